This is an optimization exercise on Yosys and OpenROAD, whose aim is small area, a short achievable clock period and few clock cycles per item, not a production implementation. Only simulation tests tie the RTL to the original design; equivalence was not proved. The runs stand in the order in which they began. Some may have run side by side, so a run need not build on the results above it, and the first need not be the original design. Some runs may be left out. An edit can pass the tests and still lose a function that they never use. Power is estimated from default activity; no workload was simulated.

--- flow/run.sh ---
#!/bin/bash
# synth_recipe.tcl (not shown) runs the flow's synth.tcl, then flattens the netlist and writes it again
# the make line also repeats each setting of config.mk as NAME=value (left out here)
make -C /OpenROAD-flow-scripts/flow DESIGN_CONFIG=/design/flow/config.mk WORK_HOME=/design/flow/orfs CLKGATE_MAP_FILE= SYNTH_SCRIPT=/design/flow/synth_recipe.tcl finish
--- flow/config.mk ---
export PLATFORM = sky130hd
export DESIGN_NAME = payload_parser
export DESIGN_NICKNAME = payload_parser
export VERILOG_FILES = /design/flow/design.v
export SDC_FILE = /design/flow/constraint.sdc
export NUM_CORES = 4
export LEC_CHECK = 0
export CAP_MARGIN = 20
export CORE_MARGIN = 2
export CORE_UTILIZATION = 40
export SLEW_MARGIN = 20
export SYNTH_MEMORY_MAX_BITS = 8192
--- flow/constraint.sdc ---
create_clock -name core_clock -period 12.5 [get_ports {clk}]
set_input_delay 2.5000 -clock core_clock [delete_from_list [all_inputs] [get_ports {clk}]]
set_output_delay 2.5000 -clock core_clock [all_outputs]
set_load 0.01 [all_outputs]
--- flow/design.v ---
module pp_div #(
    parameter XW = 79,
    parameter YW = 56,
    parameter QW = 32
) (
    input  wire          clk,
    input  wire          rst,
    input  wire          start,
    input  wire [XW-1:0] x,
    input  wire [YW-1:0] y,
    output reg  [QW-1:0] q,
    output reg           busy
);
    reg [YW-1:0] rem;
    reg [QW-1:0] lo;       
    reg [YW-1:0] div;
    reg [6:0]    cnt;
    wire [YW:0]   shifted = {rem, lo[QW-1]};
    wire [YW+1:0] diff    = {1'b0, shifted} - {2'b00, div};
    wire          fits    = ~diff[YW+1];
    always @(posedge clk) begin
        if (rst) begin
            busy <= 1'b0;
            cnt  <= 7'd0;
        end else if (start) begin
            rem  <= {{(YW-(XW-QW)){1'b0}}, x[XW-1:QW]};
            lo   <= x[QW-1:0];
            div  <= y;
            q    <= {QW{1'b0}};
            cnt  <= 7'd0;
            busy <= 1'b1;
        end else if (busy) begin
            rem <= fits ? diff[YW-1:0] : shifted[YW-1:0];
            lo  <= {lo[QW-2:0], 1'b0};
            q   <= {q[QW-2:0], fits};
            cnt <= cnt + 7'd1;
            if (cnt == QW - 1)
                busy <= 1'b0;
        end
    end
endmodule
module pp_lnlut (
    input  wire [7:0]         h,
    output reg  signed [27:0] lnlut
);
    always @(*) begin
        case ({1'b0, h})
      9'd0: lnlut = -28'sd77261935;
      9'd1: lnlut = -28'sd77261935;
      9'd2: lnlut = -28'sd77261935;
      9'd3: lnlut = -28'sd74600984;
      9'd4: lnlut = -28'sd69774480;
      9'd5: lnlut = -28'sd66030752;
      9'd6: lnlut = -28'sd62971904;
      9'd7: lnlut = -28'sd60385685;
      9'd8: lnlut = -28'sd58145400;
      9'd9: lnlut = -28'sd56169328;
      9'd10: lnlut = -28'sd54401672;
      9'd11: lnlut = -28'sd52802633;
      9'd12: lnlut = -28'sd51342824;
      9'd13: lnlut = -28'sd49999930;
      9'd14: lnlut = -28'sd48756605;
      9'd15: lnlut = -28'sd47599097;
      9'd16: lnlut = -28'sd46516320;
      9'd17: lnlut = -28'sd45499207;
      9'd18: lnlut = -28'sd44540248;
      9'd19: lnlut = -28'sd43633151;
      9'd20: lnlut = -28'sd42772592;
      9'd21: lnlut = -28'sd41954029;
      9'd22: lnlut = -28'sd41173553;
      9'd23: lnlut = -28'sd40427776;
      9'd24: lnlut = -28'sd39713744;
      9'd25: lnlut = -28'sd39028865;
      9'd26: lnlut = -28'sd38370850;
      9'd27: lnlut = -28'sd37737673;
      9'd28: lnlut = -28'sd37127525;
      9'd29: lnlut = -28'sd36538790;
      9'd30: lnlut = -28'sd35970017;
      9'd31: lnlut = -28'sd35419895;
      9'd32: lnlut = -28'sd34887240;
      9'd33: lnlut = -28'sd34370977;
      9'd34: lnlut = -28'sd33870128;
      9'd35: lnlut = -28'sd33383797;
      9'd36: lnlut = -28'sd32911168;
      9'd37: lnlut = -28'sd32451490;
      9'd38: lnlut = -28'sd32004071;
      9'd39: lnlut = -28'sd31568275;
      9'd40: lnlut = -28'sd31143512;
      9'd41: lnlut = -28'sd30729239;
      9'd42: lnlut = -28'sd30324949;
      9'd43: lnlut = -28'sd29930173;
      9'd44: lnlut = -28'sd29544473;
      9'd45: lnlut = -28'sd29167441;
      9'd46: lnlut = -28'sd28798696;
      9'd47: lnlut = -28'sd28437882;
      9'd48: lnlut = -28'sd28084664;
      9'd49: lnlut = -28'sd27738730;
      9'd50: lnlut = -28'sd27399785;
      9'd51: lnlut = -28'sd27067552;
      9'd52: lnlut = -28'sd26741770;
      9'd53: lnlut = -28'sd26422195;
      9'd54: lnlut = -28'sd26108593;
      9'd55: lnlut = -28'sd25800745;
      9'd56: lnlut = -28'sd25498445;
      9'd57: lnlut = -28'sd25201495;
      9'd58: lnlut = -28'sd24909710;
      9'd59: lnlut = -28'sd24622913;
      9'd60: lnlut = -28'sd24340937;
      9'd61: lnlut = -28'sd24063621;
      9'd62: lnlut = -28'sd23790815;
      9'd63: lnlut = -28'sd23522374;
      9'd64: lnlut = -28'sd23258160;
      9'd65: lnlut = -28'sd22998043;
      9'd66: lnlut = -28'sd22741897;
      9'd67: lnlut = -28'sd22489603;
      9'd68: lnlut = -28'sd22241048;
      9'd69: lnlut = -28'sd21996120;
      9'd70: lnlut = -28'sd21754717;
      9'd71: lnlut = -28'sd21516739;
      9'd72: lnlut = -28'sd21282089;
      9'd73: lnlut = -28'sd21050675;
      9'd74: lnlut = -28'sd20822410;
      9'd75: lnlut = -28'sd20597209;
      9'd76: lnlut = -28'sd20374991;
      9'd77: lnlut = -28'sd20155678;
      9'd78: lnlut = -28'sd19939195;
      9'd79: lnlut = -28'sd19725469;
      9'd80: lnlut = -28'sd19514432;
      9'd81: lnlut = -28'sd19306017;
      9'd82: lnlut = -28'sd19100159;
      9'd83: lnlut = -28'sd18896796;
      9'd84: lnlut = -28'sd18695869;
      9'd85: lnlut = -28'sd18497320;
      9'd86: lnlut = -28'sd18301093;
      9'd87: lnlut = -28'sd18107135;
      9'd88: lnlut = -28'sd17915393;
      9'd89: lnlut = -28'sd17725818;
      9'd90: lnlut = -28'sd17538361;
      9'd91: lnlut = -28'sd17352975;
      9'd92: lnlut = -28'sd17169616;
      9'd93: lnlut = -28'sd16988239;
      9'd94: lnlut = -28'sd16808802;
      9'd95: lnlut = -28'sd16631263;
      9'd96: lnlut = -28'sd16455584;
      9'd97: lnlut = -28'sd16281726;
      9'd98: lnlut = -28'sd16109650;
      9'd99: lnlut = -28'sd15939321;
      9'd100: lnlut = -28'sd15770705;
      9'd101: lnlut = -28'sd15603766;
      9'd102: lnlut = -28'sd15438472;
      9'd103: lnlut = -28'sd15274790;
      9'd104: lnlut = -28'sd15112690;
      9'd105: lnlut = -28'sd14952142;
      9'd106: lnlut = -28'sd14793115;
      9'd107: lnlut = -28'sd14635581;
      9'd108: lnlut = -28'sd14479513;
      9'd109: lnlut = -28'sd14324883;
      9'd110: lnlut = -28'sd14171665;
      9'd111: lnlut = -28'sd14019834;
      9'd112: lnlut = -28'sd13869365;
      9'd113: lnlut = -28'sd13720233;
      9'd114: lnlut = -28'sd13572415;
      9'd115: lnlut = -28'sd13425889;
      9'd116: lnlut = -28'sd13280630;
      9'd117: lnlut = -28'sd13136619;
      9'd118: lnlut = -28'sd12993833;
      9'd119: lnlut = -28'sd12852253;
      9'd120: lnlut = -28'sd12711857;
      9'd121: lnlut = -28'sd12572626;
      9'd122: lnlut = -28'sd12434541;
      9'd123: lnlut = -28'sd12297583;
      9'd124: lnlut = -28'sd12161735;
      9'd125: lnlut = -28'sd12026977;
      9'd126: lnlut = -28'sd11893294;
      9'd127: lnlut = -28'sd11760667;
      9'd128: lnlut = -28'sd11629080;
      9'd129: lnlut = -28'sd11498517;
      9'd130: lnlut = -28'sd11368963;
      9'd131: lnlut = -28'sd11240401;
      9'd132: lnlut = -28'sd11112817;
      9'd133: lnlut = -28'sd10986196;
      9'd134: lnlut = -28'sd10860523;
      9'd135: lnlut = -28'sd10735785;
      9'd136: lnlut = -28'sd10611968;
      9'd137: lnlut = -28'sd10489057;
      9'd138: lnlut = -28'sd10367040;
      9'd139: lnlut = -28'sd10245905;
      9'd140: lnlut = -28'sd10125637;
      9'd141: lnlut = -28'sd10006226;
      9'd142: lnlut = -28'sd9887659;
      9'd143: lnlut = -28'sd9769923;
      9'd144: lnlut = -28'sd9653009;
      9'd145: lnlut = -28'sd9536903;
      9'd146: lnlut = -28'sd9421595;
      9'd147: lnlut = -28'sd9307074;
      9'd148: lnlut = -28'sd9193330;
      9'd149: lnlut = -28'sd9080352;
      9'd150: lnlut = -28'sd8968129;
      9'd151: lnlut = -28'sd8856652;
      9'd152: lnlut = -28'sd8745911;
      9'd153: lnlut = -28'sd8635896;
      9'd154: lnlut = -28'sd8526598;
      9'd155: lnlut = -28'sd8418007;
      9'd156: lnlut = -28'sd8310115;
      9'd157: lnlut = -28'sd8202912;
      9'd158: lnlut = -28'sd8096389;
      9'd159: lnlut = -28'sd7990539;
      9'd160: lnlut = -28'sd7885352;
      9'd161: lnlut = -28'sd7780821;
      9'd162: lnlut = -28'sd7676937;
      9'd163: lnlut = -28'sd7573692;
      9'd164: lnlut = -28'sd7471079;
      9'd165: lnlut = -28'sd7369090;
      9'd166: lnlut = -28'sd7267716;
      9'd167: lnlut = -28'sd7166952;
      9'd168: lnlut = -28'sd7066789;
      9'd169: lnlut = -28'sd6967221;
      9'd170: lnlut = -28'sd6868240;
      9'd171: lnlut = -28'sd6769840;
      9'd172: lnlut = -28'sd6672013;
      9'd173: lnlut = -28'sd6574754;
      9'd174: lnlut = -28'sd6478055;
      9'd175: lnlut = -28'sd6381910;
      9'd176: lnlut = -28'sd6286313;
      9'd177: lnlut = -28'sd6191258;
      9'd178: lnlut = -28'sd6096738;
      9'd179: lnlut = -28'sd6002748;
      9'd180: lnlut = -28'sd5909281;
      9'd181: lnlut = -28'sd5816332;
      9'd182: lnlut = -28'sd5723895;
      9'd183: lnlut = -28'sd5631965;
      9'd184: lnlut = -28'sd5540536;
      9'd185: lnlut = -28'sd5449602;
      9'd186: lnlut = -28'sd5359159;
      9'd187: lnlut = -28'sd5269201;
      9'd188: lnlut = -28'sd5179722;
      9'd189: lnlut = -28'sd5090718;
      9'd190: lnlut = -28'sd5002184;
      9'd191: lnlut = -28'sd4914114;
      9'd192: lnlut = -28'sd4826504;
      9'd193: lnlut = -28'sd4739350;
      9'd194: lnlut = -28'sd4652646;
      9'd195: lnlut = -28'sd4566387;
      9'd196: lnlut = -28'sd4480570;
      9'd197: lnlut = -28'sd4395190;
      9'd198: lnlut = -28'sd4310242;
      9'd199: lnlut = -28'sd4225721;
      9'd200: lnlut = -28'sd4141625;
      9'd201: lnlut = -28'sd4057948;
      9'd202: lnlut = -28'sd3974686;
      9'd203: lnlut = -28'sd3891835;
      9'd204: lnlut = -28'sd3809392;
      9'd205: lnlut = -28'sd3727352;
      9'd206: lnlut = -28'sd3645710;
      9'd207: lnlut = -28'sd3564465;
      9'd208: lnlut = -28'sd3483610;
      9'd209: lnlut = -28'sd3403144;
      9'd210: lnlut = -28'sd3323062;
      9'd211: lnlut = -28'sd3243360;
      9'd212: lnlut = -28'sd3164035;
      9'd213: lnlut = -28'sd3085083;
      9'd214: lnlut = -28'sd3006501;
      9'd215: lnlut = -28'sd2928285;
      9'd216: lnlut = -28'sd2850433;
      9'd217: lnlut = -28'sd2772940;
      9'd218: lnlut = -28'sd2695803;
      9'd219: lnlut = -28'sd2619019;
      9'd220: lnlut = -28'sd2542585;
      9'd221: lnlut = -28'sd2466498;
      9'd222: lnlut = -28'sd2390754;
      9'd223: lnlut = -28'sd2315351;
      9'd224: lnlut = -28'sd2240285;
      9'd225: lnlut = -28'sd2165553;
      9'd226: lnlut = -28'sd2091153;
      9'd227: lnlut = -28'sd2017082;
      9'd228: lnlut = -28'sd1943335;
      9'd229: lnlut = -28'sd1869912;
      9'd230: lnlut = -28'sd1796809;
      9'd231: lnlut = -28'sd1724022;
      9'd232: lnlut = -28'sd1651550;
      9'd233: lnlut = -28'sd1579390;
      9'd234: lnlut = -28'sd1507539;
      9'd235: lnlut = -28'sd1435994;
      9'd236: lnlut = -28'sd1364753;
      9'd237: lnlut = -28'sd1293814;
      9'd238: lnlut = -28'sd1223173;
      9'd239: lnlut = -28'sd1152828;
      9'd240: lnlut = -28'sd1082777;
      9'd241: lnlut = -28'sd1013017;
      9'd242: lnlut = -28'sd943546;
      9'd243: lnlut = -28'sd874361;
      9'd244: lnlut = -28'sd805461;
      9'd245: lnlut = -28'sd736842;
      9'd246: lnlut = -28'sd668503;
      9'd247: lnlut = -28'sd600442;
      9'd248: lnlut = -28'sd532655;
      9'd249: lnlut = -28'sd465141;
      9'd250: lnlut = -28'sd397897;
      9'd251: lnlut = -28'sd330922;
      9'd252: lnlut = -28'sd264214;
      9'd253: lnlut = -28'sd197769;
      9'd254: lnlut = -28'sd131587;
      9'd255: lnlut = -28'sd65664;
      9'd256: lnlut = 28'sd0;
      default: lnlut = 28'sd0;
        endcase
    end
endmodule
module pp_dewpoint (
    input  wire               clk,
    input  wire               rst,
    input  wire               start,
    input  wire signed [15:0] t_in,
    input  wire [7:0]         h_in,
    output wire               busy,
    output wire [31:0]        dew
);
    localparam S_IDLE = 2'd0, S_LD = 2'd1, S_NM = 2'd2, S_DIV = 2'd3;
    reg [1:0] state;
    wire signed [27:0] lut_out;
    pp_lnlut u_lut (.h(h_in), .lnlut(lut_out));
    reg signed [15:0] t_r;
    reg signed [27:0] l_r;
    reg signed [22:0] d_r;        
    wire signed [63:0] n_w = $signed(l_r) * $signed(d_r)
                           + 64'sd7392460800 * $signed(t_r);
    wire signed [63:0] m_w = 64'sd295698432 * $signed(d_r) - n_w;
    reg signed [50:0] n_r;        
    reg        [49:0] m_r;        
    wire signed [50:0] n_neg = -n_r;
    wire        [49:0] n_abs = n_r[50] ? n_neg[49:0] : n_r[49:0];
    wire        [78:0] num   = ({29'd0, n_abs} * 79'd398196736) * 79'd2
                             + {29'd0, m_r} * 79'd25;
    wire        [55:0] den   = {6'd0, m_r} * 56'd50;
    reg         neg;
    reg         div_start;
    wire        div_busy;
    wire [31:0] q;
    pp_div #(.XW(79), .YW(56), .QW(32)) u_div (
        .clk(clk), .rst(rst), .start(div_start),
        .x(num), .y(den), .q(q), .busy(div_busy)
    );
    assign busy = (state != S_IDLE);
    assign dew  = neg ? -q : q;
    always @(posedge clk) begin
        if (rst) begin
            state     <= S_IDLE;
            div_start <= 1'b0;
        end else begin
            div_start <= 1'b0;
            case (state)
                S_IDLE: if (start) begin
                    t_r   <= t_in;
                    l_r   <= lut_out;
                    d_r   <= 23'sd25 * t_in + 23'sd1555456;
                    state <= S_LD;
                end
                S_LD: begin
                    n_r   <= n_w[50:0];
                    m_r   <= m_w[49:0];
                    state <= S_NM;
                end
                S_NM: begin
                    neg       <= n_r[50];
                    div_start <= 1'b1;
                    state     <= S_DIV;
                end
                S_DIV: if (!div_start && !div_busy)
                    state <= S_IDLE;
            endcase
        end
    end
endmodule
module payload_parser (
    input  wire        clk,
    input  wire        rst,        
    input  wire        we,
    input  wire [6:0]  addr,
    input  wire [31:0] wdata,
    output reg  [31:0] rdata,
    output wire        irq
);
    localparam P_IDLE = 2'd0, P_HDR = 2'd1, P_WALK = 2'd2, P_DONE = 2'd3;
    localparam E_NONE = 2'd0, E_PORT = 2'd1, E_FORMAT = 2'd2, E_TRUNC = 2'd3;
    localparam [31:0] ERROR_NONE_WORD = 32'h6E6F6E65;
    reg [31:0] port_r;
    reg [7:0]  plen;
    reg [7:0]  pbuf [0:15];
    reg        ie;
    reg [1:0]  phase;
    reg [3:0]  widx;
    reg [3:0]  cur;
    reg [7:0]  flags;
    reg [1:0]  err;
    reg [6:0]  valid;
    reg [31:0] rec [0:6];
    reg        env_wait;           
    wire busy_phase = (phase == P_HDR) || (phase == P_WALK);
    assign irq = (phase == P_DONE) && ie;
    wire        is_pbuf  = (addr[6:4] == 3'b100);
    wire        is_word  = ~addr[6];
    wire [3:0]  word     = addr[5:2];
    wire wr_ctrl = we && is_word && (word == 4'h0);
    wire wr_port = we && is_word && (word == 4'h2);
    wire wr_plen = we && is_word && (word == 4'h3);
    wire wr_pbuf = we && is_pbuf;
    wire cmd_clear = wr_ctrl && wdata[1];
    wire cmd_start = wr_ctrl && !wdata[1] && wdata[0];
    wire [31:0] status = {22'd0, phase, 2'd0, err, 1'b0,
                          (phase == P_DONE) && (err == E_NONE),
                          (phase == P_DONE), busy_phase};
    always @(*) begin
        rdata = 32'd0;
        if (is_pbuf) begin
            rdata = {24'd0, pbuf[addr[3:0]]};
        end else if (is_word) begin
            case (word)
                4'h0: rdata = {29'd0, ie, 2'b00};
                4'h1: rdata = status;
                4'h2: rdata = port_r;
                4'h3: rdata = {24'd0, plen};
                4'h4: rdata = {24'd0, flags};
                4'h5: rdata = {28'd0, cur};
                4'h6: rdata = {28'd0, widx};
                4'h7: rdata = {25'd0, valid};
                4'h8: rdata = rec[0];
                4'h9: rdata = rec[1];
                4'hA: rdata = rec[2];
                4'hB: rdata = rec[3];
                4'hC: rdata = rec[4];
                4'hD: rdata = rec[5];
                4'hE: rdata = rec[6];
                default: rdata = 32'd0;
            endcase
        end
    end
    wire [7:0] b0 = pbuf[cur];
    wire [7:0] b1 = pbuf[cur + 4'd1];
    wire [7:0] b2 = pbuf[cur + 4'd2];
    wire [7:0] b3 = pbuf[cur + 4'd3];
    wire [7:0] b4 = pbuf[cur + 4'd4];
    wire [8:0] cur_end2 = {5'd0, cur} + 9'd2;
    wire [8:0] cur_end1 = {5'd0, cur} + 9'd1;
    wire [8:0] cur_end5 = {5'd0, cur} + 9'd5;
    wire fits2 = cur_end2 <= {1'b0, plen};
    wire fits1 = cur_end1 <= {1'b0, plen};
    wire fits5 = cur_end5 <= {1'b0, plen};
    wire flag_set = flags[widx[2:0]];
    wire signed [15:0] t_raw = {b0, b1};
    wire        [15:0] p_raw = {b2, b3};
    wire        [7:0]  h_raw = b4;
    reg  env_start;
    wire dew_busy;
    wire pdiv_busy;
    wire [31:0] dew;
    wire [31:0] p_q;
    pp_dewpoint u_dew (
        .clk(clk), .rst(rst), .start(env_start),
        .t_in(t_raw), .h_in(h_raw), .busy(dew_busy), .dew(dew)
    );
    wire [34:0] p_num = {2'b00, p_raw, 17'd0} + 35'd25;
    pp_div #(.XW(35), .YW(6), .QW(32)) u_pdiv (
        .clk(clk), .rst(rst), .start(env_start),
        .x(p_num), .y(6'd50), .q(p_q), .busy(pdiv_busy)
    );
    wire env_ready = env_wait && !env_start && !dew_busy && !pdiv_busy;
    wire [31:0] tempc_w = {{8{t_raw[15]}}, t_raw, 8'd0};
    wire [31:0] rh_w    = {h_raw, 8'd0} * 32'd100;
    integer i;
    task clear_results;
        begin
            valid <= 7'd0;
            for (i = 0; i < 7; i = i + 1)
                rec[i] <= 32'd0;
        end
    endtask
    always @(posedge clk) begin
        if (rst) begin
            port_r    <= 32'd0;
            plen      <= 8'd0;
            for (i = 0; i < 16; i = i + 1)
                pbuf[i] <= 8'd0;
            ie        <= 1'b0;
            phase     <= P_IDLE;
            widx      <= 4'd0;
            cur       <= 4'd0;
            flags     <= 8'd0;
            err       <= E_NONE;
            env_wait  <= 1'b0;
            env_start <= 1'b0;
            clear_results;
        end else begin
            env_start <= 1'b0;
            if (wr_ctrl)
                ie <= wdata[2];
            if (!busy_phase) begin
                if (wr_port) port_r <= wdata;
                if (wr_plen) plen <= wdata[7:0];
                if (wr_pbuf) pbuf[addr[3:0]] <= wdata[7:0];
                if (cmd_clear || cmd_start) begin
                    clear_results;
                    flags <= 8'd0;
                    cur   <= 4'd0;
                    widx  <= 4'd0;
                    err   <= E_NONE;
                    phase <= cmd_start ? P_HDR : P_IDLE;
                end
            end
            case (phase)
                P_HDR: begin
                    if (port_r != 32'd1) begin
                        err <= E_PORT;  phase <= P_DONE;
                    end else if (plen < 8'd1) begin
                        err <= E_TRUNC; phase <= P_DONE;
                    end else if (pbuf[0] != 8'h27) begin
                        err <= E_FORMAT; phase <= P_DONE;
                    end else if (plen < 8'd2) begin
                        err <= E_TRUNC; phase <= P_DONE;
                    end else begin
                        flags <= pbuf[1];
                        cur   <= 4'd2;
                        widx  <= 4'd0;
                        phase <= P_WALK;
                    end
                end
                P_WALK: begin
                    if (widx == 4'd8) begin
                        phase <= P_DONE;                        
                    end else if (!flag_set) begin
                        widx <= widx + 4'd1;                    
                    end else begin
                        case (widx)
                            4'd0: begin                         
                                if (!fits2) begin
                                    err <= E_TRUNC; phase <= P_DONE;
                                    clear_results;
                                end else begin
                                    rec[0]   <= {{12{b0[7]}}, b0, b1, 4'd0};
                                    valid[0] <= 1'b1;
                                    cur      <= cur + 4'd2;
                                    widx     <= widx + 4'd1;
                                end
                            end
                            4'd1: begin                         
                                if (!fits1) begin
                                    err <= E_TRUNC; phase <= P_DONE;
                                    clear_results;
                                end else begin
                                    rec[1]   <= {24'd0, b0};
                                    valid[1] <= 1'b1;
                                    cur      <= cur + 4'd1;
                                    widx     <= widx + 4'd1;
                                end
                            end
                            4'd3: begin                         
                                if (!fits5) begin
                                    err <= E_TRUNC; phase <= P_DONE;
                                    clear_results;
                                end else if (!env_wait) begin
                                    env_start <= 1'b1;
                                    env_wait  <= 1'b1;
                                end else if (env_ready) begin
                                    rec[2]   <= tempc_w;
                                    rec[3]   <= p_q;
                                    rec[4]   <= rh_w;
                                    rec[5]   <= dew;
                                    rec[6]   <= ERROR_NONE_WORD;
                                    valid[6:2] <= 5'b11111;
                                    env_wait <= 1'b0;
                                    cur      <= cur + 4'd5;
                                    widx     <= widx + 4'd1;
                                end
                            end
                            default: widx <= widx + 4'd1;       
                        endcase
                    end
                end
                default: ;
            endcase
        end
    end
endmodule
==> results.env, run 1 <==
PLACE.PORT_BUFFERS=74
SYNTH_TOP_AREA_CELL='fa_1'
UNREPAIRED_SETUP_ENDPOINTS_AFTER_GLOBAL_ROUTING='false'
NUMBER_OF_I_O_PINS=75
YS_TYPES=98
CRITPATHMAXSTAGEDELAY_NS=0.56
MIN-DELAY-PATH-CLASS='reg2reg'
NUMBER_OF_BUFFER_AND_INVERTER_INSTANCES_ALONG_THE_WORST_SETUP_PATH=9
TIMING.CRITICAL_PATH.FANOUT_MAX=7
RUN_STATUS='complete, no violations'
FINAL.PERIOD_UTILIZATION=0.941
BUFFER_TYPE_AT_THE_CLOCK_TREE_ROOT='clkbuf_16'
PLACE_HPWL_MM=280
CRIT_TYPE='reg2reg'
POSTROUTEWIRELENGTH_MM=366
POSTSYNTH.ASYNCRESETSHARE=0
DIE_AREA_SQ_UM=271000
CTS_POST_SETUP_BUFFERS_INSERTED=0
CRIT_TOP_CELL='fa_1'
FINAL_PERIOD_MINUS_WORST_SETUP_SLACK_NS=11.77
SYNTH_FP_NETS=13616
REMAINING_DESIGN_RULE_VIOLATION_COUNT=0
FINALCLOCKSKEW_NS=0.0742
DESIGN.CORE.AREA_SQ_UM=265000
CPLARGESTDELAYFAMILY='adder cells'
PATH_CLK_SLEW_NS=0.06
GP_ROUTABILITY_CONGESTION=1.02
ROUTE.DETAILED.WL_PER_INST_MICRONS=24.6
SYNTH_EDF_COUNT=537
SYNTH.TOP_CELL.AREA_SHARE=0.231
WORST_SKEW_PAIR.LATE_LATENCY_NS=0.81
TIMING.SLEW.HEADROOM=0.181
CRITICAL_PATH.SLOWEST_CELL='fa_1'
FINAL.SETUP.WORST_SLACK_NS=0.735
YOSYS_WARNINGS=6
TIMING.CRITICAL_PATH.TO_TYPE='flop'
VIAS=85533
YOSYS_REGISTER_BITS=850
YOSYSSEQAREASHARE=0.210
INITIAL_CORE_UTIL=0.402
DRTANTENNAVIOLNETS=0
SYNTHTOPCELLSBYCOUNT='1914 x inv_1, 1227 x fa_1, 993 x nand2_1, 971 x ha_1, 613 x a21oi_1'
DRT_PASS1_ITERATIONS=7
GRT_START_MAX_NET_PINS=131
VIASPERCELL=5.75
YS_TOP_CELLS_BY_AREA='fa_1 23%, edfxtp_1 15%, ha_1 11%'
MAXCAPVIOLATIONS=0
GLOBAL_ROUTE.OVERFLOW_TOTAL=0
CLOCK_TREE.BUFFER_DEPTH=3
CLOCK-SINKS=850
CRITPATHLAUNCHTYPE='flop'
LAYOUT-DRIVE-GT1-SHARE=0.0737
FLOW.AREA_GROWTH_FROM_SYNTHESIS_PCT=8.37
INITIAL_ANTENNA_VIOLATION_COUNT=12
CRIT_ARRIVAL_NS=12.27
WORST_EP_REQUIRED_TIME_NS=13.01
TRITONCTS.NUM_BUFFERS=101
DIEWIDTH_MICRONS=520
FIRST_ITER_VIOLATIONS=7697
MAX_SLEW_VIO_COUNT=0
TIMING.FINAL.HOLD_VIOLATIONS=0
CTS-HTREE-LEVELS=3
TIMING.SETUP.TNS_NS=0
CLOCK_TREE_FROM_TRITONCTS='built'
FMAX_MHz=85.0
YOSYS.CELL_COUNT.TOP_TYPE='inv_1'
FIRST_PASS_GRT_WIRE_LENGTH_MM=552
VIAS_IN_THE_FIRST_GLOBAL_ROUTE=87936
DP_WORST_SETUP_SLACK_NS=0.569
DIEHEIGHT_MICRONS=520
FLOORPLAN.ROWS=189
MAPPEDNETLISTAREA_SQ_UM=107000
NETLIST_INSTANCES=11376
SETUP_VIOL=0
TIMING_WORST_SLEW_PIN_VALUE_NS=1.22
FIN_NETS=13486
SYN-MEAN-INSTANCE-AREA_SQ_UM=9.37
GRT_UTIL_ALL_LAYERS=0.268
SYNTH-MAIN-FF-CELL='edfxtp_1'
## final timing paths
path              slack [ns]            end  cells after the start          from
hold / removal          0.45      rec[6][6]                      1     rec[6][6]
setup reg to reg        0.73  u_dew.m_r[49]                     45  u_dew.t_r[6]
hold reg to reg         0.45      rec[6][6]                      1     rec[6][6]
setup / recovery        0.73  u_dew.m_r[49]                     45  u_dew.t_r[6]
## metal layers
metal | GRT usage | part of all wire | routed length, microns
met3 | 0.0471 | 0.075 | 27300
met1 | 0.337 | 0.40 | 146000
met5 | 0 | 0.000096 | 35
met2 | 0.445 | 0.47 | 172000
met4 | 0.128 | 0.056 | 20500
## cells by family after synthesis
| family | synth area share |
|---|---|
| AOI/OAI and AO/OA | 0.138 |
| xor gates and xnor gates | 0.0385 |
| adders and majority gates | 0.345 |
| buffers and inverters | 0.0882 |
| DFF | 0.210 |
| muxes | 0.0505 |
| and+or+nand+nor | 0.130 |
## worst register-to-register path, delay by kind of cell, from the launching register on
kind | cells | cell delay, ns
XOR/XNOR | 4 | 0.87
buffers and inverters | 9 | 0.47
flip-flops | 1 | 0.51
AO/OA/AOI/OAI | 11 | 1.54
AND/OR/NAND/NOR | 6 | 1.22
adder cells (fa/ha/maj) | 15 | 6.89
## stage by stage
step,cell area [sq um],utilization,hold WS [ns],cells
final,115000,0.436,0.452,14872
after detailed placement,112000,0.422,0.439,14675
after global placement,112000,0.422,0.436,14674
after floorplan,107000,-,0.421,11376
after CTS,115000,0.435,0.453,14866
after global routing,115000,0.436,0.466,14869
## sequential cells by signal, indices dropped and copies added, names as in the netlist, 50 cells and up
name	flops
u_dew.m_r	50
rec	224
u_dew.n_r	50
u_dew.u_div.div	55
u_dew.u_div.rem	56
pbuf	128
## area by class of cell
type	count	area, sq um
fillers	25472	150000
multi-input cells	8037	75200
flip-flops and latches	850	22400
inverters	1921	7210
well taps	3533	4420
repair buffers	335	2790
clock buffers	132	2730
clock inverters	59	746
diodes	5	12.5
## placed cells by master (no fill, tap or decap), types with 177 or more instances in the layout
cell,instances
buf_4,253
edfxtp_1,537
and2_1,337
xnor2_1,285
fa_1,1227
ha_1,967
nor2_1,556
a21oi_1,611
nand2_1,993
nand3_1,177
a22oi_1,187
o21ai_0,366
dfxtp_1,309
inv_1,1912
a21o_1,182
mux4_2,200
## repair_timing
action	4_1_cts	5_1_grt
hold buffers	0	0
gates resized for setup	0	8
setup endpoints to repair	0	2
Testbench counts, summed over its fixed seeds: cycles 30,854, items 480.
Power of run 1 is left out: the tool's default activity adds up to more than one toggle a clock period on the data nets, which glitch-free logic cannot reach.
==> run 2, diff against run 1 <==
--- a/flow/design.v
+++ b/flow/design.v
@@ -1,41 +1,25 @@
-module pp_div #(
-    parameter XW = 79,
-    parameter YW = 56,
-    parameter QW = 32
-) (
-    input  wire          clk,
-    input  wire          rst,
-    input  wire          start,
-    input  wire [XW-1:0] x,
-    input  wire [YW-1:0] y,
-    output reg  [QW-1:0] q,
-    output reg           busy
+module pp_div (
+    input  wire        clk,
+    input  wire        load,       
+    input  wire        run,        
+    input  wire [15:0] praw,
+    input  wire        en,         
+    output reg  [27:0] q
 );
-    reg [YW-1:0] rem;
-    reg [QW-1:0] lo;       
-    reg [YW-1:0] div;
-    reg [6:0]    cnt;
-    wire [YW:0]   shifted = {rem, lo[QW-1]};
-    wire [YW+1:0] diff    = {1'b0, shifted} - {2'b00, div};
-    wire          fits    = ~diff[YW+1];
+    reg  [4:0] rem;
+    wire [5:0] r1  = {rem, q[27]};
+    wire       f1  = r1 >= 6'd25;
+    wire [4:0] m1  = f1 ? r1 - 6'd25 : r1[4:0];
+    wire [5:0] r2  = {m1, q[26]};
+    wire       f2  = r2 >= 6'd25;
+    wire [4:0] m2  = f2 ? r2 - 6'd25 : r2[4:0];
     always @(posedge clk) begin
-        if (rst) begin
-            busy <= 1'b0;
-            cnt  <= 7'd0;
-        end else if (start) begin
-            rem  <= {{(YW-(XW-QW)){1'b0}}, x[XW-1:QW]};
-            lo   <= x[QW-1:0];
-            div  <= y;
-            q    <= {QW{1'b0}};
-            cnt  <= 7'd0;
-            busy <= 1'b1;
-        end else if (busy) begin
-            rem <= fits ? diff[YW-1:0] : shifted[YW-1:0];
-            lo  <= {lo[QW-2:0], 1'b0};
-            q   <= {q[QW-2:0], fits};
-            cnt <= cnt + 7'd1;
-            if (cnt == QW - 1)
-                busy <= 1'b0;
+        if (load) begin
+            rem <= en ? {1'b0, praw[15:12]} : 5'd0;
+            q   <= en ? {praw[11:0], 16'h000C} : 28'd0;
+        end else if (run) begin
+            rem <= m2;
+            q   <= {q[25:0], f1, f2};
         end
     end
 endmodule
@@ -309,65 +293,144 @@
 module pp_dewpoint (
     input  wire               clk,
     input  wire               rst,
-    input  wire               start,
+    input  wire               start,      
     input  wire signed [15:0] t_in,
     input  wire [7:0]         h_in,
-    output wire               busy,
-    output wire [31:0]        dew
+    output wire               fin,        
+    output wire               pstep,      
+    output wire [24:0]        dew
 );
-    localparam S_IDLE = 2'd0, S_LD = 2'd1, S_NM = 2'd2, S_DIV = 2'd3;
-    reg [1:0] state;
-    wire signed [27:0] lut_out;
-    pp_lnlut u_lut (.h(h_in), .lnlut(lut_out));
-    reg signed [15:0] t_r;
-    reg signed [27:0] l_r;
-    reg signed [22:0] d_r;        
-    wire signed [63:0] n_w = $signed(l_r) * $signed(d_r)
-                           + 64'sd7392460800 * $signed(t_r);
-    wire signed [63:0] m_w = 64'sd295698432 * $signed(d_r) - n_w;
-    reg signed [50:0] n_r;        
-    reg        [49:0] m_r;        
-    wire signed [50:0] n_neg = -n_r;
-    wire        [49:0] n_abs = n_r[50] ? n_neg[49:0] : n_r[49:0];
-    wire        [78:0] num   = ({29'd0, n_abs} * 79'd398196736) * 79'd2
-                             + {29'd0, m_r} * 79'd25;
-    wire        [55:0] den   = {6'd0, m_r} * 56'd50;
-    reg         neg;
-    reg         div_start;
-    wire        div_busy;
-    wire [31:0] q;
-    pp_div #(.XW(79), .YW(56), .QW(32)) u_div (
-        .clk(clk), .rst(rst), .start(div_start),
-        .x(num), .y(den), .q(q), .busy(div_busy)
-    );
-    assign busy = (state != S_IDLE);
-    assign dew  = neg ? -q : q;
+    localparam R   = 5;                           
+    localparam KA  = (22 + R - 1) / R;            
+    localparam KD  = (11 + R - 1) / R;            
+    localparam KQ  = (25 + R - 1) / R;            
+    localparam SA  = KA * R;                      
+    localparam SD  = KD * R;
+    localparam NQ  = KQ * R;                      
+    localparam E   = NQ - 25;
+    localparam B   = 6 + E;                       
+    localparam F   = 60 + E;                      
+    localparam W   = F + 3;                       
+    localparam K_N   = KA + 1;                    
+    localparam K_D0  = KA + 2;                    
+    localparam K_Q0  = K_D0 + KD;                 
+    localparam K_FIN = K_Q0 + KQ;                 
+    localparam [63:0] C0A = 64'd459945900244992 >> SA;    
+    reg  [4:0]  k;
+    reg         run;
+    reg  [21:0] dreg;
+    reg  [W-1:0] y;
+    reg  [W-1:0] s, c;
+    reg  [W-1:0] r;
+    reg         sn;
+    reg  [NQ-1:0] qp, qm;
+    wire signed [27:0] lut;
+    pp_lnlut u_lut (.h(h_in), .lnlut(lut));
+    wire [7:0]  v_hi = {lut[27], lut[27:21]} + 8'd141;
+    wire [28:0] v_in = {v_hi, lut[20:0]};
+    wire [21:0] d_in = $signed({{6{t_in[15]}}, t_in}) * 22'sd25 + 22'sd1555456;
+    wire pass_a = run && (k <= KA);
+    wire pass_d = run && (k >= K_D0) && (k < K_Q0);
+    wire pass_q = run && (k >= K_Q0) && (k < K_FIN);
+    localparam [SD-1:0] C1519 = 1519;
+    wire [SA-1:0] dpad = {{(SA-22){1'b0}}, dreg};
+    reg  [W-1:0] rs [0:R];
+    reg  [W-1:0] rc [0:R];
+    reg  [R-1:0] qd_p, qd_n;       
+    integer j;
+    reg  [W-1:0] s2, c2, a;
+    reg  [3:0]   est;
+    reg          pos, neg;
+    always @(*) begin
+        rs[0] = s;
+        rc[0] = c;
+        qd_p = {R{1'b0}};
+        qd_n = {R{1'b0}};
+        for (j = 0; j < R; j = j + 1) begin
+            s2  = {rs[j][W-2:0], 1'b0};
+            c2  = {rc[j][W-2:0], 1'b0};
+            est = s2[W-1:W-4] + c2[W-1:W-4];
+            pos = 1'b0;
+            neg = 1'b0;
+            if (pass_a) begin
+                pos = dpad[SA - 1 - ((k - 1) * R + j)];
+            end else if (pass_d) begin
+                pos = C1519[SD - 1 - ((k - K_D0) * R + j)] & ~sn;
+                neg = C1519[SD - 1 - ((k - K_D0) * R + j)] &  sn;
+            end else if (pass_q) begin
+                neg = ~est[3];
+                pos = est[3] & ~(&est);
+                qd_p[R-1-j] = ~est[3];
+                qd_n[R-1-j] = est[3] & ~(&est);
+            end
+            a = pos ? y : (neg ? ~y : {W{1'b0}});
+            rs[j+1] = s2 ^ c2 ^ a;
+            rc[j+1] = {((s2 & c2) | (s2 & a) | (c2 & a)), 1'b0} | {{(W-1){1'b0}}, neg};
+        end
+    end
+    wire signed [R+1:0] dv = $signed({2'b00, qd_p}) - $signed({2'b00, qd_n});
+    wire signed [R+1:0] dv1 = dv - 1;
+    wire [NQ-1:0] qp_n = {(dv[R+1] ? qm : qp), dv[R-1:0]};
+    wire [NQ-1:0] qm_n = {(dv1[R+1] ? qm : qp), dv1[R-1:0]};
+    reg  [W-1:0] xa, xb;
+    reg          cin;
+    always @(*) begin
+        xa = s;  xb = c;  cin = 1'b0;
+        case (k)
+            5'd1: begin xa = {dreg, 4'd0};  xb = dreg; end                
+            5'd2: begin xa = {r[W-2:0], 1'b0}; xb = dreg; end             
+            5'd3: begin xa = {r[W-3:0], 2'b00}; xb = dreg; end            
+            K_D0: begin xa = {r[W-22:0], 21'd0}; xb = ~y; cin = 1'b1; end  
+            K_D0 + 1,
+            K_D0 + 2: begin xa = {r[W-3:0], 2'b00}; xb = r; end           
+            default: ;
+        endcase
+    end
+    wire [W-1:0] sum = xa + xb + {{(W-1){1'b0}}, cin};
+    wire [NQ-1:0] q2 = sum[W-1] ? qm : qp;
+    wire [24:0]   qh = {1'b0, q2[24:1]} ^ {25{sn}};
+    assign dew = qh + {24'd0, q2[0] ^ sn};
+    assign fin = run && (k == K_FIN);
+    assign pstep = run && (k <= 5'd14);
     always @(posedge clk) begin
         if (rst) begin
-            state     <= S_IDLE;
-            div_start <= 1'b0;
+            run <= 1'b0;
+            k   <= 5'd0;
+        end else if (start) begin
+            run <= 1'b1;
+            k   <= 5'd1;
+        end else if (run) begin
+            k <= k + 5'd1;
+            if (k == K_FIN) run <= 1'b0;
+        end
+        if (start) begin
+            dreg <= d_in;
+            y    <= {{(W-29){1'b0}}, v_in};
+            s    <= -C0A[W-1:0];
+            c    <= {W{1'b0}};
         end else begin
-            div_start <= 1'b0;
-            case (state)
-                S_IDLE: if (start) begin
-                    t_r   <= t_in;
-                    l_r   <= lut_out;
-                    d_r   <= 23'sd25 * t_in + 23'sd1555456;
-                    state <= S_LD;
-                end
-                S_LD: begin
-                    n_r   <= n_w[50:0];
-                    m_r   <= m_w[49:0];
-                    state <= S_NM;
-                end
-                S_NM: begin
-                    neg       <= n_r[50];
-                    div_start <= 1'b1;
-                    state     <= S_DIV;
-                end
-                S_DIV: if (!div_start && !div_busy)
-                    state <= S_IDLE;
-            endcase
+            if (k == K_N) begin
+                s <= {W{1'b0}};
+                c <= {W{1'b0}};
+            end else begin
+                s <= rs[R];
+                c <= rc[R];
+            end
+            if (k == 5'd1 || k == 5'd2 || k == 5'd3 || k == K_D0 || k == K_D0 + 1)
+                r <= sum;
+            if (k == K_N) begin
+                y  <= sum;
+                sn <= sum[W-1];
+            end
+            if (k == K_D0 + 2)
+                y <= {sum[W-1-B:0], {B{1'b0}}};
+            if (pass_q) begin
+                qp <= qp_n;
+                qm <= qm_n;
+            end else if (k == K_D0 + 2) begin
+                qp <= {NQ{1'b0}};
+                qm <= {NQ{1'b1}};
+            end
         end
     end
 endmodule
@@ -380,9 +443,8 @@
     output reg  [31:0] rdata,
     output wire        irq
 );
-    localparam P_IDLE = 2'd0, P_HDR = 2'd1, P_WALK = 2'd2, P_DONE = 2'd3;
+    localparam P_IDLE = 2'd0, P_WALK = 2'd2, P_DONE = 2'd3;
     localparam E_NONE = 2'd0, E_PORT = 2'd1, E_FORMAT = 2'd2, E_TRUNC = 2'd3;
-    localparam [31:0] ERROR_NONE_WORD = 32'h6E6F6E65;
     reg [31:0] port_r;
     reg [7:0]  plen;
     reg [7:0]  pbuf [0:15];
@@ -392,10 +454,14 @@
     reg [3:0]  cur;
     reg [7:0]  flags;
     reg [1:0]  err;
-    reg [6:0]  valid;
-    reg [31:0] rec [0:6];
-    reg        env_wait;           
-    wire busy_phase = (phase == P_HDR) || (phase == P_WALK);
+    reg        val0, val1, valenv;
+    reg [15:0] r_vbat;
+    reg [7:0]  r_boot;
+    reg [15:0] r_temp;
+    reg [7:0]  r_hum;
+    reg [24:0] r_dew;
+    wire [27:0] r_p;
+    wire busy = (phase == P_WALK);
     assign irq = (phase == P_DONE) && ie;
     wire        is_pbuf  = (addr[6:4] == 3'b100);
     wire        is_word  = ~addr[6];
@@ -404,11 +470,12 @@
     wire wr_port = we && is_word && (word == 4'h2);
     wire wr_plen = we && is_word && (word == 4'h3);
     wire wr_pbuf = we && is_pbuf;
-    wire cmd_clear = wr_ctrl && wdata[1];
-    wire cmd_start = wr_ctrl && !wdata[1] && wdata[0];
+    wire cmd_clear = wr_ctrl && wdata[1] && !busy;
+    wire cmd_start = wr_ctrl && !wdata[1] && wdata[0] && !busy;
     wire [31:0] status = {22'd0, phase, 2'd0, err, 1'b0,
                           (phase == P_DONE) && (err == E_NONE),
-                          (phase == P_DONE), busy_phase};
+                          (phase == P_DONE), busy};
+    wire [14:0] hum100 = {r_hum, 6'd0} + {1'b0, r_hum, 5'd0} + {5'd0, r_hum, 2'd0};
     always @(*) begin
         rdata = 32'd0;
         if (is_pbuf) begin
@@ -422,161 +489,130 @@
                 4'h4: rdata = {24'd0, flags};
                 4'h5: rdata = {28'd0, cur};
                 4'h6: rdata = {28'd0, widx};
-                4'h7: rdata = {25'd0, valid};
-                4'h8: rdata = rec[0];
-                4'h9: rdata = rec[1];
-                4'hA: rdata = rec[2];
-                4'hB: rdata = rec[3];
-                4'hC: rdata = rec[4];
-                4'hD: rdata = rec[5];
-                4'hE: rdata = rec[6];
+                4'h7: rdata = {25'd0, {5{valenv}}, val1, val0};
+                4'h8: rdata = {{12{r_vbat[15]}}, r_vbat, 4'd0};
+                4'h9: rdata = {24'd0, r_boot};
+                4'hA: rdata = {{8{r_temp[15]}}, r_temp, 8'd0};
+                4'hB: rdata = {4'd0, r_p};
+                4'hC: rdata = {9'd0, hum100, 8'd0};
+                4'hD: rdata = {{7{r_dew[24]}}, r_dew};
+                4'hE: rdata = valenv ? 32'h6E6F6E65 : 32'd0;
                 default: rdata = 32'd0;
             endcase
         end
     end
-    wire [7:0] b0 = pbuf[cur];
-    wire [7:0] b1 = pbuf[cur + 4'd1];
-    wire [7:0] b2 = pbuf[cur + 4'd2];
-    wire [7:0] b3 = pbuf[cur + 4'd3];
-    wire [7:0] b4 = pbuf[cur + 4'd4];
-    wire [8:0] cur_end2 = {5'd0, cur} + 9'd2;
-    wire [8:0] cur_end1 = {5'd0, cur} + 9'd1;
-    wire [8:0] cur_end5 = {5'd0, cur} + 9'd5;
-    wire fits2 = cur_end2 <= {1'b0, plen};
-    wire fits1 = cur_end1 <= {1'b0, plen};
-    wire fits5 = cur_end5 <= {1'b0, plen};
-    wire flag_set = flags[widx[2:0]];
-    wire signed [15:0] t_raw = {b0, b1};
-    wire        [15:0] p_raw = {b2, b3};
-    wire        [7:0]  h_raw = b4;
-    reg  env_start;
-    wire dew_busy;
-    wire pdiv_busy;
-    wire [31:0] dew;
-    wire [31:0] p_q;
+    wire [7:0] f      = pbuf[1];
+    wire hdr_port_bad = (port_r != 32'd1);
+    wire hdr_len0     = (plen == 8'd0);
+    wire hdr_tag_bad  = (pbuf[0] != 8'h27);
+    wire hdr_len1     = (plen < 8'd2);
+    wire hdr_bad      = hdr_port_bad | hdr_len0 | hdr_tag_bad | hdr_len1;
+    wire [3:0] c1 = f[0] ? 4'd4 : 4'd2;            
+    wire [3:0] c2 = c1 + {3'd0, f[1]};             
+    wire [3:0] c3 = c2 + (f[3] ? 4'd5 : 4'd0);     
+    wire fail0 = f[0] && (plen < 8'd4);
+    wire fail1 = !fail0 && f[1] && (plen < {4'd0, c1} + 8'd1);
+    wire fail3 = !fail0 && !fail1 && f[3] && (plen < {4'd0, c2} + 8'd5);
+    wire walk_ok = !fail0 && !fail1 && !fail3;
+    wire ok = !hdr_bad && walk_ok;
+    reg [1:0] n_err;
+    reg [3:0] n_cur, n_widx;
+    always @(*) begin
+        if (hdr_port_bad)     begin n_err = E_PORT;   n_cur = 4'd0; n_widx = 4'd0; end
+        else if (hdr_len0)    begin n_err = E_TRUNC;  n_cur = 4'd0; n_widx = 4'd0; end
+        else if (hdr_tag_bad) begin n_err = E_FORMAT; n_cur = 4'd0; n_widx = 4'd0; end
+        else if (hdr_len1)    begin n_err = E_TRUNC;  n_cur = 4'd0; n_widx = 4'd0; end
+        else if (fail0)       begin n_err = E_TRUNC;  n_cur = 4'd2; n_widx = 4'd0; end
+        else if (fail1)       begin n_err = E_TRUNC;  n_cur = c1;   n_widx = 4'd1; end
+        else if (fail3)       begin n_err = E_TRUNC;  n_cur = c2;   n_widx = 4'd3; end
+        else                  begin n_err = E_NONE;   n_cur = c3;   n_widx = 4'd8; end
+    end
+    wire [7:0] boot_b = f[0] ? pbuf[4] : pbuf[2];
+    reg  [7:0] e0, e1, e2, e3, e4;
+    always @(*) begin
+        case (c2[1:0])
+            2'd2:    begin e0 = pbuf[2]; e1 = pbuf[3]; e2 = pbuf[4]; e3 = pbuf[5]; e4 = pbuf[6]; end
+            2'd3:    begin e0 = pbuf[3]; e1 = pbuf[4]; e2 = pbuf[5]; e3 = pbuf[6]; e4 = pbuf[7]; end
+            2'd0:    begin e0 = pbuf[4]; e1 = pbuf[5]; e2 = pbuf[6]; e3 = pbuf[7]; e4 = pbuf[8]; end
+            default: begin e0 = pbuf[5]; e1 = pbuf[6]; e2 = pbuf[7]; e3 = pbuf[8]; e4 = pbuf[9]; end
+        endcase
+    end
+    wire v0 = ok && f[0];
+    wire v1 = ok && f[1];
+    wire ve = ok && f[3];
+    wire dew_start = cmd_start && ve;
+    wire dew_fin;
+    wire dew_pstep;
+    wire [24:0] dew_q;
     pp_dewpoint u_dew (
-        .clk(clk), .rst(rst), .start(env_start),
-        .t_in(t_raw), .h_in(h_raw), .busy(dew_busy), .dew(dew)
+        .clk(clk), .rst(rst), .start(dew_start),
+        .t_in({e0, e1}), .h_in(e4), .fin(dew_fin), .pstep(dew_pstep), .dew(dew_q)
     );
-    wire [34:0] p_num = {2'b00, p_raw, 17'd0} + 35'd25;
-    pp_div #(.XW(35), .YW(6), .QW(32)) u_pdiv (
-        .clk(clk), .rst(rst), .start(env_start),
-        .x(p_num), .y(6'd50), .q(p_q), .busy(pdiv_busy)
+    pp_div u_pdiv (
+        .clk(clk), .load(rst || cmd_start || cmd_clear), .run(dew_pstep),
+        .praw({e2, e3}), .en(!rst && cmd_start && ve), .q(r_p)
     );
-    wire env_ready = env_wait && !env_start && !dew_busy && !pdiv_busy;
-    wire [31:0] tempc_w = {{8{t_raw[15]}}, t_raw, 8'd0};
-    wire [31:0] rh_w    = {h_raw, 8'd0} * 32'd100;
     integer i;
-    task clear_results;
-        begin
-            valid <= 7'd0;
-            for (i = 0; i < 7; i = i + 1)
-                rec[i] <= 32'd0;
-        end
-    endtask
     always @(posedge clk) begin
         if (rst) begin
-            port_r    <= 32'd0;
-            plen      <= 8'd0;
+            port_r <= 32'd0;
+            plen   <= 8'd0;
             for (i = 0; i < 16; i = i + 1)
                 pbuf[i] <= 8'd0;
-            ie        <= 1'b0;
-            phase     <= P_IDLE;
-            widx      <= 4'd0;
-            cur       <= 4'd0;
-            flags     <= 8'd0;
-            err       <= E_NONE;
-            env_wait  <= 1'b0;
-            env_start <= 1'b0;
-            clear_results;
+            ie     <= 1'b0;
+            phase  <= P_IDLE;
+            widx   <= 4'd0;
+            cur    <= 4'd0;
+            flags  <= 8'd0;
+            err    <= E_NONE;
+            val0   <= 1'b0;
+            val1   <= 1'b0;
+            valenv <= 1'b0;
+            r_vbat <= 16'd0;
+            r_boot <= 8'd0;
+            r_temp <= 16'd0;
+            r_hum  <= 8'd0;
+            r_dew  <= 25'd0;
         end else begin
-            env_start <= 1'b0;
             if (wr_ctrl)
                 ie <= wdata[2];
-            if (!busy_phase) begin
+            if (!busy) begin
                 if (wr_port) port_r <= wdata;
                 if (wr_plen) plen <= wdata[7:0];
                 if (wr_pbuf) pbuf[addr[3:0]] <= wdata[7:0];
-                if (cmd_clear || cmd_start) begin
-                    clear_results;
-                    flags <= 8'd0;
-                    cur   <= 4'd0;
-                    widx  <= 4'd0;
-                    err   <= E_NONE;
-                    phase <= cmd_start ? P_HDR : P_IDLE;
-                end
             end
-            case (phase)
-                P_HDR: begin
-                    if (port_r != 32'd1) begin
-                        err <= E_PORT;  phase <= P_DONE;
-                    end else if (plen < 8'd1) begin
-                        err <= E_TRUNC; phase <= P_DONE;
-                    end else if (pbuf[0] != 8'h27) begin
-                        err <= E_FORMAT; phase <= P_DONE;
-                    end else if (plen < 8'd2) begin
-                        err <= E_TRUNC; phase <= P_DONE;
-                    end else begin
-                        flags <= pbuf[1];
-                        cur   <= 4'd2;
-                        widx  <= 4'd0;
-                        phase <= P_WALK;
-                    end
-                end
-                P_WALK: begin
-                    if (widx == 4'd8) begin
-                        phase <= P_DONE;                        
-                    end else if (!flag_set) begin
-                        widx <= widx + 4'd1;                    
-                    end else begin
-                        case (widx)
-                            4'd0: begin                         
-                                if (!fits2) begin
-                                    err <= E_TRUNC; phase <= P_DONE;
-                                    clear_results;
-                                end else begin
-                                    rec[0]   <= {{12{b0[7]}}, b0, b1, 4'd0};
-                                    valid[0] <= 1'b1;
-                                    cur      <= cur + 4'd2;
-                                    widx     <= widx + 4'd1;
-                                end
-                            end
-                            4'd1: begin                         
-                                if (!fits1) begin
-                                    err <= E_TRUNC; phase <= P_DONE;
-                                    clear_results;
-                                end else begin
-                                    rec[1]   <= {24'd0, b0};
-                                    valid[1] <= 1'b1;
-                                    cur      <= cur + 4'd1;
-                                    widx     <= widx + 4'd1;
-                                end
-                            end
-                            4'd3: begin                         
-                                if (!fits5) begin
-                                    err <= E_TRUNC; phase <= P_DONE;
-                                    clear_results;
-                                end else if (!env_wait) begin
-                                    env_start <= 1'b1;
-                                    env_wait  <= 1'b1;
-                                end else if (env_ready) begin
-                                    rec[2]   <= tempc_w;
-                                    rec[3]   <= p_q;
-                                    rec[4]   <= rh_w;
-                                    rec[5]   <= dew;
-                                    rec[6]   <= ERROR_NONE_WORD;
-                                    valid[6:2] <= 5'b11111;
-                                    env_wait <= 1'b0;
-                                    cur      <= cur + 4'd5;
-                                    widx     <= widx + 4'd1;
-                                end
-                            end
-                            default: widx <= widx + 4'd1;       
-                        endcase
-                    end
-                end
-                default: ;
-            endcase
+            if (cmd_clear) begin
+                phase  <= P_IDLE;
+                widx   <= 4'd0;
+                cur    <= 4'd0;
+                flags  <= 8'd0;
+                err    <= E_NONE;
+                val0   <= 1'b0;
+                val1   <= 1'b0;
+                valenv <= 1'b0;
+                r_vbat <= 16'd0;
+                r_boot <= 8'd0;
+                r_temp <= 16'd0;
+                r_hum  <= 8'd0;
+                r_dew  <= 25'd0;
+            end else if (cmd_start) begin
+                phase  <= ve ? P_WALK : P_DONE;
+                widx   <= n_widx;
+                cur    <= n_cur;
+                flags  <= hdr_bad ? 8'd0 : f;
+                err    <= n_err;
+                val0   <= v0;
+                val1   <= v1;
+                valenv <= ve;
+                r_vbat <= v0 ? {pbuf[2], pbuf[3]} : 16'd0;
+                r_boot <= v1 ? boot_b : 8'd0;
+                r_temp <= ve ? {e0, e1} : 16'd0;
+                r_hum  <= ve ? e4 : 8'd0;
+                r_dew  <= 25'd0;
+            end else if (dew_fin) begin
+                r_dew  <= dew_q;
+                phase  <= P_DONE;
+            end
         end
     end
 endmodule
==> run 2 against run 1 <==
The layout now fails its checks (setup timing). Sequential share of layout area increased by 5.1 points. Non-clock buffer count is 156 higher. Final area fell by 44%. Die area decreased by 47%. Wire length shrank 36%. Final cell count shrank 43%. Clock skew down 0.028 ns. Worst hold slack got worse by 0.0066 ns. Highest routed layer unchanged.
==> results.env, run 2 <==
NUMBER_OF_I_O_PINS=75  # unchanged
YOSYS_WARNINGS=6  # unchanged
POWER_REPORT.INTERNAL_TOTAL_uW=5500
POSTROUTEWIRELENGTH_MM=233  # -36%
CTS-HTREE-LEVELS=3  # unchanged
COMMONEST_CELLS_AFTER_ROUTING_FILL_AND_TAPS_ASIDE='699 x nand2_1, 591 x nor2_1, 563 x a21oi_1'
POWER_SWITCHING_SHARE=0.401
TIMING.REG2REG.SETUP_SLACK_NS=-0.78  # -1.52 ns
FLOW.AREA_GROWTH_FROM_SYNTHESIS_PCT=15.4
SYNTH-MAIN-FF-CELL='edfxtp_1'
CRIT_TYPE='reg2reg'
YS_TYPES=102  # +4.1%
TRITONCTS.NUM_BUFFERS=75  # -26%
GRT_START_MAX_NET_PINS=131  # unchanged
YOSYS_REGISTER_BITS=627  # -26%
FINALCLOCKSKEW_NS=0.0459  # -0.0282 ns
SETUP_VIOL=172  # +172
TIMING.CRITICAL_PATH.FANOUT_MAX=6  # -1
VIAS=54406  # -36%
GP_ROUTABILITY_CONGESTION=1.03  # +0.73%
FINAL_PERIOD_MINUS_WORST_SETUP_SLACK_NS=13.28  # +1.52 ns
FINAL_CELLS=8531  # -43%
PLACEDINSTANCEAREA_SQ_UM=59600  # -47%
YS_TOP_CELLS_BY_AREA='edfxtp_1 17%, fa_1 12%, dfxtp_1 11%'
WORST_SKEW_PAIR.LATE_LATENCY_NS=0.71  # -0.10 ns
TIMING.CRITICAL_PATH.TO_TYPE='flop'
FMAX_MHz=75.3  # -11%
ROUTE.DETAILED.WL_PER_INST_MICRONS=27.3  # +11%
NETLIST_INSTANCES=6586  # -42%
MIN-DELAY-PATH-CLASS='reg2reg'
FIRST_ITER_VIOLATIONS=7861  # +2.1%
YOSYS.CELL_COUNT.TOP_TYPE='nand2_1'
LAYOUT-DRIVE-GT1-SHARE=0.146  # +0.0726
IRDROPWORSTVDD_mV=0.140
VIOLATEDCHECKS='setup timing'
PART_OF_THE_TOTAL_POWER_DISSIPATED_IN_SEQUENTIAL_ELEMENTS=0.276
GLOBAL_ROUTE.OVERFLOW_TOTAL=0  # unchanged
FINAL.SETUP.WORST_SLACK_NS=-0.783  # -1.52 ns
VIAS_IN_THE_FIRST_GLOBAL_ROUTE=52329  # -40%
NUMBER_OF_BUFFER_AND_INVERTER_INSTANCES_ALONG_THE_WORST_SETUP_PATH=10  # +1
CRITPATHMAXSTAGEDELAY_NS=0.61  # +0.05 ns
RR_ENDPOINT='u_dew.qm[13]'
VIASPERCELL=6.38  # +11%
PLACE.PORT_BUFFERS=74  # unchanged
FIRST_PASS_GRT_WIRE_LENGTH_MM=341  # -38%
SEQ_AREA_SQ_UM=15800  # -29%
POWER.LEAKAGE_uW=0.0264
REGISTERS.TOP_BY_FF_COUNT='pbuf'
DRT_PASS1_ITERATIONS=11  # +4
SYNTHTOPCELLSBYCOUNT='729 x nand2_1, 605 x nor2_1, 577 x a21oi_1, 468 x clkbuf_1, 425 x inv_1'
GRT_UTIL_ALL_LAYERS=0.314  # +0.0462
HOLDPATHSTAGES=2  # +1
TIMING.SLEW.HEADROOM=0.210  # +0.0291
MIN_FROM='val1'
YOSYSSEQAREASHARE=0.283  # +0.0724
SYNTH_FP_NETS=7189  # -47%
LARGEST_REGISTER_FF_COUNT=128  # -43%
FLOORPLAN.ROWS=137  # -28%
SYNTH.TOP_CELL.AREA_SHARE=0.175  # -0.0557
CLOCK-SINKS=627  # -26%
REMAINING_DESIGN_RULE_VIOLATION_COUNT=0  # unchanged
R2R_START='u_dew.k[0]'
DIE_AREA_SQ_UM=143000  # -47%
TIMING.SETUP.TNS_NS=-100.22  # -100.22 ns
CPLARGESTDELAYFAMILY='adder cells'
MULTI_INPUT_GATE_AREA_IN_THE_FINAL_LAYOUT_SQ_UM=37800  # -50%
DIEHEIGHT_MICRONS=378  # -27%
SYN-MEAN-INSTANCE-AREA_SQ_UM=8.50  # -9.2%
CRIT_TOP_CELL='ha_4'
COMB_POWER_SHARE=0.473
CLOCK_TREE.BUFFER_DEPTH=3  # unchanged
MAPPEDNETLISTAREA_SQ_UM=56000  # -47%
INITIAL_CORE_UTIL=0.402  # about the same
TIMING_WORST_SLEW_PIN_VALUE_NS=1.18  # -0.0410 ns
PLACE_HPWL_MM=160  # -43%
MAXCAPVIOLATIONS=0  # unchanged
CRITICAL_PATH.SLOWEST_CELL='fa_1'
CRITPATHLAUNCHTYPE='flop'
FILLCELLCOUNT=13451  # -47%
INITIAL_ANTENNA_VIOLATION_COUNT=5  # -7
POWER_uW=9180
DIEWIDTH_MICRONS=378  # -27%
UNREPAIRED_SETUP_ENDPOINTS_AFTER_GLOBAL_ROUTING='true'
BUFFER_TYPE_AT_THE_CLOCK_TREE_ROOT='clkbuf_16'
CLOCK_TREE_FROM_TRITONCTS='built'
NUMPLACEDINSTANCES=8251  # -44%
FINAL.PERIOD_UTILIZATION=1.06  # +0.121
TIMING.REG2REG.WORST_PATH_DEPTH=69  # +53%
NETSWITCHINGPOWER_uW=3680
WORST_EP_REQUIRED_TIME_NS=12.92  # -0.09 ns
TIMING.FINAL.HOLD_VIOLATIONS=0  # unchanged
POWER_DENSITY_nW_PER_UM2=142
SYNTH_EDF_COUNT=326  # -39%
SYNTH_TOP_AREA_CELL='edfxtp_1'
CRIT_ARRIVAL_NS=13.70  # +1.43 ns
MAX_SLEW_VIO_COUNT=0  # unchanged
POSTSYNTH.ASYNCRESETSHARE=0  # unchanged
LAYOUT_COMMONEST_CELL='nand2_1'
DRTANTENNAVIOLNETS=0  # unchanged
DESIGN.CORE.AREA_SQ_UM=139000  # -47%
FIN_NETS=7191  # -47%
PATH_CLK_SLEW_NS=0.06  # about the same
POWER.CLOCK.FRACTION=0.251
RUN_STATUS='complete, but fails checks'
DP_WORST_SETUP_SLACK_NS=-1.10  # -1.67 ns
FINAL_DESIGN_AREA_NO_FILL_SQ_UM=64600  # -44%
WORSTHOLDENDPOINT='val1'
[run 2: cell types whose count changed after synthesis, moves of 132 or more]
| cell | previous run | this run |
|---|---|---|
| and2_1 | 338 | 161 |
| xnor2_1 | 297 | 136 |
| inv_1 | 1914 | 425 |
| fa_1 | 1227 | 332 |
| nand2_1 | 993 | 729 |
| ha_1 | 971 | 229 |
| mux4_2 | 200 | 68 |
| edfxtp_1 | 537 | 326 |
[run 2: per-stage QoR]
stage	hold WS [ns]	utilization
finish	0.446	0.464
global route	0.473	0.464
CTS	0.443	0.456
detailed placement	0.435	0.428
global placement	0.430	0.428
floorplan	0.416	-
[run 2: worst min-delay path, cell delays in order (launching register included)]
cell	delay, ns
dfxtp_1	0.31
nand2_1	0.05
nand2_1	0.04
[run 2: logic make-up (layout without fill, tap and decap cells)]
logic type               count (synthesis)  in the layout  share of synthesized area
multiplexers                           219            219                     0.0549
flip-flops                             627            627                      0.283
other                                    0              4                          0
buffers and inverters                  998           1063                     0.0679
AND/OR/NAND/NOR                       2084           2084                      0.170
AO/OA/AOI/OAI                         1908           1908                      0.224
adder cells (fa/ha/maj)                561            561                      0.170
XOR/XNOR                               189            189                     0.0307
[run 2: final cells by class]
cell class                 instances  share of cell area
timing repair buffer             491              0.0678
antenna                            4            0.000155
multi-input combinational       4961               0.586
clock buffer                     103              0.0323
sequential                       627               0.245
inverter                         432              0.0256
tap                             1876              0.0363
clock inverter                    37             0.00720
[run 2: layer usage]
| metal | vias up | track usage | part of all wire |
|---|---|---|---|
| li1 | 23620 | - | - |
| met4 | 2 | 0.156 | 0.058 |
| met3 | 786 | 0.0654 | 0.10 |
| met5 | - | 0 | 0.000047 |
| met1 | 26650 | 0.423 | 0.40 |
| met2 | 3348 | 0.477 | 0.44 |
[run 2: power by group through the flow]
stage | combinational (uW) | sequential [uW] | clock, uW
4_1_cts | 4080 | 2520 | 2340
6_report | 4340 | 2530 | 2310
2_1_floorplan | 2740 | 2460 | 0
5_1_grt | 4790 | 2540 | 2410
3_5_place_dp | 3830 | 2560 | 0
3_3_place_gp | 3760 | 2560 | 0
[run 2: repair_timing]
action | 4_1_cts | 5_1_grt
setup endpoints to repair | 175 | 175
pin swaps | 26 | 58
hold endpoints to repair | 0 | 0
cloned | 3 | 12
hold buffers | 0 | 0
setup buffers | 104 | 25
gates resized for setup | 84 | 200
[run 2: how the worst max path moves through the flow]
stage | endpoint | slack (ns) | cells after the start | startpoint
6_report | u_dew.qm[13] | -0.78 | 69 | u_dew.k[0]
5_1_grt | u_dew.qm[14] | -1.34 | 70 | u_dew.k[0]
4_1_cts | u_dew.qm[23] | -0.32 | 64 | u_dew.k[0]
3_5_place_dp | u_dew.qm[20] | -1.10 | 63 | u_dew.k[0]
3_3_place_gp | u_dew.qm[8] | -0.87 | 66 | u_dew.k[0]
2_1_floorplan | u_dew.qm[16] | -1.24 | 73 | u_dew.k[0]
Testbench counts for the RTL of run 2, summed over its fixed seeds: cycles 17,212, items 480.
==> run 3, diff against run 2 <==
==> flow/design.v (replaced) <==
module pp_div (
    input  wire        clk,
    input  wire        load,       
    input  wire        run,        
    input  wire [15:0] praw,
    input  wire        en,         
    output reg  [27:0] q
);
    reg  [4:0] rem;
    reg  [4:0] m [0:2];
    reg  [1:0] qb;
    reg  [5:0] t;
    integer i;
    always @(*) begin
        m[0] = rem;
        for (i = 0; i < 2; i = i + 1) begin
            t = {m[i], q[27 - i]};
            qb[1 - i] = (t >= 6'd25);
            m[i + 1] = qb[1 - i] ? t - 6'd25 : t[4:0];
        end
    end
    always @(posedge clk) begin
        if (load) begin
            rem <= en ? {1'b0, praw[15:12]} : 5'd0;
            q   <= en ? {praw[11:0], 16'h000C} : 28'd0;
        end else if (run) begin
            rem <= m[2];
            q   <= {q[25:0], qb};
        end
    end
endmodule
module pp_add #(parameter N = 63) (
    input  wire [N-1:0] a,
    input  wire [N-1:0] b,
    input  wire         cin,
    output wire [N-1:0] s
);
    reg [N:0] g, p;
    integer l, i;
    always @(*) begin
        g = {a & b, cin};
        p = {a ^ b, 1'b0};
        for (l = 0; (1 << l) <= N; l = l + 1)
            for (i = N; i >= 0; i = i - 1)
                if (((i + 1) % (1 << (l + 1))) == 0 && i >= (1 << l)) begin
                    g[i] = g[i] | (p[i] & g[i - (1 << l)]);
                    p[i] = p[i] & p[i - (1 << l)];
                end
        for (l = 7; l >= 0; l = l - 1)    
            for (i = N; i >= 0; i = i - 1)
                if ((1 << (l + 1)) <= N + 1 && ((i + 1) % (1 << (l + 1))) == (1 << l) && i >= (1 << (l + 1))) begin
                    g[i] = g[i] | (p[i] & g[i - (1 << l)]);
                    p[i] = p[i] & p[i - (1 << l)];
                end
    end
    assign s = (a ^ b) ^ g[N-1:0];
endmodule
module pp_lnlut (
    input  wire [7:0]         h,
    output wire [28:0]        v,         
    output wire signed [27:0] lnlut      
);
    reg  [2:0]  s;
    reg  [7:0]  m;
    always @(*) begin
        casez (h)
            8'b1???????: begin s = 3'd0; m = h;               end
            8'b01??????: begin s = 3'd1; m = {h[6:0], 1'b0};  end
            8'b001?????: begin s = 3'd2; m = {h[5:0], 2'b0};  end
            8'b0001????: begin s = 3'd3; m = {h[4:0], 3'b0};  end
            8'b00001???: begin s = 3'd4; m = {h[3:0], 4'b0};  end
            8'b000001??: begin s = 3'd5; m = {h[2:0], 5'b0};  end
            default:     begin s = 3'd6; m = {h[1:0], 6'b0};  end
        endcase
    end
    reg [28:0] tv;
    always @(*) begin
        case (m[6:0])
            7'd0: tv = 29'd284069352;
            7'd1: tv = 29'd284199915;
            7'd2: tv = 29'd284329469;
            7'd3: tv = 29'd284458031;
            7'd4: tv = 29'd284585615;
            7'd5: tv = 29'd284712236;
            7'd6: tv = 29'd284837909;
            7'd7: tv = 29'd284962647;
            7'd8: tv = 29'd285086464;
            7'd9: tv = 29'd285209375;
            7'd10: tv = 29'd285331392;
            7'd11: tv = 29'd285452527;
            7'd12: tv = 29'd285572795;
            7'd13: tv = 29'd285692206;
            7'd14: tv = 29'd285810773;
            7'd15: tv = 29'd285928509;
            7'd16: tv = 29'd286045423;
            7'd17: tv = 29'd286161529;
            7'd18: tv = 29'd286276837;
            7'd19: tv = 29'd286391358;
            7'd20: tv = 29'd286505102;
            7'd21: tv = 29'd286618080;
            7'd22: tv = 29'd286730303;
            7'd23: tv = 29'd286841780;
            7'd24: tv = 29'd286952521;
            7'd25: tv = 29'd287062536;
            7'd26: tv = 29'd287171834;
            7'd27: tv = 29'd287280425;
            7'd28: tv = 29'd287388317;
            7'd29: tv = 29'd287495520;
            7'd30: tv = 29'd287602043;
            7'd31: tv = 29'd287707893;
            7'd32: tv = 29'd287813080;
            7'd33: tv = 29'd287917611;
            7'd34: tv = 29'd288021495;
            7'd35: tv = 29'd288124740;
            7'd36: tv = 29'd288227353;
            7'd37: tv = 29'd288329342;
            7'd38: tv = 29'd288430716;
            7'd39: tv = 29'd288531480;
            7'd40: tv = 29'd288631643;
            7'd41: tv = 29'd288731211;
            7'd42: tv = 29'd288830192;
            7'd43: tv = 29'd288928592;
            7'd44: tv = 29'd289026419;
            7'd45: tv = 29'd289123678;
            7'd46: tv = 29'd289220377;
            7'd47: tv = 29'd289316522;
            7'd48: tv = 29'd289412119;
            7'd49: tv = 29'd289507174;
            7'd50: tv = 29'd289601694;
            7'd51: tv = 29'd289695684;
            7'd52: tv = 29'd289789151;
            7'd53: tv = 29'd289882100;
            7'd54: tv = 29'd289974537;
            7'd55: tv = 29'd290066467;
            7'd56: tv = 29'd290157896;
            7'd57: tv = 29'd290248830;
            7'd58: tv = 29'd290339273;
            7'd59: tv = 29'd290429231;
            7'd60: tv = 29'd290518710;
            7'd61: tv = 29'd290607714;
            7'd62: tv = 29'd290696248;
            7'd63: tv = 29'd290784318;
            7'd64: tv = 29'd290871928;
            7'd65: tv = 29'd290959082;
            7'd66: tv = 29'd291045786;
            7'd67: tv = 29'd291132045;
            7'd68: tv = 29'd291217862;
            7'd69: tv = 29'd291303242;
            7'd70: tv = 29'd291388190;
            7'd71: tv = 29'd291472711;
            7'd72: tv = 29'd291556807;
            7'd73: tv = 29'd291640484;
            7'd74: tv = 29'd291723746;
            7'd75: tv = 29'd291806597;
            7'd76: tv = 29'd291889040;
            7'd77: tv = 29'd291971080;
            7'd78: tv = 29'd292052722;
            7'd79: tv = 29'd292133967;
            7'd80: tv = 29'd292214822;
            7'd81: tv = 29'd292295288;
            7'd82: tv = 29'd292375370;
            7'd83: tv = 29'd292455072;
            7'd84: tv = 29'd292534397;
            7'd85: tv = 29'd292613349;
            7'd86: tv = 29'd292691931;
            7'd87: tv = 29'd292770147;
            7'd88: tv = 29'd292847999;
            7'd89: tv = 29'd292925492;
            7'd90: tv = 29'd293002629;
            7'd91: tv = 29'd293079413;
            7'd92: tv = 29'd293155847;
            7'd93: tv = 29'd293231934;
            7'd94: tv = 29'd293307678;
            7'd95: tv = 29'd293383081;
            7'd96: tv = 29'd293458147;
            7'd97: tv = 29'd293532879;
            7'd98: tv = 29'd293607279;
            7'd99: tv = 29'd293681350;
            7'd100: tv = 29'd293755097;
            7'd101: tv = 29'd293828520;
            7'd102: tv = 29'd293901623;
            7'd103: tv = 29'd293974410;
            7'd104: tv = 29'd294046882;
            7'd105: tv = 29'd294119042;
            7'd106: tv = 29'd294190893;
            7'd107: tv = 29'd294262438;
            7'd108: tv = 29'd294333679;
            7'd109: tv = 29'd294404618;
            7'd110: tv = 29'd294475259;
            7'd111: tv = 29'd294545604;
            7'd112: tv = 29'd294615655;
            7'd113: tv = 29'd294685415;
            7'd114: tv = 29'd294754886;
            7'd115: tv = 29'd294824071;
            7'd116: tv = 29'd294892971;
            7'd117: tv = 29'd294961590;
            7'd118: tv = 29'd295029929;
            7'd119: tv = 29'd295097990;
            7'd120: tv = 29'd295165777;
            7'd121: tv = 29'd295233291;
            7'd122: tv = 29'd295300535;
            7'd123: tv = 29'd295367510;
            7'd124: tv = 29'd295434218;
            7'd125: tv = 29'd295500663;
            7'd126: tv = 29'd295566845;
            7'd127: tv = 29'd295632768;
            default: tv = 29'd0;
        endcase
    end
    reg [28:0] kn;
    always @(*) begin
        case (s)
            3'd0: kn = 29'd0;
            3'd1: kn = 29'd525241832;
            3'd2: kn = 29'd513612752;
            3'd3: kn = 29'd501983672;
            3'd4: kn = 29'd490354592;
            3'd5: kn = 29'd478725512;
            3'd6: kn = 29'd467096432;
            default: kn = 29'd0;
        endcase
    end
    reg fix;
    always @(*) begin
        case (h[6:0])
            7'd9: fix = 1'b1;
            7'd17: fix = 1'b1;
            7'd18: fix = 1'b1;
            7'd36: fix = 1'b1;
            7'd95: fix = 1'b1;
            7'd99: fix = 1'b1;
            default: fix = 1'b0;
        endcase
    end
    wire [28:0] vn    = tv + kn + {28'd0, fix & ~h[7]};
    wire        clamp = (h < 8'd3);
    assign v     = clamp ? 29'd218436497 : vn;
    assign lnlut = $signed({1'b0, v}) - 30'sd295698432;
endmodule
module pp_dewpoint (
    input  wire               clk,
    input  wire               rst,
    input  wire               start,      
    input  wire signed [15:0] t_in,       
    input  wire [7:0]         h_in,       
    output wire               fin,        
    output wire               pstep,      
    output wire [24:0]        dew
);
    localparam R     = 4;
    localparam F     = 60;                        
    localparam W     = F + 3;                     
    localparam K_N   = 6;
    localparam K_D0  = 7;
    localparam K_Q0  = 10;
    localparam K_FIN = 16;
    localparam [63:0] C0A = 64'd459945900244992 >> 22;    
    reg  [4:0]   k;
    reg          run;
    reg  [60:0]  y;                 
    reg  [W-1:0] s, c;
    reg  [49:0]  r;                 
    reg          sn;                
    reg          pq;                
    reg  [R-1:0] bpos, bneg;        
    reg  [23:0]  qp, qn;            
    wire [W-1:0] yx = {{(W-61){y[60]}}, y};
    wire [W-1:0] rw = {{(W-50){1'b0}}, r};
    wire [28:0] v_in;
    pp_lnlut u_lut (.h(h_in), .v(v_in), .lnlut());
    wire [21:0] d = $signed({{6{t_in[15]}}, t_in}) * 22'sd25 + 22'sd1555456;
    function [1:0] next_digit;       
        input [W-1:0] sj, cj, aj;
        input         nj;
        reg   [W-1:0] u, v, so, co;
        reg   [3:0]   e;
        begin
            u  = {sj[W-2:0], 1'b0};
            v  = {cj[W-2:0], 1'b0};
            so = u ^ v ^ aj;
            co = {((u & v) | (u & aj) | (v & aj)), 1'b0} | {{(W-1){1'b0}}, nj};
            e  = so[W-2:W-5] + co[W-2:W-5];
            next_digit = {~e[3], e[3] & ~(&e)};
        end
    endfunction
    reg  [W-1:0] rs [0:R];
    reg  [W-1:0] rc [0:R];
    reg  [R-1:0] dp, dn;            
    reg  [R-1:0] pos, neg;          
    integer j;
    reg  [W-1:0] s2, c2, a;
    reg  [3:0]   est;
    reg  [1:0]   cp, cm, cz;
    always @(*) begin
        rs[0] = s;
        rc[0] = c;
        for (j = 0; j < R; j = j + 1) begin
            if (j == 0) begin
                s2  = {s[W-2:0], 1'b0};
                c2  = {c[W-2:0], 1'b0};
                est = s2[W-1:W-4] + c2[W-1:W-4];
                dp[R-1] = ~est[3];
                dn[R-1] = est[3] & ~(&est);
            end else begin
                cp = next_digit(rs[j-1], rc[j-1], yx, 1'b0);
                cm = next_digit(rs[j-1], rc[j-1], ~yx, 1'b1);
                cz = next_digit(rs[j-1], rc[j-1], {W{1'b0}}, 1'b0);
                {dp[R-1-j], dn[R-1-j]} = pos[R-j] ? cp : (neg[R-j] ? cm : cz);
            end
            pos[R-1-j] = pq ? dn[R-1-j] : bpos[R-1-j];
            neg[R-1-j] = pq ? dp[R-1-j] : bneg[R-1-j];
            s2 = {rs[j][W-2:0], 1'b0};
            c2 = {rc[j][W-2:0], 1'b0};
            a  = ({W{pos[R-1-j]}} & yx) | ({W{neg[R-1-j]}} & ~yx);
            rs[j+1] = s2 ^ c2 ^ a;
            rc[j+1] = {((s2 & c2) | (s2 & a) | (c2 & a)), 1'b0} | {{(W-1){1'b0}}, neg[R-1-j]};
        end
    end
    reg  [W-1:0] xa, xb, xc;
    reg          cin;
    always @(*) begin
        xa = rs[1];  xb = rc[1];  xc = {W{1'b0}};  cin = 1'b0;      
        case (k)
            5'd1:     begin xa = {rw[W-2:0], 1'b0}; xb = rw; end                           
            5'd2:     begin xa = {rw[W-6:0], 5'd0}; xb = {rw[W-5:0], 4'd0}; xc = ~rw; cin = 1'b1; end  
            K_N:      begin xa = rs[2]; xb = rc[2]; end                        
            K_Q0 - 2: begin xa = {rw[W-22:0], 21'd0}; xb = ~yx; cin = 1'b1; end    
            K_Q0 - 1: begin xa = {rw[W-5:0], 4'd0}; xb = {rw[W-4:0], 3'd0}; xc = rw; end  
            default: ;
        endcase
    end
    wire [W-1:0] xs = xa ^ xb ^ xc;
    wire [W-1:0] xk = {((xa & xb) | (xa & xc) | (xb & xc)), 1'b0};
    wire [W-1:0] sum;
    pp_add #(.N(W)) u_add (.a(xs), .b(xk), .cin(cin), .s(sum));
    wire [24:0] qu  = {qp, dp[R-1]} - {qn, dn[R-1]};
    wire [24:0] qh  = {1'b0, qu[24:1]} ^ {25{sn}};
    wire [24:0] qh1 = qh + 25'd1;
    wire        inc = (qu[0] & ~sum[W-1]) ^ sn;
    assign dew   = inc ? qh1 : qh;
    assign fin   = run && (k == K_FIN);
    assign pstep = run && (k <= 5'd14);
    localparam [11:0] C1519 = 12'd1519;
    wire [4:0]   kn = k + 5'd1;
    reg  [R-1:0] nb;
    reg          nneg;
    always @(*) begin
        nb = {R{1'b0}};
        nneg = 1'b0;
        if (!run)
            nb = d[21:18];
        else case (kn)
            5'd2: nb = d[17:14];
            5'd3: nb = d[13:10];
            5'd4: nb = d[9:6];
            5'd5: nb = d[5:2];
            5'd6: nb = {d[1:0], 2'b00};
            5'd7: begin nb = C1519[11:8]; nneg = sum[W-1]; end
            5'd8: begin nb = C1519[7:4];  nneg = sn; end
            5'd9: begin nb = C1519[3:0];  nneg = sn; end
            default: ;
        endcase
    end
    always @(posedge clk) begin
        if (rst) begin
            run <= 1'b0;
            k   <= 5'd0;
        end else if (start) begin
            run <= 1'b1;
            k   <= 5'd1;
        end else if (run) begin
            k <= k + 5'd1;
            if (k == K_FIN) run <= 1'b0;
        end
        bpos <= nb & ~{R{nneg}};
        bneg <= nb & {R{nneg}};
        if (!run) begin
            r  <= {28'd0, d};
            y  <= {32'd0, v_in};
            s  <= -C0A[W-1:0];
            c  <= {W{1'b0}};
            pq <= 1'b0;
        end else begin
            pq <= (kn >= K_Q0) && (kn <= K_FIN);
            if (k == K_N) begin
                s <= {W{1'b0}};
                c <= {W{1'b0}};
            end else begin
                s <= rs[R];
                c <= rc[R];
            end
            if (k == 5'd1 || k == 5'd2 || k == K_Q0 - 2)
                r <= sum[49:0];
            if (k == K_N) begin
                y  <= sum[60:0];
                sn <= sum[W-1];
            end
            if (k == K_Q0 - 1)
                y <= {sum[54:0], 6'd0};
            if (pq) begin
                qp <= {qp[19:0], dp};
                qn <= {qn[19:0], dn};
            end
        end
    end
endmodule
module payload_parser (
    input  wire        clk,
    input  wire        rst,        
    input  wire        we,
    input  wire [6:0]  addr,
    input  wire [31:0] wdata,
    output reg  [31:0] rdata,
    output wire        irq
);
    localparam P_IDLE = 2'd0, P_WALK = 2'd2, P_DONE = 2'd3;
    localparam E_NONE = 2'd0, E_PORT = 2'd1, E_FORMAT = 2'd2, E_TRUNC = 2'd3;
    reg [31:0] port_r;
    reg [7:0]  plen;
    reg [7:0]  pbuf [0:15];
    reg        ie;
    reg [1:0]  phase;
    reg [3:0]  widx;
    reg [3:0]  cur;
    reg [7:0]  flags;
    reg [1:0]  err;
    reg        val0, val1, valenv;
    reg [15:0] r_vbat;
    reg [7:0]  r_boot;
    reg [15:0] r_temp;
    reg [7:0]  r_hum;
    reg [24:0] r_dew;
    wire [27:0] r_p;
    wire busy = (phase == P_WALK);
    assign irq = (phase == P_DONE) && ie;
    wire        is_pbuf  = (addr[6:4] == 3'b100);
    wire        is_word  = ~addr[6];
    wire [3:0]  word     = addr[5:2];
    wire wr_ctrl = we && is_word && (word == 4'h0);
    wire wr_port = we && is_word && (word == 4'h2);
    wire wr_plen = we && is_word && (word == 4'h3);
    wire wr_pbuf = we && is_pbuf;
    wire cmd_clear = wr_ctrl && wdata[1] && !busy;
    wire cmd_start = wr_ctrl && !wdata[1] && wdata[0] && !busy;
    wire [31:0] status = {22'd0, phase, 2'd0, err, 1'b0,
                          (phase == P_DONE) && (err == E_NONE),
                          (phase == P_DONE), busy};
    wire [14:0] hum100 = {r_hum, 6'd0} + {1'b0, r_hum, 5'd0} + {5'd0, r_hum, 2'd0};
    always @(*) begin
        rdata = 32'd0;
        if (is_pbuf) begin
            rdata = {24'd0, pbuf[addr[3:0]]};
        end else if (is_word) begin
            case (word)
                4'h0: rdata = {29'd0, ie, 2'b00};
                4'h1: rdata = status;
                4'h2: rdata = port_r;
                4'h3: rdata = {24'd0, plen};
                4'h4: rdata = {24'd0, flags};
                4'h5: rdata = {28'd0, cur};
                4'h6: rdata = {28'd0, widx};
                4'h7: rdata = {25'd0, {5{valenv}}, val1, val0};
                4'h8: rdata = {{12{r_vbat[15]}}, r_vbat, 4'd0};
                4'h9: rdata = {24'd0, r_boot};
                4'hA: rdata = {{8{r_temp[15]}}, r_temp, 8'd0};
                4'hB: rdata = {4'd0, r_p};
                4'hC: rdata = {9'd0, hum100, 8'd0};
                4'hD: rdata = {{7{r_dew[24]}}, r_dew};
                4'hE: rdata = valenv ? 32'h6E6F6E65 : 32'd0;
                default: rdata = 32'd0;
            endcase
        end
    end
    wire [7:0] f      = pbuf[1];
    wire hdr_port_bad = (port_r != 32'd1);
    wire hdr_len0     = (plen == 8'd0);
    wire hdr_tag_bad  = (pbuf[0] != 8'h27);
    wire hdr_len1     = (plen < 8'd2);
    wire hdr_bad      = hdr_port_bad | hdr_len0 | hdr_tag_bad | hdr_len1;
    wire [3:0] c1 = f[0] ? 4'd4 : 4'd2;            
    wire [3:0] c2 = c1 + {3'd0, f[1]};             
    wire [3:0] c3 = c2 + (f[3] ? 4'd5 : 4'd0);     
    wire fail0 = f[0] && (plen < 8'd4);
    wire fail1 = !fail0 && f[1] && (plen < {4'd0, c1} + 8'd1);
    wire fail3 = !fail0 && !fail1 && f[3] && (plen < {4'd0, c2} + 8'd5);
    wire walk_ok = !fail0 && !fail1 && !fail3;
    wire ok = !hdr_bad && walk_ok;
    reg [1:0] n_err;
    reg [3:0] n_cur, n_widx;
    always @(*) begin
        if (hdr_port_bad)     begin n_err = E_PORT;   n_cur = 4'd0; n_widx = 4'd0; end
        else if (hdr_len0)    begin n_err = E_TRUNC;  n_cur = 4'd0; n_widx = 4'd0; end
        else if (hdr_tag_bad) begin n_err = E_FORMAT; n_cur = 4'd0; n_widx = 4'd0; end
        else if (hdr_len1)    begin n_err = E_TRUNC;  n_cur = 4'd0; n_widx = 4'd0; end
        else if (fail0)       begin n_err = E_TRUNC;  n_cur = 4'd2; n_widx = 4'd0; end
        else if (fail1)       begin n_err = E_TRUNC;  n_cur = c1;   n_widx = 4'd1; end
        else if (fail3)       begin n_err = E_TRUNC;  n_cur = c2;   n_widx = 4'd3; end
        else                  begin n_err = E_NONE;   n_cur = c3;   n_widx = 4'd8; end
    end
    wire [7:0] boot_b = f[0] ? pbuf[4] : pbuf[2];
    reg  [7:0] e0, e1, e2, e3, e4;
    always @(*) begin
        case (c2[1:0])
            2'd2:    begin e0 = pbuf[2]; e1 = pbuf[3]; e2 = pbuf[4]; e3 = pbuf[5]; e4 = pbuf[6]; end
            2'd3:    begin e0 = pbuf[3]; e1 = pbuf[4]; e2 = pbuf[5]; e3 = pbuf[6]; e4 = pbuf[7]; end
            2'd0:    begin e0 = pbuf[4]; e1 = pbuf[5]; e2 = pbuf[6]; e3 = pbuf[7]; e4 = pbuf[8]; end
            default: begin e0 = pbuf[5]; e1 = pbuf[6]; e2 = pbuf[7]; e3 = pbuf[8]; e4 = pbuf[9]; end
        endcase
    end
    wire v0 = ok && f[0];
    wire v1 = ok && f[1];
    wire ve = ok && f[3];
    wire dew_start = cmd_start && ve;
    wire dew_fin;
    wire dew_pstep;
    wire [24:0] dew_q;
    pp_dewpoint u_dew (
        .clk(clk), .rst(rst), .start(dew_start),
        .t_in(busy ? r_temp : {e0, e1}), .h_in(e4), .fin(dew_fin), .pstep(dew_pstep), .dew(dew_q)
    );
    pp_div u_pdiv (
        .clk(clk), .load(rst || cmd_start || cmd_clear), .run(dew_pstep),
        .praw({e2, e3}), .en(!rst && cmd_start && ve), .q(r_p)
    );
    integer i;
    always @(posedge clk) begin
        if (rst) begin
            port_r <= 32'd0;
            plen   <= 8'd0;
            for (i = 0; i < 16; i = i + 1)
                pbuf[i] <= 8'd0;
            ie     <= 1'b0;
            phase  <= P_IDLE;
            widx   <= 4'd0;
            cur    <= 4'd0;
            flags  <= 8'd0;
            err    <= E_NONE;
            val0   <= 1'b0;
            val1   <= 1'b0;
            valenv <= 1'b0;
            r_vbat <= 16'd0;
            r_boot <= 8'd0;
            r_temp <= 16'd0;
            r_hum  <= 8'd0;
            r_dew  <= 25'd0;
        end else begin
            if (wr_ctrl)
                ie <= wdata[2];
            if (!busy) begin
                if (wr_port) port_r <= wdata;
                if (wr_plen) plen <= wdata[7:0];
                if (wr_pbuf) pbuf[addr[3:0]] <= wdata[7:0];
            end
            if (cmd_clear) begin
                phase  <= P_IDLE;
                widx   <= 4'd0;
                cur    <= 4'd0;
                flags  <= 8'd0;
                err    <= E_NONE;
                val0   <= 1'b0;
                val1   <= 1'b0;
                valenv <= 1'b0;
                r_vbat <= 16'd0;
                r_boot <= 8'd0;
                r_temp <= 16'd0;
                r_hum  <= 8'd0;
                r_dew  <= 25'd0;
            end else if (cmd_start) begin
                phase  <= ve ? P_WALK : P_DONE;
                widx   <= n_widx;
                cur    <= n_cur;
                flags  <= hdr_bad ? 8'd0 : f;
                err    <= n_err;
                val0   <= v0;
                val1   <= v1;
                valenv <= ve;
                r_vbat <= v0 ? {pbuf[2], pbuf[3]} : 16'd0;
                r_boot <= v1 ? boot_b : 8'd0;
                r_temp <= ve ? {e0, e1} : 16'd0;
                r_hum  <= ve ? e4 : 8'd0;
                r_dew  <= 25'd0;
            end else if (dew_fin) begin
                r_dew  <= dew_q;
                phase  <= P_DONE;
            end
        end
    end
endmodule
--- a/flow/config.mk
+++ b/flow/config.mk
@@ -5,8 +5,10 @@
 export SDC_FILE = /design/flow/constraint.sdc
 export NUM_CORES = 4
 export LEC_CHECK = 0
+export ABC_CLOCK_PERIOD_IN_PS = 5000
 export CAP_MARGIN = 20
 export CORE_MARGIN = 2
 export CORE_UTILIZATION = 40
+export SETUP_SLACK_MARGIN = 5
 export SLEW_MARGIN = 20
 export SYNTH_MEMORY_MAX_BITS = 8192
==> run 3 against run 2 <==
Now clean on timing, DRC and antenna. Clock skew is 0.012 ns lower. Highest routed layer unchanged. Sequential power decreased by 3%. Critical path depth is 32 lower. Fmax rose by 58%. Die area fell by 6.3%. Combinational power increased by 18%. Sequential share of layout area is 0.77 points lower. Clock power fell by 5%. Worst setup slack better by 4.9 ns.
==> results.env, run 3 <==
FIRST_ITER_VIOLATIONS=6434  # -18%
YOSYS.CELL_COUNT.TOP_TYPE='nand2_1'
ROUTE.DETAILED.WL_PER_INST_MICRONS=25.2  # -7.9%
MAXCAPVIOLATIONS=0  # unchanged
FINAL_PERIOD_MINUS_WORST_SETUP_SLACK_NS=8.39  # -4.89 ns
TIMING.CRITICAL_PATH.FANOUT_MAX=5  # -1
DESIGN.CORE.AREA_SQ_UM=130000  # -6.7%
DIE_AREA_SQ_UM=134000  # -6.3%
TIMING.FINAL.HOLD_VIOLATIONS=0  # unchanged
DIEWIDTH_MICRONS=366  # -3.2%
VIASPERCELL=6.17  # -3.3%
CLOCK_TREE_FROM_TRITONCTS='built'
POSTSYNTH.ASYNCRESETSHARE=0  # unchanged
MAX_SLEW_VIO_COUNT=0  # unchanged
MAPPEDNETLISTAREA_SQ_UM=52400  # -6.3%
YOSYSSEQAREASHARE=0.277  # -0.00549
SETUP_VIOL=0  # -100%
MIN-DELAY-PATH-CLASS='reg2reg'
INITIAL_ANTENNA_VIOLATION_COUNT=6  # +1
RR_ENDPOINT='r_dew[8]'
WORST_SKEW_PAIR.LATE_LATENCY_NS=0.71  # about the same
YS_TYPES=101  # -0.98%
CTS.HOLD.BUFFERS_ADDED=0  # unchanged
TIMING.SLEW.HEADROOM=0.281  # +0.0709
PATH_CLK_SLEW_NS=0.06  # about the same
FIRST_PASS_GRT_WIRE_LENGTH_MM=297  # -13%
SYNTH_FP_NETS=6832  # -5.0%
NUMBER_OF_I_O_PINS=75  # unchanged
VIAS_IN_THE_FIRST_GLOBAL_ROUTE=46703  # -11%
FINAL.PERIOD_UTILIZATION=0.672  # -0.391
LARGEST_REGISTER_FF_COUNT=128  # unchanged
DRT_PASS1_ITERATIONS=12  # +1
POWER_DENSITY_nW_PER_UM2=160  # +12%
PLACE_HPWL_MM=136  # -15%
INITIAL_CORE_UTIL=0.404  # +0.00169
CRIT_TYPE='reg2reg'
R2R_START='u_dew.c[57]'
POWER.LEAKAGE_uW=0.0250  # -5.3%
PLACE.PORT_BUFFERS=74  # unchanged
YOSYS_REGISTER_BITS=595  # -5.1%
LAYOUT-DRIVE-GT1-SHARE=0.149  # +0.00230
POSTROUTEWIRELENGTH_MM=199  # -14%
CRIT_ARRIVAL_NS=8.98  # -4.72 ns
FLOW.AREA_GROWTH_FROM_SYNTHESIS_PCT=17.0
FINALCLOCKSKEW_NS=0.0336  # -0.0124 ns
HOLD_SLACK_NS=0.446  # -0.000192 ns
TIMING.SETUP.TNS_NS=0  # +100.22 ns
GRT_UTIL_ALL_LAYERS=0.284  # -0.0297
REGISTERS.TOP_BY_FF_COUNT='pbuf'
SYNTHTOPCELLSBYCOUNT='760 x nand2_1, 543 x a21oi_1, 515 x nor2_1, 449 x inv_1, 396 x o21ai_0'
DRTANTENNAVIOLNETS=0  # unchanged
TIMING.CRITICAL_PATH.TO_TYPE='flop'
DIEHEIGHT_MICRONS=366  # -3.2%
HOLDPATHSTAGES=2  # unchanged
BUFFER_TYPE_AT_THE_CLOCK_TREE_ROOT='clkbuf_16'
COMMONEST_CELLS_AFTER_ROUTING_FILL_AND_TAPS_ASIDE='734 x nand2_1, 489 x a21oi_1, 483 x nor2_1'
CRITPATHMAXSTAGEDELAY_NS=0.62  # about the same
TIMING_WORST_SLEW_PIN_VALUE_NS=1.08  # -0.105 ns
YOSYS_WARNINGS=8  # +2
NETLIST_INSTANCES=6149  # -6.6%
CRITPATHCAPTURE='r_dew[8]'
LAYOUT_COMMONEST_CELL='nand2_1'
SYNTH.TOP_CELL.AREA_SHARE=0.149  # -0.0254
GP_ROUTABILITY_CONGESTION=0.955  # -7.2%
TRITONCTS.NUM_BUFFERS=73  # -2.7%
CTS-HTREE-LEVELS=3  # unchanged
TIMING.REG2REG.WORST_PATH_DEPTH=37  # -46%
TIMING.REG2REG.SETUP_SLACK_NS=4.11  # +4.89 ns
IRDROPWORSTVDD_mV=0.137  # -2.0%
WORST_EP_REQUIRED_TIME_NS=13.09  # +0.17 ns
STARTPOINT='u_dew.c[57]'
SYNTH-MAIN-FF-CELL='dfxtp_1'
SYNTH_EDF_COUNT=261  # -20%
FLOORPLAN.ROWS=132  # -3.6%
YS_TOP_CELLS_BY_AREA='edfxtp_1 15%, fa_1 15%, dfxtp_1 13%'
CLOCK-SINKS=595  # -5.1%
SYN-MEAN-INSTANCE-AREA_SQ_UM=8.53  # +0.31%
RUN_STATUS='complete, no violations'
VIAS=48849  # -10%
REMAINING_DESIGN_RULE_VIOLATION_COUNT=0  # unchanged
UNREPAIRED_SETUP_ENDPOINTS_AFTER_GLOBAL_ROUTING='true'
CRITICAL_PATH.SLOWEST_CELL='fa_1'
FMAX_MHz=119  # +58%
FIN_NETS=6802  # -5.4%
GRT_START_MAX_NET_PINS=190  # +45%
BIGGESTREGSBYFLOPS='pbuf: 128 flops, u_dew.s: 62 flops'
CLOCK_TREE.BUFFER_DEPTH=3  # unchanged
SYNTH_TOP_AREA_CELL='edfxtp_1'
CRITPATHLAUNCHTYPE='flop'
GLOBAL_ROUTE.OVERFLOW_TOTAL=0  # unchanged
-- run 3: cell count changes in the layout (fill, tap and decap cells not counted), moves of 53 or more --
cell,previous run,this run
a21oi_1,563,489
nor2_1,591,483
a31oi_1,87,34
buf_4,374,188
fa_1,265,355
o21ai_0,401,342
edfxtp_1,326,261
-- run 3: worst min path at each step --
| stage | startpoint | end |
|---|---|---|
| 3_5_place_dp | val1 | val1 |
| 2_1_floorplan | val0 | val0 |
| 6_report | val1 | val1 |
| 4_1_cts | val1 | val1 |
| 3_3_place_gp | val0 | val0 |
| 5_1_grt | u_dew.qn[6] | u_dew.qn[10] |
-- run 3: metal layers --
layer	GRT usage	up-vias	share of wire
li1	-	21719	-
met1	0.406	24049	0.43
met2	0.432	2636	0.44
met3	0.0463	439	0.097
met4	0.105	6	0.039
met5	0	-	0.00023
-- run 3: kinds of logic after synthesis --
logic type,synth area share
adder cells (fa/ha/maj),0.208
AND/OR/NAND/NOR,0.166
multiplexers,0.0335
AO/OA/AOI/OAI,0.218
buffers and inverters,0.0664
flip-flops,0.277
XOR/XNOR,0.0308
-- run 3: timing repair --
item	CTS	global route
setup buffers	122	60
pin swaps	139	128
setup endpoints to repair	291	254
resized for setup	399	237
gates cloned	11	7
-- run 3: report_power, final --
part / total, uW / internal [uW] / switching (uW)
clock network: 2200 / 1240 / 963
logic: 5130 / 2120 / 3000
registers: 2460 / 2180 / 283
-- run 3: per-stage QoR --
stage	power, uW	cells	area [sq um]	setup slack [ns]	utilization
3_3_place_gp	6470	7585	54500	2.67	0.420
4_1_cts	9320	7852	59800	4.21	0.461
2_1_floorplan	5110	6149	52600	4.74	-
5_1_grt	10300	7920	61400	3.87	0.473
3_5_place_dp	6500	7585	54500	2.65	0.420
6_report	9790	7921	61400	4.11	0.473
-- run 3: critical path: cells and delay by family, from the launching register on --
| kind | cells | cell delay [ns] |
|---|---|---|
| adders and majority gates | 6 | 2.50 |
| AOI/OAI and AO/OA | 11 | 2.17 |
| buffers and inverters | 12 | 1.32 |
| and+or+nand+nor | 5 | 1.31 |
| xor gates and xnor gates | 3 | 0.59 |
| DFF | 1 | 0.37 |
-- run 3: layout make-up --
type / instances / area (sq um)
sequential: 595 / 14600
inverter: 458 / 1780
tap: 1742 / 2180
clock inverter: 35 / 408
multi-input combinational: 4638 / 36900
clock buffer: 99 / 2060
antenna: 1 / 2.50
timing repair buffer: 353 / 3530
fill: 12513 / 68400
Testbench counts for the RTL of run 3, summed over its fixed seeds: cycles 17,608, items 480.
==> run 4, diff against run 3 <==
--- a/flow/design.v
+++ b/flow/design.v
@@ -29,35 +29,11 @@
         end
     end
 endmodule
-module pp_add #(parameter N = 63) (
-    input  wire [N-1:0] a,
-    input  wire [N-1:0] b,
-    input  wire         cin,
-    output wire [N-1:0] s
-);
-    reg [N:0] g, p;
-    integer l, i;
-    always @(*) begin
-        g = {a & b, cin};
-        p = {a ^ b, 1'b0};
-        for (l = 0; (1 << l) <= N; l = l + 1)
-            for (i = N; i >= 0; i = i - 1)
-                if (((i + 1) % (1 << (l + 1))) == 0 && i >= (1 << l)) begin
-                    g[i] = g[i] | (p[i] & g[i - (1 << l)]);
-                    p[i] = p[i] & p[i - (1 << l)];
-                end
-        for (l = 7; l >= 0; l = l - 1)    
-            for (i = N; i >= 0; i = i - 1)
-                if ((1 << (l + 1)) <= N + 1 && ((i + 1) % (1 << (l + 1))) == (1 << l) && i >= (1 << (l + 1))) begin
-                    g[i] = g[i] | (p[i] & g[i - (1 << l)]);
-                    p[i] = p[i] & p[i - (1 << l)];
-                end
-    end
-    assign s = (a ^ b) ^ g[N-1:0];
-endmodule
 module pp_lnlut (
     input  wire [7:0]         h,
-    output wire [28:0]        v,         
+    output wire [28:0]        tva,       
+    output wire [28:0]        kna,
+    output wire               fixa,
     output wire signed [27:0] lnlut      
 );
     reg  [2:0]  s;
@@ -232,10 +208,11 @@
             default: fix = 1'b0;
         endcase
     end
-    wire [28:0] vn    = tv + kn + {28'd0, fix & ~h[7]};
-    wire        clamp = (h < 8'd3);
-    assign v     = clamp ? 29'd218436497 : vn;
-    assign lnlut = $signed({1'b0, v}) - 30'sd295698432;
+    wire clamp = (h < 8'd3);
+    assign tva   = clamp ? 29'd218436497 : tv;
+    assign kna   = clamp ? 29'd0 : kn;
+    assign fixa  = ~clamp & fix & ~h[7];
+    assign lnlut = $signed({1'b0, tva + kna + {28'd0, fixa}}) - 30'sd295698432;
 endmodule
 module pp_dewpoint (
     input  wire               clk,
@@ -245,7 +222,9 @@
     input  wire [7:0]         h_in,       
     output wire               fin,        
     output wire               pstep,      
-    output wire [24:0]        dew
+    output wire [24:0]        dew0,       
+    output wire [24:0]        dew1,
+    output wire               dinc
 );
     localparam R     = 4;
     localparam F     = 60;                        
@@ -263,11 +242,14 @@
     reg          sn;                
     reg          pq;                
     reg  [R-1:0] bpos, bneg;        
-    reg  [23:0]  qp, qn;            
+    reg          ylast;             
+    wire [23:0]  qp = r[23:0];      
+    wire [23:0]  qn = r[47:24];
     wire [W-1:0] yx = {{(W-61){y[60]}}, y};
     wire [W-1:0] rw = {{(W-50){1'b0}}, r};
-    wire [28:0] v_in;
-    pp_lnlut u_lut (.h(h_in), .v(v_in), .lnlut());
+    wire [28:0] tva, kna;
+    wire        fixa;
+    pp_lnlut u_lut (.h(h_in), .tva(tva), .kna(kna), .fixa(fixa), .lnlut());
     wire [21:0] d = $signed({{6{t_in[15]}}, t_in}) * 22'sd25 + 22'sd1555456;
     function [1:0] next_digit;       
         input [W-1:0] sj, cj, aj;
@@ -320,10 +302,13 @@
     reg          cin;
     always @(*) begin
         xa = rs[1];  xb = rc[1];  xc = {W{1'b0}};  cin = 1'b0;      
-        case (k)
+        if (!run) begin                                                   
+            xa = {34'd0, tva};  xb = {34'd0, kna};  cin = fixa;
+        end else case (k)
             5'd1:     begin xa = {rw[W-2:0], 1'b0}; xb = rw; end                           
             5'd2:     begin xa = {rw[W-6:0], 5'd0}; xb = {rw[W-5:0], 4'd0}; xc = ~rw; cin = 1'b1; end  
-            K_N:      begin xa = rs[2]; xb = rc[2]; end                        
+            K_N:      begin xa = {rs[1][W-2:0], 1'b0}; xb = {rc[1][W-2:0], 1'b0};   
+                            xc = {W{ylast}} & yx; end                          
             K_Q0 - 2: begin xa = {rw[W-22:0], 21'd0}; xb = ~yx; cin = 1'b1; end    
             K_Q0 - 1: begin xa = {rw[W-5:0], 4'd0}; xb = {rw[W-4:0], 3'd0}; xc = rw; end  
             default: ;
@@ -331,13 +316,13 @@
     end
     wire [W-1:0] xs = xa ^ xb ^ xc;
     wire [W-1:0] xk = {((xa & xb) | (xa & xc) | (xb & xc)), 1'b0};
-    wire [W-1:0] sum;
-    pp_add #(.N(W)) u_add (.a(xs), .b(xk), .cin(cin), .s(sum));
+    wire [W-1:0] sum = xs + xk + {{(W-1){1'b0}}, cin};
     wire [24:0] qu  = {qp, dp[R-1]} - {qn, dn[R-1]};
     wire [24:0] qh  = {1'b0, qu[24:1]} ^ {25{sn}};
     wire [24:0] qh1 = qh + 25'd1;
-    wire        inc = (qu[0] & ~sum[W-1]) ^ sn;
-    assign dew   = inc ? qh1 : qh;
+    assign dinc  = (qu[0] & ~sum[W-1]) ^ sn;     
+    assign dew0  = qh;
+    assign dew1  = qh1;
     assign fin   = run && (k == K_FIN);
     assign pstep = run && (k <= 5'd14);
     localparam [11:0] C1519 = 12'd1519;
@@ -354,7 +339,7 @@
             5'd3: nb = d[13:10];
             5'd4: nb = d[9:6];
             5'd5: nb = d[5:2];
-            5'd6: nb = {d[1:0], 2'b00};
+            5'd6: nb = {d[1], 3'b000};
             5'd7: begin nb = C1519[11:8]; nneg = sum[W-1]; end
             5'd8: begin nb = C1519[7:4];  nneg = sn; end
             5'd9: begin nb = C1519[3:0];  nneg = sn; end
@@ -374,9 +359,11 @@
         end
         bpos <= nb & ~{R{nneg}};
         bneg <= nb & {R{nneg}};
+        ylast <= d[0];
         if (!run) begin
+            sn <= 1'b0;
             r  <= {28'd0, d};
-            y  <= {32'd0, v_in};
+            y  <= {32'd0, sum[28:0]};
             s  <= -C0A[W-1:0];
             c  <= {W{1'b0}};
             pq <= 1'b0;
@@ -397,10 +384,8 @@
             end
             if (k == K_Q0 - 1)
                 y <= {sum[54:0], 6'd0};
-            if (pq) begin
-                qp <= {qp[19:0], dp};
-                qn <= {qn[19:0], dn};
-            end
+            if (pq)
+                r <= {2'b00, qn[19:0], dn, qp[19:0], dp};
         end
     end
 endmodule
@@ -513,10 +498,12 @@
     wire dew_start = cmd_start && ve;
     wire dew_fin;
     wire dew_pstep;
-    wire [24:0] dew_q;
+    wire [24:0] dew0, dew1;
+    wire        dinc;
     pp_dewpoint u_dew (
         .clk(clk), .rst(rst), .start(dew_start),
-        .t_in(busy ? r_temp : {e0, e1}), .h_in(e4), .fin(dew_fin), .pstep(dew_pstep), .dew(dew_q)
+        .t_in(busy ? r_temp : {e0, e1}), .h_in(e4), .fin(dew_fin), .pstep(dew_pstep),
+        .dew0(dew0), .dew1(dew1), .dinc(dinc)
     );
     pp_div u_pdiv (
         .clk(clk), .load(rst || cmd_start || cmd_clear), .run(dew_pstep),
@@ -542,7 +529,6 @@
             r_boot <= 8'd0;
             r_temp <= 16'd0;
             r_hum  <= 8'd0;
-            r_dew  <= 25'd0;
         end else begin
             if (wr_ctrl)
                 ie <= wdata[2];
@@ -564,7 +550,6 @@
                 r_boot <= 8'd0;
                 r_temp <= 16'd0;
                 r_hum  <= 8'd0;
-                r_dew  <= 25'd0;
             end else if (cmd_start) begin
                 phase  <= ve ? P_WALK : P_DONE;
                 widx   <= n_widx;
@@ -578,11 +563,14 @@
                 r_boot <= v1 ? boot_b : 8'd0;
                 r_temp <= ve ? {e0, e1} : 16'd0;
                 r_hum  <= ve ? e4 : 8'd0;
-                r_dew  <= 25'd0;
             end else if (dew_fin) begin
-                r_dew  <= dew_q;
                 phase  <= P_DONE;
             end
         end
     end
+    wire        dew_zero = rst || cmd_clear || cmd_start;
+    wire [24:0] dew_c0 = dew_zero ? 25'd0 : (dew_fin ? dew0 : r_dew);
+    wire [24:0] dew_c1 = dew_zero ? 25'd0 : (dew_fin ? dew1 : r_dew);
+    always @(posedge clk)
+        r_dew <= dinc ? dew_c1 : dew_c0;
 endmodule
==> run 4 against run 3 <==
Via count increased by 8.6%. Final cell count increased by 3.8%. Worst setup slack improved by 0.46 ns. First-iteration DRC count increased by 26%. Largest cell class unchanged. Count of clock-buffer cells in the layout decreased by 1.
==> results.env, run 4 <==
MAXCAPVIOLATIONS=0  # unchanged
SYNTH_FP_NETS=7030  # +2.9%
FIN_NETS=7052  # +3.7%
TRITONCTS.NUM_BUFFERS=72  # -1.4%
POSTSYNTH.ASYNCRESETSHARE=0  # unchanged
TIMING.CRITICAL_PATH.TO_TYPE='flop'
R2R_START='pbuf[1][0]'
INITIAL_CORE_UTIL=0.404  # about the same
CTS-HTREE-LEVELS=3  # unchanged
DIEWIDTH_MICRONS=366  # about the same
FIRST_ITER_VIOLATIONS=8102  # +26%
COMMONEST_CELLS_AFTER_ROUTING_FILL_AND_TAPS_ASIDE='809 x nand2_1, 487 x inv_1, 426 x o21ai_0'
CTS.HOLD.BUFFERS_ADDED=0  # unchanged
RUN_STATUS='complete, no violations'
GRT_START_MAX_NET_PINS=115  # -39%
GRT_UTIL_ALL_LAYERS=0.335  # +0.0511
UNREPAIRED_SETUP_ENDPOINTS_AFTER_GLOBAL_ROUTING='true'
DESIGN.CORE.AREA_SQ_UM=130000  # unchanged
FLOORPLAN.ROWS=132  # unchanged
TIMING.SETUP.TNS_NS=0  # unchanged
LARGEST_REGISTER_FF_COUNT=128  # unchanged
CRITICAL_PATH.SLOWEST_CELL='a222oi_1'
FINAL.PERIOD_UTILIZATION=0.634  # -0.0372
DIEHEIGHT_MICRONS=366  # about the same
BUFFER_TYPE_AT_THE_CLOCK_TREE_ROOT='clkbuf_16'
CRITPATHLAUNCHTYPE='flop'
WORSTSETUPPATHDEPTH=34  # -8.1%
ROUTE.DETAILED.WL_PER_INST_MICRONS=29.2  # +16%
DIE_AREA_SQ_UM=134000  # about the same
MAPPEDNETLISTAREA_SQ_UM=52400  # about the same
SYNTHTOPCELLSBYCOUNT='833 x nand2_1, 507 x inv_1, 504 x a21oi_1, 459 x o21ai_0, 449 x nor2_1'
LAYOUT_COMMONEST_CELL='nand2_1'
CRIT_TYPE='reg2reg'
FLOW.AREA_GROWTH_FROM_SYNTHESIS_PCT=19.3
STARTPOINT='pbuf[1][0]'
SYNTH_EDF_COUNT=237  # -9.2%
GP_ROUTABILITY_CONGESTION=1.01  # +5.4%
DRT_PASS1_ITERATIONS=12  # unchanged
HOLD_SLACK_NS=0.447  # +0.00109 ns
DRTANTENNAVIOLNETS=0  # unchanged
IRDROPWORSTVDD_mV=0.125  # -8.3%
FINALCLOCKSKEW_NS=0.0405  # +0.00688 ns
NETLIST_INSTANCES=6392  # +4.0%
VIASPERCELL=6.45  # +4.7%
CPLARGESTDELAYFAMILY='compound AO/OA/AOI/OAI gates'
CLOCK_TREE_FROM_TRITONCTS='built'
REMAINING_DESIGN_RULE_VIOLATION_COUNT=0  # unchanged
POWER.LEAKAGE_uW=0.0247  # -1.1%
HOLDPATHSTAGES=2  # unchanged
VIAS=53048  # +8.6%
WORST_EP_REQUIRED_TIME_NS=13.05  # -0.04 ns
GLOBAL_ROUTE.OVERFLOW_TOTAL=0  # unchanged
MIN-DELAY-PATH-CLASS='reg2reg'
NUMBER_OF_I_O_PINS=75  # unchanged
SETUP_VIOL=0  # unchanged
CLOCK_TREE.BUFFER_DEPTH=3  # unchanged
YS_TOP_CELLS_BY_AREA='edfxtp_1 14%, fa_1 14%, dfxtp_1 12%'
YOSYS_WARNINGS=7  # -1
POWER_DENSITY_nW_PER_UM2=148  # -7.3%
PLACE_HPWL_MM=164  # +21%
FINAL_PERIOD_MINUS_WORST_SETUP_SLACK_NS=7.93  # -0.465 ns
TIMING.REG2REG.WORST_PATH_DEPTH=34  # -8.1%
MAX_SLEW_VIO_COUNT=0  # unchanged
SYN-MEAN-INSTANCE-AREA_SQ_UM=8.20  # -3.8%
PATH_CLK_SLEW_NS=0.06  # about the same
TIMING.CRITICAL_PATH.FANOUT_MAX=8  # +3
WORST_SKEW_PAIR.LATE_LATENCY_NS=0.71  # about the same
NUMBER_OF_BUFFER_AND_INVERTER_INSTANCES_ALONG_THE_WORST_SETUP_PATH=9  # -3
YOSYS_REGISTER_BITS=548  # -7.9%
SYNTH_TOP_AREA_CELL='edfxtp_1'
VIAS_IN_THE_FIRST_GLOBAL_ROUTE=49423  # +5.8%
YS_TYPES=98  # -3.0%
POSTROUTEWIRELENGTH_MM=240  # +20%
TIMING_WORST_SLEW_PIN_VALUE_NS=1.14  # +0.0653 ns
LAYOUT-DRIVE-GT1-SHARE=0.164  # +0.0153
YOSYSSEQAREASHARE=0.254  # -0.0226
INITIAL_ANTENNA_VIOLATION_COUNT=7  # +1
MIN_FROM='val1'
BIGGESTREGSBYFLOPS='pbuf: 128 flops, u_dew.s: 62 flops'
PLACE.PORT_BUFFERS=74  # unchanged
REGISTERS.TOP_BY_FF_COUNT='pbuf'
CRIT_ARRIVAL_NS=8.48  # -0.50 ns
SYNTH-MAIN-FF-CELL='dfxtp_1'
FMAX_MHz=126  # +5.9%
TIMING.FINAL.HOLD_VIOLATIONS=0  # unchanged
FIRST_PASS_GRT_WIRE_LENGTH_MM=341  # +15%
CRITPATHMAXSTAGEDELAY_NS=0.51  # -0.11 ns
YOSYS.CELL_COUNT.TOP_TYPE='nand2_1'
SYNTH.TOP_CELL.AREA_SHARE=0.136  # -0.0138
POWER_uW=9260  # -5.5%
TIMING.SLEW.HEADROOM=0.238  # -0.0436
CLOCK-SINKS=548  # -7.9%
==> run 4: cell count changes after synthesis, sizes merged, moves of 40 or more <==
cell   change
a22oi     +40
a21oi     -40
inv       +57
nand2     +72
nor2      -66
o21ai     +59
==> run 4: path summary, 6_finish.rpt <==
path	to	slack, ns
max	r_dew[11]	4.57
min	val1	0.45
max reg2reg	r_dew[11]	4.57
min reg2reg	val1	0.45
==> run 4: cells by family after synthesis <==
kind of cell / synth area share
flip-flops: 0.254
adder cells (fa/ha/maj): 0.193
multiplexers: 0.0298
AND/OR/NAND/NOR: 0.171
XOR/XNOR: 0.0302
buffers and inverters: 0.0758
AO/OA/AOI/OAI: 0.246
==> run 4: stage by stage <==
step	utilization	setup slack (ns)	area, sq um	std cells
floorplan	-	5.00	52600	6392
global placement	0.419	1.65	54400	7790
detailed placement	0.419	1.62	54400	7790
CTS	0.461	4.85	59900	8097
global route	0.482	4.54	62500	8215
finish	0.482	4.57	62500	8219
==> run 4: cell type report <==
type | count | area [sq um]
Antenna cell | 4 | 10.0
Fill cell | 12606 | 67300
Clock buffer | 98 | 2020
Sequential cell | 548 | 13400
Inverter | 515 | 2040
Timing Repair inverter | 6 | 52.6
Multi-Input combinational cell | 4815 | 38000
Tap cell | 1742 | 2180
Timing Repair Buffer | 456 | 4560
Clock inverter | 35 | 345
==> run 4: worst register-to-register path, delay by kind of cell (launching register included) <==
kind / cells / cell delay (ns)
AOI/OAI and AO/OA: 10 / 2.43
xor gates and xnor gates: 1 / 0.10
adders and majority gates: 5 / 1.38
buffers and inverters: 9 / 1.34
DFF: 1 / 0.50
muxes: 2 / 0.37
and+or+nand+nor: 7 / 1.64
==> run 4: metal layers <==
metal / track usage / wire length [microns]
met5: 0 / 17
met2: 0.499 / 102000
met1: 0.464 / 95600
met4: 0.157 / 13700
met3: 0.0699 / 28700
==> run 4: power breakdown <==
| part | total, uW | leakage [uW] | switching [uW] | internal (uW) |
|---|---|---|---|---|
| clock | 2160 | 0.00117 | 949 | 1210 |
| combinational | 4640 | 0.0186 | 2880 | 1760 |
| sequential | 2460 | 0.00498 | 392 | 2070 |
| total | 9260 | 0.0247 | 4220 | 5040 |
==> run 4: repair_timing <==
item,in CTS,in global routing
setup buffers,155,98
pin swaps,105,122
resized for setup,367,336
endpoints found under the hold margin,0,0
gates cloned,19,20
setup endpoints to repair,299,249
Testbench counts for the RTL of run 4, summed over its fixed seeds: cycles 17,608, items 480.
==> run 5, diff against run 4 <==
--- a/flow/design.v
+++ b/flow/design.v
@@ -31,9 +31,7 @@
 endmodule
 module pp_lnlut (
     input  wire [7:0]         h,
-    output wire [28:0]        tva,       
-    output wire [28:0]        kna,
-    output wire               fixa,
+    output wire [28:0]        v,         
     output wire signed [27:0] lnlut      
 );
     reg  [2:0]  s;
@@ -208,11 +206,10 @@
             default: fix = 1'b0;
         endcase
     end
-    wire clamp = (h < 8'd3);
-    assign tva   = clamp ? 29'd218436497 : tv;
-    assign kna   = clamp ? 29'd0 : kn;
-    assign fixa  = ~clamp & fix & ~h[7];
-    assign lnlut = $signed({1'b0, tva + kna + {28'd0, fixa}}) - 30'sd295698432;
+    wire [28:0] vn    = tv + kn + {28'd0, fix & ~h[7]};
+    wire        clamp = (h < 8'd3);
+    assign v     = clamp ? 29'd218436497 : vn;
+    assign lnlut = $signed({1'b0, v}) - 30'sd295698432;
 endmodule
 module pp_dewpoint (
     input  wire               clk,
@@ -247,9 +244,8 @@
     wire [23:0]  qn = r[47:24];
     wire [W-1:0] yx = {{(W-61){y[60]}}, y};
     wire [W-1:0] rw = {{(W-50){1'b0}}, r};
-    wire [28:0] tva, kna;
-    wire        fixa;
-    pp_lnlut u_lut (.h(h_in), .tva(tva), .kna(kna), .fixa(fixa), .lnlut());
+    wire [28:0] v_in;
+    pp_lnlut u_lut (.h(h_in), .v(v_in), .lnlut());
     wire [21:0] d = $signed({{6{t_in[15]}}, t_in}) * 22'sd25 + 22'sd1555456;
     function [1:0] next_digit;       
         input [W-1:0] sj, cj, aj;
@@ -302,9 +298,7 @@
     reg          cin;
     always @(*) begin
         xa = rs[1];  xb = rc[1];  xc = {W{1'b0}};  cin = 1'b0;      
-        if (!run) begin                                                   
-            xa = {34'd0, tva};  xb = {34'd0, kna};  cin = fixa;
-        end else case (k)
+        case (k)
             5'd1:     begin xa = {rw[W-2:0], 1'b0}; xb = rw; end                           
             5'd2:     begin xa = {rw[W-6:0], 5'd0}; xb = {rw[W-5:0], 4'd0}; xc = ~rw; cin = 1'b1; end  
             K_N:      begin xa = {rs[1][W-2:0], 1'b0}; xb = {rc[1][W-2:0], 1'b0};   
@@ -363,7 +357,7 @@
         if (!run) begin
             sn <= 1'b0;
             r  <= {28'd0, d};
-            y  <= {32'd0, sum[28:0]};
+            y  <= {32'd0, v_in};
             s  <= -C0A[W-1:0];
             c  <= {W{1'b0}};
             pq <= 1'b0;
==> run 5 against run 4 <==
Critical path depth decreased by 24. Global-route usage decreased by 3.4 points. Sequential power about the same. First-iteration DRC count decreased by 8.2%. Final cell count decreased by 2.4%. Utilization decreased by 2.9 points. Clock power about the same. Sequential share of layout area increased by 1.1 points. Worst hold slack got worse by 0.010 ns. Register-to-register slack improved by 0.56 ns. Flip-flop and latch count unchanged.
==> results.env, run 5 <==
VIASPERCELL=6.37  # -1.3%
UNREPAIRED_SETUP_ENDPOINTS_AFTER_GLOBAL_ROUTING='true'
YOSYSSEQAREASHARE=0.253  # -0.00132
CRITPATHLAUNCHTYPE='input port'
NUMBER_OF_I_O_PINS=75  # unchanged
SYN-MEAN-INSTANCE-AREA_SQ_UM=8.27  # +0.77%
CLOCK_TREE_FROM_TRITONCTS='built'
FIRST_PASS_GRT_WIRE_LENGTH_MM=314  # -8.0%
TIMING.REG2REG.SETUP_SLACK_NS=5.13  # +0.56 ns
FINAL_PERIOD_MINUS_WORST_SETUP_SLACK_NS=7.55  # -0.382 ns
CRIT_TYPE='in2out'
TIMING.CRITICAL_PATH.FANOUT_MAX=28  # +20
MIN-DELAY-PATH-CLASS='reg2reg'
YOSYS_REGISTER_BITS=548  # unchanged
RUN_STATUS='complete, no violations'
SYNTH.TOP_CELL.AREA_SHARE=0.135  # -0.000705
REMAINING_DESIGN_RULE_VIOLATION_COUNT=0  # unchanged
VIAS_IN_THE_FIRST_GLOBAL_ROUTE=47938  # -3.0%
FLOW.AREA_GROWTH_FROM_SYNTHESIS_PCT=12.6
TIMING.CRITICAL_PATH.TO_TYPE='primary output'
LAYOUT_COMMONEST_CELL='nand2_1'
ROUTE.DETAILED.WL_PER_INST_MICRONS=26.5  # -9.1%
SEQ_AREA_SQ_UM=13400  # about the same
BIGGESTREGSBYFLOPS='pbuf: 128 flops, u_dew.s: 62 flops'
DRTANTENNAVIOLNETS=0  # unchanged
TIMING.SLEW.HEADROOM=0.174  # -0.0639
LAYOUT-DRIVE-GT1-SHARE=0.101  # -0.0629
TIMING_WORST_SLEW_PIN_VALUE_NS=1.22  # +0.0786 ns
GP_ROUTABILITY_CONGESTION=1.00  # -0.58%
DIEHEIGHT_MICRONS=367  # +0.26%
DESIGN.CORE.AREA_SQ_UM=131000  # +1.0%
INITIAL_ANTENNA_VIOLATION_COUNT=10  # +3
NETLIST_INSTANCES=6376  # -0.25%
PATH_CLK_SLEW_NS=0.06  # about the same
WORST_EP_REQUIRED_TIME_NS=10.00  # -3.05 ns
POSTROUTEWIRELENGTH_MM=213  # -11%
MIN_FROM='val1'
MAPPEDNETLISTAREA_SQ_UM=52700  # +0.52%
LARGEST_REGISTER_FF_COUNT=128  # unchanged
CLOCK_TREE.BUFFER_DEPTH=3  # unchanged
INITIAL_CORE_UTIL=0.402  # -0.00197
IRDROPWORSTVDD_mV=0.119  # -5.1%
FINAL.SETUP.WORST_SLACK_NS=4.95  # +0.382 ns
MAXCAPVIOLATIONS=0  # unchanged
POWER_DENSITY_nW_PER_UM2=163  # +10%
POWER_uW=9670  # +4.4%
PLACE_HPWL_MM=147  # -11%
MULTI_INPUT_GATE_AREA_IN_THE_FINAL_LAYOUT_SQ_UM=36700  # -3.3%
BUFFER_TYPE_AT_THE_CLOCK_TREE_ROOT='clkbuf_16'
CTS-HTREE-LEVELS=3  # unchanged
TIMING.FINAL.HOLD_VIOLATIONS=0  # unchanged
TIMING.SETUP.TNS_NS=0  # unchanged
SETUP_VIOL=0  # unchanged
CLOCK-SINKS=548  # unchanged
SYNTHTOPCELLSBYCOUNT='662 x nand2_1, 605 x nor2_1, 601 x a21oi_1, 512 x inv_1, 435 x clkbuf_1'
YS_TYPES=102  # +4.1%
TIMING.REG2REG.WORST_PATH_DEPTH=31  # -8.8%
GRT_START_MAX_NET_PINS=146  # +27%
SYNTH-MAIN-FF-CELL='dfxtp_1'
FINAL.PERIOD_UTILIZATION=0.604  # -0.0306
DRT_PASS1_ITERATIONS=17  # +5
POSTSYNTH.ASYNCRESETSHARE=0  # unchanged
DIE_AREA_SQ_UM=135000  # +0.52%
SYNTH_EDF_COUNT=237  # unchanged
LAYOUT.CORE_UTILIZATION=0.453  # -0.0291
FIRST_ITER_VIOLATIONS=7441  # -8.2%
GRT_UTIL_ALL_LAYERS=0.301  # -0.0342
YOSYS_WARNINGS=7  # unchanged
FILLCELLCOUNT=12950  # +2.7%
POWER.LEAKAGE_uW=0.0246  # -0.47%
WORSTHOLDENDPOINT='val1'
YS_TOP_CELLS_BY_AREA='edfxtp_1 13%, fa_1 13%, dfxtp_1 12%'
DP_WORST_SETUP_SLACK_NS=3.12  # +1.50 ns
FIN_NETS=6864  # -2.7%
CRIT_ARRIVAL_NS=5.05  # -3.43 ns
PLACE.PORT_BUFFERS=74  # unchanged
TRITONCTS.NUM_BUFFERS=68  # -5.6%
WORST_SKEW_PAIR.LATE_LATENCY_NS=0.70  # about the same
YOSYS.CELL_COUNT.TOP_TYPE='nand2_1'
SYNTH_TOP_AREA_CELL='edfxtp_1'
HOLDPATHSTAGES=2  # unchanged
R2R_START='pbuf[1][0]'
MAX_SLEW_VIO_COUNT=0  # unchanged
SYNTH_FP_NETS=7028  # -0.028%
FLOORPLAN.ROWS=133  # +0.76%
REGISTERS.TOP_BY_FF_COUNT='pbuf'
VIAS=51101  # -3.7%
COMMONEST_CELLS_AFTER_ROUTING_FILL_AND_TAPS_ASIDE='651 x nand2_1, 591 x nor2_1, 578 x a21oi_1'
DIEWIDTH_MICRONS=367  # +0.26%
GLOBAL_ROUTE.OVERFLOW_TOTAL=0  # unchanged
FINALCLOCKSKEW_NS=0.0568  # +0.0163 ns
FMAX_MHz=132  # +5.1%
RR_ENDPOINT='u_dew.y[26]'
==> run 5: cell count changes after synthesis, sizes merged, moves of 19 or more <==
cell    before  now
nand2      833  662
a21oi      504  604
buf        104   80
o21ai      464  386
a22oi      130   77
a21o        77   98
a222oi      78   97
a221o        4   38
and3       128  154
o22ai       77   36
nand3      103   76
nor2       449  605
==> run 5: cell type report <==
cell class,count,area share
clock buffers,84,0.0315
diodes,3,0.000126
inverters,517,0.0334
well taps,1755,0.0370
repair buffers,269,0.0450
flip-flops and latches,548,0.225
multi-input cells,4808,0.618
clock inverters,39,0.00995
==> run 5: kinds of logic after synthesis <==
group / after synthesis / share of synthesized area
XOR/XNOR: 196 / 0.0332
adder cells (fa/ha/maj): 610 / 0.195
AO/OA/AOI/OAI: 1965 / 0.248
AND/OR/NAND/NOR: 1925 / 0.166
buffers and inverters: 1032 / 0.0738
multiplexers: 100 / 0.0299
flip-flops: 548 / 0.253
==> run 5: through the flow <==
| stage | instances | hold slack [ns] | cell area [sq um] |
|---|---|---|---|
| after floorplan | 6376 | 0.410 | 52700 |
| final | 8023 | 0.437 | 59400 |
| after global placement | 7779 | 0.423 | 54500 |
| after CTS | 7952 | 0.437 | 58100 |
| after global routing | 8020 | 0.459 | 59400 |
| after detailed placement | 7780 | 0.429 | 54600 |
==> run 5: repair_timing <==
item / CTS / global route
endpoints found under the hold margin: 0 / 0
gates resized for setup: 157 / 170
endpoints found under the setup margin: 264 / 222
gates cloned: 11 / 9
setup buffers: 38 / 59
pin swaps: 26 / 41
hold buffers: 0 / 0
==> run 5: how the worst max path moves through the flow <==
stage / start / end / slack (ns) / depth (start not counted)
6_report: addr[5] / rdata[0] / 4.95 / 10
4_1_cts: addr[5] / rdata[12] / 4.79 / 9
3_5_place_dp: pbuf[1][0] / u_dew.y[26] / 3.12 / 33
3_3_place_gp: pbuf[1][0] / u_dew.y[26] / 3.13 / 33
5_1_grt: addr[4] / rdata[3] / 4.88 / 9
2_1_floorplan: pbuf[1][0] / u_dew.y[26] / 5.19 / 31
==> run 5: worst max-delay path: stages <==
cell and delay, ns:
clkdlybuf4s50_1 0.45, buf_12 0.18, clkinvlp_4 0.12, nor2_4 0.06, and3_4 0.21, a222oi_1 0.79
nand3_1 0.23, a21oi_2 0.22, o21ai_1 0.11, clkbuf_2 0.16
==> run 5: power breakdown <==
group / internal (uW) / switching [uW] / total (uW)
combinational: 1890 / 3130 / 5020
sequential: 2050 / 408 / 2460
clock: 1270 / 911 / 2180
==> run 5: routing by layer <==
| layer | track usage | wire (microns) |
|---|---|---|
| met2 | 0.453 | 90900 |
| met1 | 0.421 | 87000 |
| met5 | 0 | 92 |
| met3 | 0.0626 | 24100 |
| met4 | 0.120 | 10700 |
Testbench counts for the RTL of run 5, summed over its fixed seeds: cycles 17,608, items 480.
==> run 6, diff against run 5 <==
--- a/flow/config.mk
+++ b/flow/config.mk
@@ -5,6 +5,7 @@
 export SDC_FILE = /design/flow/constraint.sdc
 export NUM_CORES = 4
 export LEC_CHECK = 0
+export ABC_AREA = 1
 export ABC_CLOCK_PERIOD_IN_PS = 5000
 export CAP_MARGIN = 20
 export CORE_MARGIN = 2
==> run 6 against run 5 <==
Count of clock-buffer cells in the layout up 8. Critical path depth up 19. Worst setup slack better by 0.054 ns. Wire length up 10%. First-iteration DRC count about the same. Non-clock buffer count down 48. Flip-flop and latch count unchanged. Final cell count up 13%. Sequential power down 7%. Via count up 7.3%. Critical endpoint is now u_dew.y[23]. Largest cell class unchanged.
==> results.env, run 6 <==
TIMING.SLEW.HEADROOM=0.238  # +0.0641
DRT_PASS1_ITERATIONS=9  # -8
DESIGN.CORE.AREA_SQ_UM=132000  # +0.38%
TIMING.REG2REG.WORST_PATH_DEPTH=29  # -6.5%
YOSYS.AREA_SHARE.XOR_XNOR=0.0208  # -0.0125
CRIT_TYPE='reg2reg'
TIMING.FINAL.HOLD_VIOLATIONS=0  # unchanged
POSTROUTEWIRELENGTH_MM=235  # +10%
POWER_DENSITY_nW_PER_UM2=154  # -5.3%
GRT_UTIL_ALL_LAYERS=0.325  # +0.0240
LARGEST_REGISTER_FF_COUNT=128  # unchanged
YOSYS-MUX-AREA-FRACTION=0  # -0.0299
YOSYS_WARNINGS=7  # unchanged
WORST_SKEW_PAIR.LATE_LATENCY_NS=0.71  # about the same
CRITICAL_PATH.SLOWEST_CELL='o41ai_1'
DRTANTENNAVIOLNETS=0  # unchanged
MAPPEDNETLISTAREA_SQ_UM=53100  # +0.76%
INITIAL_CORE_UTIL=0.404  # +0.00154
NUMBER_OF_BUFFER_AND_INVERTER_INSTANCES_ALONG_THE_WORST_SETUP_PATH=8  # +4
R2R_START='pbuf[1][0]'
NETLIST_INSTANCES=7336  # +15%
CRIT_ARRIVAL_NS=7.96  # +2.91 ns
FINAL_PERIOD_MINUS_WORST_SETUP_SLACK_NS=7.49  # -0.0538 ns
NUMBER_OF_I_O_PINS=75  # unchanged
CTS.HOLD.BUFFERS_ADDED=0  # unchanged
CTS-HTREE-LEVELS=3  # unchanged
PLACEDINSTANCEAREA_SQ_UM=55200  # +1.1%
SYNTHTOPCELLSBYCOUNT='1333 x nand2_1, 1205 x inv_1, 722 x nor2_1, 671 x o21ai_0, 363 x a21oi_1'
CLOCK-SINKS=548  # unchanged
RR_ENDPOINT='u_dew.y[23]'
INITIAL_ANTENNA_VIOLATION_COUNT=12  # +2
CRITPATHCAPTURE='u_dew.y[23]'
ADDER_CELL_FRACTION_OF_SYNTH_AREA=0.194  # -0.00148
DIE_AREA_SQ_UM=136000  # +0.76%
BIGGESTREGSBYFLOPS='pbuf: 128 flops, u_dew.s: 62 flops'
REMAINING_DESIGN_RULE_VIOLATION_COUNT=0  # unchanged
BUFFER_TYPE_AT_THE_CLOCK_TREE_ROOT='clkbuf_16'
YOSYSSEQAREASHARE=0.251  # -0.00192
GLOBAL_ROUTE.OVERFLOW_TOTAL=0  # unchanged
SYNTH_TOP_AREA_CELL='edfxtp_1'
CRIT_TOP_CELL='nand2_1'
GRT_START_MAX_NET_PINS=81  # -45%
ROUTED-WL-MET2_MM=97.3  # +7.1%
UNREPAIRED_SETUP_ENDPOINTS_AFTER_GLOBAL_ROUTING='true'
YS_TYPES=70  # -31%
FINALCLOCKSKEW_NS=0.0495  # -0.00727 ns
MIN-DELAY-PATH-CLASS='reg2reg'
STARTPOINT='pbuf[1][0]'
PLACE_HPWL_MM=171  # +17%
ROUTE.DETAILED.WL_PER_INST_MICRONS=25.8  # -2.7%
YOSYS.CELL_COUNT.TOP_TYPE='nand2_1'
TIMING.REG2REG.SETUP_SLACK_NS=5.01  # -0.12 ns
PLACE.PORT_BUFFERS=74  # unchanged
TIMING_WORST_SLEW_PIN_VALUE_NS=1.13  # -0.0933 ns
FINAL.PERIOD_UTILIZATION=0.600  # -0.00430
CLOCK_TREE_FROM_TRITONCTS='built'
SYNTH_COMPOUND_AREA_FRAC=0.222  # -0.0264
FLOORPLAN.ROWS=133  # unchanged
FIN_NETS=7928  # +16%
TRITONCTS.NUM_BUFFERS=72  # +5.9%
DIEWIDTH_MICRONS=368  # +0.38%
TIMING.SETUP.TNS_NS=0  # unchanged
WORSTSETUPPATHDEPTH=29  # +19
YOSYS_REGISTER_BITS=548  # unchanged
TIMING.CRITICAL_PATH.FANOUT_MAX=38  # +36%
SYNTH_EDF_COUNT=237  # unchanged
DIEHEIGHT_MICRONS=368  # +0.38%
SYNTH_FP_NETS=7988  # +14%
VIASPERCELL=6.03  # -5.3%
SYNTH_COMB_AREA_LEADER='compound AO/OA/AOI/OAI gates'
CPLARGESTDELAYFAMILY='compound AO/OA/AOI/OAI gates'
YS_TOP_CELLS_BY_AREA='edfxtp_1 13%, fa_1 13%, dfxtp_1 12%'
FLOW.AREA_GROWTH_FROM_SYNTHESIS_PCT=11.7
SYN-MEAN-INSTANCE-AREA_SQ_UM=7.24  # -12%
SYNTH-MAIN-FF-CELL='dfxtp_1'
GP_ROUTABILITY_CONGESTION=1.08  # +8.4%
COMMONEST_CELLS_AFTER_ROUTING_FILL_AND_TAPS_ASIDE='1307 x nand2_1, 1174 x inv_1, 704 x nor2_1'
IRDROPWORSTVDD_mV=0.107  # -11%
MAXCAPVIOLATIONS=0  # unchanged
CRITPATHLAUNCHTYPE='flop'
CRITPATHMAXSTAGEDELAY_NS=0.65  # -0.14 ns
REGISTERS.TOP_BY_FF_COUNT='pbuf'
YOSYS.AREA_SHARE.SIMPLE=0.196  # +0.0292
DRT-MET1-WL_MM=99.6  # +14%
FINAL_DESIGN_AREA_NO_FILL_SQ_UM=59300  # about the same
RUN_STATUS='complete, no violations'
SYNTH.TOP_CELL.AREA_SHARE=0.134  # -0.00102
LAYOUT-DRIVE-GT1-SHARE=0.0727  # -0.0284
WORST_EP_REQUIRED_TIME_NS=12.96  # +2.96 ns
CLOCK_TREE.BUFFER_DEPTH=3  # unchanged
PATH_CLK_SLEW_NS=0.06  # about the same
VIAS=54820  # +7.3%
FIRST_PASS_GRT_WIRE_LENGTH_MM=336  # +7.1%
POSTSYNTH.ASYNCRESETSHARE=0  # unchanged
SETUP_VIOL=0  # unchanged
LAYOUT_COMMONEST_CELL='nand2_1'
TIMING.CRITICAL_PATH.TO_TYPE='flop'
FMAX_MHz=133  # +0.72%
MAX_SLEW_VIO_COUNT=0  # unchanged
HIGHEST-SIGNAL-LAYER='met5'
FIRST_ITER_VIOLATIONS=7444  # +0.040%
VIAS_IN_THE_FIRST_GLOBAL_ROUTE=51330  # +7.1%
WL_MET3_MM=27.7  # +15%
POWER.LEAKAGE_uW=0.0265  # +7.4%
-- run 6: tightest hold or removal path, cell delays in order, from the launching register on --
cell	delay [ns]
dfxtp_1	0.33
nand2_1	0.05
o21ai_0	0.06
-- run 6: cell families (layout without fill, tap and decap cells) --
family                     count (synthesis)  count (layout)
other                                      0               3
adders and majority gates                610             610
xor gates and xnor gates                 126             126
AOI/OAI and AO/OA                       1916            1916
and+or+nand+nor                         2525            2527
DFF                                      548             548
buffers and inverters                   1611            1608
-- run 6: layer usage --
layer / up-vias / track usage
met4: 20 / 0.125
met5: - / 0
met3: 545 / 0.0633
met1: 26473 / 0.469
li1: 24468 / -
met2: 3314 / 0.478
-- run 6: final cells by class --
type	instances	area [sq um]
clock buffer	92	1970
inverter	1250	4850
fill	13473	72300
tap	1755	2200
multi-input combinational	5179	34200
antenna	3	7.51
timing repair inverter	4	31.3
clock inverter	41	458
timing repair buffer	221	2250
sequential	548	13400
-- run 6: how the worst min path moves through the flow --
stage | startpoint | endpoint | slack, ns | cells after the start
after floorplan | r_vbat[5] | r_vbat[5] | 0.43 | 2
after global placement | r_vbat[11] | r_vbat[11] | 0.44 | 2
after detailed placement | r_vbat[15] | r_vbat[15] | 0.45 | 2
after CTS | r_vbat[11] | r_vbat[11] | 0.47 | 2
after global routing | r_vbat[15] | r_vbat[15] | 0.51 | 2
final | r_vbat[2] | r_vbat[2] | 0.47 | 2
-- run 6: repair_timing --
item	in CTS	in global routing
endpoints found under the setup margin	242	223
resized for setup	160	131
setup buffers	37	25
pin swaps	16	14
gates cloned	2	17
-- run 6: per-stage QoR --
step	hold slack, ns	power, uW	utilization	worst slack [ns]	cells
after floorplan	0.429	5200	-	5.95	7336
after global placement	0.439	6720	0.419	3.68	8875
after detailed placement	0.448	6690	0.419	3.63	8876
after CTS	0.466	8930	0.444	4.85	9048
after global routing	0.510	9720	0.451	4.90	9090
final	0.467	9150	0.451	5.01	9093
-- run 6: report_power, final --
part | internal, uW | switching, uW
Sequential | 2030 | 277
Clock | 1240 | 945
Combinational | 1510 | 3150
Total | 4770 | 4380
==> run 7, diff against run 6 <==
==> flow/config.mk (replaced) <==
export PLATFORM = sky130hd
export DESIGN_NAME = payload_parser
export DESIGN_NICKNAME = payload_parser
export VERILOG_FILES = /design/flow/design.v
export SDC_FILE = /design/flow/constraint.sdc
export NUM_CORES = 4
export LEC_CHECK = 0
export ABC_CLOCK_PERIOD_IN_PS = 5000
export CAP_MARGIN = 30
export CORE_MARGIN = 2
export CORE_UTILIZATION = 55
export SETUP_SLACK_MARGIN = 5
export SLEW_MARGIN = 40
export SYNTH_MEMORY_MAX_BITS = 8192
==> run 7 against run 6 <==
Flip-flop and latch count did not move. Fmax rose by 0.11%. Synthesized cell count fell by 13%. Clock power fell by 6%. Area after synthesis fell by 0.76%. Sequential share of layout area rose by 0.24 points. Register-to-register slack improved by 0.02 ns. Clock skew rose by 0.010 ns. Critical endpoint is now rdata[19]. Largest power group unchanged. Highest routed layer unchanged.
==> results.env, run 7 <==
RUN_STATUS='complete, no violations'
TIMING.SETUP.TNS_NS=0  # unchanged
POSTROUTEWIRELENGTH_MM=206  # -12%
NUMBER_OF_BUFFER_AND_INVERTER_INSTANCES_ALONG_THE_WORST_SETUP_PATH=6  # -2
GP_ROUTABILITY_CONGESTION=1.02  # -6.4%
WL_MET3_MM=26.7  # -3.6%
PLACE.PORT_BUFFERS=74  # unchanged
DESIGN.CORE.AREA_SQ_UM=95000  # -28%
CPLARGESTDELAYFAMILY='buffers and inverters'
WORST_SKEW_PAIR.LATE_LATENCY_NS=0.68  # -0.03 ns
DIEHEIGHT_MICRONS=314  # -15%
SYNTH_FP_NETS=7028  # -12%
FLOORPLAN.ROWS=113  # -15%
TIMING.REG2REG.SETUP_SLACK_NS=5.03  # +0.02 ns
GRT_START_MAX_NET_PINS=100  # +23%
TIMING.CRITICAL_PATH.FANOUT_MAX=28  # -26%
PATH_CLK_SLEW_NS=0.06  # about the same
R2R_START='u_dew.c[59]'
FMAX_MHz=134  # +0.11%
HIGHEST-SIGNAL-LAYER='met5'
TIMING_WORST_SLEW_PIN_VALUE_NS=1.01  # -0.115 ns
DIEWIDTH_MICRONS=314  # -15%
VIAS=51253  # -6.5%
CLOCK_TREE.BUFFER_DEPTH=3  # unchanged
NUMBER_OF_I_O_PINS=75  # unchanged
FIN_NETS=6867  # -13%
RR_ENDPOINT='r_dew[2]'
REGISTERS.TOP_BY_FF_COUNT='pbuf'
CRITPATHMAXSTAGEDELAY_NS=0.60  # -0.05 ns
SYN-MEAN-INSTANCE-AREA_SQ_UM=8.27  # +14%
CRIT_ARRIVAL_NS=4.99  # -2.97 ns
BIGGESTREGSBYFLOPS='pbuf: 128 flops, u_dew.s: 62 flops'
HOLDPATHSTAGES=2  # unchanged
POSTSYNTH.ASYNCRESETSHARE=0  # unchanged
BUFFER_TYPE_AT_THE_CLOCK_TREE_ROOT='clkbuf_16'
CTS.HOLD.BUFFERS_ADDED=0  # unchanged
FLOW.AREA_GROWTH_FROM_SYNTHESIS_PCT=11.4
CLOCK_TREE_FROM_TRITONCTS='built'
CRITPATHLAUNCHTYPE='input port'
GRT_UTIL_ALL_LAYERS=0.398  # +0.0732
LAYOUT_COMMONEST_CELL='nand2_1'
FIRST_ITER_VIOLATIONS=8146  # +9.4%
FINALCLOCKSKEW_NS=0.0600  # +0.0105 ns
YS_TOP_CELLS_BY_AREA='edfxtp_1 13%, fa_1 13%, dfxtp_1 12%'
FINAL_CELLS=7538  # -17%
MAPPEDNETLISTAREA_SQ_UM=52700  # -0.76%
CRITICAL_PATH.SLOWEST_CELL='clkdlybuf4s50_1'
SYNTH-MAIN-FF-CELL='dfxtp_1'
MIN-DELAY-PATH-CLASS='reg2reg'
PLACE_HPWL_MM=141  # -17%
GLOBAL_ROUTE.OVERFLOW_TOTAL=0  # unchanged
DP_WORST_SETUP_SLACK_NS=3.39  # -0.243 ns
MIN_FROM='val1'
POWER.LEAKAGE_uW=0.0245  # -7.4%
TIMING.FINAL.HOLD_VIOLATIONS=0  # unchanged
CTS-HTREE-LEVELS=3  # unchanged
YOSYS_WARNINGS=7  # unchanged
UNREPAIRED_SETUP_ENDPOINTS_AFTER_GLOBAL_ROUTING='true'
NETLIST_INSTANCES=6376  # -13%
IRDROPWORSTVDD_mV=0.235  # +120%
YS_TYPES=102  # +46%
WORSTHOLDENDPOINT='val1'
DRT-MET1-WL_MM=82.2  # -17%
YOSYS_REGISTER_BITS=548  # unchanged
FINAL.SETUP.WORST_SLACK_NS=5.01  # +0.00841 ns
YOSYSSEQAREASHARE=0.253  # +0.00192
DRTANTENNAVIOLNETS=0  # unchanged
POWER_uW=9650  # +5.5%
REMAINING_DESIGN_RULE_VIOLATION_COUNT=0  # unchanged
SYNTHTOPCELLSBYCOUNT='662 x nand2_1, 605 x nor2_1, 601 x a21oi_1, 512 x inv_1, 435 x clkbuf_1'
FINAL_PERIOD_MINUS_WORST_SETUP_SLACK_NS=7.49  # -0.00841 ns
NUMPLACEDINSTANCES=7302  # -18%
COMMONEST_CELLS_AFTER_ROUTING_FILL_AND_TAPS_ASIDE='652 x nand2_1, 591 x nor2_1, 564 x a21oi_1'
SYNTH_EDF_COUNT=237  # unchanged
SETUP_VIOL=0  # unchanged
YOSYS.CELL_COUNT.TOP_TYPE='nand2_1'
VIASPERCELL=6.80  # +13%
TIMING.SLEW.HEADROOM=0.320  # +0.0817
LARGEST_REGISTER_FF_COUNT=128  # unchanged
CRIT_CHAIN='clkdlybuf4s50_1, buf_12, clkinvlp_4, buf_4, nor4_4, buf_6, a21oi_1, a31oi_1, clkdlybuf4s50_1'
SYNTH.TOP_CELL.AREA_SHARE=0.135  # +0.00102
DRT_PASS1_ITERATIONS=12  # +3
PLACEDINSTANCEAREA_SQ_UM=54100  # -1.9%
TIMING.REG2REG.WORST_PATH_DEPTH=31  # +6.9%
FINAL.PERIOD_UTILIZATION=0.599  # -0.000673
ROUTE.DETAILED.WL_PER_INST_MICRONS=27.3  # +5.9%
POWER_DENSITY_nW_PER_UM2=164  # +6.5%
LAYOUT-DRIVE-GT1-SHARE=0.105  # +0.0320
MAXCAPVIOLATIONS=0  # unchanged
INITIAL_CORE_UTIL=0.555  # +0.151
INITIAL_ANTENNA_VIOLATION_COUNT=4  # -8
SYNTH_TOP_AREA_CELL='edfxtp_1'
CLOCK-SINKS=548  # unchanged
MAX_SLEW_VIO_COUNT=0  # unchanged
TRITONCTS.NUM_BUFFERS=69  # -4.2%
TIMING.CRITICAL_PATH.TO_TYPE='primary output'
ROUTED-WL-MET2_MM=86.6  # -11%
WORST_EP_REQUIRED_TIME_NS=10.00  # -2.96 ns
FIRST_PASS_GRT_WIRE_LENGTH_MM=301  # -10%
DIE_AREA_SQ_UM=98300  # -28%
CRIT_TYPE='in2out'
CRIT_TOP_CELL='clkdlybuf4s50_1'
FINAL_DESIGN_AREA_NO_FILL_SQ_UM=58700  # -1.0%
VIAS_IN_THE_FIRST_GLOBAL_ROUTE=47387  # -7.7%
[run 7: changes by cell type in the layout (fill, tap and decap cells not counted), sizes merged, moves of 92 or more]
cell / change
inv: -712
nand3: -206
o21ai: -327
a21oi: +238
nor2: -136
a222oi: +97
xnor2: +92
o22ai: -186
and3: +154
and2: +151
nand2: -689
[run 7: worst max-delay path by stage]
stage,startpoint,end,slack [ns],depth (start not counted)
floorplan,pbuf[1][0],u_dew.y[26],5.19,31
global placement,u_dew.y[60],u_dew.s[59],3.47,24
detailed placement,u_dew.s[59],r_dew[13],3.39,26
CTS,u_dew.s[58],r_dew[13],4.85,29
global route,u_dew.s[59],r_dew[6],4.87,30
finish,addr[5],rdata[19],5.01,9
[run 7: tightest hold or removal path, delay by kind of cell (launching register included)]
kind	cells	cell delay [ns]
AND/OR/NAND/NOR	2	0.10
flip-flops	1	0.31
[run 7: power by group]
part           switching [uW]  leakage [uW]  internal [uW]
logic                    3210        0.0184           1940
clock network             902       0.00108           1140
registers                 410       0.00497           2050
total                    4520        0.0245           5130
[run 7: routing by layer]
layer,up-vias,GRT usage
met5,-,0
met4,6,0.179
met1,24625,0.563
met2,3485,0.578
met3,631,0.0957
li1,22506,-
[run 7: area by class of cell]
type                            instances  area, sq um
Multi-Input combinational cell       4800        36600
Fill cell                            8505        36300
Sequential cell                       548        13400
Timing Repair Buffer                  279         2910
Inverter                              517         1990
Clock buffer                           92         1920
Tap cell                             1265         1580
Clock inverter                         33          352
Antenna cell                            4         10.0
[run 7: timing repair]
action	CTS	global route
cloned	8	12
setup buffers	26	61
gates resized for setup	133	203
setup endpoints to repair	268	211
endpoints found under the hold margin	0	0
pin swaps	18	46
[run 7: cell families (layout without fill, tap and decap cells)]
group / after synthesis / after routing / synth area share
compound gates: 1965 / 1967 / 0.248
xor+xnor: 196 / 196 / 0.0332
fa+ha+maj: 610 / 610 / 0.195
buf+inv: 1032 / 921 / 0.0738
flops: 548 / 548 / 0.253
mux: 100 / 101 / 0.0299
other cells: 0 / 4 / 0
simple gates: 1925 / 1926 / 0.166
[run 7: metrics by stage]
| stage | hold slack [ns] | util |
|---|---|---|
| 6_report | 0.451 | 0.618 |
| 5_1_grt | 0.479 | 0.618 |
| 4_1_cts | 0.446 | 0.602 |
| 2_1_floorplan | 0.410 | - |
| 3_5_place_dp | 0.437 | 0.570 |
| 3_3_place_gp | 0.429 | 0.568 |

==> what the ideal ports hide <==
In the flow no input, the clock included, has a driving cell. The finished layouts below were timed again as built, in two steps. Step 1 sets driving cells, clkbuf_16 on the clock port and buf_2 on the other inputs (assumed; they add their load-dependent delay and slew). Step 2 moves the port delays by t, midway between the first and last clock arrival at a register: inputs arrive t later, outputs are due t later. That takes back most of the time a late clock gives input paths. Slacks: ideal / step 1 / step 2; pairs: ideal / step 1.
| run | t (ns) | slack for setup (ns) | slew at the worst register clock pin (ns) | cell pins on the clock port's net |
|---|---|---|---|---|
| run 1 | 0.863 | 0.735 / 0.735 / 0.735 | 0.08 / 0.08 | 1 |
| run 2 | 0.765 | -0.783 / -0.783 / -0.783 | 0.07 / 0.07 | 1 |
| run 3 | 0.768 | 4.106 / 4.106 / 4.106 | 0.07 / 0.07 | 1 |
| run 4 | 0.769 | 4.570 / 4.570 / 4.570 | 0.07 / 0.07 | 1 |
| run 5 | 0.745 | 4.952 / 4.932 / 4.932 | 0.07 / 0.07 | 1 |
| run 6 | 0.757 | 5.006 / 5.006 / 5.006 | 0.07 / 0.07 | 1 |
| run 7 | 0.727 | 5.015 / 4.992 / 4.992 | 0.07 / 0.07 | 1 |
For run 7, which loses most, drivers alone change the setup slack by -0.023 ns; drivers and shift together by -0.023 ns.
